What follows belongs to an exercise in optimizing a design on an open flow for small area and few clock cycles; a production flow would make more cautious choices.
RTL that was checked went through simulation tests only; none was proved equivalent to the original.
Runs are listed by start time; runs that overlapped did not see each other's results, and the first one shown may already differ from the original design.
Some runs may be left out. An edit can pass the tests and still lose a function that they never use.
For runs 2 to 5 and 10, only the layout was checked, not whether the RTL still works.
Power is estimated from default activity; no workload was simulated.

File: flow/design.v
module ioga (
    input  wire        clk,
    input  wire        rst,
    input  wire        tx_valid,
    output wire        tx_ready,
    input  wire [15:0] tx_code,
    input  wire [31:0] tx_data,
    output reg         rsp_valid,
    output reg  [31:0] rsp_data,
    output reg  [1:0]  rsp_status,    
    output reg         rsp_tc,        
    output reg         rsp_devwr,     
    output wire        irq_line,
    output wire        nmi_line,
    output reg         mem_req,
    output reg         mem_we,
    output reg  [31:0] mem_addr,
    output reg  [7:0]  mem_wdata,
    input  wire        mem_ack,
    input  wire [7:0]  mem_rdata,
    input  wire        mem_err
);
    localparam [3:0] CLS_RD = 4'h0, CLS_WR = 4'h1, CLS_LN = 4'h2,
                     CLS_ACK = 4'h3, CLS_SCH = 4'h4, CLS_RST = 4'h5;
    localparam [3:0] G_VEC = 4'h0, G_SOFTLO = 4'h1, G_SOFTHI = 4'h2, G_NMICTL = 4'h3,
                     G_TIMER = 4'h4, G_PRESC = 4'h5, G_DADDR = 4'h6, G_DVADDR = 4'h7,
                     G_DCOUNT = 4'h8, G_DCTRL = 4'h9;
    localparam [2:0] A_NONE = 3'd0, A_NMI = 3'd1, A_VEC = 3'd2, A_SLO = 3'd3, A_SHI = 3'd4;
    localparam [1:0] PH_IDLE = 2'd0, PH_ARMED = 2'd1, PH_ACTIVE = 2'd2;
    localparam [1:0] ST_DONE = 2'd0, ST_FAULT = 2'd1, ST_REFUSED = 2'd2;
    localparam VEC_PEND = 8, VEC_EXT_EN = 9, VEC_INT_EN = 12;
    localparam SH_PEND = 8;
    localparam NMI_EDGE = 1, NMI_PEND = 3, NMI_EN = 4;
    reg [7:0]  vec_vector [0:15];
    reg [15:0] vec_ext, vec_int, vec_pend, vec_forced;
    reg [7:0]  softlo;
    reg [7:0]  sh_vector [0:7];
    reg [7:0]  sh_pend, sh_forced;
    reg        nmi_en, nmi_edge, nmi_pend;
    reg [2:0]  act_kind;
    reg [3:0]  act_idx;
    reg [15:0] tmr1_count;
    reg [29:0] tmr2_count, tmr3_count;
    reg [3:1]  tmr_run, tmr_exp;
    reg [31:0] presc;
    reg [31:0] dma_addr, dma_vaddr, dma_count, dma_ctrl;
    reg [1:0]  dma_phase;
    reg        dma_drq;
    reg        busy;
    assign tx_ready = !busy;
    assign irq_line = (act_kind == A_VEC) || (act_kind == A_SLO) || (act_kind == A_SHI);
    assign nmi_line = (act_kind == A_NMI);
    wire [3:0] cls = tx_code[15:12];
    wire [3:0] grp = tx_code[11:8];
    wire [7:0] idx = tx_code[7:0];
    reg legal;
    always @* begin
        legal = 1'b0;
        case (cls)
            CLS_RD, CLS_WR:
                case (grp)
                    G_VEC:    legal = (idx < 8'd16);
                    G_SOFTLO: legal = (idx == 8'd0);
                    G_SOFTHI: legal = (idx < 8'd8);
                    G_NMICTL: legal = (idx == 8'd0);
                    G_TIMER:  legal = (idx < 8'd4);
                    G_PRESC:  legal = (idx == 8'd0);
                    G_DADDR, G_DVADDR, G_DCOUNT, G_DCTRL:
                              legal = (idx == 8'd0);
                    default:  legal = 1'b0;
                endcase
            CLS_LN:
                case (grp)
                    4'h0:    legal = (idx < 8'd16);
                    4'h1:    legal = (idx < 8'd16);
                    4'h2:    legal = (idx == 8'd0);
                    4'h3:    legal = (idx == 8'd0);
                    default: legal = 1'b0;
                endcase
            CLS_ACK: legal = (grp < 4'h4) && (idx == 8'd0);
            CLS_SCH:
                case (grp)
                    4'h0:    legal = (idx < 8'd4);
                    4'h1:    legal = (idx == 8'd0);
                    default: legal = 1'b0;
                endcase
            CLS_RST: legal = (grp == 4'h0) && (idx == 8'd0);
            default: legal = 1'b0;
        endcase
    end
    wire is_dstep  = legal && (cls == CLS_SCH) && (grp == 4'h1);
    wire needs_mem = is_dstep && (dma_phase != PH_IDLE) && dma_drq;
    wire accept   = tx_valid && !busy;
    wire exec_now = accept && !needs_mem;
    wire exec_mem = busy && mem_ack;
    wire exec     = exec_now || exec_mem;
    reg [7:0]  n_vec_vector [0:15];
    reg [15:0] n_vec_ext, n_vec_int, n_vec_pend, n_vec_forced;
    reg [7:0]  n_softlo;
    reg [7:0]  n_sh_vector [0:7];
    reg [7:0]  n_sh_pend, n_sh_forced;
    reg        n_nmi_en, n_nmi_edge, n_nmi_pend;
    reg [2:0]  n_act_kind;
    reg [3:0]  n_act_idx;
    reg [15:0] n_tmr1_count;
    reg [29:0] n_tmr2_count, n_tmr3_count;
    reg [3:1]  n_tmr_run, n_tmr_exp;
    reg [31:0] n_presc;
    reg [31:0] n_dma_addr, n_dma_vaddr, n_dma_count, n_dma_ctrl;
    reg [1:0]  n_dma_phase;
    reg        n_dma_drq;
    reg [31:0] r_data;
    reg [1:0]  r_status;
    reg        r_tc, r_devwr;
    reg [31:0] w;
    reg        lvl;
    reg        found;
    reg        prev_drq;
    integer    i, j;
    reg [7:0] act_vector;
    always @* begin
        case (act_kind)
            A_VEC:   act_vector = vec_vector[act_idx];
            A_SLO:   act_vector = 8'h8F + {act_idx[2:0], 4'h0};
            A_SHI:   act_vector = sh_vector[act_idx[2:0]];
            default: act_vector = 8'h00;
        endcase
    end
    always @* begin
        for (i = 0; i < 16; i = i + 1) n_vec_vector[i] = vec_vector[i];
        for (i = 0; i < 8; i = i + 1)  n_sh_vector[i]  = sh_vector[i];
        n_vec_ext    = vec_ext;
        n_vec_int    = vec_int;
        n_vec_pend   = vec_pend;
        n_vec_forced = vec_forced;
        n_softlo     = softlo;
        n_sh_pend    = sh_pend;
        n_sh_forced  = sh_forced;
        n_nmi_en     = nmi_en;
        n_nmi_edge   = nmi_edge;
        n_nmi_pend   = nmi_pend;
        n_act_kind   = act_kind;
        n_act_idx    = act_idx;
        n_tmr1_count = tmr1_count;
        n_tmr2_count = tmr2_count;
        n_tmr3_count = tmr3_count;
        n_tmr_run    = tmr_run;
        n_tmr_exp    = tmr_exp;
        n_presc      = presc;
        n_dma_addr   = dma_addr;
        n_dma_vaddr  = dma_vaddr;
        n_dma_count  = dma_count;
        n_dma_ctrl   = dma_ctrl;
        n_dma_phase  = dma_phase;
        n_dma_drq    = dma_drq;
        r_data   = 32'h0;
        r_status = ST_DONE;
        r_tc     = 1'b0;
        r_devwr  = 1'b0;
        w        = tx_data;
        lvl      = tx_data[0];
        found    = 1'b0;
        prev_drq = dma_drq;
        if (exec_mem) begin
            n_dma_phase = PH_ACTIVE;
            if (mem_err) begin
                r_status = ST_FAULT;
            end else begin
                if (dma_ctrl[0]) begin
                    r_data  = {24'h0, mem_rdata};
                    r_devwr = 1'b1;
                end
                if (dma_ctrl[1]) n_dma_addr = dma_addr - 32'd1;
                else             n_dma_addr = dma_addr + 32'd1;
                n_dma_count = dma_count - 32'd1;
                if (n_dma_count == 32'd0) begin
                    n_dma_phase = PH_IDLE;
                    r_tc        = 1'b1;
                end
            end
        end else if (exec_now) begin
            if (!legal) begin
                r_status = ST_REFUSED;
            end else begin
                case (cls)
                    CLS_RD:
                        case (grp)
                            G_VEC: r_data = {16'h0, 3'b000, vec_int[idx[3:0]], 2'b00,
                                             vec_ext[idx[3:0]], vec_pend[idx[3:0]],
                                             vec_vector[idx[3:0]]};
                            G_SOFTLO: r_data = {24'h0, softlo};
                            G_SOFTHI: r_data = {16'h0, 7'h0, sh_pend[idx[2:0]],
                                                sh_vector[idx[2:0]]};
                            G_NMICTL: r_data = ({31'h0, nmi_en}   << NMI_EN)
                                              | ({31'h0, nmi_pend} << NMI_PEND)
                                              | ({31'h0, nmi_edge} << NMI_EDGE);
                            G_TIMER:
                                case (idx[1:0])
                                    2'd0: r_data = 32'h4000_0000;
                                    2'd1: r_data = {14'h0, tmr_exp[1], tmr_run[1], tmr1_count};
                                    2'd2: r_data = {tmr_exp[2], tmr_run[2], tmr2_count};
                                    default: r_data = {tmr_exp[3], tmr_run[3], tmr3_count};
                                endcase
                            G_PRESC:  r_data = presc;
                            G_DADDR:  r_data = dma_addr;
                            G_DVADDR: r_data = dma_vaddr;
                            G_DCOUNT: r_data = dma_count;
                            default:  r_data = dma_ctrl;
                        endcase
                    CLS_WR:
                        case (grp)
                            G_VEC: begin
                                if (w[VEC_PEND]) begin
                                    n_vec_forced[idx[3:0]] = 1'b1;
                                end else if (vec_forced[idx[3:0]]) begin
                                    n_vec_vector[idx[3:0]] = w[7:0];
                                    n_vec_ext[idx[3:0]]    = w[VEC_EXT_EN];
                                    n_vec_int[idx[3:0]]    = w[VEC_INT_EN];
                                    n_vec_forced[idx[3:0]] = 1'b0;
                                    n_vec_pend[idx[3:0]]   = 1'b1;
                                end else begin
                                    n_vec_vector[idx[3:0]] = w[7:0];
                                    n_vec_ext[idx[3:0]]    = w[VEC_EXT_EN];
                                    n_vec_int[idx[3:0]]    = w[VEC_INT_EN];
                                    if (!w[VEC_EXT_EN] && !w[VEC_INT_EN]) begin
                                        n_vec_pend[idx[3:0]] = 1'b0;
                                        if (act_kind == A_VEC && act_idx == idx[3:0])
                                            n_act_kind = A_NONE;
                                    end
                                end
                            end
                            G_SOFTLO: n_softlo = softlo | w[7:0];
                            G_SOFTHI: begin
                                if (w[SH_PEND]) begin
                                    n_sh_forced[idx[2:0]] = 1'b1;
                                end else if (sh_forced[idx[2:0]]) begin
                                    n_sh_vector[idx[2:0]] = w[7:0];
                                    n_sh_forced[idx[2:0]] = 1'b0;
                                    n_sh_pend[idx[2:0]]   = 1'b1;
                                end else begin
                                    n_sh_vector[idx[2:0]] = w[7:0];
                                end
                            end
                            G_NMICTL: begin
                                n_nmi_en   = w[NMI_EN];
                                n_nmi_edge = w[NMI_EDGE];
                            end
                            G_TIMER:
                                case (idx[1:0])
                                    2'd0: ;  
                                    2'd1:
                                        if (w[16]) begin
                                            n_tmr1_count = w[15:0];
                                            n_tmr_exp[1] = 1'b0;
                                            n_tmr_run[1] = 1'b1;
                                        end else begin
                                            n_tmr_run[1] = 1'b0;
                                        end
                                    2'd2:
                                        if (w[30]) begin
                                            n_tmr2_count = w[29:0];
                                            n_tmr_exp[2] = 1'b0;
                                            n_tmr_run[2] = 1'b1;
                                        end else begin
                                            n_tmr_run[2] = 1'b0;
                                        end
                                    default:
                                        if (w[30]) begin
                                            n_tmr3_count = w[29:0];
                                            n_tmr_exp[3] = 1'b0;
                                            n_tmr_run[3] = 1'b1;
                                        end else begin
                                            n_tmr_run[3] = 1'b0;
                                        end
                                endcase
                            G_PRESC:  n_presc     = w;
                            G_DADDR:  n_dma_addr  = w;
                            G_DVADDR: n_dma_vaddr = w;
                            G_DCOUNT: begin
                                n_dma_count = w;
                                if (w == 32'd0) n_dma_phase = PH_IDLE;
                            end
                            default:  n_dma_ctrl  = w;
                        endcase
                    CLS_LN:
                        case (grp)
                            4'h0: begin
                                if (lvl) begin
                                    if (vec_ext[idx[3:0]] || vec_int[idx[3:0]])
                                        n_vec_pend[idx[3:0]] = 1'b1;
                                end
                                else     n_vec_pend[idx[3:0]] = 1'b0;
                            end
                            4'h1: begin
                                if (!idx[3]) n_softlo[idx[2:0]]  = lvl;
                                else         n_sh_pend[idx[2:0]] = lvl;
                            end
                            4'h2: begin
                                if (lvl) begin
                                    if (nmi_en) begin
                                        n_nmi_pend = 1'b1;
                                        if (nmi_edge) n_nmi_en = 1'b0;
                                    end
                                end else begin
                                    n_nmi_pend = 1'b0;
                                end
                            end
                            default: begin
                                n_dma_drq = lvl;
                                if (lvl && !prev_drq && dma_phase == PH_IDLE && dma_count != 32'd0)
                                    n_dma_phase = PH_ARMED;
                            end
                        endcase
                    CLS_ACK:
                        case (grp[1:0])
                            2'd0:  
                                if (irq_line) begin
                                    r_data = {24'h0, act_vector};
                                    case (act_kind)
                                        A_VEC:   n_vec_pend[act_idx]    = 1'b0;
                                        A_SLO:   n_softlo[act_idx[2:0]] = 1'b0;
                                        default: n_sh_pend[act_idx[2:0]] = 1'b0;
                                    endcase
                                    n_act_kind = A_NONE;
                                end
                            2'd1:  
                                if (nmi_line) begin
                                    n_nmi_pend = 1'b0;
                                    n_act_kind = A_NONE;
                                end
                            2'd2:  
                                if (irq_line) r_data = {24'h0, act_vector};
                            default: ;  
                        endcase
                    CLS_SCH:
                        if (grp == 4'h0) begin
                            case (idx[1:0])
                                2'd0: if (vec_ext[12] || vec_int[12]) n_vec_pend[12] = 1'b1;
                                2'd1:
                                    if (tmr_run[1]) begin
                                        if (tmr1_count != 16'd0) n_tmr1_count = tmr1_count - 16'd1;
                                        if (n_tmr1_count == 16'd0) begin
                                            n_tmr_run[1] = 1'b0;
                                            n_tmr_exp[1] = 1'b1;
                                            if (vec_ext[13] || vec_int[13]) n_vec_pend[13] = 1'b1;
                                        end
                                    end
                                2'd2:
                                    if (tmr_run[2]) begin
                                        if (tmr2_count != 30'd0) n_tmr2_count = tmr2_count - 30'd1;
                                        if (n_tmr2_count == 30'd0) begin
                                            n_tmr_run[2] = 1'b0;
                                            n_tmr_exp[2] = 1'b1;
                                            if (vec_ext[14] || vec_int[14]) n_vec_pend[14] = 1'b1;
                                        end
                                    end
                                default:
                                    if (tmr_run[3]) begin
                                        if (tmr3_count != 30'd0) n_tmr3_count = tmr3_count - 30'd1;
                                        if (n_tmr3_count == 30'd0) begin
                                            n_tmr_run[3] = 1'b0;
                                            n_tmr_exp[3] = 1'b1;
                                            if (vec_ext[15] || vec_int[15]) n_vec_pend[15] = 1'b1;
                                        end
                                    end
                            endcase
                        end else begin
                            if (dma_phase == PH_ARMED) n_dma_phase = PH_ACTIVE;
                        end
                    default: begin
                        for (i = 0; i < 16; i = i + 1) n_vec_vector[i] = 8'h00;
                        for (i = 0; i < 8; i = i + 1)  n_sh_vector[i]  = 8'h00;
                        n_vec_ext    = 16'h0;
                        n_vec_int    = 16'h0;
                        n_vec_pend   = 16'h0;
                        n_vec_forced = 16'h0;
                        n_softlo     = 8'h0;
                        n_sh_pend    = 8'h0;
                        n_sh_forced  = 8'h0;
                        n_nmi_en     = 1'b0;
                        n_nmi_edge   = 1'b0;
                        n_nmi_pend   = 1'b0;
                        n_act_kind   = A_NONE;
                        n_act_idx    = 4'h0;
                        n_tmr1_count = 16'h0;
                        n_tmr2_count = 30'h0;
                        n_tmr3_count = 30'h0;
                        n_tmr_run    = 3'b000;
                        n_tmr_exp    = 3'b000;
                        n_presc      = 32'h0;
                        n_dma_addr   = 32'h0;
                        n_dma_vaddr  = 32'h0;
                        n_dma_count  = 32'h0;
                        n_dma_ctrl   = 32'h0;
                        n_dma_phase  = PH_IDLE;
                        n_dma_drq    = 1'b0;
                    end
                endcase
            end
        end
        if (n_act_kind == A_NONE) begin
            if (n_nmi_pend) begin
                n_act_kind = A_NMI;
                n_act_idx  = 4'h0;
                found      = 1'b1;
            end
            for (i = 0; i < 16; i = i + 1)
                if (!found && n_vec_pend[i]) begin
                    n_act_kind = A_VEC;
                    n_act_idx  = i[3:0];
                    found      = 1'b1;
                end
            for (i = 0; i < 8; i = i + 1)
                if (!found && n_softlo[i]) begin
                    n_act_kind = A_SLO;
                    n_act_idx  = i[3:0];
                    found      = 1'b1;
                end
            for (i = 0; i < 8; i = i + 1)
                if (!found && n_sh_pend[i]) begin
                    n_act_kind = A_SHI;
                    n_act_idx  = i[3:0];
                    found      = 1'b1;
                end
        end
    end
    always @(posedge clk) begin
        if (rst) begin
            for (j = 0; j < 16; j = j + 1) vec_vector[j] <= 8'h00;
            for (j = 0; j < 8; j = j + 1)  sh_vector[j]  <= 8'h00;
            vec_ext    <= 16'h0;
            vec_int    <= 16'h0;
            vec_pend   <= 16'h0;
            vec_forced <= 16'h0;
            softlo     <= 8'h0;
            sh_pend    <= 8'h0;
            sh_forced  <= 8'h0;
            nmi_en     <= 1'b0;
            nmi_edge   <= 1'b0;
            nmi_pend   <= 1'b0;
            act_kind   <= A_NONE;
            act_idx    <= 4'h0;
            tmr1_count <= 16'h0;
            tmr2_count <= 30'h0;
            tmr3_count <= 30'h0;
            tmr_run    <= 3'b000;
            tmr_exp    <= 3'b000;
            presc      <= 32'h0;
            dma_addr   <= 32'h0;
            dma_vaddr  <= 32'h0;
            dma_count  <= 32'h0;
            dma_ctrl   <= 32'h0;
            dma_phase  <= PH_IDLE;
            dma_drq    <= 1'b0;
        end else if (exec) begin
            for (j = 0; j < 16; j = j + 1) vec_vector[j] <= n_vec_vector[j];
            for (j = 0; j < 8; j = j + 1)  sh_vector[j]  <= n_sh_vector[j];
            vec_ext    <= n_vec_ext;
            vec_int    <= n_vec_int;
            vec_pend   <= n_vec_pend;
            vec_forced <= n_vec_forced;
            softlo     <= n_softlo;
            sh_pend    <= n_sh_pend;
            sh_forced  <= n_sh_forced;
            nmi_en     <= n_nmi_en;
            nmi_edge   <= n_nmi_edge;
            nmi_pend   <= n_nmi_pend;
            act_kind   <= n_act_kind;
            act_idx    <= n_act_idx;
            tmr1_count <= n_tmr1_count;
            tmr2_count <= n_tmr2_count;
            tmr3_count <= n_tmr3_count;
            tmr_run    <= n_tmr_run;
            tmr_exp    <= n_tmr_exp;
            presc      <= n_presc;
            dma_addr   <= n_dma_addr;
            dma_vaddr  <= n_dma_vaddr;
            dma_count  <= n_dma_count;
            dma_ctrl   <= n_dma_ctrl;
            dma_phase  <= n_dma_phase;
            dma_drq    <= n_dma_drq;
        end
    end
    always @(posedge clk) begin
        if (rst) begin
            busy       <= 1'b0;
            mem_req    <= 1'b0;
            mem_we     <= 1'b0;
            mem_addr   <= 32'h0;
            mem_wdata  <= 8'h0;
            rsp_valid  <= 1'b0;
            rsp_data   <= 32'h0;
            rsp_status <= ST_DONE;
            rsp_tc     <= 1'b0;
            rsp_devwr  <= 1'b0;
        end else begin
            if (accept && needs_mem) begin
                busy      <= 1'b1;
                mem_req   <= 1'b1;
                mem_we    <= !dma_ctrl[0];       
                mem_addr  <= dma_addr;
                mem_wdata <= tx_data[7:0];       
            end else if (exec_mem) begin
                busy    <= 1'b0;
                mem_req <= 1'b0;
            end
            rsp_valid <= exec;
            if (exec) begin
                rsp_data   <= r_data;
                rsp_status <= r_status;
                rsp_tc     <= r_tc;
                rsp_devwr  <= r_devwr;
            end
        end
    end
endmodule
File: flow/run.sh
#!/bin/bash
# synth_recipe.tcl (not shown) runs the flow's synth.tcl, then flattens the netlist and writes it again
# the make line also repeats each setting of config.mk as NAME=value (left out here)
make -C /OpenROAD-flow-scripts/flow DESIGN_CONFIG=/design/flow/config.mk WORK_HOME=/design/flow/orfs CLKGATE_MAP_FILE= SYNTH_SCRIPT=/design/flow/synth_recipe.tcl finish
File: flow/config.mk
export PLATFORM = sky130hd
export DESIGN_NAME = ioga
export DESIGN_NICKNAME = ioga
export VERILOG_FILES = /design/flow/design.v
export SDC_FILE = /design/flow/constraint.sdc
export NUM_CORES = 4
export LEC_CHECK = 0
export CAP_MARGIN = 20
export CORE_MARGIN = 2
export CORE_UTILIZATION = 40
export SLEW_MARGIN = 20
File: flow/constraint.sdc
create_clock -name core_clock -period 10.0 [get_ports {clk}]
set_input_delay 2.0000 -clock core_clock [delete_from_list [all_inputs] [get_ports {clk}]]
set_output_delay 2.0000 -clock core_clock [all_outputs]
set_load 0.01 [all_outputs]
==> results of run 1 <==
-- worst register-to-register path: cells and delay by family (launching register included) --
family | cells | cell delay, ns
and+or+nand+nor | 7 | 2.90
AOI/OAI and AO/OA | 5 | 1.38
adders and majority gates | 1 | 0.31
buffers and inverters | 1 | 0.15
DFF | 1 | 0.38
-- flip-flops by register name, indices dropped and copies added, names as in the netlist, 30 cells and up --
name / count
dma_addr: 32
dma_count: 32
dma_ctrl: 32
dma_vaddr: 32
mem_addr: 32
presc: 32
rsp_data: 32
sh_vector: 64
tmr2_count: 30
tmr3_count: 30
vec_vector: 128
-- report_power, final --
part / switching (mW) / total (mW) / internal [mW]
combinational: 0.285 / 0.373 / 0.0886
clock: 1.17 / 2.86 / 1.70
sequential: 0.00108 / 2.45 / 2.45
-- cell usage in the layout, fill, tap and decap left out, drive strengths merged, types with 44 or more instances in the layout --
cell / instances
dfxtp: 614
a21oi: 520
mux2i: 185
ha: 48
a211oi: 48
buf: 105
nand3: 104
clkdlybuf4s50: 138
a31oi: 72
nor4: 60
inv: 45
clkbuf: 116
nor3: 125
nand2: 587
a22oi: 173
nor2: 780
o31ai: 44
a222oi: 61
o21ai: 400
-- worst paths after layout --
check | from | endpoint
worst max-delay path | tx_code[0] | act_idx[2]$_SDFFE_PP0N_
worst min register to register | vec_int[0]$_SDFFE_PP0P_ | vec_int[0]$_SDFFE_PP0P_
worst max register to register | tmr3_count[0]$_SDFFE_PP0P_ | act_idx[3]$_SDFFE_PP0N_
worst min-delay path | vec_int[0]$_SDFFE_PP0P_ | vec_int[0]$_SDFFE_PP0P_
-- cells by family (layout without fill, tap and decap cells) --
family,count (synthesis),after routing
other cells,0,4
compound gates,1614,1614
xor+xnor,48,48
flops,614,614
simple gates,1947,1947
mux,217,217
buf+inv,469,423
fa+ha+maj,49,49
-- routing by layer --
| layer | wire length, um | global-route usage | vias to the layer above |
|---|---|---|---|
| met1 | 67140 | 0.4570 | 18800 |
| met5 | 13 | 0 | - |
| met3 | 18730 | 0.07730 | 389 |
| met4 | 6741 | 0.1417 | 2 |
| li1 | - | - | 17820 |
| met2 | 64180 | 0.4552 | 2445 |
-- through the flow --
step	setup slack (ns)	hold WS [ns]	instance area (um^2)
6_report	2.843	0.4510	41200
5_1_grt	2.534	0.4647	41190
4_1_cts	3.028	0.4499	41160
3_5_place_dp	2.376	0.4426	38620
3_3_place_gp	2.457	0.4324	38620
2_1_floorplan	3.520	0.4288	36420
-- area by class of cell --
| cell class | count | area (um^2) | area share |
|---|---|---|---|
| Timing Repair Buffer | 243 | 2188 | 0.05311 |
| Multi-Input combinational cell | 3875 | 22530 | 0.5467 |
| Clock buffer | 116 | 2276 | 0.05524 |
| Clock inverter | 19 | 269.0 | 0.006529 |
| Sequential cell | 614 | 12290 | 0.2984 |
| Tap cell | 1176 | 1471 | 0.03571 |
| Inverter | 45 | 168.9 | 0.004100 |
| Antenna cell | 4 | 10.01 | 0.0002429 |
==> results.json, run 1 <==
{
  "clock.fmax_mhz": 139.7,
  "clk_pin_slew_ns": 0.06,
  "tritoncts": "built",
  "synth_ff_type": "dfxtp_1",
  "htreeDepth": 3,
  "ctsHoldBuffers": 0,
  "fin_crit_sh": 0.7157,
  "synthSimpleGateAreaFrac": 0.2398,
  "port_buffers": 142,
  "cp_num_buf_inv": 4,
  "detail-route-antenna-nets": 0,
  "drt_iter0_drc": 5708,
  "layout.nets": 4964,
  "skew_ns": 0.03142,
  "synth_compound_area_frac": 0.2786,
  "ys_warn_count": 5,
  "clock_sinks": 614,
  "drt-total-wl_um": 156800,
  "layout-drive-gt1-share": 0.06678,
  "antenna_found_initial": 6,
  "grt-ovfl-total": 0,
  "muxShareOfSynthArea": 0.06631,
  "numCtsBuffers": 75,
  "grt_start_max_net_pins": 202,
  "num_rows": 110,
  "synth-xor-area-share": 0.01154,
  "critPathMaxStageDelay_ns": 0.78,
  "hold_viol_final": 0,
  "timing.setup.tns_ns": 0,
  "syn-cell-area_um2": 36420,
  "post_cts_resized": 0,
  "slew-limit-headroom": 0.1048,
  "layout.cells.non_filler": 6092,
  "async_flop_share": 0,
  "start_util": 0.4040,
  "crit_family": "simple AND/OR/NAND/NOR gates",
  "synth_nets": 5068,
  "core_um2": 90150,
  "crit_chain": "clkdlybuf4s50_1 -> buf_4 -> inv_2 -> ha_1 -> buf_4 -> ha_1 -> nor2b_1 -> and2_1 -> a21oi_1 -> o41ai_1 -> o41ai_1 -> a21oi_1 -> nand4_4 -> nor4_1 -> nor2b_1 -> a311oi_1 -> nor3_1",
  "cp_data_arrival_time_ns": 7.71,
  "max-clock-path-buffers": 3,
  "synth_fa_ha_area_frac": 0.01704,
  "grt.total_usage": 0.3208,
  "synth_comb_area_leader": "compound AO/OA/AOI/OAI gates",
  "drc": 0,
  "post_drt_wl_per_cell_um": 25.74,
  "outcome": "no timing/DRC/antenna violations",
  "area_growth_pct": 13.14,
  "yosys-top-cells-count": "780 x nor2_1, 614 x dfxtp_1, 587 x nand2_1",
  "max_cap_viol_count": 0,
  "dr.pass1.iters": 12,
  "clk_latency_ns": 0.66,
  "synth_area_leaders": "dfxtp_1 34%, nor2_1 8.0%, a21oi_1 7.1%",
  "fin_crit_ns": 7.157,
  "start_kind": "input pin",
  "critPathKind": "in -> reg",
  "ys_ff_latch": 614,
  "vias_per_cell": 6.478,
  "synth.distinct_cells": 97,
  "gp_congestion": 1.050,
  "hold_depth": 2,
  "yosys.area.top_type_share": 0.3375,
  "dieArea_um2": 93470,
  "die_h_um": 305.7,
  "yosysMostFrequentCell": "nor2_1",
  "post-place-cells": 5952,
  "r2r_setup_slack_ns": 4.81,
  "cp_max_fo": 37,
  "root_buffer": "clkbuf_16",
  "vias": 39460,
  "tightest_slew_ns": 1.343,
  "required_ns": 10.55,
  "dieWidth_um": 305.7,
  "cp_slowest_cell": "ha_1",
  "grt_first_pass_wirelength_um": 231600,
  "detailedPlacementHpwl_um": 106800,
  "worst-path-stages": 17,
  "final_util": 0.4570,
  "fillers": 9056,
  "synth.avg_cell_area_um2": 7.345,
  "synth_cells": 4958,
  "yosysTopAreaCell": "dfxtp_1",
  "finalSetupViolCount": 0,
  "ff2ff_path_depth": 14,
  "grt_pass1_vias": 35100,
  "cts_setup_buffers": 0,
  "io_pins": 143,
  "hold_path_class": "reg -> reg",
  "rsz0062_at_grt": "false",
  "synth_edf_count": 0,
  "ir_drop_mv": 0.1276,
  "slew_violations": 0,
  "power_density_nw_per_um2": 138.0,
  "power.total_mw": 5.686,
  "endpoint_kind": "flop",
  "ys_seq_area_frac": 0.3375,
  "p_leak_nw": 14.24
}
Testbench counts, summed over its fixed seeds: cycles 33,674.
==> run 2, diff against run 1 <==
==> flow/design.v (replaced) <==
module ioga (
    input  wire        clk,
    input  wire        rst,
    input  wire        tx_valid,
    output wire        tx_ready,
    input  wire [15:0] tx_code,
    input  wire [31:0] tx_data,
    output wire        rsp_valid,
    output reg  [31:0] rsp_data,
    output wire [1:0]  rsp_status,    
    output wire        rsp_tc,        
    output wire        rsp_devwr,     
    output wire        irq_line,
    output wire        nmi_line,
    output wire        mem_req,
    output wire        mem_we,
    output wire [31:0] mem_addr,
    output wire [7:0]  mem_wdata,
    input  wire        mem_ack,
    input  wire [7:0]  mem_rdata,
    input  wire        mem_err
);
    reg [7:0]  vec_vector [0:15];
    reg [15:0] vec_ext, vec_int, vec_pend, vec_forced;
    reg [7:0]  softlo;
    reg [7:0]  sh_vector [0:7];
    reg [7:0]  sh_pend, sh_forced;
    reg        nmi_en, nmi_edge, nmi_pend;
    reg        a_irq, a_nmi;
    reg [4:0]  a_idx;
    reg [15:0] tmr1_count;
    reg [29:0] tmr2_count, tmr3_count;
    reg [3:1]  tmr_run, tmr_exp;
    reg [31:0] presc, dma_addr, dma_vaddr, dma_count, dma_ctrl;
    reg        dma_act;       
    reg        dma_drq;
    reg        busy;          
    reg [7:0]  wdata_q;
    wire [3:0] cls = tx_code[15:12];
    wire [3:0] grp = tx_code[11:8];
    wire [7:0] idx = tx_code[7:0];
    wire [31:0] w  = tx_data;
    wire       lvl = tx_data[0];
    wire i0   = (idx == 8'd0);
    wire i16  = (idx[7:4] == 4'd0);
    wire i8   = (idx[7:3] == 5'd0);
    wire i4   = (idx[7:2] == 6'd0);
    reg legal;
    always @* begin
        case (cls)
            4'h0, 4'h1:
                case (grp)
                    4'h0:    legal = i16;
                    4'h2:    legal = i8;
                    4'h4:    legal = i4;
                    4'h1, 4'h3, 4'h5, 4'h6, 4'h7, 4'h8, 4'h9:
                             legal = i0;
                    default: legal = 1'b0;
                endcase
            4'h2:    legal = (grp[3:1] == 3'd0) ? i16 : (grp[3:2] == 2'd0) & i0;
            4'h3:    legal = (grp[3:2] == 2'd0) & i0;
            4'h4:    legal = (grp == 4'h0) ? i4 : (grp == 4'h1) & i0;
            4'h5:    legal = (grp == 4'h0) & i0;
            default: legal = 1'b0;
        endcase
    end
    wire is_rd   = (cls == 4'h0);
    wire is_wr   = (cls == 4'h1);
    wire is_ln   = (cls == 4'h2);
    wire is_ack  = (cls == 4'h3);
    wire is_tick = (cls == 4'h4) & ~grp[0];
    wire is_dstp = (cls == 4'h4) &  grp[0];
    wire is_rstx = (cls == 4'h5);
    wire needs_mem = is_dstp & legal & dma_act & dma_drq;
    assign tx_ready = ~busy;
    wire accept   = tx_valid & ~busy;
    wire ex       = accept & ~needs_mem;       
    wire exl      = ex & legal;
    wire mem_done = busy & mem_ack;
    wire mem_ok   = mem_done & ~mem_err;
    wire clr = rst | (exl & is_rstx);
    wire [15:0] dec16 = 16'h1 << idx[3:0];
    wire wr_vec   = exl & is_wr & (grp == 4'h0) & ~w[8];
    wire wr_vecf  = exl & is_wr & (grp == 4'h0);
    wire wr_slo   = exl & is_wr & (grp == 4'h1);
    wire wr_shi   = exl & is_wr & (grp == 4'h2) & ~w[8];
    wire wr_shif  = exl & is_wr & (grp == 4'h2);
    wire wr_nmi   = exl & is_wr & (grp == 4'h3);
    wire wr_tmr   = exl & is_wr & (grp == 4'h4);
    wire wr_presc = exl & is_wr & (grp == 4'h5);
    wire wr_daddr = exl & is_wr & (grp == 4'h6);
    wire wr_dvadr = exl & is_wr & (grp == 4'h7);
    wire wr_dcnt  = exl & is_wr & (grp == 4'h8);
    wire wr_dctrl = exl & is_wr & (grp == 4'h9);
    wire ln_irq   = exl & is_ln & (grp == 4'h0);
    wire ln_soft  = exl & is_ln & (grp == 4'h1);
    wire ln_nmi   = exl & is_ln & (grp == 4'h2);
    wire ln_drq   = exl & is_ln & (grp == 4'h3);
    wire ack_irq  = exl & is_ack & (grp[1:0] == 2'd0) & a_irq;
    wire ack_nmi  = exl & is_ack & (grp[1:0] == 2'd1) & a_nmi;
    wire tick     = exl & is_tick;
    reg  [3:0] sg;
    reg  [3:0] si;
    always @* begin
        if (busy | (is_ln & grp[1] & grp[0])) begin       
            sg = 4'h8; si = idx[3:0];
        end else if (is_ack) begin
            sg = {2'b00, a_idx[4], 1'b0};                 
            si = a_idx[3:0];
        end else if (is_tick) begin
            sg = 4'h4; si = idx[3:0];
        end else begin
            sg = grp; si = idx[3:0];
        end
    end
    wire [7:0]  vsel_vec  = vec_vector[si];
    wire [7:0]  ssel_vec  = sh_vector[si[2:0]];
    reg [31:0] rd;
    always @* begin
        case (sg)
            4'h0: rd = {19'h0, vec_int[si], 2'b00, vec_ext[si], vec_pend[si], vsel_vec};
            4'h1: rd = {24'h0, softlo};
            4'h2: rd = {23'h0, sh_pend[si[2:0]], ssel_vec};
            4'h3: rd = {27'h0, nmi_en, nmi_pend, 1'b0, nmi_edge, 1'b0};
            4'h4:
                case (si[1:0])
                    2'd0:    rd = 32'h4000_0000;
                    2'd1:    rd = {14'h0, tmr_exp[1], tmr_run[1], tmr1_count};
                    2'd2:    rd = {tmr_exp[2], tmr_run[2], tmr2_count};
                    default: rd = {tmr_exp[3], tmr_run[3], tmr3_count};
                endcase
            4'h5: rd = presc;
            4'h6: rd = dma_addr;
            4'h7: rd = dma_vaddr;
            4'h8: rd = dma_count;
            default: rd = dma_ctrl;
        endcase
    end
    wire [7:0] act_vec = (a_idx[4:3] == 2'b10) ? {1'b1, a_idx[2:0], 4'hF} : rd[7:0];
    wire [31:0] dec   = rd - 32'd1;
    wire        t1    = (idx[1:0] == 2'd1);
    wire        z_lo  = (rd[15:1] == 15'd0);
    wire        z_mid = (rd[29:16] == 14'd0);
    wire        z_hi  = (rd[31:30] == 2'd0);
    wire        tm_le1 = z_lo & (t1 | z_mid);                  
    wire        tm_nz  = rd[0] | ~tm_le1;                      
    wire        dc_le1 = z_lo & z_mid & z_hi;                  
    wire        dc_one = dc_le1 & rd[0];
    wire        dc_nz  = rd[0] | ~dc_le1;
    assign rsp_valid  = ex | mem_done;
    assign rsp_status = busy ? {1'b0, mem_err} : {~legal, 1'b0};
    assign rsp_tc     = busy & ~mem_err & dc_one;
    assign rsp_devwr  = busy & ~mem_err & dma_ctrl[0];
    always @* begin
        if (busy)
            rsp_data = {24'h0, mem_rdata & {8{dma_ctrl[0] & ~mem_err}}};
        else if (legal & is_rd)
            rsp_data = rd;
        else if (legal & is_ack & ~grp[0] & a_irq)
            rsp_data = {24'h0, act_vec};
        else
            rsp_data = 32'h0;
    end
    assign mem_req   = busy | (tx_valid & needs_mem);
    assign mem_we    = ~dma_ctrl[0];
    assign mem_addr  = dma_addr;
    assign mem_wdata = busy ? wdata_q : tx_data[7:0];
    always @(posedge clk) begin
        if (rst)
            busy <= 1'b0;
        else if (accept & needs_mem)
            busy <= 1'b1;
        else if (mem_ack)
            busy <= 1'b0;
        if (accept & needs_mem)
            wdata_q <= tx_data[7:0];
    end
    wire [31:0] wd    = clr ? 32'h0 : w;
    wire [31:0] cnt_d = clr ? 32'h0 : ((~busy & is_wr) ? w : dec);
    wire [3:1] wsel = {idx[1:0] == 2'd3, idx[1:0] == 2'd2, idx[1:0] == 2'd1};
    wire       tmr_go = t1 ? w[16] : w[30];
    wire [3:1] t_load = {3{wr_tmr & tmr_go}} & wsel;
    wire [3:1] t_stop = {3{wr_tmr & ~tmr_go}} & wsel;
    wire [3:1] t_dec  = {3{tick & tm_nz}} & wsel & tmr_run;
    wire [3:1] t_exp  = {3{tick & tm_le1}} & wsel & tmr_run;
    wire       tick_exp = (tick & (idx[1:0] == 2'd0)) | (|t_exp);
    wire [15:0] ven = vec_ext | vec_int;
    reg [15:0] n_vec_pend;
    reg [7:0]  n_softlo, n_sh_pend;
    reg        n_nmi_pend;
    integer i;
    always @* begin
        for (i = 0; i < 16; i = i + 1) begin
            n_vec_pend[i] = vec_pend[i];
            if (wr_vec & dec16[i] & ~vec_forced[i] & ~w[9] & ~w[12]) n_vec_pend[i] = 1'b0;
            if (ln_irq & dec16[i] & ~lvl) n_vec_pend[i] = 1'b0;
            if (ack_irq & (a_idx == i)) n_vec_pend[i] = 1'b0;
            if (wr_vec & dec16[i] & vec_forced[i]) n_vec_pend[i] = 1'b1;
            if (ln_irq & dec16[i] & lvl & ven[i]) n_vec_pend[i] = 1'b1;
            if (i >= 12 && tick_exp && idx[1:0] == i - 12 && ven[i]) n_vec_pend[i] = 1'b1;
            if (clr) n_vec_pend[i] = 1'b0;
        end
        for (i = 0; i < 8; i = i + 1) begin
            n_softlo[i] = softlo[i] | (wr_slo & w[i]);
            if (ln_soft & ~idx[3] & dec16[i]) n_softlo[i] = lvl;
            if (ack_irq & (a_idx == 16 + i)) n_softlo[i] = 1'b0;
            if (clr) n_softlo[i] = 1'b0;
            n_sh_pend[i] = sh_pend[i];
            if (ln_soft & idx[3] & dec16[i + 8]) n_sh_pend[i] = lvl;
            if (ack_irq & (a_idx == 24 + i)) n_sh_pend[i] = 1'b0;
            if (wr_shi & dec16[i] & sh_forced[i]) n_sh_pend[i] = 1'b1;
            if (clr) n_sh_pend[i] = 1'b0;
        end
        n_nmi_pend = nmi_pend;
        if (ln_nmi & ~lvl) n_nmi_pend = 1'b0;
        if (ln_nmi & lvl & nmi_en) n_nmi_pend = 1'b1;
        if (ack_nmi) n_nmi_pend = 1'b0;
        if (clr) n_nmi_pend = 1'b0;
    end
    wire kill_vec = wr_vec & ~vec_forced[idx[3:0]] & ~w[9] & ~w[12] &
                    a_irq & (a_idx == {1'b0, idx[3:0]});
    wire keep = (a_irq | a_nmi) & ~(kill_vec | ack_irq | ack_nmi | clr);
    wire [31:0] pend_all = {n_sh_pend, n_softlo, n_vec_pend};
    reg  [4:0]  prio;
    always @* begin
        prio = 5'd0;
        for (i = 31; i >= 0; i = i - 1)
            if (pend_all[i]) prio = i[4:0];
    end
    wire n_a_nmi = keep ? a_nmi : n_nmi_pend;
    wire n_a_irq = keep ? a_irq : (~n_nmi_pend & (|pend_all));
    assign irq_line = n_a_irq;
    assign nmi_line = n_a_nmi;
    always @(posedge clk) begin
        vec_pend <= n_vec_pend;
        softlo   <= n_softlo;
        sh_pend  <= n_sh_pend;
        nmi_pend <= n_nmi_pend;
        a_irq    <= n_a_irq;
        a_nmi    <= n_a_nmi;
        if (clr | ~keep)
            a_idx <= prio;
    end
    always @(posedge clk) begin
        for (i = 0; i < 16; i = i + 1) begin
            if (clr | (wr_vec & dec16[i])) begin
                vec_vector[i] <= wd[7:0];
                vec_ext[i]    <= wd[9];
                vec_int[i]    <= wd[12];
            end
            if (clr | (wr_vecf & dec16[i]))
                vec_forced[i] <= wd[8];
        end
        for (i = 0; i < 8; i = i + 1) begin
            if (clr | (wr_shi & dec16[i]))
                sh_vector[i] <= wd[7:0];
            if (clr | (wr_shif & dec16[i]))
                sh_forced[i] <= wd[8];
        end
    end
    always @(posedge clk) begin
        if (clr | wr_nmi) begin
            nmi_en   <= wd[4];
            nmi_edge <= wd[1];
        end else if (ln_nmi & lvl & nmi_en & nmi_edge) begin
            nmi_en   <= 1'b0;
        end
    end
    always @(posedge clk) begin
        if (clr | t_load[1] | t_dec[1]) tmr1_count <= cnt_d[15:0];
        if (clr | t_load[2] | t_dec[2]) tmr2_count <= cnt_d[29:0];
        if (clr | t_load[3] | t_dec[3]) tmr3_count <= cnt_d[29:0];
        if (clr) begin
            tmr_run <= 3'b000;
            tmr_exp <= 3'b000;
        end else begin
            tmr_run <= (tmr_run | t_load) & ~t_stop & ~t_exp;
            tmr_exp <= (tmr_exp & ~t_load) | t_exp;
        end
    end
    wire [31:0] addr_step = dma_ctrl[1] ? dma_addr - 32'd1 : dma_addr + 32'd1;
    always @(posedge clk) begin
        if (clr | wr_presc) presc     <= wd;
        if (clr | wr_dvadr) dma_vaddr <= wd;
        if (clr | wr_dctrl) dma_ctrl  <= wd;
        if (clr | wr_daddr | mem_ok)
            dma_addr <= (busy & ~clr) ? addr_step : wd;
        if (clr | wr_dcnt | mem_ok)
            dma_count <= cnt_d;
        if (clr)
            dma_drq <= 1'b0;
        else if (ln_drq)
            dma_drq <= lvl;
        if (clr | (wr_dcnt & (w == 32'h0)) | (mem_ok & dc_one))
            dma_act <= 1'b0;
        else if (ln_drq & lvl & ~dma_drq & dc_nz)
            dma_act <= 1'b1;
    end
endmodule
==> run 2 against run 1 <==
Compared with the run above: first-iteration DRC count fell by 42%; global-route usage fell by 1.1 points; clock-buffer cell count fell by 34; wire length fell by 25%; critical endpoint is now irq_line; largest cell class is now sequential cells; highest routed layer unchanged.
==> results.json, run 2 <==
{
  "fin_crit_sh": 0.9881,
  "startpoint": "tx_code[12]",
  "synth_area_leaders": "edfxtp_1 53%, dfxtp_1 3.1%, o21ai_0 3.0%",
  "cp_slowest_cell": "clkdlybuf4s50_1",
  "num_rows": 97,
  "largest_reg_flops": 128,
  "worstReg2RegStart": "a_idx[0]$_SDFFCE_PP0P_",
  "fin_crit_ns": 9.881,
  "yosys.area.top_type_share": 0.5321,
  "crit_chain": "clkdlybuf4s50_1 -> buf_4 -> nor2_1 -> o21ai_0 -> nor2_1 -> o211ai_1 -> o32ai_1 -> and2_1 -> a311o_1 -> or3_1 -> nor4_1 -> or4b_1 -> nor4_2 -> buf_4 -> o31ai_1 -> clkdlybuf4s50_1",
  "port_buffers": 142,
  "numCtsBuffers": 59,
  "power_density_nw_per_um2": 176.2,
  "grt_start_max_net_pins": 65,
  "layout_common_cells": "499 x edfxtp_1, 199 x nand2_1, 175 x nor2_1",
  "post-place-ws_ns": -0.1549,
  "synth_edf_count": 499,
  "grt_pass1_vias": 22780,
  "tritoncts": "built",
  "critPathMaxStageDelay_ns": 0.87,
  "hold_path_class": "reg -> reg",
  "yosysTopAreaCell": "edfxtp_1",
  "syn-cell-area_um2": 28160,
  "outcome": "no timing/DRC/antenna violations",
  "slew-limit-headroom": 0.2672,
  "dieWidth_um": 269.3,
  "async_flop_share": 0,
  "layout.nets": 2785,
  "grt-ovfl-total": 0,
  "core_um2": 69910,
  "die_h_um": 269.3,
  "vias": 23780,
  "critPathKind": "in -> out",
  "start_kind": "input pin",
  "fin_ws_ns": 0.1193,
  "synth_nets": 2584,
  "synth.avg_cell_area_um2": 11.31,
  "root_buffer": "clkbuf_16",
  "yosysMostFrequentCell": "edfxtp_1",
  "final_util": 0.4793,
  "start_util": 0.4028,
  "required_ns": 8.00,
  "drc": 0,
  "p_leak_nw": 11.48,
  "max_cap_viol_count": 0,
  "reg_top3": "vec_vector x128, sh_vector x64",
  "regMostFlops": "vec_vector",
  "clock.fmax_mhz": 101.2,
  "dieArea_um2": 72540,
  "antenna_found_initial": 5,
  "yosys-top-cells-count": "499 x edfxtp_1, 201 x nand2_1, 180 x nor2_1",
  "drt-total-wl_um": 116900,
  "area_growth_pct": 18.98,
  "detail-route-antenna-nets": 0,
  "cp_max_fo": 11,
  "hold_start": "dma_act$_SDFFE_PP0P_",
  "grt.total_usage": 0.3102,
  "skew_ns": 0.01589,
  "hold_viol_final": 0,
  "tightest_slew_ns": 1.090,
  "final_common_cell": "edfxtp_1",
  "dr.pass1.iters": 6,
  "finalSetupViolCount": 0,
  "max-clock-path-buffers": 3,
  "endpoint_kind": "output port",
  "drt_iter0_drc": 3289,
  "layout-drive-gt1-share": 0.1368,
  "clk_latency_ns": 0.66,
  "ys_ff_latch": 543,
  "clk_pin_slew_ns": 0.06,
  "synth_ff_type": "edfxtp_1",
  "gp_congestion": 0.9863,
  "clock_sinks": 543,
  "grt_first_pass_wirelength_um": 164300,
  "cts_setup_buffers": 0,
  "timing.setup.tns_ns": 0,
  "ys_seq_area_frac": 0.5634,
  "io_pins": 143,
  "htreeDepth": 2,
  "slew_violations": 0,
  "post_drt_wl_per_cell_um": 31.71,
  "ys_warn_count": 3,
  "ir_drop_mv": 0.1426,
  "vias_per_cell": 6.454,
  "synth_cells": 2491,
  "rsz0062_at_grt": "false",
  "cp_data_arrival_time_ns": 7.88,
  "synth.distinct_cells": 111,
  "detailedPlacementHpwl_um": 84570
}
## run 2: cell count changes after synthesis, moves of 197 or more
cell and delta:
nor2_1 -600, dfxtp_1 -570, edfxtp_1 +499, nand2_1 -386, a21oi_1 -378, clkbuf_1 -286, o21ai_0 -197
## run 2: layout make-up
| type | count | area, um^2 |
|---|---|---|
| well taps | 940 | 1176 |
| inverters | 48 | 180.2 |
| diodes | 3 | 7.507 |
| multi-input cells | 1747 | 11570 |
| fillers | 6369 | 36400 |
| repair buffers | 293 | 2649 |
| flip-flops and latches | 543 | 15870 |
| clock inverters | 29 | 424.2 |
| clock buffers | 82 | 1633 |
## run 2: where the power goes
part | leakage, nW | internal, mW | total, mW | switching (mW)
logic | 5.33 | 0.271 | 0.799 | 0.528
registers | 5.15 | 2.68 | 2.76 | 0.0772
clock network | 1.01 | 1.40 | 2.35 | 0.950
## run 2: timing repair
action                     CTS  global route
hold buffers                 0             0
resized for setup            2             3
setup endpoints to repair    1             1
pin swaps                    0             1
gates cloned                 0             1
## run 2: metrics by stage
step | hold WS (ns) | cell area (um^2) | power (mW) | instances
5_1_grt | 0.4881 | 33500 | 6.060 | 3683
3_5_place_dp | 0.4625 | 31340 | 3.576 | 3566
4_1_cts | 0.4672 | 33410 | 5.897 | 3677
2_1_floorplan | 0.4368 | 28160 | 3.219 | 2491
3_3_place_gp | 0.4571 | 31310 | 3.564 | 3565
6_report | 0.4671 | 33510 | 5.906 | 3685
## run 2: per-layer routing
| metal | wire length (um) | vias up | track usage |
|---|---|---|---|
| met3 | 10950 | 323 | 0.06136 |
| met2 | 54520 | 1540 | 0.5083 |
| met4 | 6879 | 6 | 0.1516 |
| met5 | 41 | - | 0 |
| met1 | 44460 | 11770 | 0.3931 |
| li1 | - | 10150 | - |
## run 2: worst max-delay path, delay by kind of cell
family | cells | cell delay, ns
buffers and inverters | 4 | 1.87
AND/OR/NAND/NOR | 7 | 2.21
AO/OA/AOI/OAI | 5 | 1.79
## run 2: path summary, 6_finish.rpt
| path | end | slack, ns | cells past startpoint |
|---|---|---|---|
| worst min-delay path | dma_act$_SDFFE_PP0P_ | 0.47 | 2 |
| worst max register to register | tmr1_count[6]$_DFFE_PP_ | 3.35 | 15 |
| worst max-delay path | irq_line | 0.12 | 16 |
| worst min register to register | dma_act$_SDFFE_PP0P_ | 0.47 | 2 |
## run 2: kinds of logic (layout without fill, tap and decap cells)
logic type	after synthesis	in the layout	synth area share
compound gates	778	778	0.1933
xor+xnor	54	54	0.01679
fa+ha+maj	32	32	0.01448
buf+inv	202	452	0.03288
flops	543	543	0.5634
mux	84	84	0.03372
other cells	0	3	0
simple gates	798	799	0.1455
==> run 3, diff against run 2 <==
--- a/flow/design.v
+++ b/flow/design.v
@@ -36,4 +36,5 @@
     reg        dma_drq;
     reg        busy;          
+    integer    ir, ib, ip, ie, iw, ia;
     reg [7:0]  wdata_q;
     wire [3:0] cls = tx_code[15:12];
@@ -100,43 +101,41 @@
     wire ack_nmi  = exl & is_ack & (grp[1:0] == 2'd1) & a_nmi;
     wire tick     = exl & is_tick;
-    reg  [3:0] sg;
-    reg  [3:0] si;
-    always @* begin
-        if (busy | (is_ln & grp[1] & grp[0])) begin       
-            sg = 4'h8; si = idx[3:0];
-        end else if (is_ack) begin
-            sg = {2'b00, a_idx[4], 1'b0};                 
-            si = a_idx[3:0];
-        end else if (is_tick) begin
-            sg = 4'h4; si = idx[3:0];
-        end else begin
-            sg = grp; si = idx[3:0];
-        end
-    end
-    wire [7:0]  vsel_vec  = vec_vector[si];
-    wire [7:0]  ssel_vec  = sh_vector[si[2:0]];
+    wire       sel_cnt = busy | (is_ln & grp[1] & grp[0]);
+    wire [3:0] sg = sel_cnt ? 4'h8 :
+                    is_ack  ? {2'b00, a_idx[4], 1'b0} :
+                    is_tick ? 4'h4 : grp;
+    wire [3:0] si = is_ack ? {a_idx[3] & ~a_idx[4], a_idx[2:0]} : idx[3:0];
+    wire [15:0] gs  = 16'h1 << sg;
+    wire [15:0] sid = 16'h1 << si;
     reg [31:0] rd;
     always @* begin
-        case (sg)
-            4'h0: rd = {19'h0, vec_int[si], 2'b00, vec_ext[si], vec_pend[si], vsel_vec};
-            4'h1: rd = {24'h0, softlo};
-            4'h2: rd = {23'h0, sh_pend[si[2:0]], ssel_vec};
-            4'h3: rd = {27'h0, nmi_en, nmi_pend, 1'b0, nmi_edge, 1'b0};
-            4'h4:
-                case (si[1:0])
-                    2'd0:    rd = 32'h4000_0000;
-                    2'd1:    rd = {14'h0, tmr_exp[1], tmr_run[1], tmr1_count};
-                    2'd2:    rd = {tmr_exp[2], tmr_run[2], tmr2_count};
-                    default: rd = {tmr_exp[3], tmr_run[3], tmr3_count};
-                endcase
-            4'h5: rd = presc;
-            4'h6: rd = dma_addr;
-            4'h7: rd = dma_vaddr;
-            4'h8: rd = dma_count;
-            default: rd = dma_ctrl;
-        endcase
+        rd = 32'h0;
+        for (ir = 0; ir < 16; ir = ir + 1)
+            rd = rd | ({32{gs[0] & sid[ir]}} &
+                       {19'h0, vec_int[ir], 2'b00, vec_ext[ir], vec_pend[ir], vec_vector[ir]});
+        for (ir = 0; ir < 8; ir = ir + 1)
+            rd = rd | ({32{gs[2] & sid[ir]}} & {23'h0, sh_pend[ir], sh_vector[ir]});
+        rd = rd | ({32{gs[1]}} & {24'h0, softlo});
+        rd = rd | ({32{gs[3]}} & {27'h0, nmi_en, nmi_pend, 1'b0, nmi_edge, 1'b0});
+        rd = rd | ({32{gs[4] & sid[0]}} & 32'h4000_0000);
+        rd = rd | ({32{gs[4] & sid[1]}} & {14'h0, tmr_exp[1], tmr_run[1], tmr1_count});
+        rd = rd | ({32{gs[4] & sid[2]}} & {tmr_exp[2], tmr_run[2], tmr2_count});
+        rd = rd | ({32{gs[4] & sid[3]}} & {tmr_exp[3], tmr_run[3], tmr3_count});
+        rd = rd | ({32{gs[5]}} & presc);
+        rd = rd | ({32{gs[6]}} & dma_addr);
+        rd = rd | ({32{gs[7]}} & dma_vaddr);
+        rd = rd | ({32{gs[8]}} & dma_count);
+        rd = rd | ({32{gs[9]}} & dma_ctrl);
     end
     wire [7:0] act_vec = (a_idx[4:3] == 2'b10) ? {1'b1, a_idx[2:0], 4'hF} : rd[7:0];
-    wire [31:0] dec   = rd - 32'd1;
+    reg  [31:0] dec;
+    reg         bw;
+    always @* begin
+        bw = 1'b1;
+        for (ib = 0; ib < 32; ib = ib + 1) begin
+            dec[ib] = rd[ib] ^ bw;
+            bw     = bw & ~rd[ib];
+        end
+    end
     wire        t1    = (idx[1:0] == 2'd1);
     wire        z_lo  = (rd[15:1] == 15'd0);
@@ -186,48 +185,90 @@
     wire       tick_exp = (tick & (idx[1:0] == 2'd0)) | (|t_exp);
     wire [15:0] ven = vec_ext | vec_int;
+    wire [31:0] adec = 32'h1 << a_idx;
     reg [15:0] n_vec_pend;
     reg [7:0]  n_softlo, n_sh_pend;
     reg        n_nmi_pend;
-    integer i;
+    wire       v_dis = ~w[9] & ~w[12];
+    wire [3:0] tsel  = {4{tick_exp}} & {idx[1:0] == 2'd3, idx[1:0] == 2'd2,
+                                       idx[1:0] == 2'd1, idx[1:0] == 2'd0};
+    reg        vs, vc;
     always @* begin
-        for (i = 0; i < 16; i = i + 1) begin
-            n_vec_pend[i] = vec_pend[i];
-            if (wr_vec & dec16[i] & ~vec_forced[i] & ~w[9] & ~w[12]) n_vec_pend[i] = 1'b0;
-            if (ln_irq & dec16[i] & ~lvl) n_vec_pend[i] = 1'b0;
-            if (ack_irq & (a_idx == i)) n_vec_pend[i] = 1'b0;
-            if (wr_vec & dec16[i] & vec_forced[i]) n_vec_pend[i] = 1'b1;
-            if (ln_irq & dec16[i] & lvl & ven[i]) n_vec_pend[i] = 1'b1;
-            if (i >= 12 && tick_exp && idx[1:0] == i - 12 && ven[i]) n_vec_pend[i] = 1'b1;
-            if (clr) n_vec_pend[i] = 1'b0;
-        end
-        for (i = 0; i < 8; i = i + 1) begin
-            n_softlo[i] = softlo[i] | (wr_slo & w[i]);
-            if (ln_soft & ~idx[3] & dec16[i]) n_softlo[i] = lvl;
-            if (ack_irq & (a_idx == 16 + i)) n_softlo[i] = 1'b0;
-            if (clr) n_softlo[i] = 1'b0;
-            n_sh_pend[i] = sh_pend[i];
-            if (ln_soft & idx[3] & dec16[i + 8]) n_sh_pend[i] = lvl;
-            if (ack_irq & (a_idx == 24 + i)) n_sh_pend[i] = 1'b0;
-            if (wr_shi & dec16[i] & sh_forced[i]) n_sh_pend[i] = 1'b1;
-            if (clr) n_sh_pend[i] = 1'b0;
-        end
-        n_nmi_pend = nmi_pend;
-        if (ln_nmi & ~lvl) n_nmi_pend = 1'b0;
-        if (ln_nmi & lvl & nmi_en) n_nmi_pend = 1'b1;
-        if (ack_nmi) n_nmi_pend = 1'b0;
-        if (clr) n_nmi_pend = 1'b0;
+        for (ip = 0; ip < 16; ip = ip + 1) begin
+            vs = dec16[ip] & ((wr_vec & vec_forced[ip]) | (ln_irq & lvl & ven[ip]));
+            vc = (dec16[ip] & ((wr_vec & ~vec_forced[ip] & v_dis) | (ln_irq & ~lvl))) |
+                 (ack_irq & adec[ip]);
+            if (ip >= 12) vs = vs | (tsel[ip - 12] & ven[ip]);
+            n_vec_pend[ip] = ~clr & (vs | (vec_pend[ip] & ~vc));
+        end
+        for (ip = 0; ip < 8; ip = ip + 1) begin
+            vs = (wr_slo & w[ip]) | (ln_soft & ~idx[3] & dec16[ip] & lvl);
+            vc = (ln_soft & ~idx[3] & dec16[ip] & ~lvl) | (ack_irq & adec[16 + ip]);
+            n_softlo[ip] = ~clr & (vs | (softlo[ip] & ~vc));
+            vs = (ln_soft & idx[3] & dec16[ip + 8] & lvl) | (wr_shi & dec16[ip] & sh_forced[ip]);
+            vc = (ln_soft & idx[3] & dec16[ip + 8] & ~lvl) | (ack_irq & adec[24 + ip]);
+            n_sh_pend[ip] = ~clr & (vs | (sh_pend[ip] & ~vc));
+        end
+        n_nmi_pend = ~clr & ((ln_nmi & lvl & nmi_en) | (nmi_pend & ~(ln_nmi & ~lvl) & ~ack_nmi));
     end
-    wire kill_vec = wr_vec & ~vec_forced[idx[3:0]] & ~w[9] & ~w[12] &
+    wire none_b   = ~a_irq & ~a_nmi;
+    wire kill_vec = wr_vec & ~vec_forced[idx[3:0]] & v_dis &
                     a_irq & (a_idx == {1'b0, idx[3:0]});
-    wire keep = (a_irq | a_nmi) & ~(kill_vec | ack_irq | ack_nmi | clr);
-    wire [31:0] pend_all = {n_sh_pend, n_softlo, n_vec_pend};
+    wire end_act  = kill_vec | ack_irq | ack_nmi;
+    wire set_nmi = ln_nmi & lvl & nmi_en;
+    wire set_irq = (ln_irq & lvl & ven[idx[3:0]]) | (wr_vec & vec_forced[idx[3:0]]) |
+                   (tick_exp & ven[{2'b11, idx[1:0]}]) | (ln_soft & lvl) |
+                   (wr_slo & (|w[7:0])) | (wr_shi & sh_forced[idx[2:0]]);
+    reg [2:0] slo_first;
+    always @* begin
+        slo_first = 3'd0;
+        for (ie = 7; ie >= 0; ie = ie - 1)
+            if (w[ie]) slo_first = ie[2:0];
+    end
+    wire [4:0] new_idx = is_ln  ? {grp[0], idx[3:0]} :
+                         is_tick ? {3'b011, idx[1:0]} :
+                         grp[1]  ? {2'b11, idx[2:0]} :
+                         grp[0]  ? {2'b10, slo_first} : {1'b0, idx[3:0]};
+    wire [31:0] pend_all = {sh_pend, softlo, vec_pend} & ~(adec & {32{a_irq}});
+    reg  [15:0] pv1;  reg [15:0] pi1;
+    reg  [7:0]  pv2;  reg [15:0] pi2;
+    reg  [3:0]  pv3;  reg [11:0] pi3;
+    reg  [1:0]  pv4;  reg [7:0]  pi4;
     reg  [4:0]  prio;
     always @* begin
-        prio = 5'd0;
-        for (i = 31; i >= 0; i = i - 1)
-            if (pend_all[i]) prio = i[4:0];
+        for (ie = 0; ie < 16; ie = ie + 1) begin
+            pv1[ie] = pend_all[2*ie] | pend_all[2*ie+1];
+            pi1[ie] = ~pend_all[2*ie];
+        end
+        for (ie = 0; ie < 8; ie = ie + 1) begin
+            pv2[ie] = pv1[2*ie] | pv1[2*ie+1];
+            pi2[2*ie +: 2] = pv1[2*ie] ? {1'b0, pi1[2*ie]} : {1'b1, pi1[2*ie+1]};
+        end
+        for (ie = 0; ie < 4; ie = ie + 1) begin
+            pv3[ie] = pv2[2*ie] | pv2[2*ie+1];
+            pi3[3*ie +: 3] = pv2[2*ie] ? {1'b0, pi2[4*ie +: 2]} : {1'b1, pi2[4*ie+2 +: 2]};
+        end
+        for (ie = 0; ie < 2; ie = ie + 1) begin
+            pv4[ie] = pv3[2*ie] | pv3[2*ie+1];
+            pi4[4*ie +: 4] = pv3[2*ie] ? {1'b0, pi3[6*ie +: 3]} : {1'b1, pi3[6*ie+3 +: 3]};
+        end
+        prio = pv4[0] ? {1'b0, pi4[3:0]} : {1'b1, pi4[7:4]};
+    end
+    wire anyp = pv4[0] | pv4[1];
+    reg n_a_nmi, n_a_irq;
+    always @* begin
+        if (clr) begin
+            n_a_nmi = 1'b0;
+            n_a_irq = 1'b0;
+        end else if (none_b) begin
+            n_a_nmi = set_nmi;
+            n_a_irq = ~set_nmi & set_irq;
+        end else if (end_act) begin
+            n_a_nmi = a_irq & nmi_pend;
+            n_a_irq = ~(a_irq & nmi_pend) & anyp;
+        end else begin
+            n_a_nmi = a_nmi;
+            n_a_irq = a_irq;
+        end
     end
-    wire n_a_nmi = keep ? a_nmi : n_nmi_pend;
-    wire n_a_irq = keep ? a_irq : (~n_nmi_pend & (|pend_all));
     assign irq_line = n_a_irq;
     assign nmi_line = n_a_nmi;
@@ -239,22 +280,22 @@
         a_irq    <= n_a_irq;
         a_nmi    <= n_a_nmi;
-        if (clr | ~keep)
-            a_idx <= prio;
+        if (none_b | end_act)
+            a_idx <= none_b ? new_idx : prio;
     end
     always @(posedge clk) begin
-        for (i = 0; i < 16; i = i + 1) begin
-            if (clr | (wr_vec & dec16[i])) begin
-                vec_vector[i] <= wd[7:0];
-                vec_ext[i]    <= wd[9];
-                vec_int[i]    <= wd[12];
+        for (iw = 0; iw < 16; iw = iw + 1) begin
+            if (clr | (wr_vec & dec16[iw])) begin
+                vec_vector[iw] <= wd[7:0];
+                vec_ext[iw]    <= wd[9];
+                vec_int[iw]    <= wd[12];
             end
-            if (clr | (wr_vecf & dec16[i]))
-                vec_forced[i] <= wd[8];
+            if (clr | (wr_vecf & dec16[iw]))
+                vec_forced[iw] <= wd[8];
         end
-        for (i = 0; i < 8; i = i + 1) begin
-            if (clr | (wr_shi & dec16[i]))
-                sh_vector[i] <= wd[7:0];
-            if (clr | (wr_shif & dec16[i]))
-                sh_forced[i] <= wd[8];
+        for (iw = 0; iw < 8; iw = iw + 1) begin
+            if (clr | (wr_shi & dec16[iw]))
+                sh_vector[iw] <= wd[7:0];
+            if (clr | (wr_shif & dec16[iw]))
+                sh_forced[iw] <= wd[8];
         end
     end
@@ -279,5 +320,13 @@
         end
     end
-    wire [31:0] addr_step = dma_ctrl[1] ? dma_addr - 32'd1 : dma_addr + 32'd1;
+    reg [31:0] addr_step;
+    reg        ac;
+    always @* begin
+        ac = 1'b1;
+        for (ia = 0; ia < 32; ia = ia + 1) begin
+            addr_step[ia] = dma_addr[ia] ^ ac;
+            ac           = ac & (dma_addr[ia] ^ dma_ctrl[1]);
+        end
+    end
     always @(posedge clk) begin
         if (clr | wr_presc) presc     <= wd;
--- a/flow/config.mk
+++ b/flow/config.mk
@@ -6,4 +6,5 @@
 export NUM_CORES = 4
 export LEC_CHECK = 0
+export ABC_AREA = 1
 export CAP_MARGIN = 20
 export CORE_MARGIN = 2
==> run 3 against run 2 <==
Compared with the run above: highest routed layer unchanged; first-iteration DRC count shrank 7.5%; final area rose by 0.16%; clock skew grew 0.015 ns; largest cell class unchanged; clock-buffer cell count down 6; synthesized cell count increased by 17%.
==> results.json, run 3 <==
{
  "switching_share": 0.2639,
  "power_density_nw_per_um2": 165.8,
  "fin_ws_ns": 0.3107,
  "p_leak_nw": 13.41,
  "synth_ff_type": "edfxtp_1",
  "port_buffers": 142,
  "final_cell_area_um2": 33560,
  "hold_viol_final": 0,
  "start_util": 0.4033,
  "largest_reg_flops": 128,
  "fin_crit_sh": 0.9689,
  "post-place-cells": 4081,
  "dr.pass1.iters": 6,
  "detail-route-antenna-nets": 0,
  "final_common_cell": "nand2_1",
  "ctsHoldBuffers": 0,
  "synth_nets": 2996,
  "critPathKind": "in -> reg",
  "io_pins": 143,
  "start_kind": "input pin",
  "layout-drive-gt1-share": 0.1624,
  "hold_path_class": "reg -> reg",
  "ys_seq_area_frac": 0.5858,
  "grt_start_max_net_pins": 79,
  "synth.distinct_cells": 65,
  "yosys-top-cells-count": "736 x nand2_1, 499 x edfxtp_1, 352 x nor2_1",
  "async_flop_share": 0,
  "numCtsBuffers": 59,
  "synth.avg_cell_area_um2": 9.323,
  "ys_warn_count": 3,
  "root_buffer": "clkbuf_16",
  "regMostFlops": "vec_vector",
  "ir_drop_mv": 0.1237,
  "fin_crit_ns": 9.689,
  "layout.cells.non_filler": 4212,
  "finalSetupViolCount": 0,
  "dieWidth_um": 264.2,
  "dpl-instance-area_um2": 31250,
  "die_h_um": 264.2,
  "comb_power_share": 0.117,
  "clk_latency_ns": 0.66,
  "clk_pin_slew_ns": 0.07,
  "drt-total-wl_um": 110700,
  "timing.setup.tns_ns": 0,
  "post_drt_wl_per_cell_um": 26.27,
  "skew_ns": 0.03101,
  "reg_top3": "vec_vector x128, sh_vector x64",
  "endpoint_kind": "flop",
  "slew_violations": 0,
  "vias_per_cell": 5.791,
  "detailedPlacementHpwl_um": 81490,
  "outcome": "no timing/DRC/antenna violations",
  "antenna_found_initial": 7,
  "yosysTopAreaCell": "edfxtp_1",
  "seq_power_share": 0.497,
  "ys_ff_latch": 543,
  "max_cap_viol_count": 0,
  "yosysMostFrequentCell": "nand2_1",
  "max-clock-path-buffers": 3,
  "area_growth_pct": 23.92,
  "grt-ovfl-total": 0,
  "grt.total_usage": 0.3107,
  "synth_edf_count": 499,
  "clock.fmax_mhz": 103.2,
  "layout.nets": 3380,
  "power.internal_mw": 4.095,
  "critPathMaxStageDelay_ns": 0.57,
  "dieArea_um2": 69810,
  "htreeDepth": 2,
  "cp_max_fo": 8,
  "required_ns": 10.40,
  "synth_area_leaders": "edfxtp_1 55%, nand2_1 10%, nor2_1 4.9%",
  "final_util": 0.4997,
  "cp_slowest_cell": "clkdlybuf4s50_1",
  "tritoncts": "built",
  "drt_iter0_drc": 3043,
  "clockPowerShare": 0.386,
  "vias": 24390,
  "core_um2": 67160,
  "drc": 0,
  "tightest_slew_ns": 1.216,
  "syn-cell-area_um2": 27080,
  "synth_cells": 2905,
  "grt_pass1_vias": 23420,
  "gp_congestion": 1.014,
  "clock_sinks": 543,
  "netSwitchingPower_mw": 1.468,
  "cp_data_arrival_time_ns": 10.09,
  "grt_first_pass_wirelength_um": 158600,
  "crit_top_cell": "ha_1",
  "layout_common_cells": "722 x nand2_1, 499 x edfxtp_1, 324 x nor2_1",
  "num_rows": 95,
  "post-place-ws_ns": -1.248,
  "yosys.area.top_type_share": 0.5532,
  "slew-limit-headroom": 0.1845
}
## run 3: cell types whose count changed after synthesis, moves of 31 or more
cell      change
a21oi_1      -86
a22o_1       -31
and2_1       -45
clkbuf_1     -31
inv_1       +225
mux2i_1      -60
nand2_1     +535
nand2b_1     -34
nand3_1     +163
nand4_1      +32
nor2_1      +172
nor2b_1      -52
## run 3: layout make-up
cell class                      count  area, um^2
Antenna cell                        2       5.005
Clock buffer                       76        1550
Clock inverter                     33       306.5
Fill cell                        6202       33600
Inverter                          293        1111
Multi-Input combinational cell   1967        9988
Sequential cell                   543       15870
Tap cell                          873        1092
Timing Repair Buffer              425        3643
## run 3: final timing paths
path	from	end	slack (ns)	cells past startpoint
worst max-delay path	tx_code[3]	dma_count[31]$_SDFFCE_PP0P_	0.31	45
worst min-delay path	tmr_run[1]$_SDFF_PP0_	tmr_run[1]$_SDFF_PP0_	0.48	2
worst max register to register	a_idx[4]$_DFFE_PP_	dma_count[31]$_SDFFCE_PP0P_	1.21	47
worst min register to register	tmr_run[1]$_SDFF_PP0_	tmr_run[1]$_SDFF_PP0_	0.48	2
## run 3: timing repair
item	CTS	global route
resized for setup	31	76
gates cloned	0	1
setup endpoints to repair	11	11
pin swaps	4	21
setup buffers	6	13
endpoints found under the hold margin	0	0
## run 3: per-layer routing
layer,track usage,wire length [um]
met1,0.4015,43050
met2,0.5053,51210
met3,0.05584,10180
met4,0.1503,6165
met5,0,42
## run 3: through the flow
step	power (mW)	hold WS (ns)
detailed placement	3.421	0.4647
floorplan	3.074	0.4400
global placement	3.414	0.4623
finish	5.563	0.4761
CTS	5.551	0.4734
global route	5.722	0.4901
## run 3: cell families (layout without fill, tap and decap cells)
| family | after synthesis | in the layout | share of synthesized area |
|---|---|---|---|
| AND/OR/NAND/NOR | 1502 | 1503 | 0.2376 |
| flip-flops | 543 | 543 | 0.5858 |
| AO/OA/AOI/OAI | 409 | 409 | 0.09456 |
| buffers and inverters | 396 | 827 | 0.06015 |
| adder cells (fa/ha/maj) | 30 | 30 | 0.01386 |
| XOR/XNOR | 25 | 25 | 0.008084 |
| other | 0 | 2 | 0 |
## run 3: power by group through the flow
stage               Sequential (mW)  Clock, mW  Combinational (mW)
floorplan                      2.79          0               0.285
global placement               2.80          0               0.609
detailed placement             2.81          0               0.613
CTS                            2.76       2.17               0.622
global route                   2.78       2.26               0.684
finish                         2.76       2.15               0.650
## run 3: critical path: cells and delay by family
family,cells,cell delay [ns]
AOI/OAI and AO/OA,4,0.60
buffers and inverters,7,1.14
xor gates and xnor gates,1,0.13
adders and majority gates,30,5.75
and+or+nand+nor,3,0.44
==> run 4, diff against run 3 <==
--- a/flow/config.mk
+++ b/flow/config.mk
@@ -9,4 +9,6 @@
 export CAP_MARGIN = 20
 export CORE_MARGIN = 2
-export CORE_UTILIZATION = 40
+export CORE_UTILIZATION = 70
+export CTS_BUF_LIST = sky130_fd_sc_hd__clkbuf_4
+export GPL_TIMING_DRIVEN = 0
 export SLEW_MARGIN = 20
==> run 4 against run 3 <==
Compared with the run above: the run now fails in global routing; synthesized cell count unchanged; area after synthesis stayed put.
==> results.json, run 4 <==
{
  "port_buffers": 140,
  "synth_edf_count": 499,
  "ys_seq_area_frac": 0.5858,
  "ys_warn_count": 3,
  "grt_pass1_vias": 30850,
  "synth_cells": 2905,
  "post-place-cells": 3607,
  "num_rows": 72,
  "clock_sinks": 543,
  "io_pins": 143,
  "synth_ff_type": "edfxtp_1",
  "root_buffer": "clkbuf_4",
  "error_line": "[ERROR GRT-0116] Global routing finished with congestion. Check the congestion regions in the DRC Viewer.",
  "synth.avg_cell_area_um2": 9.323,
  "failing_step": "global routing",
  "grt.total_usage": 0.6784,
  "grt_start_max_net_pins": 29,
  "ys_ff_latch": 543,
  "htreeDepth": 4,
  "syn-cell-area_um2": 27080,
  "synth.distinct_cells": 65,
  "outcome": "stopped before the end",
  "synth_area_leaders": "edfxtp_1 55%, nand2_1 10%, nor2_1 4.9%",
  "synth_nets": 2996,
  "start_util": 0.7058,
  "max-clock-path-buffers": 3,
  "yosysMostFrequentCell": "nand2_1",
  "yosys.area.top_type_share": 0.5532,
  "detailedPlacementHpwl_um": 78370,
  "grt-ovfl-total": 2,
  "dieWidth_um": 200.7,
  "async_flop_share": 0,
  "gp_congestion": 1.113,
  "yosysTopAreaCell": "edfxtp_1",
  "die_h_um": 200.7,
  "yosys-top-cells-count": "736 x nand2_1, 499 x edfxtp_1, 352 x nor2_1",
  "numCtsBuffers": 137,
  "grt_first_pass_wirelength_um": 198500
}
[run 4: timing repair]
| action | in CTS |
|---|---|
| endpoints found under the setup margin | 32 |
| gates cloned | 2 |
| pin swaps | 40 |
| hold buffers | 0 |
| setup buffers | 59 |
| hold endpoints to repair | 0 |
| resized for setup | 155 |
[run 4: power by group through the flow]
stage               Combinational, mW  Clock (mW)  Sequential [mW]
floorplan                       0.285           0             2.79
global placement                0.510           0             2.80
detailed placement              0.555           0             2.81
CTS                             0.608        1.92             2.77
[run 4: metrics by stage]
| stage | worst slack, ns | cell area (um^2) | total power [mW] |
|---|---|---|---|
| after CTS | 0.005409 | 32540 | 5.295 |
| after floorplan | 0.002196 | 27130 | 3.074 |
| after global placement | -2.744 | 29180 | 3.313 |
| after detailed placement | -3.154 | 29740 | 3.364 |
[run 4: worst min path at each step]
stage               cells after the start                    to            startpoint  slack (ns)
floorplan                               2  dma_act$_SDFFE_PP0P_  dma_act$_SDFFE_PP0P_        0.44
global placement                        2  dma_act$_SDFFE_PP0P_  dma_act$_SDFFE_PP0P_        0.47
detailed placement                      2  dma_act$_SDFFE_PP0P_  dma_act$_SDFFE_PP0P_        0.47
CTS                                     2  dma_act$_SDFFE_PP0P_  dma_act$_SDFFE_PP0P_        0.49
[run 4: metal layers]
layer / GRT overflow / track usage
met1: 0 / 0.6935
met2: 0 / 0.8843
met3: 0 / 0.4654
met4: 2 / 0.6463
met5: 0 / 0.2500
[run 4: cell families after synthesis]
logic type	after synthesis	share of synthesized area
xor+xnor	25	0.008084
buf+inv	396	0.06015
compound gates	409	0.09456
fa+ha+maj	30	0.01386
simple gates	1502	0.2376
flops	543	0.5858
==> run 5, diff against run 4 <==
--- a/flow/design.v
+++ b/flow/design.v
@@ -36,4 +36,5 @@
     reg        dma_drq;
     reg        busy;          
+    reg        last_q;        
     integer    ir, ib, ip, ie, iw, ia;
     reg [7:0]  wdata_q;
@@ -101,6 +102,8 @@
     wire ack_nmi  = exl & is_ack & (grp[1:0] == 2'd1) & a_nmi;
     wire tick     = exl & is_tick;
-    wire       sel_cnt = busy | (is_ln & grp[1] & grp[0]);
-    wire [3:0] sg = sel_cnt ? 4'h8 :
+    wire       sel_adr = busy & ~mem_err;
+    wire       sel_cnt = busy | is_dstp | (is_ln & grp[1] & grp[0]);
+    wire [3:0] sg = sel_adr ? 4'h6 :
+                    sel_cnt ? 4'h8 :
                     is_ack  ? {2'b00, a_idx[4], 1'b0} :
                     is_tick ? 4'h4 : grp;
@@ -129,11 +132,15 @@
     end
     wire [7:0] act_vec = (a_idx[4:3] == 2'b10) ? {1'b1, a_idx[2:0], 4'hF} : rd[7:0];
+    wire        up = busy & (mem_err | ~dma_ctrl[1]);
+    wire [31:0] pr = rd ~^ {32{up}};
+    wire [3:0]  pg = {&pr[31:24], &pr[23:16], &pr[15:8], &pr[7:0]};
+    wire [3:0]  cg = {&pg[2:0], &pg[1:0], pg[0], 1'b1};
     reg  [31:0] dec;
     reg         bw;
     always @* begin
-        bw = 1'b1;
         for (ib = 0; ib < 32; ib = ib + 1) begin
+            if (ib % 8 == 0) bw = cg[ib / 8];
             dec[ib] = rd[ib] ^ bw;
-            bw     = bw & ~rd[ib];
+            bw      = bw & pr[ib];
         end
     end
@@ -142,6 +149,7 @@
     wire        z_mid = (rd[29:16] == 14'd0);
     wire        z_hi  = (rd[31:30] == 2'd0);
-    wire        tm_le1 = z_lo & (t1 | z_mid);                  
-    wire        tm_nz  = rd[0] | ~tm_le1;                      
+    wire [3:1]  t_le1 = {tmr3_count[29:1] == 29'd0, tmr2_count[29:1] == 29'd0,
+                         tmr1_count[15:1] == 15'd0};
+    wire [3:1]  t_z   = t_le1 & ~{tmr3_count[0], tmr2_count[0], tmr1_count[0]};
     wire        dc_le1 = z_lo & z_mid & z_hi;                  
     wire        dc_one = dc_le1 & rd[0];
@@ -149,5 +157,5 @@
     assign rsp_valid  = ex | mem_done;
     assign rsp_status = busy ? {1'b0, mem_err} : {~legal, 1'b0};
-    assign rsp_tc     = busy & ~mem_err & dc_one;
+    assign rsp_tc     = busy & ~mem_err & last_q;
     assign rsp_devwr  = busy & ~mem_err & dma_ctrl[0];
     always @* begin
@@ -172,15 +180,16 @@
         else if (mem_ack)
             busy <= 1'b0;
-        if (accept & needs_mem)
+        if (accept & needs_mem) begin
             wdata_q <= tx_data[7:0];
+            last_q  <= dc_one;
+        end
     end
-    wire [31:0] wd    = clr ? 32'h0 : w;
-    wire [31:0] cnt_d = clr ? 32'h0 : ((~busy & is_wr) ? w : dec);
+    wire [31:0] wd    = clr ? 32'h0 : ((~busy & is_wr) ? w : dec);
     wire [3:1] wsel = {idx[1:0] == 2'd3, idx[1:0] == 2'd2, idx[1:0] == 2'd1};
     wire       tmr_go = t1 ? w[16] : w[30];
     wire [3:1] t_load = {3{wr_tmr & tmr_go}} & wsel;
     wire [3:1] t_stop = {3{wr_tmr & ~tmr_go}} & wsel;
-    wire [3:1] t_dec  = {3{tick & tm_nz}} & wsel & tmr_run;
-    wire [3:1] t_exp  = {3{tick & tm_le1}} & wsel & tmr_run;
+    wire [3:1] t_dec  = {3{tick}} & wsel & tmr_run & ~t_z;
+    wire [3:1] t_exp  = {3{tick}} & wsel & tmr_run & t_le1;
     wire       tick_exp = (tick & (idx[1:0] == 2'd0)) | (|t_exp);
     wire [15:0] ven = vec_ext | vec_int;
@@ -309,7 +318,7 @@
     end
     always @(posedge clk) begin
-        if (clr | t_load[1] | t_dec[1]) tmr1_count <= cnt_d[15:0];
-        if (clr | t_load[2] | t_dec[2]) tmr2_count <= cnt_d[29:0];
-        if (clr | t_load[3] | t_dec[3]) tmr3_count <= cnt_d[29:0];
+        if (clr | t_load[1] | t_dec[1]) tmr1_count <= wd[15:0];
+        if (clr | t_load[2] | t_dec[2]) tmr2_count <= wd[29:0];
+        if (clr | t_load[3] | t_dec[3]) tmr3_count <= wd[29:0];
         if (clr) begin
             tmr_run <= 3'b000;
@@ -320,13 +329,4 @@
         end
     end
-    reg [31:0] addr_step;
-    reg        ac;
-    always @* begin
-        ac = 1'b1;
-        for (ia = 0; ia < 32; ia = ia + 1) begin
-            addr_step[ia] = dma_addr[ia] ^ ac;
-            ac           = ac & (dma_addr[ia] ^ dma_ctrl[1]);
-        end
-    end
     always @(posedge clk) begin
         if (clr | wr_presc) presc     <= wd;
@@ -334,12 +334,12 @@
         if (clr | wr_dctrl) dma_ctrl  <= wd;
         if (clr | wr_daddr | mem_ok)
-            dma_addr <= (busy & ~clr) ? addr_step : wd;
-        if (clr | wr_dcnt | mem_ok)
-            dma_count <= cnt_d;
+            dma_addr <= wd;
+        if (clr | wr_dcnt | (accept & needs_mem) | (mem_done & mem_err))
+            dma_count <= wd;
         if (clr)
             dma_drq <= 1'b0;
         else if (ln_drq)
             dma_drq <= lvl;
-        if (clr | (wr_dcnt & (w == 32'h0)) | (mem_ok & dc_one))
+        if (clr | (wr_dcnt & (w == 32'h0)) | (mem_ok & last_q))
             dma_act <= 1'b0;
         else if (ln_drq & lvl & ~dma_drq & dc_nz)
--- a/flow/config.mk
+++ b/flow/config.mk
@@ -9,6 +9,4 @@
 export CAP_MARGIN = 20
 export CORE_MARGIN = 2
-export CORE_UTILIZATION = 70
-export CTS_BUF_LIST = sky130_fd_sc_hd__clkbuf_4
-export GPL_TIMING_DRIVEN = 0
+export CORE_UTILIZATION = 50
 export SLEW_MARGIN = 20
==> run 5 against run 4 <==
Compared with the run above: now clean on timing, DRC and antenna; area after synthesis about the same; synthesized cell count about the same.
==> results.json, run 5 <==
{
  "grt_first_pass_wirelength_um": 143900,
  "layout-drive-gt1-share": 0.08068,
  "io_pins": 143,
  "reg_top3": "vec_vector x128, sh_vector x64",
  "max_cap_viol_count": 0,
  "tightest_slew_ns": 1.110,
  "start_kind": "input pin",
  "post_cts_resized": 0,
  "finalSetupViolCount": 0,
  "ys_ff_latch": 544,
  "htreeDepth": 2,
  "dieArea_um2": 56090,
  "skew_ns": 0.04665,
  "required_ns": 8.00,
  "synth_ff_type": "edfxtp_1",
  "p_leak_nw": 12.69,
  "cp_data_arrival_time_ns": 7.14,
  "tritoncts": "built",
  "power_density_nw_per_um2": 190.8,
  "synth_area_leaders": "edfxtp_1 55%, nand2_1 9.0%, nand3_1 5.6%",
  "synth.avg_cell_area_um2": 9.324,
  "detailedPlacementHpwl_um": 72260,
  "hold_viol_final": 0,
  "final_util": 0.5816,
  "port_buffers": 142,
  "clk_latency_ns": 0.64,
  "hold_path_class": "reg -> reg",
  "yosysTopAreaCell": "edfxtp_1",
  "drc": 0,
  "rsz0062_at_grt": "false",
  "drt_iter0_drc": 3308,
  "layout_common_cells": "649 x nand2_1, 500 x edfxtp_1, 321 x nor2_1",
  "slew-limit-headroom": 0.2547,
  "root_buffer": "clkbuf_16",
  "clock_sinks": 544,
  "critPathKind": "in -> out",
  "largest_reg_flops": 128,
  "yosys.area.top_type_share": 0.5539,
  "num_rows": 85,
  "endpoint_kind": "output port",
  "clk_pin_slew_ns": 0.06,
  "grt_pass1_vias": 21330,
  "n_antenna_cell": 0,
  "dpl-instance-area_um2": 29350,
  "ys_seq_area_frac": 0.5864,
  "grt_start_max_net_pins": 78,
  "start_util": 0.5047,
  "syn-cell-area_um2": 27100,
  "drt-total-wl_um": 99400,
  "timing.setup.tns_ns": 0,
  "gp_congestion": 0.9990,
  "grt-ovfl-total": 0,
  "cp_max_fo": 12,
  "cts_setup_buffers": 0,
  "vias_per_cell": 6.111,
  "yosysMostFrequentCell": "nand2_1",
  "post_drt_wl_per_cell_um": 26.11,
  "numCtsBuffers": 57,
  "max-clock-path-buffers": 3,
  "synth_edf_count": 500,
  "ys_warn_count": 3,
  "detail-route-antenna-nets": 0,
  "final_cell_area_um2": 31240,
  "core_um2": 53710,
  "dieWidth_um": 236.8,
  "synth.distinct_cells": 64,
  "area_growth_pct": 15.25,
  "layout.nets": 3125,
  "fin_crit_ns": 9.139,
  "ctsHoldBuffers": 0,
  "hold_depth": 2,
  "fin_crit_sh": 0.9139,
  "ff2ff_path_depth": 25,
  "slew_violations": 0,
  "die_h_um": 236.8,
  "final_common_cell": "nand2_1",
  "synth_nets": 2968,
  "yosys-top-cells-count": "650 x nand2_1, 500 x edfxtp_1, 324 x nor2_1",
  "antenna_found_initial": 1,
  "synth_cells": 2907,
  "clock.fmax_mhz": 109.4,
  "regMostFlops": "vec_vector",
  "grt.total_usage": 0.3511,
  "dr.pass1.iters": 8,
  "async_flop_share": 0,
  "ir_drop_mv": 0.1835,
  "outcome": "no timing/DRC/antenna violations",
  "vias": 23260
}
run 5: changes by cell type after synthesis, sizes merged, moves of 11 or more:
cell,delta
nor4,+19
nor2,-18
a211oi,-24
nand3,+65
nand2,-88
ha,-30
inv,+33
nand4,+42
buf,+11
xnor2,-12
o22ai,+12
run 5: worst paths after layout:
kind | endpoint | from | slack (ns)
worst max register to register | vec_vector[10][7]$_DFFE_PP_ | busy$_SDFFE_PP0P_ | 3.73
worst min-delay path | tmr_exp[3]$_SDFF_PN0_ | tmr_exp[3]$_SDFF_PN0_ | 0.47
worst min register to register | tmr_exp[3]$_SDFF_PN0_ | tmr_exp[3]$_SDFF_PN0_ | 0.47
worst max-delay path | irq_line | tx_code[0] | 0.86
run 5: layout make-up:
type / count / area (um^2)
clock buffer: 74 / 1511
clock inverter: 32 / 357.8
fill: 4666 / 22470
inverter: 327 / 1235
multi-input combinational: 1925 / 9435
sequential: 544 / 15900
tap: 696 / 870.8
timing repair buffer: 209 / 1932
run 5: cells by family after synthesis:
kind of cell,Yosys count,share of synthesized area
compound gates,387,0.08729
xor+xnor,16,0.005170
buf+inv,438,0.06804
flops,544,0.5864
simple gates,1522,0.2531
run 5: worst max-delay path, stage by stage:
cell and delay (ns):
clkdlybuf4s50_1 0.49, inv_1 0.18, nand2_1 0.41, nor2_1 0.60
a211oi_1 0.16, o21ai_0 0.56, nand3_1 0.34, nor2_1 0.29
clkinv_1 0.37, nor2_1 0.54, nand2_1 0.10, nand3_1 0.11
nor2_1 0.06, nand2_1 0.10, nand2_1 0.06, o221ai_1 0.07
nand2_1 0.08, inv_1 0.08, clkdlybuf4s50_1 0.54
run 5: report_power, final:
| group | leakage [nW] | internal, mW | total (mW) | switching, mW |
|---|---|---|---|---|
| Clock | 0.911 | 1.25 | 2.15 | 0.904 |
| Sequential | 5.45 | 2.90 | 3.01 | 0.113 |
| Combinational | 6.33 | 0.200 | 0.795 | 0.595 |
run 5: per-stage QoR:
stage                     setup slack [ns]  std cells  power [mW]  hold slack (ns)
after global placement               1.145       3700       3.810           0.4634
after floorplan                      2.346       2907       3.444           0.4405
final                               0.8614       3807       5.959           0.4749
after CTS                            1.036       3806       5.949           0.4717
after detailed placement             1.048       3700       3.827           0.4570
after global routing                0.4833       3807       6.144           0.5109
run 5: metal layers:
layer	up-vias	track usage	part of all wire
met3	184	0.06388	0.12
li1	10440	-	-
met4	0	0.1193	0.034
met2	1502	0.5265	0.44
met1	11140	0.5154	0.41
met5	-	0	0
==> run 6, diff against run 5 <==
--- a/flow/design.v
+++ b/flow/design.v
@@ -133,14 +133,11 @@
     wire [7:0] act_vec = (a_idx[4:3] == 2'b10) ? {1'b1, a_idx[2:0], 4'hF} : rd[7:0];
     wire        up = busy & (mem_err | ~dma_ctrl[1]);
-    wire [31:0] pr = rd ~^ {32{up}};
-    wire [3:0]  pg = {&pr[31:24], &pr[23:16], &pr[15:8], &pr[7:0]};
-    wire [3:0]  cg = {&pg[2:0], &pg[1:0], pg[0], 1'b1};
     reg  [31:0] dec;
     reg         bw;
     always @* begin
+        bw = 1'b1;
         for (ib = 0; ib < 32; ib = ib + 1) begin
-            if (ib % 8 == 0) bw = cg[ib / 8];
             dec[ib] = rd[ib] ^ bw;
-            bw      = bw & pr[ib];
+            bw     = bw & (rd[ib] ~^ up);
         end
     end
@@ -149,7 +146,6 @@
     wire        z_mid = (rd[29:16] == 14'd0);
     wire        z_hi  = (rd[31:30] == 2'd0);
-    wire [3:1]  t_le1 = {tmr3_count[29:1] == 29'd0, tmr2_count[29:1] == 29'd0,
-                         tmr1_count[15:1] == 15'd0};
-    wire [3:1]  t_z   = t_le1 & ~{tmr3_count[0], tmr2_count[0], tmr1_count[0]};
+    wire        tm_le1 = z_lo & (t1 | z_mid);                  
+    wire        tm_nz  = rd[0] | ~tm_le1;                      
     wire        dc_le1 = z_lo & z_mid & z_hi;                  
     wire        dc_one = dc_le1 & rd[0];
@@ -190,6 +186,6 @@
     wire [3:1] t_load = {3{wr_tmr & tmr_go}} & wsel;
     wire [3:1] t_stop = {3{wr_tmr & ~tmr_go}} & wsel;
-    wire [3:1] t_dec  = {3{tick}} & wsel & tmr_run & ~t_z;
-    wire [3:1] t_exp  = {3{tick}} & wsel & tmr_run & t_le1;
+    wire [3:1] t_dec  = {3{tick & tm_nz}} & wsel & tmr_run;
+    wire [3:1] t_exp  = {3{tick & tm_le1}} & wsel & tmr_run;
     wire       tick_exp = (tick & (idx[1:0] == 2'd0)) | (|t_exp);
     wire [15:0] ven = vec_ext | vec_int;
==> run 6 against run 5 <==
Compared with the run above: critical path depth increased by 10; worst hold slack better by 0.023 ns; worst setup slack worse by 0.50 ns; first-iteration DRC count down 13%; synthesized cell count decreased by 5.5%; non-clock buffer count rose by 11.
==> results.json, run 6 <==
{
  "grt_first_pass_wirelength_um": 138600,
  "skew_ns": 0.05600,
  "dieWidth_um": 233.4,
  "start_kind": "input pin",
  "largest_reg_flops": 128,
  "wl_met3_um": 9990,
  "seq_power_share": 0.501,
  "grt-ovfl-total": 0,
  "ir_drop_mv": 0.2100,
  "clockPowerShare": 0.376,
  "cts_setup_buffers": 0,
  "core_um2": 52240,
  "clock_sinks": 544,
  "root_buffer": "clkbuf_16",
  "layout-drive-gt1-share": 0.08884,
  "ys_warn_count": 3,
  "critPathKind": "in -> out",
  "hold_path_class": "reg -> reg",
  "regMostFlops": "vec_vector",
  "yosys.area.top_type_share": 0.5708,
  "slew-limit-headroom": 0.2811,
  "grt.total_usage": 0.3505,
  "yosysTopAreaCell": "edfxtp_1",
  "endpoint_kind": "output port",
  "cp_max_fo": 11,
  "wl_met2_um": 41750,
  "ys_ff_latch": 544,
  "critPathMaxStageDelay_ns": 0.56,
  "p_leak_nw": 12.48,
  "maxUsedRoutingLayer": "met4",
  "detail-route-antenna-nets": 0,
  "hold_viol_final": 0,
  "tritoncts": "built",
  "synth_ff_type": "edfxtp_1",
  "vias_per_cell": 5.996,
  "yosysMostFrequentCell": "nand2_1",
  "yosys-top-cells-count": "684 x nand2_1, 500 x edfxtp_1, 287 x nor2_1",
  "area_growth_pct": 17.21,
  "post-place-cells": 3562,
  "netSwitchingPower_mw": 1.569,
  "outcome": "no timing/DRC/antenna violations",
  "switching_share": 0.2639,
  "synth_nets": 2807,
  "drc": 0,
  "synth_edf_count": 500,
  "ys_seq_area_frac": 0.6043,
  "htreeDepth": 2,
  "power_density_nw_per_um2": 192.8,
  "fin_crit_ns": 9.634,
  "drt_iter0_drc": 2893,
  "clk_latency_ns": 0.65,
  "cp_slowest_cell": "clkdlybuf4s50_1",
  "clk_pin_slew_ns": 0.06,
  "reg_top3": "vec_vector x128, sh_vector x64",
  "finalSetupViolCount": 0,
  "detailedPlacementHpwl_um": 69310,
  "async_flop_share": 0,
  "port_buffers": 142,
  "io_pins": 143,
  "post_cts_resized": 0,
  "comb_power_share": 0.122,
  "rsz0062_at_grt": "false",
  "gp_congestion": 1.013,
  "timing.setup.tns_ns": 0,
  "max-clock-path-buffers": 3,
  "die_h_um": 233.4,
  "crit_top_cell": "nand2_1",
  "synth_area_leaders": "edfxtp_1 57%, nand2_1 9.8%, nand3_1 4.2%",
  "fin_crit_sh": 0.9634,
  "slew_violations": 0,
  "grt_start_max_net_pins": 69,
  "synth.distinct_cells": 70,
  "vias": 22020,
  "power.internal_mw": 4.377,
  "dr.pass1.iters": 7,
  "drt-total-wl_um": 96100,
  "antenna_found_initial": 4,
  "syn-cell-area_um2": 26310,
  "required_ns": 8.00,
  "dieArea_um2": 54460,
  "num_rows": 84,
  "clock.fmax_mhz": 103.8,
  "layout.cells.non_filler": 3672,
  "final_common_cell": "nand2_1",
  "synth_cells": 2746,
  "max_cap_viol_count": 0,
  "ctsHoldBuffers": 0,
  "start_util": 0.5036,
  "hold_slack_ns": 0.4978,
  "post_drt_wl_per_cell_um": 26.17,
  "wl_met1_um": 40940,
  "cp_data_arrival_time_ns": 7.63,
  "grt_pass1_vias": 20760,
  "numCtsBuffers": 58,
  "synth.avg_cell_area_um2": 9.579,
  "layout_common_cells": "684 x nand2_1, 500 x edfxtp_1, 285 x nor2_1",
  "layout.nets": 2996,
  "tightest_slew_ns": 1.070
}
run 6: changes by cell type after synthesis, moves of 11 or more:
cell	before	now
nand2_1	650	684
a22o_1	5	16
o21ai_0	160	186
nand4_1	99	30
buf_4	16	5
nand3_1	303	220
nor2_1	324	287
a221oi_1	3	18
inv_1	301	284
nor4_1	32	18
o22ai_1	32	20
run 6: per-layer routing:
layer  GRT usage  vias up
li1            -     9911
met1      0.5151    10700
met2      0.5212     1235
met3     0.06641      176
met4      0.1218        0
met5           0        -
run 6: final timing paths:
| path | from | to | slack (ns) | depth (start not counted) |
|---|---|---|---|---|
| min | dma_drq$_SDFFE_PN0P_ | dma_drq$_SDFFE_PN0P_ | 0.50 | 2 |
| max reg2reg | busy$_SDFFE_PP0P_ | dma_addr[23]$_DFFE_PP_ | 3.64 | 25 |
| min reg2reg | dma_drq$_SDFFE_PN0P_ | dma_drq$_SDFFE_PN0P_ | 0.50 | 2 |
| max | tx_code[15] | irq_line | 0.37 | 29 |
run 6: final cells by class:
class	count	area [um^2]
timing repair buffer	220	2039
inverter	308	1165
multi-input combinational	1803	8890
clock inverter	38	483.0
clock buffer	70	1496
fill	4461	21400
tap	688	860.8
sequential	544	15900
antenna	1	2.502
run 6: power by group through the flow:
stage          registers (mW)  logic, mW  clock network [mW]
2_1_floorplan            3.00      0.374                   0
3_3_place_gp             3.02      0.694                   0
3_5_place_dp             3.03      0.702                   0
4_1_cts                  2.98      0.705                2.25
5_1_grt                  3.01      0.775                2.34
6_report                 2.98      0.727                2.24
run 6: cell families (layout without fill, tap and decap cells):
kind of cell,after synthesis,after routing,synth area share
AOI/OAI and AO/OA,435,435,0.1028
xor gates and xnor gates,12,12,0.003995
buffers and inverters,399,636,0.06198
DFF,544,544,0.6043
other,0,1,0
and+or+nand+nor,1356,1356,0.2270
run 6: critical path, delay by kind of cell:
| kind | cells | cell delay, ns |
|---|---|---|
| buffers and inverters | 7 | 1.83 |
| AOI/OAI and AO/OA | 2 | 0.50 |
| and+or+nand+nor | 20 | 3.27 |
run 6: per-stage QoR:
stage               cell area [um^2]    util  power, mW  setup slack, ns
finish                         30830  0.5903      5.946           0.3655
global route                   30830  0.5903      6.124          0.05380
CTS                            30800  0.5897      5.933           0.5205
detailed placement             28820  0.5518      3.729           0.5504
global placement               28820  0.5518      3.714           0.6893
floorplan                      26310       -      3.372            2.474
Testbench counts for the RTL of run 6, summed over its fixed seeds: cycles 33,113.
==> run 7, diff against run 6 <==
--- a/flow/config.mk
+++ b/flow/config.mk
@@ -10,3 +10,4 @@
 export CORE_MARGIN = 2
 export CORE_UTILIZATION = 50
+export CTS_BUF_LIST = sky130_fd_sc_hd__clkbuf_8
 export SLEW_MARGIN = 20
==> run 7 against run 6 <==
Compared with the run above: area after synthesis unchanged; worst setup slack got worse by 0.037 ns; die area unchanged; wire length increased by 0.34%; largest power group unchanged; via count increased by 1.2%; critical path type unchanged; sequential share of layout area increased by 0.54 points; still clean on timing, DRC and antenna.
==> results.json, run 7 <==
{
  "synth_area_leaders": "edfxtp_1 57%, nand2_1 9.8%, nand3_1 4.2%",
  "synth_compound_area_frac": 0.1028,
  "synthSimpleGateAreaFrac": 0.2270,
  "yosys.area.top_type_share": 0.5708,
  "num_rows": 84,
  "tightest_slew_ns": 1.127,
  "r2r_setup_slack_ns": 3.47,
  "ff2ff_path_depth": 25,
  "ctsHoldBuffers": 0,
  "syn-cell-area_um2": 26310,
  "p_leak_nw": 12.49,
  "cp_data_arrival_time_ns": 7.67,
  "power_density_nw_per_um2": 181.8,
  "outcome": "no timing/DRC/antenna violations",
  "reg_top3": "vec_vector x128, sh_vector x64",
  "grt_pass1_vias": 21020,
  "crit_top_cell": "nand2_1",
  "fin_crit_ns": 9.671,
  "timing.rr.end": "dma_vaddr[23]$_DFFE_PP_",
  "synth-xor-area-share": 0.003995,
  "clk_pin_slew_ns": 0.06,
  "hold_start": "dma_drq$_SDFFE_PN0P_",
  "layout.cells.non_filler": 3727,
  "post_cts_resized": 0,
  "start_util": 0.5036,
  "synth.distinct_cells": 70,
  "async_flop_share": 0,
  "tritoncts": "built",
  "fin_crit_sh": 0.9671,
  "synth_fa_ha_area_frac": 0,
  "port_buffers": 142,
  "clock.fmax_mhz": 103.4,
  "hold_slack_ns": 0.5001,
  "vias": 22290,
  "ys_ff_latch": 544,
  "root_buffer": "clkbuf_8",
  "detailedPlacementHpwl_um": 69310,
  "cts_setup_buffers": 0,
  "htreeDepth": 3,
  "synth.avg_cell_area_um2": 9.579,
  "ys_warn_count": 3,
  "ys_seq_area_frac": 0.6043,
  "synth_nets": 2807,
  "skew_ns": 0.04051,
  "vias_per_cell": 5.980,
  "dr.pass1.iters": 8,
  "cp_slowest_cell": "clkdlybuf4s50_1",
  "synth_edf_count": 500,
  "cp_max_fo": 11,
  "clock_sinks": 544,
  "worstReg2RegStart": "busy$_SDFFE_PP0P_",
  "clk_latency_ns": 0.70,
  "final_common_cell": "nand2_1",
  "grt-ovfl-total": 0,
  "drt-total-wl_um": 96430,
  "die_h_um": 233.4,
  "synth_comb_area_leader": "simple AND/OR/NAND/NOR gates",
  "final_util": 0.5841,
  "drt_iter0_drc": 2755,
  "regMostFlops": "vec_vector",
  "whs_endpoint": "dma_drq$_SDFFE_PN0P_",
  "yosys-top-cells-count": "684 x nand2_1, 500 x edfxtp_1, 287 x nor2_1",
  "layout.nets": 3028,
  "synth_cells": 2746,
  "area_growth_pct": 16.00,
  "post_drt_wl_per_cell_um": 25.87,
  "ir_drop_mv": 0.1299,
  "hold_viol_final": 0,
  "numCtsBuffers": 90,
  "grt.total_usage": 0.3526,
  "post-place-cells": 3562,
  "yosysMostFrequentCell": "nand2_1",
  "critPathMaxStageDelay_ns": 0.57,
  "muxShareOfSynthArea": 0,
  "rsz0062_at_grt": "false",
  "power.total_mw": 5.546,
  "max-clock-path-buffers": 3,
  "yosysTopAreaCell": "edfxtp_1",
  "endpoint_kind": "output port",
  "required_ns": 8.00,
  "critPathKind": "in -> out",
  "grt_start_max_net_pins": 69,
  "start_kind": "input pin",
  "core_um2": 52240,
  "hold_path_class": "reg -> reg",
  "slew-limit-headroom": 0.2481,
  "max_cap_viol_count": 0,
  "slew_violations": 0,
  "layout-drive-gt1-share": 0.09420,
  "grt_first_pass_wirelength_um": 139000,
  "drc": 0,
  "layout_common_cells": "684 x nand2_1, 500 x edfxtp_1, 312 x inv_1",
  "finalSetupViolCount": 0,
  "hold_depth": 2,
  "dieWidth_um": 233.4,
  "gp_congestion": 1.013,
  "io_pins": 143,
  "dieArea_um2": 54460,
  "antenna_found_initial": 5,
  "timing.setup.tns_ns": 0,
  "synth_ff_type": "edfxtp_1",
  "detail-route-antenna-nets": 0,
  "largest_reg_flops": 128
}
run 7: cell counts after synthesis:
Identical to the previous run, type by type.
run 7: through the flow:
stage,setup slack [ns],instance area (um^2)
2_1_floorplan,2.474,26310
3_3_place_gp,0.6893,28820
3_5_place_dp,0.5504,28820
4_1_cts,0.5215,30480
5_1_grt,0.06897,30510
6_report,0.3288,30510
run 7: area by class of cell:
type                    instances  area (um^2)
inverters                     308         1165
diodes                          3        7.507
flip-flops and latches        544        15900
clock inverters                68        375.4
multi-input cells            1803         8890
repair buffers                220         2039
clock buffers                  93         1280
well taps                     688        860.8
fillers                      4513        21720
run 7: power by group:
| group | total (mW) | switching [mW] | internal [mW] |
|---|---|---|---|
| logic | 0.729 | 0.545 | 0.184 |
| registers | 2.98 | 0.0959 | 2.89 |
| clock network | 1.83 | 0.911 | 0.924 |
run 7: cells by family after synthesis:
family | after synthesis
flip-flops | 544
AND/OR/NAND/NOR | 1356
AO/OA/AOI/OAI | 435
buffers and inverters | 399
XOR/XNOR | 12
run 7: per-layer routing:
layer / share of wire / up-vias / GRT usage
met5: 0 / - / 0
met4: 0.035 / 0 / 0.1307
met3: 0.10 / 187 / 0.07251
met2: 0.44 / 1244 / 0.5205
met1: 0.43 / 10880 / 0.5142
li1: - / 9976 / -
run 7: worst max-delay path, delay by kind of cell:
| family | cells | cell delay (ns) |
|---|---|---|
| and+or+nand+nor | 20 | 3.38 |
| AOI/OAI and AO/OA | 2 | 0.49 |
| buffers and inverters | 7 | 1.79 |
run 7: how the worst max path moves through the flow:
stage / cells after the start / start / to
2_1_floorplan: 14 / tx_code[2] / dma_ctrl[0]$_DFFE_PP_
3_3_place_gp: 30 / tx_code[13] / irq_line
3_5_place_dp: 29 / tx_code[15] / irq_line
4_1_cts: 29 / tx_code[15] / irq_line
5_1_grt: 27 / tx_code[15] / irq_line
6_report: 29 / tx_code[15] / irq_line
==> run 8, diff against run 7 <==
==> flow/flow/run.sh (new file) <==
#!/bin/bash
cp standard.sh standard_sh.txt
cp config.mk config_mk.txt
export BUFFER_PORTS_ARGS="-buffer_cell sky130_fd_sc_hd__buf_1"
export CTS_ARGS="-sink_clustering_enable -repair_clock_nets -dont_use_dummy_load"
bash standard.sh > standard.log 2>&1
==> flow/standard.sh (new file) <==
#!/bin/bash
# synth_recipe.tcl (not shown) runs the flow's synth.tcl, then flattens the netlist and writes it again
# the make line also repeats each setting of config.mk as NAME=value (left out here)
make -C /OpenROAD-flow-scripts/flow DESIGN_CONFIG=/design/flow/config.mk WORK_HOME=/design/flow/orfs CLKGATE_MAP_FILE= SYNTH_SCRIPT=/design/flow/synth_recipe.tcl "${@:-finish}"
--- a/flow/config.mk
+++ b/flow/config.mk
@@ -10,4 +10,3 @@
 export CORE_MARGIN = 2
 export CORE_UTILIZATION = 50
-export CTS_BUF_LIST = sky130_fd_sc_hd__clkbuf_8
 export SLEW_MARGIN = 20
removed: flow/run.sh
==> run 8 against run 7 <==
Compared with the run above: maximum frequency is 5.7% higher; critical path depth decreased by 7; sequential share of layout area is 2.2 points higher; die area stayed put; combinational power fell by 4.4%; global-route usage shrank 0.79 points; clock skew increased by 0.036 ns; sequential power is essentially flat; highest routed layer unchanged; clock-buffer cell count decreased by 36; clock power down 2%; synthesized cell count did not move; via count is 1.8% lower.
==> results.json, run 8 <==
{
  "skew_ns": 0.07608,
  "dpl-instance-area_um2": 27810,
  "p_leak_nw": 11.79,
  "ys_seq_area_frac": 0.6043,
  "required_ns": 8.00,
  "grt_first_pass_wirelength_um": 135400,
  "dieWidth_um": 233.4,
  "final_cell_area_um2": 29250,
  "antenna_found_initial": 0,
  "clk_latency_ns": 0.62,
  "cp_data_arrival_time_ns": 7.15,
  "endpoint_kind": "output port",
  "detailedPlacementHpwl_um": 67980,
  "clock_sinks": 544,
  "ir_drop_mv": 0.2024,
  "drc": 0,
  "tritoncts": "built",
  "area_growth_pct": 11.20,
  "clock.fmax_mhz": 109.3,
  "drt_iter0_drc": 2898,
  "htreeDepth": 2,
  "largest_reg_flops": 128,
  "vias": 21890,
  "max-clock-path-buffers": 3,
  "ctsHoldBuffers": 0,
  "synth_area_leaders": "edfxtp_1 57%, nand2_1 9.8%, nand3_1 4.2%",
  "grt_pass1_vias": 20020,
  "layout_common_cells": "684 x nand2_1, 500 x edfxtp_1, 285 x nor2_1",
  "start_util": 0.5036,
  "detail-route-antenna-nets": 0,
  "ys_ff_latch": 544,
  "tightest_slew_ns": 1.082,
  "grt.total_usage": 0.3447,
  "yosys.area.top_type_share": 0.5708,
  "layout-drive-gt1-share": 0.07444,
  "post_drt_wl_per_cell_um": 26.31,
  "synth_nets": 2807,
  "root_buffer": "clkbuf_16",
  "yosysMostFrequentCell": "nand2_1",
  "numCtsBuffers": 57,
  "slew_violations": 0,
  "dieArea_um2": 54460,
  "maxUsedRoutingLayer": "met4",
  "final_common_cell": "nand2_1",
  "rsz0062_at_grt": "false",
  "wl_met3_um": 9640,
  "ys_warn_count": 3,
  "synth.avg_cell_area_um2": 9.579,
  "outcome": "no timing/DRC/antenna violations",
  "fin_crit_sh": 0.9153,
  "num_rows": 84,
  "start_kind": "input pin",
  "synth_ff_type": "edfxtp_1",
  "gp_congestion": 1.022,
  "hold_path_class": "reg -> reg",
  "power_density_nw_per_um2": 186.7,
  "regMostFlops": "vec_vector",
  "syn-cell-area_um2": 26310,
  "die_h_um": 233.4,
  "yosysTopAreaCell": "edfxtp_1",
  "grt_start_max_net_pins": 69,
  "grt-ovfl-total": 0,
  "slew-limit-headroom": 0.2776,
  "post_cts_resized": 0,
  "synth_edf_count": 500,
  "drt-total-wl_um": 94780,
  "critPathKind": "in -> out",
  "reg_top3": "vec_vector x128, sh_vector x64",
  "vias_per_cell": 6.075,
  "io_pins": 143,
  "yosys-top-cells-count": "684 x nand2_1, 500 x edfxtp_1, 287 x nor2_1",
  "layout.nets": 2978,
  "dr.pass1.iters": 6,
  "core_um2": 52240,
  "timing.setup.tns_ns": 0,
  "cts_setup_buffers": 0,
  "synth_cells": 2746,
  "wl_met2_um": 41210,
  "synth.distinct_cells": 70,
  "hold_viol_final": 0,
  "r2r_setup_slack_ns": 3.13,
  "n_antenna_cell": 0,
  "wl_met1_um": 41000,
  "port_buffers": 142,
  "clk_pin_slew_ns": 0.05,
  "async_flop_share": 0,
  "max_cap_viol_count": 0,
  "finalSetupViolCount": 0,
  "fin_crit_ns": 9.153,
  "cp_max_fo": 18
}
[run 8: cells by family after synthesis]
group / after synthesis / synth area share
AND/OR/NAND/NOR: 1356 / 0.2270
buffers and inverters: 399 / 0.06198
flip-flops: 544 / 0.6043
XOR/XNOR: 12 / 0.003995
AO/OA/AOI/OAI: 435 / 0.1028
[run 8: report_power, final]
part	total, mW	switching, mW	internal [mW]
registers	2.98	0.0933	2.89
logic	0.697	0.552	0.145
clock network	1.79	0.796	0.990
total	5.46	1.44	4.02
[run 8: worst paths after layout]
path | from | depth (start not counted) | endpoint
worst max register to register | busy$_SDFFE_PP0P_ | 23 | vec_forced[14]$_DFFE_PP_
worst min-delay path | dma_act$_SDFFE_PP0P_ | 2 | dma_act$_SDFFE_PP0P_
worst min register to register | dma_act$_SDFFE_PP0P_ | 2 | dma_act$_SDFFE_PP0P_
worst max-delay path | tx_code[1] | 22 | irq_line
[run 8: area by class of cell]
type	instances	area, um^2
sequential	544	15900
tap	688	860.8
inverter	308	1165
clock buffer	57	1426
timing repair buffer	203	1006
multi-input combinational	1803	8899
fill	4618	22980
[run 8: metal layers]
layer	up-vias	global-route usage
met5	-	0
met2	1252	0.5114
met3	167	0.05786
met4	0	0.1005
li1	9834	-
met1	10640	0.5204
[run 8: critical path, stage by stage]
cell and delay (ns):
buf_1 0.17, nor2_4 0.36, clkinv_1 0.40, nor2_2 0.37
clkinv_1 0.17, nor3_1 0.20, a221oi_1 0.07, nand2_1 0.07
nand2_1 0.11, inv_1 0.14, nand2_1 0.18, nor2_1 0.21
clkinv_1 0.33, nor2_2 0.48, inv_1 0.42, nor2_2 0.37
nand4_1 0.23, a32o_1 0.30, o21ai_0 0.16, a21oi_1 0.07
nor2_1 0.14, buf_1 0.17
[run 8: stage by stage]
| step | worst slack, ns | instances | utilization | power [mW] | hold slack [ns] |
|---|---|---|---|---|---|
| after floorplan | 2.474 | 2746 | - | 3.372 | 0.4479 |
| after global placement | 1.081 | 3544 | 0.5320 | 3.683 | 0.4787 |
| after detailed placement | 1.033 | 3545 | 0.5323 | 3.697 | 0.4740 |
| after CTS | 1.023 | 3602 | 0.5596 | 5.464 | 0.4856 |
| after global routing | 0.5128 | 3603 | 0.5600 | 5.632 | 0.5181 |
| final | 0.8471 | 3603 | 0.5600 | 5.461 | 0.4880 |
==> run 9, diff against run 8 <==
==> flow/flow/run.sh (replaced) <==
#!/bin/bash
cp standard.sh standard_sh.txt
cp config.mk config_mk.txt
export BUFFER_PORTS_ARGS="-buffer_cell sky130_fd_sc_hd__buf_1"
export CTS_ARGS="-sink_clustering_enable -repair_clock_nets -dont_use_dummy_load -buf_list sky130_fd_sc_hd__clkbuf_8"
bash standard.sh > standard.log 2>&1
--- a/flow/config.mk
+++ b/flow/config.mk
@@ -9,4 +9,4 @@
 export CAP_MARGIN = 20
 export CORE_MARGIN = 2
-export CORE_UTILIZATION = 50
+export CORE_UTILIZATION = 60
 export SLEW_MARGIN = 20
==> run 9 against run 8 <==
Compared with the run above: die area decreased by 16%; sequential power about the same; synthesized cell count unchanged; non-clock buffer count decreased by 1; clock skew decreased by 0.028 ns; final cell count decreased by 2.1%; register-to-register slack improved by 0.41 ns; clock power decreased by 12%; sequential share of layout area increased by 0.66 points; worst setup slack got worse by 0.22 ns; critical endpoint unchanged; largest power group unchanged.
==> results.json, run 9 <==
{
  "tritoncts": "built",
  "antenna_found_initial": 0,
  "grt.total_usage": 0.4042,
  "ctsHoldBuffers": 0,
  "critPathKind": "in -> out",
  "synth.distinct_cells": 70,
  "detailedPlacementHpwl_um": 63850,
  "slew_violations": 0,
  "detail-route-antenna-nets": 0,
  "root_buffer": "clkbuf_8",
  "ir_drop_mv": 0.1685,
  "max-clock-path-buffers": 3,
  "port_buffers": 142,
  "drc": 0,
  "start_kind": "input pin",
  "layout.nets": 3007,
  "drt_iter0_drc": 3660,
  "hold_viol_final": 0,
  "n_antenna_cell": 0,
  "timing.setup.tns_ns": 0,
  "num_rows": 76,
  "cts_setup_buffers": 0,
  "slew-limit-headroom": 0.2461,
  "cp_slowest_cell": "o22ai_4",
  "dieArea_um2": 45530,
  "power.total_mw": 5.248,
  "p_leak_nw": 11.72,
  "multi_input_area_um2": 8889,
  "finalSetupViolCount": 0,
  "clk_latency_ns": 0.67,
  "dr.pass1.iters": 6,
  "synth_area_leaders": "edfxtp_1 57%, nand2_1 9.8%, nand3_1 4.2%",
  "netSwitchingPower_mw": 1.449,
  "ys_ff_latch": 544,
  "area_growth_pct": 9.870,
  "ys_seq_area_frac": 0.6043,
  "post-place-ws_ns": 0.8457,
  "fin_crit_sh": 0.9377,
  "start_util": 0.6093,
  "post_cts_resized": 0,
  "seq_power_share": 0.569,
  "grt_first_pass_wirelength_um": 133100,
  "outcome": "no timing/DRC/antenna violations",
  "yosysMostFrequentCell": "nand2_1",
  "hold_path_class": "reg -> reg",
  "layout-drive-gt1-share": 0.08288,
  "core_um2": 43170,
  "regMostFlops": "vec_vector",
  "fin_ws_ns": 0.6226,
  "reg_top3": "vec_vector x128, sh_vector x64",
  "power.internal_mw": 3.800,
  "cp_data_arrival_time_ns": 7.38,
  "clock_sinks": 544,
  "vias_per_cell": 6.417,
  "skew_ns": 0.04809,
  "post-place-cells": 3439,
  "vias": 22650,
  "yosysTopAreaCell": "edfxtp_1",
  "rsz0062_at_grt": "false",
  "crit_top_cell": "nand2_1",
  "ys_warn_count": 3,
  "comb_power_share": 0.132,
  "gp_congestion": 1.020,
  "layout.cells.non_filler": 3529,
  "io_pins": 143,
  "synth_ff_type": "edfxtp_1",
  "clk_pin_slew_ns": 0.06,
  "clockPowerShare": 0.298,
  "final_common_cell": "nand2_1",
  "synth_edf_count": 500,
  "drt-total-wl_um": 92460,
  "switching_share": 0.2760,
  "yosys.area.top_type_share": 0.5708,
  "synth.avg_cell_area_um2": 9.579,
  "layout_common_cells": "684 x nand2_1, 500 x edfxtp_1, 285 x nor2_1",
  "grt-ovfl-total": 0,
  "critPathMaxStageDelay_ns": 0.42,
  "async_flop_share": 0,
  "max_cap_viol_count": 0,
  "regArea_um2": 15900,
  "grt_start_max_net_pins": 69,
  "post_drt_wl_per_cell_um": 26.20,
  "synth_cells": 2746,
  "largest_reg_flops": 128,
  "fillers": 3389,
  "synth_nets": 2807,
  "required_ns": 8.00,
  "dieWidth_um": 213.4,
  "fin_crit_ns": 9.377,
  "yosys-top-cells-count": "684 x nand2_1, 500 x edfxtp_1, 287 x nor2_1",
  "endpoint_kind": "output port",
  "syn-cell-area_um2": 26310,
  "tightest_slew_ns": 1.130,
  "numCtsBuffers": 87,
  "power_density_nw_per_um2": 181.6,
  "die_h_um": 213.4,
  "cp_max_fo": 11,
  "clock.fmax_mhz": 106.6,
  "htreeDepth": 3,
  "grt_pass1_vias": 21310
}
## run 9: cell type report
type                       instances  share of cell area
sequential                       544              0.5500
multi-input combinational       1803              0.3075
clock buffer                      87             0.04143
inverter                         308             0.04030
timing repair buffer             202             0.03541
tap                              585             0.02533
## run 9: power groups by stage
stage               Sequential (mW)  Clock, mW  Combinational, mW
floorplan                      3.00          0              0.374
detailed placement             3.02          0              0.655
global route                   3.01       1.64              0.734
global placement               3.01          0              0.644
CTS                            2.98       1.56              0.660
finish                         2.99       1.57              0.695
## run 9: final timing paths
kind | from | end | slack, ns | depth (start not counted)
min | dma_drq$_SDFFE_PN0P_ | dma_drq$_SDFFE_PN0P_ | 0.49 | 2
max reg2reg | busy$_SDFFE_PP0P_ | sh_forced[6]$_DFFE_PP_ | 3.54 | 23
max | tx_code[12] | irq_line | 0.62 | 30
min reg2reg | dma_drq$_SDFFE_PN0P_ | dma_drq$_SDFFE_PN0P_ | 0.49 | 2
## run 9: stage by stage
step / cell area (um^2) / utilization / hold slack [ns]
finish: 28900 / 0.6695 / 0.4913
global route: 28900 / 0.6695 / 0.5054
CTS: 28840 / 0.6680 / 0.4900
detailed placement: 27640 / 0.6403 / 0.4826
global placement: 27640 / 0.6403 / 0.4752
floorplan: 26310 / - / 0.4479
## run 9: routing by layer
layer  share of wire  up-vias  global-route usage
met5               0        -                   0
met4           0.049        0              0.2014
met3            0.15      291              0.1009
met2            0.43     1870              0.5872
met1            0.37    10620              0.5706
li1                -     9864                   -
## run 9: kinds of logic (layout without fill, tap and decap cells)
group,count (synthesis),after routing,synth area share
xor+xnor,12,12,0.003995
simple gates,1356,1356,0.2270
compound gates,435,435,0.1028
flops,544,544,0.6043
buf+inv,399,597,0.06198
## run 9: worst max-delay path, delay by kind of cell
kind	cells	cell delay, ns
compound gates	2	0.48
buf+inv	8	1.46
simple gates	20	3.41
==> run 10, diff against run 9 <==
--- a/flow/design.v
+++ b/flow/design.v
@@ -81,25 +81,40 @@
     wire mem_done = busy & mem_ack;
     wire mem_ok   = mem_done & ~mem_err;
-    wire clr = rst | (exl & is_rstx);
+    wire acc = accept;
+    wire [7:0] cg = tx_code[15:8];
+    wire m_wrvec  = (cg == 8'h10) & i16;
+    wire m_wrslo  = (cg == 8'h11) & i0;
+    wire m_wrshi  = (cg == 8'h12) & i8;
+    wire m_wrnmi  = (cg == 8'h13) & i0;
+    wire m_wrtmr  = (cg == 8'h14) & i4;
+    wire m_lnirq  = (cg == 8'h20) & i16;
+    wire m_lnsoft = (cg == 8'h21) & i16;
+    wire m_lnnmi  = (cg == 8'h22) & i0;
+    wire m_lndrq  = (cg == 8'h23) & i0;
+    wire m_ackirq = (cg == 8'h30) & i0;
+    wire m_acknmi = (cg == 8'h31) & i0;
+    wire m_tick   = (cg == 8'h40) & i4;
+    wire m_rst    = (cg == 8'h50) & i0;
+    wire clr = rst | (acc & m_rst);
     wire [15:0] dec16 = 16'h1 << idx[3:0];
-    wire wr_vec   = exl & is_wr & (grp == 4'h0) & ~w[8];
-    wire wr_vecf  = exl & is_wr & (grp == 4'h0);
-    wire wr_slo   = exl & is_wr & (grp == 4'h1);
-    wire wr_shi   = exl & is_wr & (grp == 4'h2) & ~w[8];
-    wire wr_shif  = exl & is_wr & (grp == 4'h2);
-    wire wr_nmi   = exl & is_wr & (grp == 4'h3);
-    wire wr_tmr   = exl & is_wr & (grp == 4'h4);
-    wire wr_presc = exl & is_wr & (grp == 4'h5);
-    wire wr_daddr = exl & is_wr & (grp == 4'h6);
-    wire wr_dvadr = exl & is_wr & (grp == 4'h7);
-    wire wr_dcnt  = exl & is_wr & (grp == 4'h8);
-    wire wr_dctrl = exl & is_wr & (grp == 4'h9);
-    wire ln_irq   = exl & is_ln & (grp == 4'h0);
-    wire ln_soft  = exl & is_ln & (grp == 4'h1);
-    wire ln_nmi   = exl & is_ln & (grp == 4'h2);
-    wire ln_drq   = exl & is_ln & (grp == 4'h3);
-    wire ack_irq  = exl & is_ack & (grp[1:0] == 2'd0) & a_irq;
-    wire ack_nmi  = exl & is_ack & (grp[1:0] == 2'd1) & a_nmi;
-    wire tick     = exl & is_tick;
+    wire wr_vec   = acc & m_wrvec & ~w[8];
+    wire wr_vecf  = acc & m_wrvec;
+    wire wr_slo   = acc & m_wrslo;
+    wire wr_shi   = acc & m_wrshi & ~w[8];
+    wire wr_shif  = acc & m_wrshi;
+    wire wr_nmi   = acc & m_wrnmi;
+    wire wr_tmr   = acc & m_wrtmr;
+    wire wr_presc = acc & (cg == 8'h15) & i0;
+    wire wr_daddr = acc & (cg == 8'h16) & i0;
+    wire wr_dvadr = acc & (cg == 8'h17) & i0;
+    wire wr_dcnt  = acc & (cg == 8'h18) & i0;
+    wire wr_dctrl = acc & (cg == 8'h19) & i0;
+    wire ln_irq   = acc & m_lnirq;
+    wire ln_soft  = acc & m_lnsoft;
+    wire ln_nmi   = acc & m_lnnmi;
+    wire ln_drq   = acc & m_lndrq;
+    wire ack_irq  = acc & m_ackirq & a_irq;
+    wire ack_nmi  = acc & m_acknmi & a_nmi;
+    wire tick     = acc & m_tick;
     wire       sel_adr = busy & ~mem_err;
     wire       sel_cnt = busy | is_dstp | (is_ln & grp[1] & grp[0]);
@@ -146,6 +161,7 @@
     wire        z_mid = (rd[29:16] == 14'd0);
     wire        z_hi  = (rd[31:30] == 2'd0);
-    wire        tm_le1 = z_lo & (t1 | z_mid);                  
-    wire        tm_nz  = rd[0] | ~tm_le1;                      
+    wire [3:1]  t_le1 = {tmr3_count[29:1] == 29'd0, tmr2_count[29:1] == 29'd0,
+                         tmr1_count[15:1] == 15'd0};
+    wire [3:1]  t_z   = t_le1 & ~{tmr3_count[0], tmr2_count[0], tmr1_count[0]};
     wire        dc_le1 = z_lo & z_mid & z_hi;                  
     wire        dc_one = dc_le1 & rd[0];
@@ -186,6 +202,6 @@
     wire [3:1] t_load = {3{wr_tmr & tmr_go}} & wsel;
     wire [3:1] t_stop = {3{wr_tmr & ~tmr_go}} & wsel;
-    wire [3:1] t_dec  = {3{tick & tm_nz}} & wsel & tmr_run;
-    wire [3:1] t_exp  = {3{tick & tm_le1}} & wsel & tmr_run;
+    wire [3:1] t_dec  = {3{tick}} & wsel & tmr_run & ~t_z;
+    wire [3:1] t_exp  = {3{tick}} & wsel & tmr_run & t_le1;
     wire       tick_exp = (tick & (idx[1:0] == 2'd0)) | (|t_exp);
     wire [15:0] ven = vec_ext | vec_int;
@@ -260,18 +276,30 @@
     end
     wire anyp = pv4[0] | pv4[1];
+    wire [3:1] t_raise = tmr_run & t_le1 & ven[15:13];
+    wire tick_raise = (idx[1:0] == 2'd0) ? ven[12] : t_raise[idx[1:0]];
+    wire irq0 = (m_wrvec & ~w[8] & vec_forced[idx[3:0]]) | (m_wrslo & (|w[7:0])) |
+                (m_wrshi & ~w[8] & sh_forced[idx[2:0]]) | (m_lnirq & lvl & ven[idx[3:0]]) |
+                (m_lnsoft & lvl) | (m_tick & tick_raise);
+    wire nmi0 = m_lnnmi & lvl & nmi_en;
+    wire killm = m_wrvec & ~w[8] & ~vec_forced[idx[3:0]] & v_dis &
+                 (a_idx == {1'b0, idx[3:0]});
+    wire end1 = m_ackirq | killm;
     reg n_a_nmi, n_a_irq;
     always @* begin
-        if (clr) begin
+        if (rst) begin
             n_a_nmi = 1'b0;
             n_a_irq = 1'b0;
-        end else if (none_b) begin
-            n_a_nmi = set_nmi;
-            n_a_irq = ~set_nmi & set_irq;
-        end else if (end_act) begin
-            n_a_nmi = a_irq & nmi_pend;
-            n_a_irq = ~(a_irq & nmi_pend) & anyp;
-        end else begin
+        end else if (~acc) begin
             n_a_nmi = a_nmi;
             n_a_irq = a_irq;
+        end else if (a_irq) begin
+            n_a_nmi = end1 & nmi_pend;
+            n_a_irq = ~m_rst & ~(end1 & (nmi_pend | ~anyp));
+        end else if (a_nmi) begin
+            n_a_nmi = ~m_rst & ~m_acknmi;
+            n_a_irq = m_acknmi & anyp;
+        end else begin
+            n_a_nmi = nmi0;
+            n_a_irq = irq0;
         end
     end
==> flow/flow/run.sh (replaced) <==
#!/bin/bash
cp standard.sh standard_sh.txt
cp config.mk config_mk.txt
export BUFFER_PORTS_ARGS="-buffer_cell sky130_fd_sc_hd__buf_1"
export CTS_ARGS="-sink_clustering_enable -repair_clock_nets -dont_use_dummy_load"
bash standard.sh > standard.log 2>&1
--- a/flow/config.mk
+++ b/flow/config.mk
@@ -9,4 +9,4 @@
 export CAP_MARGIN = 20
 export CORE_MARGIN = 2
-export CORE_UTILIZATION = 60
+export CORE_UTILIZATION = 50
 export SLEW_MARGIN = 20
==> run 10 against run 9 <==
Compared with the run above: still clean on timing, DRC and antenna; sequential share of layout area decreased by 1.5 points; register-to-register slack improved by 0.08 ns; synthesized cell count increased by 4.7%; first-iteration DRC count decreased by 16%; combinational power increased by 11%; flip-flop and latch count unchanged; area after synthesis increased by 1.6%; wire length increased by 9.0%; worst hold slack got worse by 0.021 ns; maximum frequency increased by 11%; sequential power increased by 2%; critical path type unchanged; largest cell class unchanged; highest routed layer is now met5.
==> results.json, run 10 <==
{
  "rsz0062_at_grt": "false",
  "detail-route-antenna-nets": 0,
  "grt_start_max_net_pins": 58,
  "clock_sinks": 544,
  "dieWidth_um": 235.2,
  "power.total_mw": 5.604,
  "htreeDepth": 2,
  "io_pins": 143,
  "cp_data_arrival_time_ns": 6.49,
  "start_util": 0.5074,
  "clock.fmax_mhz": 117.8,
  "seq_power_share": 0.543,
  "timing.setup.tns_ns": 0,
  "detailedPlacementHpwl_um": 73760,
  "synth_area_leaders": "edfxtp_1 56%, nand2_1 10%, nor2_1 4.3%",
  "fillers": 4720,
  "max_cap_viol_count": 0,
  "ys_ff_latch": 544,
  "vias": 22970,
  "dr.pass1.iters": 6,
  "post_cts_resized": 0,
  "layout_common_cells": "728 x nand2_1, 500 x edfxtp_1, 302 x nor2_1",
  "reg_top3": "vec_vector x128, sh_vector x64",
  "slew_violations": 0,
  "largest_reg_flops": 128,
  "antenna_found_initial": 2,
  "async_flop_share": 0,
  "num_rows": 84,
  "vias_per_cell": 6.162,
  "ctsHoldBuffers": 0,
  "r2r_setup_slack_ns": 3.62,
  "cp_max_fo": 18,
  "tightest_slew_ns": 1.207,
  "drt-total-wl_um": 100800,
  "synth_compound_area_frac": 0.1051,
  "dieArea_um2": 55300,
  "netSwitchingPower_mw": 1.538,
  "start_kind": "input pin",
  "yosysTopAreaCell": "edfxtp_1",
  "synth_ff_type": "edfxtp_1",
  "port_buffers": 142,
  "synth-xor-area-share": 0.002295,
  "synth.avg_cell_area_um2": 9.296,
  "core_um2": 52660,
  "final_common_cell": "nand2_1",
  "tritoncts": "built",
  "synth_nets": 2940,
  "yosysMostFrequentCell": "nand2_1",
  "synth_comb_area_leader": "simple AND/OR/NAND/NOR gates",
  "area_growth_pct": 11.28,
  "slew-limit-headroom": 0.1909,
  "layout.nets": 3108,
  "endpoint_kind": "output port",
  "grt.total_usage": 0.3578,
  "grt_first_pass_wirelength_um": 145700,
  "ys_seq_area_frac": 0.5949,
  "skew_ns": 0.09322,
  "syn-cell-area_um2": 26720,
  "hold_viol_final": 0,
  "drt_iter0_drc": 3089,
  "grt-ovfl-total": 0,
  "synthSimpleGateAreaFrac": 0.2341,
  "muxShareOfSynthArea": 0.0003746,
  "root_buffer": "clkbuf_16",
  "finalSetupViolCount": 0,
  "fin_crit_ns": 8.485,
  "grt_pass1_vias": 21370,
  "synth.distinct_cells": 67,
  "ys_warn_count": 3,
  "synth_fa_ha_area_frac": 0.002341,
  "fin_crit_sh": 0.8485,
  "layout-drive-gt1-share": 0.07336,
  "power_density_nw_per_um2": 188.5,
  "fin_ws_ns": 1.515,
  "synth_cells": 2874,
  "ir_drop_mv": 0.1726,
  "post_drt_wl_per_cell_um": 27.03,
  "switching_share": 0.2745,
  "hold_path_class": "reg -> reg",
  "drc": 0,
  "clk_pin_slew_ns": 0.05,
  "critPathKind": "in -> out",
  "max-clock-path-buffers": 3,
  "crit_path_end": "rsp_data[0]",
  "synth_edf_count": 500,
  "die_h_um": 235.2,
  "cts_setup_buffers": 0,
  "clockPowerShare": 0.319,
  "regMostFlops": "vec_vector",
  "comb_power_share": 0.138,
  "gp_congestion": 0.9934,
  "timing.rr.end": "tmr3_count[28]$_DFFE_PP_",
  "p_leak_nw": 11.76,
  "power.internal_mw": 4.066,
  "post-place-ws_ns": 1.778,
  "n_antenna_cell": 0,
  "clk_latency_ns": 0.65,
  "outcome": "no timing/DRC/antenna violations",
  "yosys-top-cells-count": "729 x nand2_1, 500 x edfxtp_1, 308 x nor2_1",
  "worstReg2RegStart": "busy$_SDFFE_PP0P_",
  "yosys.area.top_type_share": 0.5620,
  "numCtsBuffers": 56,
  "ff2ff_path_depth": 29,
  "startpoint": "tx_code[1]",
  "required_ns": 8.00
}
run 10: cell types whose count changed in the layout (fill, tap and decap cells not counted), sizes merged, moves of 16 or more:
cell,change
clkbuf,-31
nand2,+43
nor2,+17
o221ai,-16
nand3,-21
a21oi,+19
o211ai,+17
a31oi,+16
nor3,+31
run 10: final cells by class:
class | instances | area (um^2) | area share
inverters | 315 | 1185 | 0.03985
multi-input cells | 1916 | 9299 | 0.3128
well taps | 688 | 860.8 | 0.02895
repair buffers | 209 | 1091 | 0.03670
flip-flops and latches | 544 | 15900 | 0.5346
clock buffers | 56 | 1401 | 0.04713
run 10: worst min-delay path by stage:
stage	from	to	slack [ns]	cells past startpoint
after floorplan	tmr_exp[1]$_SDFF_PN0_	tmr_exp[1]$_SDFF_PN0_	0.44	2
after global placement	tmr_exp[3]$_SDFF_PN0_	tmr_exp[3]$_SDFF_PN0_	0.45	2
after detailed placement	dma_drq$_SDFFE_PN0P_	dma_drq$_SDFFE_PN0P_	0.47	2
after CTS	dma_drq$_SDFFE_PN0P_	dma_drq$_SDFFE_PN0P_	0.47	2
after global routing	tmr_exp[2]$_SDFF_PN0_	tmr_exp[2]$_SDFF_PN0_	0.49	2
final	dma_drq$_SDFFE_PN0P_	dma_drq$_SDFFE_PN0P_	0.47	2
run 10: critical path, cell delays in order:
cell and delay (ns):
buf_1 0.49, inv_1 0.52, ha_1 0.35, inv_1 0.16
nor2_1 0.06, inv_1 0.11, nor2_1 0.13, inv_1 0.24
nor2_1 0.09, inv_1 0.08, nor2_1 0.05, a211oi_1 0.30
and2_1 0.22, inv_1 0.08, nand2_1 0.08, inv_1 0.05
nor2_1 0.71, o21ai_0 0.42, nand2_1 0.15, buf_1 0.16
run 10: cell families (layout without fill, tap and decap cells):
logic type	after synthesis	count (layout)
simple gates	1445	1445
flops	544	544
compound gates	458	458
buf+inv	414	580
xor+xnor	7	7
fa+ha+maj	5	5
mux	1	1
run 10: power by group through the flow:
stage / sequential [mW] / combinational, mW / clock (mW)
final: 3.04 / 0.774 / 1.79
after global routing: 3.07 / 0.825 / 1.87
after CTS: 3.04 / 0.735 / 1.80
after detailed placement: 3.09 / 0.732 / 0
after global placement: 3.08 / 0.723 / 0
after floorplan: 3.04 / 0.416 / 0
run 10: through the flow:
step	utilization	hold slack, ns	instance area, um^2	instances
6_report	0.5647	0.4706	29730	3728
3_3_place_gp	0.5362	0.4530	28240	3667
5_1_grt	0.5647	0.4921	29730	3728
4_1_cts	0.5629	0.4733	29640	3723
2_1_floorplan	-	0.4429	26720	2874
3_5_place_dp	0.5362	0.4655	28240	3667
run 10: per-layer routing:
layer | track usage | part of all wire
met1 | 0.4875 | 0.40
met2 | 0.5794 | 0.46
met3 | 0.04761 | 0.091
met4 | 0.1506 | 0.046
met5 | 0 | 0.00011
==> run 11, diff against run 10 <==
==> flow/design.v: back to that of run 6 <==
==> flow/flow/run.sh (replaced) <==
#!/bin/bash


export BUFFER_PORTS_ARGS="-buffer_cell sky130_fd_sc_hd__buf_1"
export CTS_ARGS="-sink_clustering_enable -repair_clock_nets -dont_use_dummy_load -buf_list sky130_fd_sc_hd__clkbuf_8"
bash standard.sh > standard.log 2>&1
--- a/flow/config.mk
+++ b/flow/config.mk
@@ -9,4 +9,4 @@
 export CAP_MARGIN = 20
 export CORE_MARGIN = 2
-export CORE_UTILIZATION = 50
+export CORE_UTILIZATION = 60
 export SLEW_MARGIN = 20
==> run 11 against run 10 <==
Compared with the run above: still clean; final cell count fell by 5.3%; flip-flop and latch count did not move; maximum frequency fell by 9.5%; register-to-register slack got worse by 0.08 ns; synthesized cell count fell by 4.5%; first-iteration DRC count rose by 18%; clock-buffer cell count rose by 31; utilization rose by 10 points; clock power fell by 12%; area after synthesis fell by 1.5%; global-route usage rose by 4.6 points; critical path depth rose by 10; critical path type unchanged.
==> results.json, run 11 <==
{
  "synth.distinct_cells": 70,
  "p_leak_nw": 11.72,
  "ys_seq_area_frac": 0.6043,
  "max_cap_viol_count": 0,
  "vias_per_cell": 6.417,
  "io_pins": 143,
  "yosysMostFrequentCell": "nand2_1",
  "synth.avg_cell_area_um2": 9.579,
  "synth_ff_type": "edfxtp_1",
  "outcome": "no timing/DRC/antenna violations",
  "n_antenna_cell": 0,
  "grt_pass1_vias": 21310,
  "start_kind": "input pin",
  "power_density_nw_per_um2": 181.6,
  "htreeDepth": 3,
  "detail-route-antenna-nets": 0,
  "yosysTopAreaCell": "edfxtp_1",
  "synth_cells": 2746,
  "post_cts_resized": 0,
  "ys_warn_count": 3,
  "grt_first_pass_wirelength_um": 133100,
  "yosys.area.top_type_share": 0.5708,
  "hold_path_class": "reg -> reg",
  "dieArea_um2": 45530,
  "crit_top_cell": "nand2_1",
  "dpl-instance-area_um2": 27640,
  "critPathKind": "in -> out",
  "detailedPlacementHpwl_um": 63850,
  "final_cell_area_um2": 28900,
  "grt.total_usage": 0.4042,
  "dr.pass1.iters": 6,
  "cts_setup_buffers": 0,
  "synth_area_leaders": "edfxtp_1 57%, nand2_1 9.8%, nand3_1 4.2%",
  "layout-drive-gt1-share": 0.08288,
  "fin_ws_ns": 0.6226,
  "grt-ovfl-total": 0,
  "port_buffers": 142,
  "num_rows": 76,
  "drt-total-wl_um": 92460,
  "post-place-ws_ns": 0.8457,
  "cp_slowest_cell": "o22ai_4",
  "r2r_setup_slack_ns": 3.54,
  "finalSetupViolCount": 0,
  "tightest_slew_ns": 1.130,
  "start_util": 0.6093,
  "cp_max_fo": 11,
  "hold_viol_final": 0,
  "ir_drop_mv": 0.1685,
  "synth_edf_count": 500,
  "skew_ns": 0.04809,
  "fillers": 3389,
  "largest_reg_flops": 128,
  "required_ns": 8.00,
  "core_um2": 43170,
  "grt_start_max_net_pins": 69,
  "root_buffer": "clkbuf_8",
  "drt_iter0_drc": 3660,
  "antenna_found_initial": 0,
  "fin_crit_ns": 9.377,
  "yosys-top-cells-count": "684 x nand2_1, 500 x edfxtp_1, 287 x nor2_1",
  "clk_latency_ns": 0.67,
  "layout_common_cells": "684 x nand2_1, 500 x edfxtp_1, 285 x nor2_1",
  "area_growth_pct": 9.870,
  "rsz0062_at_grt": "false",
  "cp_data_arrival_time_ns": 7.38,
  "regMostFlops": "vec_vector",
  "clock.fmax_mhz": 106.6,
  "fin_crit_sh": 0.9377,
  "async_flop_share": 0,
  "endpoint_kind": "output port",
  "clk_pin_slew_ns": 0.06,
  "die_h_um": 213.4,
  "clock_sinks": 544,
  "synth_nets": 2807,
  "syn-cell-area_um2": 26310,
  "slew_violations": 0,
  "vias": 22650,
  "ys_ff_latch": 544,
  "max-clock-path-buffers": 3,
  "reg_top3": "vec_vector x128, sh_vector x64",
  "layout.nets": 3007,
  "drc": 0,
  "final_common_cell": "nand2_1",
  "ctsHoldBuffers": 0,
  "post_drt_wl_per_cell_um": 26.20,
  "critPathMaxStageDelay_ns": 0.42,
  "dieWidth_um": 213.4,
  "gp_congestion": 1.020,
  "numCtsBuffers": 87,
  "timing.setup.tns_ns": 0,
  "tritoncts": "built",
  "slew-limit-headroom": 0.2461
}
run 11: cell type report:
cell class              instances  area, um^2  share of cell area
clock buffers                  87        1197             0.04143
repair buffers                202        1023             0.03541
well taps                     585       732.0             0.02533
flip-flops and latches        544       15900              0.5500
inverters                     308        1165             0.04030
multi-input cells            1803        8889              0.3075
run 11: worst max-delay path: cells and delay by family:
kind,cells,cell delay [ns]
AO/OA/AOI/OAI,2,0.48
buffers and inverters,8,1.46
AND/OR/NAND/NOR,20,3.41
run 11: kinds of logic after synthesis:
kind of cell    count (synthesis)  share of synthesized area
xor+xnor                       12                   0.003995
compound gates                435                     0.1028
simple gates                 1356                     0.2270
flops                         544                     0.6043
buf+inv                       399                    0.06198
run 11: report_power, final:
part	switching, mW	internal [mW]	leakage [nW]	total, mW
clock	0.801	0.765	0.626	1.57
sequential	0.100	2.89	5.45	2.99
combinational	0.548	0.148	5.65	0.695
run 11: path summary, 6_finish.rpt:
check	startpoint	to	cells past startpoint
setup reg to reg	busy$_SDFFE_PP0P_	sh_forced[6]$_DFFE_PP_	23
setup / recovery	tx_code[12]	irq_line	30
hold / removal	dma_drq$_SDFFE_PN0P_	dma_drq$_SDFFE_PN0P_	2
hold reg to reg	dma_drq$_SDFFE_PN0P_	dma_drq$_SDFFE_PN0P_	2
run 11: per-stage QoR:
step                      utilization  total power [mW]  instances  hold WS, ns
after CTS                      0.6680             5.203       3526       0.4900
after detailed placement       0.6403             3.680       3439       0.4826
after floorplan                     -             3.372       2746       0.4479
after global routing           0.6695             5.383       3529       0.5054
after global placement         0.6403             3.654       3439       0.4752
final                          0.6695             5.248       3529       0.4913
run 11: metal layers:
metal | vias to the layer above | track usage | part of all wire
met5 | - | 0 | 0
met4 | 0 | 0.2014 | 0.049
met3 | 291 | 0.1009 | 0.15
met2 | 1870 | 0.5872 | 0.43
met1 | 10620 | 0.5706 | 0.37
li1 | 9864 | - | -
Testbench counts for the RTL of run 11, summed over its fixed seeds: cycles 33,113.
==> run 12, diff against run 11 <==
==> flow/flow/run.sh (replaced) <==
#!/bin/bash


export BUFFER_PORTS_ARGS="-buffer_cell sky130_fd_sc_hd__buf_1"
export CTS_ARGS="-sink_clustering_enable -repair_clock_nets -dont_use_dummy_load -buf_list sky130_fd_sc_hd__clkbuf_16 -sink_clustering_size 20 -sink_clustering_max_diameter 80"
bash standard.sh > standard.log 2>&1
==> run 12 against run 11 <==
Compared with the run above: largest power group unchanged; largest cell class unchanged; sequential power hardly changed; via count is 0.79% lower; wire length is 0.81% lower; critical path type unchanged; worst hold slack better by 0.0031 ns; critical path depth stayed put; final area is 1.0% lower; worst setup slack better by 0.065 ns; sequential share of layout area is 0.57 points higher; clock skew is 0.043 ns higher; die area stayed put; clock-buffer cell count is 51 lower.
==> results.json, run 12 <==
{
  "outcome": "no timing/DRC/antenna violations",
  "comb_power_share": 0.138,
  "endpoint_kind": "output port",
  "ys_ff_latch": 544,
  "final_common_cell": "nand2_1",
  "seq_power_share": 0.591,
  "start_util": 0.6093,
  "largest_reg_flops": 128,
  "cp_data_arrival_time_ns": 7.31,
  "grt_pass1_vias": 20850,
  "dieArea_um2": 45530,
  "grt_first_pass_wirelength_um": 131700,
  "crit_top_cell": "nand2_1",
  "drc": 0,
  "synth.avg_cell_area_um2": 9.579,
  "netSwitchingPower_mw": 1.370,
  "clockPowerShare": 0.270,
  "yosys-top-cells-count": "684 x nand2_1, 500 x edfxtp_1, 287 x nor2_1",
  "dieWidth_um": 213.4,
  "io_pins": 143,
  "clk_latency_ns": 0.59,
  "layout.nets": 2956,
  "timing.setup.tns_ns": 0,
  "dr.pass1.iters": 6,
  "async_flop_share": 0,
  "r2r_setup_slack_ns": 3.50,
  "antenna_found_initial": 1,
  "required_ns": 8.00,
  "max-clock-path-buffers": 3,
  "ys_seq_area_frac": 0.6043,
  "yosysTopAreaCell": "edfxtp_1",
  "drt_iter0_drc": 3662,
  "detail-route-antenna-nets": 0,
  "grt-ovfl-total": 0,
  "drt-total-wl_um": 91720,
  "fin_crit_ns": 9.312,
  "power.internal_mw": 3.669,
  "ys_warn_count": 3,
  "die_h_um": 213.4,
  "layout.cells.non_filler": 3479,
  "root_buffer": "clkbuf_16",
  "detailedPlacementHpwl_um": 63850,
  "ctsHoldBuffers": 0,
  "fin_ws_ns": 0.6876,
  "power_density_nw_per_um2": 176.1,
  "syn-cell-area_um2": 26310,
  "switching_share": 0.2719,
  "finalSetupViolCount": 0,
  "slew-limit-headroom": 0.2268,
  "grt_start_max_net_pins": 69,
  "area_growth_pct": 8.752,
  "tightest_slew_ns": 1.158,
  "fin_crit_sh": 0.9312,
  "critPathMaxStageDelay_ns": 0.43,
  "start_kind": "input pin",
  "htreeDepth": 2,
  "synth.distinct_cells": 70,
  "post_drt_wl_per_cell_um": 26.36,
  "synth_edf_count": 500,
  "slew_violations": 0,
  "grt.total_usage": 0.3996,
  "cp_max_fo": 11,
  "max_cap_viol_count": 0,
  "num_rows": 76,
  "regMostFlops": "vec_vector",
  "hold_path_class": "reg -> reg",
  "skew_ns": 0.09113,
  "numCtsBuffers": 36,
  "synth_area_leaders": "edfxtp_1 57%, nand2_1 9.8%, nand3_1 4.2%",
  "p_leak_nw": 11.53,
  "clk_pin_slew_ns": 0.08,
  "tritoncts": "built",
  "vias": 22470,
  "critPathKind": "in -> out",
  "core_um2": 43170,
  "yosys.area.top_type_share": 0.5708,
  "layout-drive-gt1-share": 0.06671,
  "clock_sinks": 544,
  "post-place-ws_ns": 0.8457,
  "rsz0062_at_grt": "false",
  "synth_nets": 2807,
  "vias_per_cell": 6.458,
  "layout_common_cells": "684 x nand2_1, 500 x edfxtp_1, 285 x nor2_1",
  "synth_cells": 2746,
  "clock.fmax_mhz": 107.4,
  "ir_drop_mv": 0.2089,
  "post-place-cells": 3439,
  "cts_setup_buffers": 0,
  "reg_top3": "vec_vector x128, sh_vector x64",
  "post_cts_resized": 0,
  "gp_congestion": 1.020,
  "synth_ff_type": "edfxtp_1",
  "cp_slowest_cell": "o22ai_4",
  "port_buffers": 142,
  "hold_viol_final": 0,
  "yosysMostFrequentCell": "nand2_1"
}
-- run 12: worst max-delay path, delay by kind of cell --
family / cells / cell delay (ns)
and+or+nand+nor: 20 / 3.35
buffers and inverters: 8 / 1.44
AOI/OAI and AO/OA: 2 / 0.49
-- run 12: cell type report --
cell class / count / area [um^2]
Sequential cell: 544 / 15900
Timing Repair Buffer: 202 / 1023
Inverter: 308 / 1165
Clock buffer: 36 / 900.9
Multi-Input combinational cell: 1803 / 8889
Fill cell: 3433 / 14560
Tap cell: 585 / 732.0
Antenna cell: 1 / 2.502
-- run 12: power groups by stage --
stage	sequential [mW]	combinational [mW]	clock, mW
2_1_floorplan	3.00	0.374	0
3_5_place_dp	3.02	0.655	0
5_1_grt	3.00	0.734	1.43
4_1_cts	2.98	0.659	1.36
6_report	2.98	0.698	1.36
3_3_place_gp	3.01	0.644	0
-- run 12: logic make-up after synthesis --
logic type	Yosys count	synth area share
and+or+nand+nor	1356	0.2270
DFF	544	0.6043
AOI/OAI and AO/OA	435	0.1028
buffers and inverters	399	0.06198
xor gates and xnor gates	12	0.003995
-- run 12: final timing paths --
path,start,to,depth (start not counted)
max reg2reg,busy$_SDFFE_PP0P_,vec_forced[11]$_DFFE_PP_,23
min reg2reg,dma_drq$_SDFFE_PN0P_,dma_drq$_SDFFE_PN0P_,2
max,tx_code[12],irq_line,30
min,dma_drq$_SDFFE_PN0P_,dma_drq$_SDFFE_PN0P_,2
-- run 12: through the flow --
stage	instance area [um^2]	hold slack, ns	util	power, mW
6_report	28610	0.4945	0.6626	5.039
5_1_grt	28600	0.5090	0.6626	5.166
4_1_cts	28540	0.4932	0.6611	4.999
3_5_place_dp	27640	0.4826	0.6403	3.680
3_3_place_gp	27640	0.4752	0.6403	3.654
2_1_floorplan	26310	0.4479	-	3.372
-- run 12: routing by layer --
metal | vias up | part of all wire | track usage
li1 | 9764 | - | -
met1 | 10580 | 0.37 | 0.5720
met2 | 1863 | 0.44 | 0.5898
met3 | 264 | 0.14 | 0.08436
met4 | 0 | 0.049 | 0.1856
met5 | - | 0 | 0
==> run 13, diff against run 12 <==
--- a/flow/design.v
+++ b/flow/design.v
@@ -104,8 +104,5 @@
     wire       sel_adr = busy & ~mem_err;
     wire       sel_cnt = busy | is_dstp | (is_ln & grp[1] & grp[0]);
-    wire [3:0] sg = sel_adr ? 4'h6 :
-                    sel_cnt ? 4'h8 :
-                    is_ack  ? {2'b00, a_idx[4], 1'b0} :
-                    is_tick ? 4'h4 : grp;
+    wire [3:0] sg = is_ack ? {2'b00, a_idx[4], 1'b0} : grp;
     wire [3:0] si = is_ack ? {a_idx[3] & ~a_idx[4], a_idx[2:0]} : idx[3:0];
     wire [15:0] gs  = 16'h1 << sg;
@@ -132,4 +129,12 @@
     end
     wire [7:0] act_vec = (a_idx[4:3] == 2'b10) ? {1'b1, a_idx[2:0], 4'hF} : rd[7:0];
+    wire [3:1]  u_t = {3{is_tick & ~sel_cnt}} &
+                      {idx[1:0] == 2'd3, idx[1:0] == 2'd2, idx[1:0] == 2'd1};
+    wire        u_c = sel_cnt & ~sel_adr;
+    wire [31:0] uin = ({32{u_t[1]}} & {16'h0, tmr1_count}) |
+                      ({32{u_t[2]}} & {2'b00, tmr2_count}) |
+                      ({32{u_t[3]}} & {2'b00, tmr3_count}) |
+                      ({32{sel_adr}} & dma_addr) |
+                      ({32{u_c}} & dma_count);
     wire        up = busy & (mem_err | ~dma_ctrl[1]);
     reg  [31:0] dec;
@@ -138,17 +143,17 @@
         bw = 1'b1;
         for (ib = 0; ib < 32; ib = ib + 1) begin
-            dec[ib] = rd[ib] ^ bw;
-            bw     = bw & (rd[ib] ~^ up);
+            dec[ib] = uin[ib] ^ bw;
+            bw     = bw & (uin[ib] ~^ up);
         end
     end
     wire        t1    = (idx[1:0] == 2'd1);
-    wire        z_lo  = (rd[15:1] == 15'd0);
-    wire        z_mid = (rd[29:16] == 14'd0);
-    wire        z_hi  = (rd[31:30] == 2'd0);
+    wire        z_lo  = (uin[15:1] == 15'd0);
+    wire        z_mid = (uin[29:16] == 14'd0);
+    wire        z_hi  = (uin[31:30] == 2'd0);
     wire        tm_le1 = z_lo & (t1 | z_mid);                  
-    wire        tm_nz  = rd[0] | ~tm_le1;                      
+    wire        tm_nz  = uin[0] | ~tm_le1;                      
     wire        dc_le1 = z_lo & z_mid & z_hi;                  
-    wire        dc_one = dc_le1 & rd[0];
-    wire        dc_nz  = rd[0] | ~dc_le1;
+    wire        dc_one = dc_le1 & uin[0];
+    wire        dc_nz  = uin[0] | ~dc_le1;
     assign rsp_valid  = ex | mem_done;
     assign rsp_status = busy ? {1'b0, mem_err} : {~legal, 1'b0};
==> run 13 against run 12 <==
Compared with the run above: maximum frequency up 6.7%; largest cell class unchanged; power down 6.0%; combinational power down about 30%; clock power up 4%; clock skew down 0.026 ns; clock-buffer cell count up 2; critical endpoint is now rsp_data[1]; global-route usage up 1.1 points; die area down 1.0%; final cell count down 4.5%; via count down 1.2%.
==> results.json, run 13 <==
{
  "outcome": "no timing/DRC/antenna violations",
  "cp_slowest_cell": "clkinv_1",
  "synth_nets": 2653,
  "detail-route-antenna-nets": 0,
  "die_h_um": 212.3,
  "worstReg2RegStart": "busy$_SDFFE_PP0P_",
  "wl_met2_um": 39780,
  "timing.setup.tns_ns": 0,
  "r2r_setup_slack_ns": 4.98,
  "regMostFlops": "vec_vector",
  "regArea_um2": 15900,
  "num_rows": 76,
  "switching_share": 0.2538,
  "clock.fmax_mhz": 114.5,
  "root_buffer": "clkbuf_16",
  "wl_met1_um": 35640,
  "numCtsBuffers": 38,
  "post_cts_resized": 0,
  "crit_top_cell": "nand2_1",
  "grt-ovfl-total": 0,
  "power.internal_mw": 3.532,
  "slew_violations": 0,
  "io_pins": 143,
  "p_leak_nw": 10.49,
  "dr.pass1.iters": 8,
  "yosys-top-cells-count": "625 x nand2_1, 500 x edfxtp_1, 252 x inv_1",
  "cp_num_buf_inv": 6,
  "final_common_cell": "nand2_1",
  "required_ns": 8.00,
  "ir_drop_mv": 0.1993,
  "hold_viol_final": 0,
  "drt_iter0_drc": 3940,
  "synth_area_leaders": "edfxtp_1 58%, nand2_1 9.0%, inv_1 3.6%",
  "crit_family": "buffers and inverters",
  "yosysTopAreaCell": "edfxtp_1",
  "ctsHoldBuffers": 0,
  "detailedPlacementHpwl_um": 65730,
  "synth_cells": 2592,
  "crit_chain": "buf_1 -> nor2_2 -> nand3_1 -> nand2_1 -> o21ai_0 -> nand2_1 -> inv_1 -> nand3_1 -> buf_4 -> clkinv_1 -> a221oi_1 -> o21ai_0 -> a2111oi_0 -> buf_4 -> nand3_1 -> nand2_1 -> nand2_1 -> buf_1",
  "clock_sinks": 544,
  "start_kind": "input pin",
  "finalSetupViolCount": 0,
  "grt.total_usage": 0.4102,
  "fin_crit_ns": 8.730,
  "fin_crit_sh": 0.8730,
  "power.total_mw": 4.734,
  "clockPowerShare": 0.298,
  "drc": 0,
  "dieArea_um2": 45060,
  "hold_path_class": "reg -> reg",
  "htreeDepth": 2,
  "ys_seq_area_frac": 0.6107,
  "grt_pass1_vias": 20210,
  "endpoint_kind": "output port",
  "synth_edf_count": 500,
  "cp_max_fo": 17,
  "hold_start": "vec_pend[10]$_DFF_P_",
  "port_buffers": 142,
  "drt-total-wl_um": 92830,
  "vias_per_cell": 6.683,
  "synth_fa_ha_area_frac": 0,
  "cts_setup_buffers": 0,
  "syn-cell-area_um2": 26030,
  "gp_congestion": 1.043,
  "ys_warn_count": 3,
  "dieWidth_um": 212.3,
  "vias": 22200,
  "maxUsedRoutingLayer": "met5",
  "synth_compound_area_frac": 0.1369,
  "netSwitchingPower_mw": 1.202,
  "clk_latency_ns": 0.59,
  "synth.avg_cell_area_um2": 10.04,
  "yosysMostFrequentCell": "nand2_1",
  "n_antenna_cell": 0,
  "clk_pin_slew_ns": 0.05,
  "critPathMaxStageDelay_ns": 0.88,
  "post_drt_wl_per_cell_um": 27.95,
  "ys_ff_latch": 544,
  "slew-limit-headroom": 0.1992,
  "rsz0062_at_grt": "false",
  "yosys.area.top_type_share": 0.5768,
  "core_um2": 42980,
  "muxShareOfSynthArea": 0.0003846,
  "timing.rr.end": "tmr2_count[1]$_DFFE_PP_",
  "layout_common_cells": "622 x nand2_1, 500 x edfxtp_1, 251 x inv_1",
  "synth_comb_area_leader": "simple AND/OR/NAND/NOR gates",
  "area_growth_pct": 9.177,
  "wl_met3_um": 13290,
  "layout-drive-gt1-share": 0.06798,
  "seq_power_share": 0.600,
  "start_util": 0.6056,
  "synth-xor-area-share": 0.007403,
  "comb_power_share": 0.103,
  "max-clock-path-buffers": 3,
  "largest_reg_flops": 128,
  "tritoncts": "built",
  "grt_start_max_net_pins": 77,
  "synth.distinct_cells": 68,
  "cp_data_arrival_time_ns": 6.73,
  "ff2ff_path_depth": 19,
  "reg_top3": "vec_vector x128, sh_vector x64",
  "skew_ns": 0.06546,
  "synthSimpleGateAreaFrac": 0.1886,
  "max_cap_viol_count": 0,
  "power_density_nw_per_um2": 166.6,
  "antenna_found_initial": 1,
  "hold_depth": 2,
  "whs_endpoint": "vec_pend[10]$_DFF_P_",
  "tightest_slew_ns": 1.200,
  "async_flop_share": 0,
  "layout.nets": 2799,
  "grt_first_pass_wirelength_um": 132800,
  "critPathKind": "in -> out",
  "multi_input_area_um2": 8827,
  "fillers": 3422,
  "synth_ff_type": "edfxtp_1"
}
==> run 13: final cells by class <==
type,instances,area share
inverters,283,0.03760
flip-flops and latches,544,0.5593
clock buffers,38,0.03346
repair buffers,196,0.03320
well taps,585,0.02576
multi-input cells,1675,0.3106
==> run 13: metrics by stage <==
| step | setup WS (ns) | cells | area [um^2] | utilization | hold slack, ns |
|---|---|---|---|---|---|
| after global routing | 1.061 | 3321 | 28420 | 0.6612 | 0.5104 |
| final | 1.270 | 3321 | 28420 | 0.6612 | 0.4827 |
| after detailed placement | 1.537 | 3282 | 27460 | 0.6389 | 0.4735 |
| after floorplan | 2.763 | 2592 | 26030 | - | 0.4399 |
| after global placement | 1.620 | 3280 | 27440 | 0.6383 | 0.4628 |
| after CTS | 1.527 | 3320 | 28410 | 0.6610 | 0.4817 |
==> run 13: worst register-to-register path, stage by stage (launching register included) <==
cell and delay (ns):
dfxtp_1 0.31, buf_4 0.29, inv_4 0.16, nor2_4 0.12
inv_2 0.24, nand2_2 0.30, inv_2 0.28, nand2_1 0.17
nand2_1 0.06, nor3_1 0.36, inv_1 0.16, nor3_1 0.16
nand4_1 0.13, nor2_1 0.42, and2_1 0.22, nand2_1 0.05
nand2_1 0.07, inv_1 0.07, nand2_1 0.07, nand3_2 0.75
==> run 13: logic make-up (layout without fill, tap and decap cells) <==
group | count (synthesis) | in the layout
compound gates | 534 | 534
xor+xnor | 22 | 22
buf+inv | 373 | 517
flops | 544 | 544
mux | 1 | 1
simple gates | 1118 | 1118
==> run 13: layer usage <==
metal / track usage / up-vias
met4: 0.1705 / 2
met2: 0.5936 / 1826
li1: - / 9530
met5: 0 / -
met3: 0.07814 / 261
met1: 0.6111 / 10580
==> run 13: worst max path at each step <==
stage                           start                    end  slack, ns  cells after the start
after CTS                 tx_code[15]            rsp_data[7]       1.53                     17
after detailed placement  tx_code[15]            rsp_data[7]       1.54                     17
final                     tx_code[15]            rsp_data[1]       1.27                     18
after global routing      tx_code[15]            rsp_data[1]       1.06                     18
after floorplan            tx_code[9]  dma_addr[0]$_DFFE_PP_       2.76                     12
after global placement    tx_code[15]            rsp_data[7]       1.62                     17
==> run 13: power groups by stage <==
stage,sequential (mW),clock (mW),combinational [mW]
floorplan,2.86,0,0.255
global route,2.85,1.47,0.511
detailed placement,2.88,0,0.465
finish,2.84,1.41,0.486
CTS,2.83,1.40,0.467
global placement,2.87,0,0.454
Testbench counts for the RTL of run 13, summed over its fixed seeds: cycles 33,113.
==> run 14, diff against run 13 <==
==> flow/flow/run.sh (replaced) <==
#!/bin/bash


export BUFFER_PORTS_ARGS="-buffer_cell sky130_fd_sc_hd__buf_1"
export CTS_ARGS="-sink_clustering_enable -repair_clock_nets -dont_use_dummy_load -buf_list sky130_fd_sc_hd__clkbuf_8 -sink_clustering_size 16 -sink_clustering_max_diameter 70"
bash standard.sh > standard.log 2>&1
==> run 14 against run 13 <==
Compared with the run above: still clean on timing, DRC and antenna; non-clock buffer count increased by 1; via count increased by 0.26%; utilization decreased by 0.79 points; register-to-register slack improved by 0.05 ns; clock skew increased by 0.027 ns; critical path depth unchanged; area after synthesis unchanged; power decreased by 6.7%; critical path type unchanged; largest cell class unchanged.
==> results.json, run 14 <==
{
  "detailedPlacementHpwl_um": 65730,
  "skew_ns": 0.09268,
  "synth_ff_type": "edfxtp_1",
  "drt_iter0_drc": 3847,
  "max-clock-path-buffers": 3,
  "critPathKind": "in -> out",
  "layout-drive-gt1-share": 0.07036,
  "cp_data_arrival_time_ns": 6.73,
  "switching_share": 0.2641,
  "cts_setup_buffers": 0,
  "startpoint": "tx_code[15]",
  "fin_crit_ns": 8.733,
  "grt.total_usage": 0.4076,
  "tightest_slew_ns": 1.178,
  "yosysMostFrequentCell": "nand2_1",
  "layout.cells.non_filler": 3328,
  "yosysTopAreaCell": "edfxtp_1",
  "cp_max_fo": 17,
  "hold_path_class": "reg -> reg",
  "grt_start_max_net_pins": 77,
  "post-place-cells": 3282,
  "dieArea_um2": 45060,
  "fin_ws_ns": 1.267,
  "synth.distinct_cells": 68,
  "dieWidth_um": 212.3,
  "layout.nets": 2806,
  "endpoint_kind": "output port",
  "outcome": "no timing/DRC/antenna violations",
  "crit_path_end": "rsp_data[1]",
  "detail-route-antenna-nets": 0,
  "regMostFlops": "vec_vector",
  "core_um2": 42980,
  "crit_chain": "buf_1 -> nor2_2 -> nand3_1 -> nand2_1 -> o21ai_0 -> nand2_1 -> inv_1 -> nand3_1 -> buf_4 -> clkinv_1 -> a221oi_1 -> o21ai_0 -> a2111oi_0 -> buf_4 -> nand3_1 -> nand2_1 -> nand2_1 -> buf_1",
  "numCtsBuffers": 44,
  "drc": 0,
  "synth.avg_cell_area_um2": 10.04,
  "num_rows": 76,
  "ir_drop_mv": 0.1547,
  "post-place-ws_ns": 1.537,
  "reg_top3": "vec_vector x128, sh_vector x64",
  "synth_nets": 2653,
  "netSwitchingPower_mw": 1.167,
  "r2r_setup_slack_ns": 5.03,
  "htreeDepth": 2,
  "post_drt_wl_per_cell_um": 27.77,
  "area_growth_pct": 7.869,
  "yosys-top-cells-count": "625 x nand2_1, 500 x edfxtp_1, 252 x inv_1",
  "clock.fmax_mhz": 114.5,
  "synth_cells": 2592,
  "port_buffers": 142,
  "clockPowerShare": 0.248,
  "regArea_um2": 15900,
  "start_util": 0.6056,
  "timing.setup.tns_ns": 0,
  "antenna_found_initial": 1,
  "synth_edf_count": 500,
  "vias_per_cell": 6.686,
  "p_leak_nw": 10.35,
  "dr.pass1.iters": 7,
  "power.internal_mw": 3.251,
  "hold_slack_ns": 0.4883,
  "fillers": 3480,
  "grt_first_pass_wirelength_um": 132000,
  "slew-limit-headroom": 0.1941,
  "post_cts_resized": 0,
  "synth_area_leaders": "edfxtp_1 58%, nand2_1 9.0%, inv_1 3.6%",
  "multi_input_area_um2": 8827,
  "crit_top_cell": "nand2_1",
  "critPathMaxStageDelay_ns": 0.86,
  "finalSetupViolCount": 0,
  "ys_seq_area_frac": 0.6107,
  "seq_power_share": 0.642,
  "clk_latency_ns": 0.69,
  "largest_reg_flops": 128,
  "clk_pin_slew_ns": 0.06,
  "fin_crit_sh": 0.8733,
  "final_common_cell": "nand2_1",
  "worstReg2RegStart": "busy$_SDFFE_PP0P_",
  "io_pins": 143,
  "vias": 22250,
  "timing.rr.end": "tmr2_count[1]$_DFFE_PP_",
  "required_ns": 8.00,
  "ys_ff_latch": 544,
  "slew_violations": 0,
  "rsz0062_at_grt": "false",
  "grt_pass1_vias": 20260,
  "die_h_um": 212.3,
  "comb_power_share": 0.110,
  "hold_viol_final": 0,
  "n_antenna_cell": 0,
  "start_kind": "input pin",
  "cp_slowest_cell": "clkinv_1",
  "async_flop_share": 0,
  "yosys.area.top_type_share": 0.5768,
  "syn-cell-area_um2": 26030,
  "root_buffer": "clkbuf_8",
  "ys_warn_count": 3,
  "max_cap_viol_count": 0,
  "layout_common_cells": "622 x nand2_1, 500 x edfxtp_1, 251 x inv_1",
  "clock_sinks": 544,
  "grt-ovfl-total": 0,
  "power_density_nw_per_um2": 157.4,
  "ff2ff_path_depth": 19,
  "drt-total-wl_um": 92410,
  "ctsHoldBuffers": 0,
  "tritoncts": "built",
  "gp_congestion": 1.043
}
[run 14: cell count changes in the layout (fill, tap and decap cells not counted), sizes merged]
cell	change
clkbuf	+7
[run 14: stage by stage]
stage	utilization	power (mW)	cell area (um^2)
after floorplan	-	3.117	26030
after global placement	0.6383	3.329	27440
after detailed placement	0.6389	3.348	27460
after CTS	0.6529	4.388	28060
after global routing	0.6532	4.525	28080
final	0.6532	4.418	28080
[run 14: power by group through the flow]
stage	registers [mW]	clock network, mW	logic [mW]
3_5_place_dp	2.88	0	0.465
5_1_grt	2.85	1.16	0.512
4_1_cts	2.83	1.09	0.466
3_3_place_gp	2.87	0	0.454
6_report	2.84	1.10	0.486
2_1_floorplan	2.86	0	0.255
[run 14: critical path, delay by kind of cell]
kind                   cells  cell delay, ns
buffers and inverters      6            1.78
AND/OR/NAND/NOR            8            1.39
AO/OA/AOI/OAI              4            1.52
[run 14: layout make-up]
cell class,count,share of cell area
Inverter,283,0.03806
Multi-Input combinational cell,1675,0.3144
Sequential cell,544,0.5661
Timing Repair Buffer,197,0.03378
Clock buffer,44,0.02157
Tap cell,585,0.02607
[run 14: how the worst min path moves through the flow]
stage,startpoint,depth (start not counted),end,slack (ns)
global route,tmr_exp[3]$_SDFF_PN0_,2,tmr_exp[3]$_SDFF_PN0_,0.52
CTS,vec_pend[10]$_DFF_P_,2,vec_pend[10]$_DFF_P_,0.48
finish,vec_pend[10]$_DFF_P_,2,vec_pend[10]$_DFF_P_,0.49
detailed placement,dma_act$_SDFFE_PP0P_,2,dma_act$_SDFFE_PP0P_,0.47
floorplan,tmr_exp[3]$_SDFF_PN0_,2,tmr_exp[3]$_SDFF_PN0_,0.44
global placement,vec_pend[10]$_DFF_P_,2,vec_pend[10]$_DFF_P_,0.46
[run 14: cells by family after synthesis]
family,share of synthesized area
mux,0.0003846
xor+xnor,0.007403
buf+inv,0.05600
simple gates,0.1886
flops,0.6107
compound gates,0.1369
[run 14: metal layers]
metal	track usage	routed length, um	vias to the layer above
met1	0.5994	35230	10570
met5	0	53	-
met3	0.08804	13400	297
li1	-	-	9531
met4	0.1876	4669	4
met2	0.5820	39050	1850
==> run 15, diff against run 14 <==
--- a/flow/config.mk
+++ b/flow/config.mk
@@ -9,4 +9,4 @@
 export CAP_MARGIN = 20
 export CORE_MARGIN = 2
-export CORE_UTILIZATION = 60
+export CORE_UTILIZATION = 70
 export SLEW_MARGIN = 20
==> run 15 against run 14 <==
Compared with the run above: sequential share of layout area is 0.33 points higher; wire length is 7.3% higher; die area is 14% lower; flip-flop and latch count stayed put; maximum frequency is 1.5% higher; area after synthesis stayed put; largest cell class unchanged; largest power group unchanged.
==> results.json, run 15 <==
{
  "outcome": "no timing/DRC/antenna violations",
  "crit_chain": "buf_1 -> nor2_2 -> nand3_1 -> inv_1 -> a21oi_1 -> nor2_1 -> inv_1 -> nor2_1 -> buf_4 -> nand2_1 -> o21ai_0 -> a221oi_1 -> nand4_1 -> a211oi_1 -> nand3_1 -> o311ai_0 -> nand2_1 -> buf_1",
  "grt_first_pass_wirelength_um": 142600,
  "post_cts_resized": 0,
  "vias": 23990,
  "synth_edf_count": 500,
  "area_growth_pct": 7.244,
  "required_ns": 8.00,
  "synth.distinct_cells": 68,
  "clock_sinks": 544,
  "clock.fmax_mhz": 116.2,
  "yosysMostFrequentCell": "nand2_1",
  "slew_violations": 0,
  "finalSetupViolCount": 0,
  "ys_seq_area_frac": 0.6107,
  "dieWidth_um": 196.8,
  "io_pins": 143,
  "post-place-cells": 3166,
  "grt_start_max_net_pins": 60,
  "rsz0062_at_grt": "false",
  "synth.avg_cell_area_um2": 10.04,
  "async_flop_share": 0,
  "gp_congestion": 1.093,
  "fin_crit_sh": 0.8608,
  "yosys-top-cells-count": "625 x nand2_1, 500 x edfxtp_1, 252 x inv_1",
  "p_leak_nw": 10.34,
  "max_cap_viol_count": 0,
  "detail-route-antenna-nets": 0,
  "die_h_um": 196.8,
  "drt-total-wl_um": 99140,
  "critPathKind": "in -> out",
  "yosys.area.top_type_share": 0.5768,
  "start_kind": "input pin",
  "cp_num_buf_inv": 5,
  "regMostFlops": "vec_vector",
  "synth_ff_type": "edfxtp_1",
  "num_rows": 70,
  "drt_iter0_drc": 5155,
  "dr.pass1.iters": 11,
  "ys_warn_count": 3,
  "layout_common_cells": "623 x nand2_1, 500 x edfxtp_1, 251 x inv_1",
  "yosysTopAreaCell": "edfxtp_1",
  "synth_nets": 2653,
  "fin_crit_ns": 8.608,
  "dieArea_um2": 38740,
  "port_buffers": 142,
  "vias_per_cell": 7.471,
  "numCtsBuffers": 43,
  "ctsHoldBuffers": 0,
  "critPathMaxStageDelay_ns": 0.76,
  "reg_top3": "vec_vector x128, sh_vector x64",
  "hold_path_class": "reg -> reg",
  "grt.total_usage": 0.5090,
  "cp_slowest_cell": "nor2_1",
  "slew-limit-headroom": 0.1742,
  "synth_area_leaders": "edfxtp_1 58%, nand2_1 9.0%, inv_1 3.6%",
  "layout.cells.non_filler": 3211,
  "final_common_cell": "nand2_1",
  "n_antenna_cell": 0,
  "largest_reg_flops": 128,
  "htreeDepth": 2,
  "endpoint_kind": "output port",
  "skew_ns": 0.05971,
  "antenna_found_initial": 3,
  "drc": 0,
  "hold_viol_final": 0,
  "ys_ff_latch": 544,
  "post_drt_wl_per_cell_um": 30.88,
  "tritoncts": "built",
  "synth_cells": 2592,
  "detailedPlacementHpwl_um": 67440,
  "start_util": 0.7110,
  "syn-cell-area_um2": 26030,
  "ir_drop_mv": 0.1655,
  "core_um2": 36610,
  "tightest_slew_ns": 1.239,
  "clk_latency_ns": 0.69,
  "power_density_nw_per_um2": 160.2,
  "layout-drive-gt1-share": 0.07036,
  "max-clock-path-buffers": 3,
  "crit_family": "simple AND/OR/NAND/NOR gates",
  "cp_data_arrival_time_ns": 6.61,
  "layout.nets": 2806,
  "clk_pin_slew_ns": 0.06,
  "timing.setup.tns_ns": 0,
  "cts_setup_buffers": 0,
  "grt_pass1_vias": 22380,
  "grt-ovfl-total": 0,
  "cp_max_fo": 15,
  "root_buffer": "clkbuf_8"
}
## run 15: cell counts after synthesis
No cell type changed its count.
## run 15: logic make-up (layout without fill, tap and decap cells)
group                  Yosys count  in the layout  synth area share
XOR/XNOR                        22             22          0.007403
AO/OA/AOI/OAI                  534            534            0.1369
AND/OR/NAND/NOR               1118           1118            0.1886
multiplexers                     1              1         0.0003846
flip-flops                     544            544            0.6107
buffers and inverters          373            524           0.05600
## run 15: cell type report
class | instances | area (um^2)
Clock buffer | 43 | 591.8
Multi-Input combinational cell | 1675 | 8825
Tap cell | 468 | 585.6
Timing Repair Buffer | 198 | 948.4
Fill cell | 2267 | 8696
Sequential cell | 544 | 15900
Inverter | 283 | 1069
## run 15: worst min-delay path: cells and delay by family, from the launching register on
kind | cells | cell delay (ns)
AOI/OAI and AO/OA | 2 | 0.14
DFF | 1 | 0.32
## run 15: per-layer routing
metal,global-route usage,wire [um]
met1,0.6742,31140
met2,0.7393,41840
met3,0.1882,18760
met4,0.2690,7334
met5,0,70
## run 15: report_power, final
group	internal [mW]	total (mW)	switching, mW
Combinational	0.108	0.497	0.390
Sequential	2.75	2.86	0.106
Clock	0.386	1.12	0.732
## run 15: metrics by stage
step / util / setup slack (ns) / area (um^2) / hold slack (ns) / power, mW
3_5_place_dp: 0.7457 / 1.461 / 27300 / 0.4834 / 3.351
3_3_place_gp: 0.7457 / 1.790 / 27300 / 0.4687 / 3.315
6_report: 0.7625 / 1.392 / 27910 / 0.4985 / 4.471
4_1_cts: 0.7618 / 1.154 / 27890 / 0.4987 / 4.388
2_1_floorplan: - / 2.763 / 26030 / 0.4399 / 3.117
5_1_grt: 0.7625 / 1.091 / 27910 / 0.5294 / 4.525
## run 15: path summary, 6_finish.rpt
kind	from	endpoint	slack, ns	depth (start not counted)
max	tx_code[15]	rsp_data[6]	1.39	18
min	vec_pend[10]$_DFF_P_	vec_pend[10]$_DFF_P_	0.50	2
max reg2reg	busy$_SDFFE_PP0P_	tmr2_count[12]$_DFFE_PP_	5.10	18
min reg2reg	vec_pend[10]$_DFF_P_	vec_pend[10]$_DFF_P_	0.50	2
==> run 16, diff against run 15 <==
--- a/flow/design.v
+++ b/flow/design.v
@@ -82,5 +82,4 @@
     wire mem_ok   = mem_done & ~mem_err;
     wire clr = rst | (exl & is_rstx);
-    wire [15:0] dec16 = 16'h1 << idx[3:0];
     wire wr_vec   = exl & is_wr & (grp == 4'h0) & ~w[8];
     wire wr_vecf  = exl & is_wr & (grp == 4'h0);
@@ -104,8 +103,9 @@
     wire       sel_adr = busy & ~mem_err;
     wire       sel_cnt = busy | is_dstp | (is_ln & grp[1] & grp[0]);
-    wire [3:0] sg = is_ack ? {2'b00, a_idx[4], 1'b0} : grp;
+    wire [3:0] sg = is_ack ? {2'b00, a_idx[4] & a_idx[3], a_idx[4] & ~a_idx[3]} : grp;
     wire [3:0] si = is_ack ? {a_idx[3] & ~a_idx[4], a_idx[2:0]} : idx[3:0];
     wire [15:0] gs  = 16'h1 << sg;
     wire [15:0] sid = 16'h1 << si;
+    wire [15:0] dec16 = sid;
     reg [31:0] rd;
     always @* begin
@@ -195,5 +195,5 @@
     wire       tick_exp = (tick & (idx[1:0] == 2'd0)) | (|t_exp);
     wire [15:0] ven = vec_ext | vec_int;
-    wire [31:0] adec = 32'h1 << a_idx;
+    wire [31:0] adec = {{8{gs[2]}} & sid[7:0], {8{gs[1]}} & sid[7:0], {16{gs[0]}} & sid};
     reg [15:0] n_vec_pend;
     reg [7:0]  n_softlo, n_sh_pend;
--- a/flow/config.mk
+++ b/flow/config.mk
@@ -9,4 +9,4 @@
 export CAP_MARGIN = 20
 export CORE_MARGIN = 2
-export CORE_UTILIZATION = 70
+export CORE_UTILIZATION = 60
 export SLEW_MARGIN = 20
==> run 16 against run 15 <==
Compared with the run above: first-iteration DRC count is 26% lower; critical path type unchanged; worst setup slack better by 0.44 ns; critical endpoint is now irq_line; register-to-register slack better by 0.18 ns; wire length is 7.6% lower; via count is 8.6% lower; clock-buffer cell count is 1 lower; sequential share of layout area hardly changed; worst hold slack worse by 0.018 ns; largest power group unchanged; sequential power hardly changed; final area hardly changed; synthesized cell count hardly changed; still clean.
==> results.json, run 16 <==
{
  "ctsHoldBuffers": 0,
  "final_cell_area_um2": 27920,
  "grt_util_met3": 0.1099,
  "dr.pass1.iters": 9,
  "synth_nets": 2654,
  "tritoncts": "built",
  "antenna_found_initial": 3,
  "synth_cells": 2593,
  "post-place-ws_ns": 1.951,
  "p_leak_nw": 10.32,
  "cp_num_buf_inv": 5,
  "dieWidth_um": 211.6,
  "hold_start": "tmr_exp[3]$_SDFF_PN0_",
  "final_common_cell": "nand2_1",
  "layout-drive-gt1-share": 0.07647,
  "whs_endpoint": "tmr_exp[3]$_SDFF_PN0_",
  "final_util": 0.6525,
  "num_rows": 76,
  "yosysMostFrequentCell": "nand2_1",
  "required_ns": 8.00,
  "cts_setup_buffers": 0,
  "timing.setup.tns_ns": 0,
  "drt_iter0_drc": 3812,
  "ff2ff_path_depth": 18,
  "detail-route-antenna-nets": 0,
  "gp_congestion": 0.9836,
  "worstReg2RegStart": "busy$_SDFFE_PP0P_",
  "clk_latency_ns": 0.66,
  "power_density_nw_per_um2": 157.5,
  "grt.met2_usage": 0.5910,
  "async_flop_share": 0,
  "rsz0062_at_grt": "false",
  "endpoint_kind": "output port",
  "htreeDepth": 2,
  "slew-limit-headroom": 0.2371,
  "drc": 0,
  "synth_ff_type": "edfxtp_1",
  "hold_depth": 2,
  "power.total_mw": 4.397,
  "layout_common_cells": "620 x nand2_1, 500 x edfxtp_1, 251 x inv_1",
  "synth.avg_cell_area_um2": 9.971,
  "yosys.area.top_type_share": 0.5807,
  "yosysTopAreaCell": "edfxtp_1",
  "ys_seq_area_frac": 0.6148,
  "max-clock-path-buffers": 3,
  "timing.rr.end": "tmr3_count[15]$_DFFE_PP_",
  "dpl-instance-area_um2": 27270,
  "fin_ws_ns": 1.828,
  "crit_top_cell": "nand2_1",
  "synth.distinct_cells": 59,
  "start_kind": "input pin",
  "root_buffer": "clkbuf_8",
  "start_util": 0.6042,
  "grt_start_max_net_pins": 62,
  "drt-total-wl_um": 91600,
  "detailedPlacementHpwl_um": 64050,
  "layout.nets": 2809,
  "port_buffers": 142,
  "grt_busiest_layer": "met2",
  "max_cap_viol_count": 0,
  "fin_crit_sh": 0.8172,
  "post_drt_wl_per_cell_um": 27.79,
  "die_h_um": 211.6,
  "numCtsBuffers": 42,
  "grt_first_pass_wirelength_um": 131800,
  "r2r_setup_slack_ns": 5.28,
  "vias": 21930,
  "cp_slowest_cell": "nor3_1",
  "io_pins": 143,
  "crit_family": "simple AND/OR/NAND/NOR gates",
  "clk_pin_slew_ns": 0.10,
  "fin_crit_ns": 8.172,
  "finalSetupViolCount": 0,
  "syn-cell-area_um2": 25850,
  "regMostFlops": "vec_vector",
  "grt-ovfl-total": 0,
  "cp_data_arrival_time_ns": 6.17,
  "clock.fmax_mhz": 122.4,
  "largest_reg_flops": 128,
  "grt_pass1_vias": 20300,
  "area_growth_pct": 7.990,
  "synth_edf_count": 500,
  "ir_drop_mv": 0.1746,
  "core_um2": 42790,
  "dieArea_um2": 44770,
  "yosys-top-cells-count": "621 x nand2_1, 500 x edfxtp_1, 253 x inv_1",
  "ys_ff_latch": 544,
  "reg_top3": "vec_vector x128, sh_vector x64",
  "ys_warn_count": 3,
  "tightest_slew_ns": 1.144,
  "cp_max_fo": 13,
  "critPathMaxStageDelay_ns": 0.63,
  "outcome": "no timing/DRC/antenna violations",
  "grtUsageMet1": 0.5824,
  "grt.total_usage": 0.4072,
  "hold_viol_final": 0,
  "crit_chain": "buf_1 -> nand2_1 -> inv_1 -> nand3_1 -> nand3_4 -> nand2_2 -> inv_2 -> nand2_1 -> nand3_1 -> nor2_1 -> inv_1 -> nor2_1 -> nand2_1 -> nor3_1 -> nand4_1 -> nand3_1 -> nand2_1 -> nand2_1 -> nand2_1 -> a21oi_1 -> buf_1",
  "synth_area_leaders": "edfxtp_1 58%, nand2_1 9.0%, inv_1 3.7%",
  "slew_violations": 0,
  "clock_sinks": 544,
  "vias_per_cell": 6.653,
  "hold_path_class": "reg -> reg",
  "critPathKind": "in -> out",
  "skew_ns": 0.07185,
  "post_cts_resized": 0
}
run 16: cell types whose count changed after synthesis, sizes merged, moves of 9 or more:
cell,delta
o221ai,-23
inv,+9
o22ai,+18
o31ai,+12
a22o,-9
nor2,+31
nand3,-11
a41oi,-11
run 16: where the power goes:
| group | internal (mW) | leakage [nW] | switching, mW |
|---|---|---|---|
| clock | 0.378 | 0.302 | 0.701 |
| sequential | 2.75 | 5.36 | 0.0858 |
| combinational | 0.108 | 4.66 | 0.378 |
run 16: worst min-delay path, stage by stage (launching register included):
cell	delay [ns]
dfxtp_1	0.33
nand2_1	0.06
a21oi_1	0.05
run 16: worst max-delay path by stage:
stage | cells after the start | from | endpoint | slack (ns)
finish | 21 | tx_code[8] | irq_line | 1.83
global placement | 19 | tx_code[3] | irq_line | 2.10
floorplan | 14 | tx_code[8] | dma_ctrl[0]$_DFFE_PP_ | 3.64
CTS | 19 | tx_code[3] | irq_line | 1.95
global route | 21 | tx_code[13] | irq_line | 1.56
detailed placement | 19 | tx_code[3] | irq_line | 1.95
run 16: kinds of logic (layout without fill, tap and decap cells):
family	count (synthesis)	after routing	share of synthesized area
AOI/OAI and AO/OA	517	517	0.1293
xor gates and xnor gates	24	24	0.008130
buffers and inverters	383	536	0.05798
DFF	544	544	0.6148
other	0	4	0
and+or+nand+nor	1125	1125	0.1898
run 16: final cells by class:
type	count	area [um^2]
sequential	544	15900
antenna	4	10.01
clock buffer	42	578.1
fill	3459	14870
inverter	292	1101
multi-input combinational	1666	8648
timing repair buffer	202	1003
tap	546	683.2
run 16: metrics by stage:
stage	instances	hold slack, ns
6_report	3296	0.4808
5_1_grt	3295	0.5012
4_1_cts	3289	0.4808
3_5_place_dp	3247	0.4659
3_3_place_gp	3246	0.4651
2_1_floorplan	2593	0.4435
run 16: routing by layer:
metal / vias up / routed length, um
met5: - / 0
met4: 0 / 4175
met3: 265 / 13170
met2: 1770 / 39330
met1: 10450 / 34930
li1: 9440 / -
Testbench counts for the RTL of run 16, summed over its fixed seeds: cycles 33,113.

[what the ideal ports hide]
The results above use ideal ports. As a check the final layouts listed here were re-extracted and re-timed, cells and wires unchanged. Step 1 assumes that a clkbuf_16 drives the clock port and a buf_2 every other input. Step 2, shift: input delay + t, output delay - t, t = (earliest + latest rising clock arrival at the registers) / 2. This alone moves slack from input paths to output paths. Slacks: ideal ports / drivers / drivers and shift; pairs: ideal ports / drivers.
| run | t (ns) | slack for setup (ns) | worst slew at a driven data input, ns |
|---|---|---|---|
| run 1 | 0.718 | 2.843 / 2.896 / 2.178 | 0.06 |
| run 2 | 0.718 | 0.119 / 0.097 / 0.097 | 0.12 |
| run 3 | 0.710 | 0.311 / 0.349 / -0.361 | 0.06 |
| run 5 | 0.682 | 0.861 / 0.828 / 0.828 | 0.06 |
| run 6 | 0.682 | 0.366 / 0.330 / 0.330 | 0.05 |
| run 7 | 0.741 | 0.329 / 0.298 / 0.298 | 0.05 |
| run 8 | 0.649 | 0.847 / 0.818 / 0.818 | 0.04 |
| run 9 | 0.703 | 0.623 / 0.592 / 0.592 | 0.04 |
| run 10 | 0.664 | 1.515 / 1.453 / 1.453 | 0.05 |
| run 11 | 0.703 | 0.623 / 0.592 / 0.592 | 0.04 |
| run 12 | 0.608 | 0.688 / 0.657 / 0.657 | 0.04 |
| run 13 | 0.627 | 1.270 / 1.247 / 1.247 | 0.07 |
| run 14 | 0.695 | 1.267 / 1.244 / 1.244 | 0.07 |
| run 15 | 0.724 | 1.392 / 1.367 / 1.367 | 0.06 |
| run 16 | 0.681 | 1.828 / 1.807 / 1.807 | 0.10 |
Met with ideal ports but missed after step 2: setup timing in run 3. For run 3, which loses most, drivers alone change the setup slack by +0.038 ns; drivers and shift together by -0.672 ns.
